From an optimization exercise on the open Yosys and OpenROAD flow, aimed at small area, a short achievable clock period and few clock cycles; shortcuts taken in it are not production practice.
RTL that was checked went through simulation tests only; none was proved equivalent to the original.
Runs are listed by start time; runs that overlapped did not see each other's results, and the first one shown may already differ from the original design.
Some runs may be left out. An edit can pass the tests and still lose a function that they never use.
For runs 3 to 11, 15, 16 and 18, only the layout was checked, not whether the RTL still works.
Power is estimated from default activity; no workload was simulated.

--- run.sh ---
#!/bin/bash
# synth_recipe.tcl (not shown) runs the flow's synth.tcl, then flattens the netlist and writes it again
# the make line also repeats each setting of config.mk as NAME=value (left out here)
make -C /OpenROAD-flow-scripts/flow DESIGN_CONFIG=/design/flow/config.mk WORK_HOME=/design/flow/orfs CLKGATE_MAP_FILE= SYNTH_SCRIPT=/design/flow/synth_recipe.tcl finish
--- config.mk ---
export PLATFORM = sky130hd
export DESIGN_NAME = csa20_core
export DESIGN_NICKNAME = csa20_core
export VERILOG_FILES = /design/flow/design.v
export SDC_FILE = /design/flow/constraint.sdc
export NUM_CORES = 4
export LEC_CHECK = 0
export CAP_MARGIN = 20
export CORE_MARGIN = 2
export CORE_UTILIZATION = 40
export SLEW_MARGIN = 20
--- constraint.sdc ---
create_clock -name core_clock -period 10.0 [get_ports {clk}]
set_input_delay 2.0000 -clock core_clock [delete_from_list [all_inputs] [get_ports {clk}]]
set_output_delay 2.0000 -clock core_clock [all_outputs]
set_load 0.01 [all_outputs]
--- design.v ---
module csa20_core (
    input  wire        clk,
    input  wire        rst,           
    output reg         mem_valid,
    output reg         mem_we,
    output reg  [10:0] mem_addr,
    output reg  [19:0] mem_wdata,
    input  wire        mem_ready,
    input  wire [19:0] mem_rdata,
    output wire        halted,
    output wire [1:0]  halt_code,     
    output wire [3:0]  mfr,
    output wire        cc_ov,
    output wire        cc_uf
);
    localparam [5:0] OP_LDR = 6'd1,  OP_STR = 6'd2,  OP_LDA = 6'd3,  OP_AMR = 6'd4,
                     OP_SMR = 6'd5,  OP_AIR = 6'd6,  OP_SIR = 6'd7,  OP_LDX = 6'd33,
                     OP_STX = 6'd34;
    localparam [3:0] MFR_ILLEGAL_OPCODE = 4'd2,
                     MFR_ILLEGAL_ADDR   = 4'd3;
    localparam [12:0] BOOT_PC      = 13'd10;
    localparam [12:0] FAULT_ENTRY  = 13'd43;
    localparam [10:0] FAULT_PC_SAVE = 11'd4;
    localparam [3:0] S_FETCH  = 4'd0,
                     S_DECODE = 4'd1,
                     S_EA1    = 4'd2,    
                     S_EA2    = 4'd3,    
                     S_ADDR   = 4'd4,    
                     S_MEM    = 4'd5,    
                     S_IMM    = 4'd6,    
                     S_FAULT  = 4'd7,    
                     S_HALT   = 4'd8;
    reg [3:0]  state;
    reg [12:0] pc;
    reg [19:0] ir;
    reg [19:0] gpr [0:3];
    reg [12:0] ix  [1:3];
    reg [3:0]  mfr_r;
    reg        ov_r, uf_r;
    reg [20:0] ea;           
    reg [10:0] ptr;          
    reg [1:0]  hcode;
    assign halted    = (state == S_HALT);
    assign halt_code = hcode;
    assign mfr       = mfr_r;
    assign cc_ov     = ov_r;
    assign cc_uf     = uf_r;
    wire [5:0] op   = ir[19:14];
    wire [1:0] rf   = ir[13:12];
    wire [1:0] xf   = ir[11:10];
    wire       ind  = ir[9];
    wire [7:0] addr = ir[7:0];
    wire legal = (op == OP_LDR) || (op == OP_STR) || (op == OP_LDA) || (op == OP_AMR) ||
                 (op == OP_SMR) || (op == OP_AIR) || (op == OP_SIR) || (op == OP_LDX) ||
                 (op == OP_STX);
    wire is_store = (op == OP_STR) || (op == OP_STX);
    wire [12:0] ix_x = (xf == 2'd0) ? 13'd0 : ix[xf];
    localparam signed [21:0] MIN_SIGNED_20 = -22'sd524287;
    wire        alu_sub = (op == OP_SMR) || (op == OP_SIR);
    wire [19:0] alu_a   = gpr[rf];
    wire [19:0] alu_b   = (state == S_IMM) ? {12'd0, addr} : mem_rdata;
    wire [19:0] alu_nb  = alu_sub ? (~alu_b + 20'd1) : alu_b;
    wire [20:0] alu_sum = {1'b0, alu_a} + {1'b0, alu_nb};
    wire signed [21:0] alu_true = alu_sub ? ($signed({{2{alu_a[19]}}, alu_a}) - $signed({{2{alu_b[19]}}, alu_b}))
                                          : ($signed({{2{alu_a[19]}}, alu_a}) + $signed({{2{alu_b[19]}}, alu_b}));
    wire        alu_uf  = alu_true < MIN_SIGNED_20;
    always @(*) begin
        mem_valid = 1'b0;
        mem_we    = 1'b0;
        mem_addr  = 11'd0;
        mem_wdata = 20'd0;
        case (state)
            S_FETCH: begin
                mem_valid = (pc <= 13'd2047);
                mem_addr  = pc[10:0];
            end
            S_EA1: begin
                mem_valid = 1'b1;
                mem_addr  = {3'd0, addr};
            end
            S_EA2: begin
                mem_valid = 1'b1;
                mem_addr  = ptr;
            end
            S_MEM: begin
                mem_valid = 1'b1;
                mem_we    = is_store;
                mem_addr  = ea[10:0];
                mem_wdata = (op == OP_STX) ? {7'd0, ix_x} : gpr[rf];
            end
            S_FAULT: begin
                mem_valid = 1'b1;
                mem_we    = 1'b1;
                mem_addr  = FAULT_PC_SAVE;
                mem_wdata = {7'd0, pc};
            end
            default: ;
        endcase
    end
    wire xfer = mem_valid & mem_ready;
    wire [20:0] ea_sum = {8'd0, ix_x} + {1'b0, mem_rdata};
    wire [1:0] ix_tgt = (op == OP_LDA) ? rf : xf;
    always @(posedge clk) begin
        if (rst) begin
            state  <= S_FETCH;
            pc     <= BOOT_PC;
            ir     <= 20'd0;
            gpr[0] <= 20'd0;
            gpr[1] <= 20'd0;
            gpr[2] <= 20'd0;
            gpr[3] <= 20'd0;
            ix[1]  <= 13'd0;
            ix[2]  <= 13'd0;
            ix[3]  <= 13'd0;
            mfr_r  <= 4'd0;
            ov_r   <= 1'b0;
            uf_r   <= 1'b0;
            ea     <= 21'd0;
            ptr    <= 11'd0;
            hcode  <= 2'd0;
        end else begin
            case (state)
                S_FETCH: begin
                    if (pc > 13'd2047) begin
                        mfr_r <= MFR_ILLEGAL_ADDR;
                        state <= S_FAULT;
                    end else if (xfer) begin
                        ir    <= mem_rdata;
                        state <= S_DECODE;
                    end
                end
                S_DECODE: begin
                    if (!legal) begin
                        mfr_r <= MFR_ILLEGAL_OPCODE;
                        state <= S_FAULT;
                    end else if (op == OP_AIR || op == OP_SIR) begin
                        state <= S_IMM;
                    end else if (xf == 2'd0 && !ind) begin
                        ea    <= {13'd0, addr};
                        state <= S_ADDR;
                    end else begin
                        state <= S_EA1;
                    end
                end
                S_EA1: begin
                    if (xfer) begin
                        if (!ind) begin
                            ea    <= ea_sum;
                            state <= S_ADDR;
                        end else if (ea_sum > 21'd2047) begin
                            mfr_r <= MFR_ILLEGAL_ADDR;
                            state <= S_FAULT;
                        end else begin
                            ptr   <= ea_sum[10:0];
                            state <= S_EA2;
                        end
                    end
                end
                S_EA2: begin
                    if (xfer) begin
                        ea    <= {1'b0, mem_rdata};
                        state <= S_ADDR;
                    end
                end
                S_ADDR: begin
                    if (op == OP_STX && xf == 2'd0) begin
                        hcode <= 2'd1;
                        state <= S_HALT;
                    end else if (ea > 21'd2047) begin
                        mfr_r <= MFR_ILLEGAL_ADDR;
                        state <= S_FAULT;
                    end else begin
                        state <= S_MEM;
                    end
                end
                S_MEM: begin
                    if (xfer) begin
                        case (op)
                            OP_LDR: begin
                                gpr[rf] <= mem_rdata;
                                pc      <= pc + 13'd1;
                                state   <= S_FETCH;
                            end
                            OP_LDA, OP_LDX: begin
                                if (ix_tgt == 2'd0) begin
                                    hcode <= 2'd1;
                                    state <= S_HALT;
                                end else if (mem_rdata > 20'd8191) begin
                                    hcode <= 2'd2;
                                    state <= S_HALT;
                                end else begin
                                    ix[ix_tgt] <= mem_rdata[12:0];
                                    pc         <= pc + 13'd1;
                                    state      <= S_FETCH;
                                end
                            end
                            OP_AMR, OP_SMR: begin
                                gpr[rf] <= alu_sum[19:0];
                                ov_r    <= alu_sum[20];
                                uf_r    <= alu_uf;
                                pc      <= pc + 13'd1;
                                state   <= S_FETCH;
                            end
                            default: begin  
                                pc    <= pc + 13'd1;
                                state <= S_FETCH;
                            end
                        endcase
                    end
                end
                S_IMM: begin
                    gpr[rf] <= alu_sum[19:0];
                    ov_r    <= alu_sum[20];
                    uf_r    <= alu_uf;
                    pc      <= pc + 13'd1;
                    state   <= S_FETCH;
                end
                S_FAULT: begin
                    if (xfer) begin
                        pc    <= FAULT_ENTRY;
                        state <= S_FETCH;
                    end
                end
                default: state <= S_HALT;
            endcase
        end
    end
endmodule
==> results of run 1 <==
## how the worst min path moves through the flow
stage	from	end	slack [ns]	depth (start not counted)
2_1_floorplan	ea[16]$_SDFFE_PP0P_	ea[16]$_SDFFE_PP0P_	0.43	2
3_3_place_gp	ea[18]$_SDFFE_PP0P_	ea[18]$_SDFFE_PP0P_	0.44	2
3_5_place_dp	ea[18]$_SDFFE_PP0P_	ea[18]$_SDFFE_PP0P_	0.44	2
4_1_cts	ea[18]$_SDFFE_PP0P_	ea[18]$_SDFFE_PP0P_	0.45	2
5_1_grt	ea[2]$_SDFFE_PP0P_	ea[2]$_SDFFE_PP0P_	0.48	2
6_report	ea[18]$_SDFFE_PP0P_	ea[18]$_SDFFE_PP0P_	0.45	2
## state kept, by name, indices dropped and copies added, names as in the netlist, named ones only
| signal | cells |
|---|---|
| ptr | 11 |
| ix | 52 |
| ir | 19 |
| uf_r | 1 |
| gpr | 80 |
| hcode | 2 |
| state | 4 |
| ea | 21 |
| ov_r | 1 |
| mfr_r | 2 |
| pc | 13 |
## Yosys cell counts (7+ instances only)
master	number	area share, %
nor2_1	189	5.1
nand2_1	152	4.1
edfxtp_1	132	29
a21oi_1	98	3.5
clkbuf_1	80	2.2
dfxtp_1	78	11
and2_1	60	2.7
ha_1	55	5.0
inv_1	51	1.4
o21ai_0	50	1.8
xnor2_1	44	2.8
nor3_1	42	1.5
mux2i_1	35	2.5
mux4_2	33	5.4
xor2_1	32	2.0
a21o_1	29	1.6
nand3_1	25	0.90
nor2b_1	25	1.1
a22oi_1	20	1.1
nand4_1	18	0.81
and3_1	14	0.63
a222oi_1	13	0.94
nand2b_1	13	0.59
a211oi_1	12	0.65
nor4_1	12	0.54
o31ai_1	12	0.65
or3_1	12	0.54
a31oi_1	11	0.50
o21bai_1	11	0.60
buf_1	9	0.24
o211ai_1	8	0.43
nor3b_1	7	0.38
o21a_1	7	0.38
or4_1	7	0.38
## per-layer routing
layer | wire [um] | track usage (%) | up-vias | part of all wire, %
met3 | 2648 | 2.251 | 43 | 6.4
met4 | 642 | 4.442 | 0 | 1.5
met2 | 19610 | 38.48 | 408 | 47
met1 | 18550 | 32.09 | 5646 | 45
met5 | 0 | 0 | - | 0
li1 | - | - | 5567 | -
## kinds of logic (layout without fill, tap and decap cells)
group / after synthesis / count (layout)
AO/OA/AOI/OAI: 341 / 341
XOR/XNOR: 76 / 76
adder cells (fa/ha/maj): 58 / 58
buffers and inverters: 149 / 189
flip-flops: 210 / 210
multiplexers: 69 / 69
other: 1 / 15
AND/OR/NAND/NOR: 599 / 599
## worst reg2reg max path, delay by kind of cell, from the launching register on
family                   cells  cell delay, ns
flip-flops                   1            0.72
adder cells (fa/ha/maj)      2            0.64
AO/OA/AOI/OAI               13            2.22
multiplexers                 1            0.19
AND/OR/NAND/NOR              6            1.43
buffers and inverters        1            0.28
## area by class of cell
class / count / area [um^2]
multi-input combinational: 1158 / 7824
tap: 455 / 569.3
inverter: 51 / 191.4
fill: 3285 / 18490
clock inverter: 14 / 155.1
clock buffer: 32 / 685.7
timing repair buffer: 92 / 848.3
sequential: 210 / 5525
## power by group through the flow
| stage | sequential [mW] | clock [mW] | combinational, mW |
|---|---|---|---|
| after detailed placement | 1.08 | 0 | 1.29 |
| after global placement | 1.08 | 0 | 1.28 |
| after floorplan | 1.05 | 0 | 0.940 |
| after global routing | 1.07 | 0.980 | 1.44 |
| final | 1.06 | 0.932 | 1.31 |
| after CTS | 1.06 | 0.949 | 1.29 |
## placed cells by master (no fill, tap or decap), types with 41 or more instances in the layout
cell type / instances
a21oi_1: 98
and2_1: 60
clkdlybuf4s50_1: 61
dfxtp_1: 78
edfxtp_1: 132
ha_1: 55
inv_1: 51
nand2_1: 151
nor2_1: 188
nor3_1: 41
o21ai_0: 47
xnor2_1: 44
## stage by stage
step / hold WS (ns) / cells / cell area, um^2 / util [%] / worst slack, ns
after global placement: 0.4416 / 1964 / 14930 / 43.55 / 3.189
after floorplan: 0.4321 / 1517 / 13900 / - / 4.264
after detailed placement: 0.4434 / 1964 / 14930 / 43.55 / 3.028
final: 0.4524 / 2012 / 15800 / 46.08 / 3.483
after CTS: 0.4515 / 2010 / 15770 / 46.00 / 3.560
after global routing: 0.4821 / 2012 / 15800 / 46.08 / 3.028
==> impl_metrics.tcl, run 1 <==
set metrics [dict create \
    cp-endpoint "uf_r$_SDFFE_PP0P_" \
    vdd_drop_max_uv 162.4 \
    drv_cap 0 \
    hold_viol_final 0 \
    p_leak_nw 6.069 \
    drc 0 \
    synthArstFlopShare_pct 0 \
    grt_pass1_vias 11040 \
    p_comb_share_pct 39.6 \
    grt_overflow 0 \
    antenna_found_initial 0 \
    cts_buffers 25 \
    ys_ff_latch 210 \
    post_cts_buffers 0 \
    placementRows 68 \
    synth-simple-area-share_pct 20.94 \
    gp_congestion 0.9221 \
    worstMarginPinSlew_ns 1.065 \
    hp-class "reg2reg" \
    crit_type "in2reg" \
    arrival_ns 6.99 \
    via_count 11660 \
    tns_ns 0 \
    timing.final.crit_share_pct 65.17 \
    p_switching_mw 1.234 \
    r2r_slack_ns 4.46 \
    max-clock-path-buffers 3 \
    finalMaxSlewViolations 0 \
    nNetsFinal 1619 \
    outcome "finished clean" \
    synth-edff-count 132 \
    crit_required_ns 10.48 \
    die_h_um 190.1 \
    ctsRootBufferMaster "clkbuf_16" \
    clock-sinks 210 \
    crit_path_cell_trace "clkdlybuf4s50_1 -> inv_1 -> nor2_1 -> a21oi_1 -> ha_1 -> nor3b_1 -> mux2i_1 -> a21oi_1 -> nand2_1 -> nor3_1 -> o21ai_0 -> o31ai_1 -> a22oi_1 -> ha_1 -> a211oi_1 -> o21bai_1 -> a21o_1 -> a21oi_1 -> a21o_1 -> a31oi_1 -> or3b_2 -> o21ai_0 -> o2111a_1" \
    p_clk_share_pct 28.3 \
    ctsResizeCount 0 \
    p_seq_share_pct 32.1 \
    ys_seq_area_share_pct 39.90 \
    htree_levels 1 \
    clk_pin_slew_ns 0.06 \
    final_antenna_net_count 0 \
    setup_violations 0 \
    dpl.hpwl_um 29690 \
    grtUsageTotal_pct 22.85 \
    holdBufCountCts 0 \
    n_antenna_cell 0 \
    cp-start-kind "input pin" \
    worstSkewPairLatency_ns 0.55 \
    fmax_ghz 0.1534 \
    routed_wirelength_um 41440 \
    clock_skew_ns 0.02220 \
    portBuffers 62 \
    critPathMaxFanout 7 \
    synthAdderAreaFrac_pct 5.402 \
    max_stage_delay_ns 0.59 \
    end_kind "flop" \
    synthMuxAreaShare_pct 7.977 \
    r2r-start "state[2]$_SDFFE_PP0P_" \
    coreArea_mm2 0.03429 \
    rsz0062_at_grt "false" \
    switching_share_pct 37.40 \
    wl_per_cell_um 20.60 \
    synth_comb_area_leader "simple AND/OR/NAND/NOR gates" \
    total_power_mw 3.301 \
    routed_via_density 5.797 \
    r2r-end "uf_r$_SDFFE_PP0P_" \
    critPathTopFamily "compound AO/OA/AOI/OAI gates" \
    ys.warnings.count 1 \
    die_x_um 190.1 \
    synth_area_mm2 0.01385 \
    fin_crit_ns 6.517 \
    avgSynthCellArea_um2 9.215 \
    crit_buf_inv 2 \
    initial_utilization_pct 40.39 \
    ff2ff_path_depth 23 \
    slowest_stage "clkdlybuf4s50_1" \
    cts_tree "done" \
    crit_path_frequent_cell "a21oi_1" \
    ys.flop_type "edfxtp_1" \
    grt_max_degree 64 \
    maxSlewHeadroom_pct 28.83 \
    io-pin-count 65 \
    intPower_mw 2.066 \
    cp.depth 23 \
    drt_iter0_markers 1006 \
    synth_compound_area_share_pct 16.75 \
    synth_cells 1503 \
    grt_pass1_wl_um 64520 \
    layout-drive-gt1-share_pct 8.349 \
    syn_to_final_growth_pct 14.08 \
    startpoint "mem_rdata[1]" \
    synth_cell_types 86 \
    firstDrtPassIters 6 \
    powerDensity_mw_per_mm2 208.9 \
    die-area_mm2 0.03613 \
    synthXorXnorAreaFrac_pct 4.806 \
]
Testbench counts, summed over its fixed seeds: cycles 33,633.
==> run 2: changes to the inputs <==
==> design.v (replaced) <==
module csa20_core (
    input  wire        clk,
    input  wire        rst,           
    output reg         mem_valid,
    output reg         mem_we,
    output reg  [10:0] mem_addr,
    output reg  [19:0] mem_wdata,
    input  wire        mem_ready,
    input  wire [19:0] mem_rdata,
    output wire        halted,
    output wire [1:0]  halt_code,     
    output wire [3:0]  mfr,
    output wire        cc_ov,
    output wire        cc_uf
);
    localparam [5:0] OP_LDR = 6'd1,  OP_STR = 6'd2,  OP_LDA = 6'd3,  OP_AMR = 6'd4,
                     OP_SMR = 6'd5,  OP_AIR = 6'd6,  OP_SIR = 6'd7,  OP_LDX = 6'd33,
                     OP_STX = 6'd34;
    localparam [12:0] BOOT_PC       = 13'd10;
    localparam [12:0] FAULT_ENTRY   = 13'd43;
    localparam [10:0] FAULT_PC_SAVE = 11'd4;
    reg s_f;         
    reg s_a1;        
    reg s_a2;        
    reg s_op;        
    reg s_flt;       
    reg s_h;         
    reg [12:0] pc;
    reg [19:0] gpr [0:3];
    reg [12:0] ix  [1:3];
    reg [1:0]  mfr_r;        
    reg        ov_r, uf_r;
    reg [1:0]  hcode;
    reg        c_ldr, c_str, c_ldx, c_alu, c_stx, c_sub, c_lda;
    reg [1:0]  rf, xf;
    reg        ind;
    reg [19:0] ea;           
    reg        eovf;         
    reg        pend;         
    assign halted    = s_h;
    assign halt_code = hcode;
    assign mfr       = {2'b00, mfr_r};
    assign cc_ov     = ov_r;
    assign cc_uf     = uf_r;
    wire [12:0] ix_x   = (xf == 2'd0) ? 13'd0 : ix[xf];
    wire [1:0]  ix_tgt = c_lda ? rf : xf;
    wire stx_halt = c_stx & (xf == 2'd0);
    wire ldx_halt = c_ldx & (ix_tgt == 2'd0);
    wire op_halt  = stx_halt | (~eovf & ldx_halt);
    wire pc_ovf = |pc[12:11];
    wire fault  = (s_f & pc_ovf) | s_flt | (s_a2 & eovf) | (s_op & eovf & ~stx_halt);
    always @(*) begin
        mem_valid = ~s_h & ~(s_op & op_halt);
        mem_we    = fault | (s_op & (c_str | c_stx));
        mem_addr  = fault ? FAULT_PC_SAVE : (s_f ? pc[10:0] : ea[10:0]);
        mem_wdata = fault ? {7'd0, pc} : (c_stx ? {7'd0, ix_x} : gpr[rf]);
    end
    wire xfer = mem_valid & mem_ready;
    wire [5:0] d_op = mem_rdata[19:14];
    wire d_ldr = (d_op == OP_LDR);
    wire d_str = (d_op == OP_STR);
    wire d_lda = (d_op == OP_LDA);
    wire d_ldx = (d_op == OP_LDX) | d_lda;
    wire d_amr = (d_op == OP_AMR) | (d_op == OP_SMR);
    wire d_imm = (d_op == OP_AIR) | (d_op == OP_SIR);
    wire d_stx = (d_op == OP_STX);
    wire d_sub = (d_op == OP_SMR) | (d_op == OP_SIR);
    wire d_legal = d_ldr | d_str | d_ldx | d_amr | d_imm | d_stx;
    wire d_direct = (mem_rdata[11:10] == 2'd0) & ~mem_rdata[9];
    wire [20:0] ea_sum = {8'd0, ix_x} + {1'b0, mem_rdata};
    wire [19:0] alu_a  = gpr[rf];
    wire [19:0] alu_bb = c_sub ? ~ea : ea;
    wire [20:0] alu_s  = {1'b0, alu_a} + {1'b0, alu_bb} + {20'd0, c_sub};
    wire        alu_sg = alu_s[20] ^ alu_a[19] ^ alu_bb[19];
    wire        alu_ov = alu_s[20] & (~c_sub | (ea != 20'd0));
    wire        alu_uf = alu_sg & (~alu_s[19] | (alu_s[18:0] == 19'd0));
    always @(posedge clk) begin
        if (rst) begin
            s_f    <= 1'b1;
            s_a1   <= 1'b0;
            s_a2   <= 1'b0;
            s_op   <= 1'b0;
            s_flt  <= 1'b0;
            s_h    <= 1'b0;
            pc     <= BOOT_PC;
            gpr[0] <= 20'd0;
            gpr[1] <= 20'd0;
            gpr[2] <= 20'd0;
            gpr[3] <= 20'd0;
            ix[1]  <= 13'd0;
            ix[2]  <= 13'd0;
            ix[3]  <= 13'd0;
            mfr_r  <= 2'd0;
            ov_r   <= 1'b0;
            uf_r   <= 1'b0;
            hcode  <= 2'd0;
            pend   <= 1'b0;
        end else begin
            if (pend) begin
                gpr[rf] <= alu_s[19:0];
                ov_r    <= alu_ov;
                uf_r    <= alu_uf;
                pend    <= 1'b0;
            end
            if (fault) begin
                if (xfer) begin
                    mfr_r <= {1'b1, ~s_flt};
                    pc    <= FAULT_ENTRY;
                    s_f   <= 1'b1;
                    s_a2  <= 1'b0;
                    s_op  <= 1'b0;
                    s_flt <= 1'b0;
                end
            end else if (s_f) begin
                if (xfer) begin
                    c_ldr <= d_ldr;
                    c_str <= d_str;
                    c_ldx <= d_ldx;
                    c_lda <= d_lda;
                    c_alu <= d_amr;
                    c_stx <= d_stx;
                    c_sub <= d_sub;
                    rf    <= mem_rdata[13:12];
                    xf    <= mem_rdata[11:10];
                    ind   <= mem_rdata[9];
                    ea    <= {12'd0, mem_rdata[7:0]};
                    eovf  <= 1'b0;
                    if (!d_legal) begin
                        s_f   <= 1'b0;
                        s_flt <= 1'b1;
                    end else if (d_imm) begin
                        pend <= 1'b1;
                        pc   <= pc + 13'd1;
                    end else if (d_direct) begin
                        s_f  <= 1'b0;
                        s_op <= 1'b1;
                    end else begin
                        s_f  <= 1'b0;
                        s_a1 <= 1'b1;
                    end
                end
            end else if (s_a1) begin
                if (xfer) begin
                    ea   <= ea_sum[19:0];
                    eovf <= |ea_sum[20:11];
                    s_a1 <= 1'b0;
                    s_a2 <= ind;
                    s_op <= ~ind;
                end
            end else if (s_a2) begin
                if (xfer) begin
                    ea   <= mem_rdata;
                    eovf <= |mem_rdata[19:11];
                    s_a2 <= 1'b0;
                    s_op <= 1'b1;
                end
            end else if (s_op) begin
                if (op_halt) begin
                    hcode <= 2'd1;
                    s_op  <= 1'b0;
                    s_h   <= 1'b1;
                end else if (xfer) begin
                    if (c_ldx && mem_rdata > 20'd8191) begin
                        hcode <= 2'd2;
                        s_op  <= 1'b0;
                        s_h   <= 1'b1;
                    end else begin
                        if (c_ldr)
                            gpr[rf] <= mem_rdata;
                        if (c_ldx)
                            ix[ix_tgt] <= mem_rdata[12:0];
                        if (c_alu) begin
                            ea   <= mem_rdata;
                            pend <= 1'b1;
                        end
                        pc   <= pc + 13'd1;
                        s_op <= 1'b0;
                        s_f  <= 1'b1;
                    end
                end
            end
        end
    end
endmodule
==> impl_metrics.tcl, run 2 <==
set metrics [dict create \
    final.setup.worst_slack_ns 3.715 \
    layout-drive-gt1-share_pct 9.437 \
    crit_path_cell_trace "clkdlybuf4s50_1 -> or4_4 -> or4_4 -> a21oi_1 -> nand3_1 -> nor2_2 -> buf_4 -> nand2b_1 -> nand3b_1 -> nand2b_1" \
    ctsResizeCount 0 \
    dpl.hpwl_um 22760 \
    die_h_um 171.2 \
    setup_violations 0 \
    fin_crit_ns 6.285 \
    ys_ff_latch 195 \
    largest_reg_flops 80 \
    design_area_mm2 0.01280 \
    ys_seq_area_share_pct 49.66 \
    synth_cell_types 68 \
    grt_pass1_vias 7774 \
    dp_slack_ns 3.091 \
    fmax_ghz 0.1591 \
    cp-start-kind "input pin" \
    hold_viol_final 0 \
    placementRows 61 \
    finalMaxSlewViolations 0 \
    coreArea_mm2 0.02763 \
    grt_max_degree 43 \
    yosysTopAreaCell "edfxtp_1" \
    antenna_found_initial 0 \
    n_antenna_cell 0 \
    netlist_top_cells_area "edfxtp_1, mux4_2, dfxtp_1" \
    maxSlewHeadroom_pct 25.59 \
    grt_pass1_wl_um 46620 \
    ctsRootBufferMaster "clkbuf_16" \
    synth_cells 1041 \
    ys.warnings.count 1 \
    r2r-start "c_stx$_DFFE_PP_" \
    post_cts_buffers 0 \
    synth_area_mm2 0.01119 \
    clock_skew_ns 0.01669 \
    ys.flop_type "edfxtp_1" \
    top_register "gpr" \
    gp_congestion 0.9348 \
    critPathTopFamily "simple AND/OR/NAND/NOR gates" \
    p_leak_nw 4.701 \
    routed_wirelength_um 31060 \
    max-clock-path-buffers 2 \
    gr-usage-met2_pct 34.78 \
    arrival_ns 6.34 \
    max_stage_delay_ns 0.99 \
    ff2ff_path_depth 10 \
    hp-start "hcode[1]$_SDFFE_PP0P_" \
    avgSynthCellArea_um2 10.75 \
    cp-endpoint "gpr[1][9]$_SDFFCE_PN0P_" \
    synth_commonest_cells "edfxtp_1, nor2_1, nand2_1, a21oi_1, and2_1" \
    clk_pin_slew_ns 0.08 \
    routed_via_density 5.547 \
    hp-class "reg2reg" \
    syn_to_final_growth_pct 14.46 \
    cts_tree "done" \
    place_area_mm2 0.01217 \
    cts_buffers 17 \
    die-area_mm2 0.02932 \
    nNetsFinal 1147 \
    initial_utilization_pct 40.49 \
    fin_cells 1480 \
    crit_buf_inv 2 \
    total_power_mw 2.119 \
    io-pin-count 65 \
    grt_use_met1_pct 29.94 \
    holdBufCountCts 0 \
    final_antenna_net_count 0 \
    drc 0 \
    synthArstFlopShare_pct 0 \
    vdd_drop_max_uv 93.67 \
    n_fill_cell 2618 \
    drt_iter0_markers 866 \
    outcome "finished clean" \
    mostFrequentLayoutCells "edfxtp_1, nor2_1, nand2_1" \
    rsz0062_at_grt "false" \
    grt_use_met3_pct 3.981 \
    drv_cap 0 \
    worstSkewPairLatency_ns 0.45 \
    r2r_slack_ns 4.34 \
    timing.final.crit_share_pct 62.85 \
    tns_ns 0 \
    synth-edff-count 165 \
    busiest_layer "met2" \
    htree_levels 4 \
    cp.depth 10 \
    startpoint "mem_rdata[16]" \
    final_common_cell "edfxtp_1" \
    portBuffers 62 \
    grt_overflow 0 \
    numPlacedInstances 1447 \
    r2r-end "gpr[1][9]$_SDFFCE_PN0P_" \
    worstMarginPinSlew_ns 1.088 \
    wl_per_cell_um 20.98 \
    end_kind "flop" \
    reg_top3 "gpr x80, ix x52, ea x20" \
    die_x_um 171.2 \
    via_count 8209 \
    grtUsageTotal_pct 21.66 \
    firstDrtPassIters 6 \
    powerDensity_mw_per_mm2 165.5 \
    crit_type "in2reg" \
    netlist.area_leader.share_pct 44.29 \
    critPathMaxFanout 42 \
    crit_required_ns 10.06 \
    clock-sinks 195 \
    synth.most_common_cell "edfxtp_1" \
    slowest_stage "nand2b_1" \
]
-- run 2: tightest hold or removal path, cell delays in order, from the launching register on --
cell      delay [ns]
dfxtp_1         0.32
inv_1           0.05
a211oi_1        0.05
-- run 2: logic make-up after synthesis --
family / Yosys count / share of synthesized area (%)
fa+ha+maj: 35 / 4.049
buf+inv: 93 / 3.299
compound gates: 178 / 10.24
other cells: 1 / 0.03352
mux: 61 / 9.227
flops: 195 / 49.66
xor+xnor: 63 / 4.932
simple gates: 415 / 18.56
-- run 2: worst min path at each step --
stage               slack, ns               endpoint  depth (start not counted)
floorplan                0.45      s_a2$_SDFFE_PP0P_                          2
global placement         0.45  hcode[1]$_SDFFE_PP0P_                          2
detailed placement       0.45  hcode[1]$_SDFFE_PP0P_                          2
CTS                      0.47  hcode[1]$_SDFFE_PP0P_                          2
global route             0.49       s_h$_SDFFE_PP0P_                          2
finish                   0.46  hcode[1]$_SDFFE_PP0P_                          2
-- run 2: stage by stage --
step	hold WS, ns	utilization, %
6_report	0.4629	46.35
5_1_grt	0.4921	46.35
4_1_cts	0.4660	46.25
3_5_place_dp	0.4524	44.04
3_3_place_gp	0.4457	44.04
2_1_floorplan	0.4544	-
-- run 2: area by class of cell --
type	count	area (um^2)	share of cell area, %
Sequential cell	195	5555	43.38
Multi-Input combinational cell	767	5331	41.64
Timing Repair Buffer	71	695.7	5.433
Tap cell	378	473.0	3.694
Clock buffer	17	425.4	3.322
Clock inverter	15	185.2	1.446
Inverter	37	138.9	1.085
-- run 2: report_power, final --
part / internal (mW) / total, mW / switching, mW
Clock: 0.341 / 0.702 / 0.361
Combinational: 0.198 / 0.474 / 0.276
Sequential: 0.915 / 0.943 / 0.0282
-- run 2: routing by layer --
metal | part of all wire (%) | routed length, um | vias up
met4 | 2.4 | 748 | 0
met3 | 6.1 | 1881 | 45
met1 | 45 | 13950 | 4024
li1 | - | - | 3876
met2 | 47 | 14470 | 264
met5 | 0 | 0 | -
Testbench counts for the RTL of run 2, summed over its fixed seeds: cycles 19,217.
==> run 3: changes to the inputs <==
--- a/design.v
+++ b/design.v
@@ -16,8 +16,8 @@
     localparam [5:0] OP_LDR = 6'd1,  OP_STR = 6'd2,  OP_LDA = 6'd3,  OP_AMR = 6'd4,
                      OP_SMR = 6'd5,  OP_AIR = 6'd6,  OP_SIR = 6'd7,  OP_LDX = 6'd33,
                      OP_STX = 6'd34;
-    localparam [12:0] BOOT_PC       = 13'd10;
-    localparam [12:0] FAULT_ENTRY   = 13'd43;
+    localparam [11:0] BOOT_PC       = 12'd10;
+    localparam [11:0] FAULT_ENTRY   = 12'd43;
     localparam [10:0] FAULT_PC_SAVE = 11'd4;
     reg s_f;         
     reg s_a1;        
@@ -25,7 +25,7 @@
     reg s_op;        
     reg s_flt;       
     reg s_h;         
-    reg [12:0] pc;
+    reg [11:0] pc;           
     reg [19:0] gpr [0:3];
     reg [12:0] ix  [1:3];
     reg [1:0]  mfr_r;        
@@ -47,13 +47,13 @@
     wire stx_halt = c_stx & (xf == 2'd0);
     wire ldx_halt = c_ldx & (ix_tgt == 2'd0);
     wire op_halt  = stx_halt | (~eovf & ldx_halt);
-    wire pc_ovf = |pc[12:11];
+    wire pc_ovf = pc[11];
     wire fault  = (s_f & pc_ovf) | s_flt | (s_a2 & eovf) | (s_op & eovf & ~stx_halt);
     always @(*) begin
         mem_valid = ~s_h & ~(s_op & op_halt);
         mem_we    = fault | (s_op & (c_str | c_stx));
         mem_addr  = fault ? FAULT_PC_SAVE : (s_f ? pc[10:0] : ea[10:0]);
-        mem_wdata = fault ? {7'd0, pc} : (c_stx ? {7'd0, ix_x} : gpr[rf]);
+        mem_wdata = fault ? {8'd0, pc} : (c_stx ? {7'd0, ix_x} : gpr[rf]);
     end
     wire xfer = mem_valid & mem_ready;
     wire [5:0] d_op = mem_rdata[19:14];
@@ -74,6 +74,19 @@
     wire        alu_sg = alu_s[20] ^ alu_a[19] ^ alu_bb[19];
     wire        alu_ov = alu_s[20] & (~c_sub | (ea != 20'd0));
     wire        alu_uf = alu_sg & (~alu_s[19] | (alu_s[18:0] == 19'd0));
+    wire gpr_ld  = s_op & c_ldr & ~eovf;
+    wire ix_ld   = s_op & c_ldx & ~eovf;
+    wire [19:0] gpr_wd = rst ? 20'd0 : (pend ? alu_s[19:0] : mem_rdata);
+    wire [12:0] ix_wd  = rst ? 13'd0 : mem_rdata[12:0];
+    integer k;
+    always @(posedge clk) begin
+        for (k = 0; k < 4; k = k + 1)
+            if (rst || ((pend || gpr_ld) && rf == k))
+                gpr[k] <= gpr_wd;
+        for (k = 1; k < 4; k = k + 1)
+            if (rst || (ix_ld && ix_tgt == k))
+                ix[k] <= ix_wd;
+    end
     always @(posedge clk) begin
         if (rst) begin
             s_f    <= 1'b1;
@@ -83,13 +96,6 @@
             s_flt  <= 1'b0;
             s_h    <= 1'b0;
             pc     <= BOOT_PC;
-            gpr[0] <= 20'd0;
-            gpr[1] <= 20'd0;
-            gpr[2] <= 20'd0;
-            gpr[3] <= 20'd0;
-            ix[1]  <= 13'd0;
-            ix[2]  <= 13'd0;
-            ix[3]  <= 13'd0;
             mfr_r  <= 2'd0;
             ov_r   <= 1'b0;
             uf_r   <= 1'b0;
@@ -97,7 +103,6 @@
             pend   <= 1'b0;
         end else begin
             if (pend) begin
-                gpr[rf] <= alu_s[19:0];
                 ov_r    <= alu_ov;
                 uf_r    <= alu_uf;
                 pend    <= 1'b0;
@@ -130,7 +135,7 @@
                         s_flt <= 1'b1;
                     end else if (d_imm) begin
                         pend <= 1'b1;
-                        pc   <= pc + 13'd1;
+                        pc   <= pc + 12'd1;
                     end else if (d_direct) begin
                         s_f  <= 1'b0;
                         s_op <= 1'b1;
@@ -165,15 +170,11 @@
                         s_op  <= 1'b0;
                         s_h   <= 1'b1;
                     end else begin
-                        if (c_ldr)
-                            gpr[rf] <= mem_rdata;
-                        if (c_ldx)
-                            ix[ix_tgt] <= mem_rdata[12:0];
                         if (c_alu) begin
                             ea   <= mem_rdata;
                             pend <= 1'b1;
                         end
-                        pc   <= pc + 13'd1;
+                        pc   <= pc + 12'd1;
                         s_op <= 1'b0;
                         s_f  <= 1'b1;
                     end
--- a/config.mk
+++ b/config.mk
@@ -5,7 +5,9 @@
 export SDC_FILE = /design/flow/constraint.sdc
 export NUM_CORES = 4
 export LEC_CHECK = 0
+export ABC_AREA = 1
 export CAP_MARGIN = 20
 export CORE_MARGIN = 2
 export CORE_UTILIZATION = 40
+export SETUP_SLACK_MARGIN = 5
 export SLEW_MARGIN = 20
==> impl_metrics.tcl, run 3 <==
set metrics [dict create \
    top_layer "met4" \
    arrival_ns 2.92 \
    wl_met2_um 14210 \
    die-area_mm2 0.02696 \
    p_comb_share_pct 29.9 \
    setup_violations 0 \
    clk_pin_slew_ns 0.08 \
    outcome "finished clean" \
    fin_crit_ns 4.916 \
    fmax_ghz 0.2034 \
    hp-class "reg2reg" \
    grt_overflow 0 \
    r2r-start "xf[0]$_DFFE_PP_" \
    largest_reg_flops 80 \
    intPower_mw 1.442 \
    die_h_um 164.2 \
    htree_levels 4 \
    routed_wirelength_um 31670 \
    final_common_cell "nand2_1" \
    grtUsageTotal_pct 23.84 \
    netlist_top_cells_area "edfxtp_1, nand2_1, inv_1" \
    cp-start-kind "flop" \
    drt_iter0_markers 1033 \
    crit_path_frequent_cell "nor2_4" \
    coreArea_mm2 0.02518 \
    clock-sinks 177 \
    ys_ff_latch 177 \
    clock_skew_ns 0.01947 \
    synth_cells 1206 \
    grt_pass1_wl_um 47440 \
    powerDensity_mw_per_mm2 185.6 \
    netlist.area_leader.share_pct 44.47 \
    synth_commonest_cells "nand2_1, inv_1, edfxtp_1, nor2_1, o21ai_0" \
    ys.warnings.count 16 \
    ys_seq_area_share_pct 49.34 \
    drc 0 \
    maxSlewHeadroom_pct 25.36 \
    routed-wl-met3_um 2221 \
    fin_cells 1629 \
    rsz0062_at_grt "true" \
    critPathMaxFanout 14 \
    crit_path_cell_trace "inv_4 -> nand2_4 -> nor2_4 -> o21ai_2 -> nand2_1 -> nand2_2 -> nor2_4 -> nor2_8 -> clkinvlp_4 -> o21ai_0 -> a21oi_1 -> clkdlybuf4s50_1" \
    p_leak_nw 5.199 \
    synth-edff-count 152 \
    grt_pass1_vias 8049 \
    holdPathEnd "uf_r$_SDFFE_PP0P_" \
    critPathTopFamily "buffers and inverters" \
    firstDrtPassIters 5 \
    vdd_drop_max_uv 104.7 \
    top_register "gpr" \
    via_count 8731 \
    hold_viol_final 0 \
    slowest_stage "clkdlybuf4s50_1" \
    wl_met1_um 14510 \
    dpl.hpwl_um 23470 \
    reg_top3 "gpr x80, ix x39, ea x20" \
    synth_cell_types 57 \
    synth.most_common_cell "nand2_1" \
    r2r-end "eovf$_SDFFCE_PP0P_" \
    n_fill_cell 2426 \
    worstSkewPairLatency_ns 0.45 \
    die_x_um 164.2 \
    initial_utilization_pct 40.76 \
    ctsRootBufferMaster "clkbuf_16" \
    max-clock-path-buffers 2 \
    p_switching_mw 0.8031 \
    ys.flop_type "edfxtp_1" \
    mostFrequentLayoutCells "nand2_1, inv_1, edfxtp_1" \
    hp-start "uf_r$_SDFFE_PP0P_" \
    p_seq_share_pct 39.8 \
    drv_cap 0 \
    routed_via_density 5.360 \
    crit_required_ns 8.00 \
    switching_share_pct 35.78 \
    min_path_cells 2 \
    syn_to_final_growth_pct 17.83 \
    final_antenna_net_count 0 \
    antenna_found_initial 0 \
    end_kind "primary output" \
    cts_buffers 17 \
    max_stage_delay_ns 0.57 \
    cts_tree "done" \
    finalMaxSlewViolations 0 \
    io-pin-count 65 \
    synthArstFlopShare_pct 0 \
    p_clk_share_pct 30.2 \
    synth_area_mm2 0.01026 \
    gp_congestion 0.9196 \
    r2r_slack_ns 6.12 \
    crit_type "reg2out" \
    n_antenna_cell 0 \
    layout-drive-gt1-share_pct 9.084 \
    nNetsFinal 1342 \
    placementRows 58 \
    crit_buf_inv 3 \
    ff2ff_path_depth 20 \
    tns_ns 0 \
    avgSynthCellArea_um2 8.511 \
    wl_per_cell_um 19.44 \
    yosysTopAreaCell "edfxtp_1" \
    grt_max_degree 36 \
    multi_input_area_mm2 0.004492 \
    timing.final.crit_share_pct 49.16 \
    numPlacedInstances 1570 \
    portBuffers 62 \
    ff_latch_area_mm2 0.005065 \
    worstMarginPinSlew_ns 1.120 \
]
==> run 3: tightest hold or removal path: cells and delay by family (launching register included) <==
| family | cells | cell delay, ns |
|---|---|---|
| compound gates | 1 | 0.05 |
| flops | 1 | 0.31 |
| simple gates | 1 | 0.06 |
==> run 3: worst max-delay path by stage <==
stage,start,endpoint,slack [ns],cells after the start
2_1_floorplan,rst,ea[0]$_DFFE_PP_,5.67,4
3_3_place_gp,c_stx$_DFFE_PP_,mem_wdata[12],4.74,11
3_5_place_dp,rf[1]$_DFFE_PP_,mem_wdata[1],4.69,9
4_1_cts,xf[1]$_DFFE_PP_,mem_wdata[12],5.04,12
5_1_grt,xf[1]$_DFFE_PP_,mem_wdata[12],4.92,12
6_report,xf[1]$_DFFE_PP_,mem_wdata[12],5.08,12
==> run 3: cell type report <==
| type | count | area share [%] |
|---|---|---|
| inverter | 167 | 5.307 |
| clock inverter | 14 | 1.334 |
| tap | 330 | 3.414 |
| sequential | 177 | 41.87 |
| multi-input combinational | 826 | 37.14 |
| timing repair buffer | 97 | 7.386 |
| clock buffer | 18 | 3.548 |
==> run 3: power groups by stage <==
stage	sequential, mW	clock (mW)	combinational (mW)
after floorplan	0.899	0	0.422
after global placement	0.913	0	0.624
after detailed placement	0.914	0	0.626
after CTS	0.894	0.683	0.651
after global routing	0.899	0.713	0.738
final	0.894	0.679	0.672
==> run 3: what timing repair did <==
action / CTS / global route
cloned: 2 / 0
pin swaps: 3 / 4
setup endpoints to repair: 32 / 19
hold buffers: 0 / 0
setup buffers: 15 / 10
resized for setup: 10 / 9
==> run 3: logic make-up after synthesis <==
kind of cell,Yosys count,synth area share (%)
flip-flops,177,49.34
adder cells (fa/ha/maj),33,4.169
AND/OR/NAND/NOR,518,21.76
XOR/XNOR,45,3.840
buffers and inverters,206,8.008
AO/OA/AOI/OAI,226,12.85
other,1,0.03653
==> run 3: stage by stage <==
stage                     utilization [%]  hold WS [ns]  area (um^2)  worst slack (ns)  power (mW)
after floorplan                         -        0.4415        10270             5.667       1.321
after global placement              44.53        0.4381        11210             4.741       1.538
after detailed placement            44.59        0.4592        11230             4.687       1.540
after CTS                           47.58        0.4710        11980             5.043       2.228
after global routing                48.03        0.4823        12100             4.925       2.350
final                               48.03        0.4678        12100             5.084       2.245
==> run 3: metal layers <==
| metal | vias to the layer above | global-route usage (%) |
|---|---|---|
| met5 | - | 0 |
| met4 | 0 | 6.738 |
| met3 | 41 | 4.646 |
| met2 | 327 | 36.02 |
| met1 | 4119 | 34.76 |
| li1 | 4244 | - |
==> run 4: changes to the inputs <==
--- a/config.mk
+++ b/config.mk
@@ -5,7 +5,6 @@
 export SDC_FILE = /design/flow/constraint.sdc
 export NUM_CORES = 4
 export LEC_CHECK = 0
-export ABC_AREA = 1
 export CAP_MARGIN = 20
 export CORE_MARGIN = 2
 export CORE_UTILIZATION = 40
==> impl_metrics.tcl, run 4 <==
set metrics [dict create \
    place_area_mm2 0.01111 \
    top_register "gpr" \
    fin_cells 1286 \
    max_stage_delay_ns 0.51 \
    cts_tree "done" \
    p_switching_mw 0.6248 \
    htree_levels 4 \
    setup_violations 0 \
    grt_pass1_wl_um 41920 \
    avgSynthCellArea_um2 11.51 \
    drc 0 \
    fin_crit_ns 4.935 \
    maxSlewHeadroom_pct 26.98 \
    final_antenna_net_count 0 \
    p_seq_share_pct 43.5 \
    finalMaxSlewViolations 0 \
    wl_met2_um 12910 \
    worstMarginPinSlew_ns 1.089 \
    synth_cell_types 86 \
    critPathMaxFanout 7 \
    synth.most_common_cell "edfxtp_1" \
    layout-drive-gt1-share_pct 14.23 \
    grtUsageTotal_pct 21.27 \
    routed_via_density 5.711 \
    initial_utilization_pct 40.41 \
    clk_pin_slew_ns 0.07 \
    routed_wirelength_um 27880 \
    p_comb_share_pct 22.8 \
    io-pin-count 65 \
    synth_area_mm2 0.01012 \
    portBuffers 62 \
    clock-sinks 177 \
    intPower_mw 1.375 \
    yosysTopAreaCell "edfxtp_1" \
    powerDensity_mw_per_mm2 168.1 \
    ys_ff_latch 177 \
    nNetsFinal 999 \
    largest_reg_flops 80 \
    placementRows 58 \
    crit_required_ns 8.00 \
    total_power_mw 2.000 \
    syn_to_final_growth_pct 17.57 \
    reg_top3 "gpr x80, ix x39, ea x20" \
    top_layer "met4" \
    arrival_ns 2.93 \
    design_area_mm2 0.01190 \
    synth_cells 879 \
    die_h_um 163.0 \
    hold_viol_final 0 \
    final_common_cell "edfxtp_1" \
    vdd_drop_max_uv 90.58 \
    cp-start-kind "flop" \
    crit_type "reg2out" \
    cts_buffers 17 \
    crit_path_cell_trace "or3b_1 -> a21o_2 -> a21oi_4 -> buf_4 -> and2_1 -> nand2_1 -> clkdlybuf4s50_1" \
    ys_seq_area_share_pct 50.06 \
    rsz0062_at_grt "true" \
    grt_overflow 0 \
    routed-wl-met3_um 1367 \
    netlist_top_cells_area "edfxtp_1, dfxtp_1, mux4_2" \
    synthArstFlopShare_pct 0 \
    die_x_um 163.0 \
    fmax_ghz 0.2026 \
    ys.flop_type "edfxtp_1" \
    grt_pass1_vias 7067 \
    end_kind "primary output" \
    p_clk_share_pct 33.7 \
    drv_cap 0 \
    holdWs_ns 0.4788 \
    switching_share_pct 31.24 \
    netlist.area_leader.share_pct 45.12 \
    max-clock-path-buffers 2 \
    worstSkewPairLatency_ns 0.45 \
    mostFrequentLayoutCells "edfxtp_1, nor2_1, nand2_1" \
    hp-class "reg2reg" \
    antenna_found_initial 0 \
    slowest_stage "clkdlybuf4s50_1" \
    via_count 7344 \
    p_leak_nw 4.323 \
    wl_met1_um 13060 \
    dpl.hpwl_um 20210 \
    critPathTopFamily "simple AND/OR/NAND/NOR gates" \
    grt_max_degree 53 \
    firstDrtPassIters 5 \
    ys.warnings.count 16 \
    gp_congestion 0.8578 \
    synth-edff-count 152 \
    wl_per_cell_um 21.68 \
    numPlacedInstances 1242 \
    outcome "finished clean" \
    ctsRootBufferMaster "clkbuf_16" \
    tns_ns 0 \
    clock_skew_ns 0.01641 \
    n_antenna_cell 0 \
    crit_buf_inv 2 \
    synth_commonest_cells "edfxtp_1, nor2_1, nand2_1, a21oi_1" \
    coreArea_mm2 0.02504 \
    drt_iter0_markers 697 \
    die-area_mm2 0.02658 \
    timing.final.crit_share_pct 49.35 \
]
run 4: changes by cell type after synthesis, sizes merged, moves of 16 or more:
cell / change
a21oi: -23
mux4: +20
mux2: +16
inv: -142
nor2b: +19
nand2: -225
nand3: -60
o21ai: -61
mux2i: +29
a21o: +19
xnor2: +20
nor2: -32
a22o: +24
run 4: area by class of cell:
class / instances / area (um^2)
clock buffers: 17 / 425.4
clock inverters: 15 / 167.7
fillers: 2276 / 13140
inverters: 25 / 93.84
multi-input cells: 634 / 4891
flip-flops and latches: 177 / 5066
well taps: 330 / 412.9
repair buffers: 88 / 838.3
run 4: stage by stage:
step	util, %	worst slack (ns)
floorplan	-	5.030
global route	47.51	4.900
global placement	44.39	4.379
CTS	47.35	5.005
finish	47.51	5.065
detailed placement	44.39	4.275
run 4: worst min-delay path, delay by kind of cell (launching register included):
family | cells | cell delay [ns]
AOI/OAI and AO/OA | 1 | 0.05
and+or+nand+nor | 1 | 0.05
DFF | 1 | 0.33
run 4: metal layers:
metal	vias to the layer above	GRT usage (%)
li1	3457	-
met3	33	3.098
met2	238	33.59
met5	-	0
met1	3616	30.58
met4	0	6.034
run 4: timing repair:
| item | in CTS | in global routing |
|---|---|---|
| gates cloned | 0 | 1 |
| pin swaps | 4 | 3 |
| hold buffers | 0 | 0 |
| setup buffers | 9 | 2 |
| endpoints found under the hold margin | 0 | 0 |
| setup endpoints to repair | 33 | 13 |
| resized for setup | 11 | 6 |
run 4: cells by family after synthesis:
group	after synthesis	share of synthesized area [%]
xor gates and xnor gates	64	5.689
other	1	0.03707
AOI/OAI and AO/OA	199	14.87
adders and majority gates	33	4.230
muxes	65	9.102
and+or+nand+nor	270	13.07
DFF	177	50.06
buffers and inverters	70	2.943
run 4: final timing paths:
check	start	endpoint	slack (ns)	cells after the start
min reg2reg	uf_r$_SDFFE_PP0P_	uf_r$_SDFFE_PP0P_	0.48	2
min	uf_r$_SDFFE_PP0P_	uf_r$_SDFFE_PP0P_	0.48	2
max	xf[1]$_DFFE_PP_	mem_we	5.07	7
max reg2reg	rf[0]$_DFFE_PP_	uf_r$_SDFFE_PP0P_	5.86	12
run 4: power by group through the flow:
stage	Clock, mW	Combinational, mW	Sequential [mW]
CTS	0.683	0.450	0.870
global placement	0	0.430	0.888
floorplan	0	0.298	0.876
finish	0.673	0.456	0.870
detailed placement	0	0.431	0.889
global route	0.710	0.492	0.874
==> run 5: changes to the inputs <==
==> flow/run.sh (new file) <==
#!/bin/bash
# The standard layout, with timing repair aiming at 8 ns of setup slack.
set -euo pipefail
export SETUP_SLACK_MARGIN=8
bash standard.sh SETUP_SLACK_MARGIN=8 finish > standard_flow.log 2>&1
==> standard.sh (new file) <==
#!/bin/bash
# synth_recipe.tcl (not shown) runs the flow's synth.tcl, then flattens the netlist and writes it again
# the make line also repeats each setting of config.mk as NAME=value (left out here)
make -C /OpenROAD-flow-scripts/flow DESIGN_CONFIG=/design/flow/config.mk WORK_HOME=/design/flow/orfs CLKGATE_MAP_FILE= SYNTH_SCRIPT=/design/flow/synth_recipe.tcl "${@:-finish}"
--- a/config.mk
+++ b/config.mk
@@ -8,5 +8,4 @@
 export CAP_MARGIN = 20
 export CORE_MARGIN = 2
 export CORE_UTILIZATION = 40
-export SETUP_SLACK_MARGIN = 5
 export SLEW_MARGIN = 20
removed: run.sh
==> impl_metrics.tcl, run 5 <==
set metrics [dict create \
    outcome "finished clean" \
    end_kind "primary output" \
    arrival_ns 2.60 \
    grt_overflow 0 \
    p_clk_share_pct 27.7 \
    routed_via_density 6.000 \
    synth_cells 879 \
    netlist.area_leader.share_pct 45.12 \
    portBuffers 62 \
    mostFrequentLayoutCells "edfxtp_1, buf_6, buf_4" \
    top_register "gpr" \
    die-area_mm2 0.02658 \
    drt_iter0_markers 901 \
    netlist_top_cells_area "edfxtp_1, dfxtp_1, mux4_2" \
    grtUsageTotal_pct 27.42 \
    utilization_pct 64.95 \
    fin_cells 1481 \
    ys_seq_area_share_pct 50.06 \
    crit_buf_inv 4 \
    placementRows 58 \
    max_stage_delay_ns 0.46 \
    wl_per_cell_um 25.67 \
    crit_path_frequent_cell "buf_4" \
    reg_top3 "gpr x80, ix x39, ea x20" \
    clock-sinks 177 \
    largest_reg_flops 80 \
    synth.most_common_cell "edfxtp_1" \
    crit_required_ns 8.00 \
    via_count 8886 \
    finalMaxSlewViolations 0 \
    busiest_layer "met2" \
    fin_crit_ns 4.598 \
    die_h_um 163.0 \
    setup_violations 0 \
    ys.flop_type "edfxtp_1" \
    final_antenna_net_count 0 \
    p_leak_nw 6.317 \
    gr-usage-met2_pct 45.24 \
    timing.final.crit_share_pct 45.98 \
    routed_wirelength_um 38010 \
    max-clock-path-buffers 2 \
    die_x_um 163.0 \
    powerDensity_mw_per_mm2 144.9 \
    crit_path_cell_trace "or3b_4 -> a21o_4 -> a2111oi_4 -> buf_4 -> buf_4 -> buf_4 -> a2bb2oi_4 -> buf_6" \
    ys_ff_latch 177 \
    synth_cell_types 86 \
    critPathTopFamily "compound AO/OA/AOI/OAI gates" \
    grt_max_degree 35 \
    clock_skew_ns 0.01555 \
    layout-drive-gt1-share_pct 53.61 \
    clk_pin_slew_ns 0.07 \
    nNetsFinal 1194 \
    dpl.hpwl_um 21200 \
    fmax_ghz 0.2175 \
    critPathMaxFanout 3 \
    drc 0 \
    htree_levels 4 \
    coreArea_mm2 0.02504 \
    synth-edff-count 152 \
    grt_pass1_vias 8307 \
    gp_congestion 0.9180 \
    p_switching_mw 0.7740 \
    firstDrtPassIters 14 \
    cts_buffers 17 \
    yosysTopAreaCell "edfxtp_1" \
    vdd_drop_max_uv 115.2 \
    rsz0062_at_grt "true" \
    n_fill_cell 1726 \
    holdBufCountCts 0 \
    switching_share_pct 32.85 \
    worstMarginPinSlew_ns 0.7904 \
    crit_type "reg2out" \
    syn_to_final_growth_pct 60.73 \
    worstSkewPairLatency_ns 0.45 \
    grt_use_met3_pct 5.663 \
    io-pin-count 65 \
    hold_viol_final 0 \
    p_comb_share_pct 35.3 \
    ctsRootBufferMaster "clkbuf_16" \
    hp-class "reg2reg" \
    antenna_found_initial 0 \
    cp-start-kind "flop" \
    slowest_stage "edfxtp_1" \
    maxSlewHeadroom_pct 47.11 \
    synthArstFlopShare_pct 0 \
    synth_area_mm2 0.01012 \
    numPlacedInstances 1234 \
    grt_use_met1_pct 35.99 \
    intPower_mw 1.582 \
    grt_pass1_wl_um 52940 \
    n_antenna_cell 0 \
    cts_tree "done" \
    ys.warnings.count 16 \
    final_common_cell "edfxtp_1" \
    drv_cap 0 \
    r2r_slack_ns 6.02 \
    tns_ns 0 \
    p_seq_share_pct 37.0 \
    synth_commonest_cells "edfxtp_1, nor2_1, nand2_1, a21oi_1" \
    initial_utilization_pct 40.41 \
    avgSynthCellArea_um2 11.51 \
]
-- run 5: cell count changes in the layout (fill, tap and decap cells not counted), moves of 19 or more --
cell             previous run  this run
buf_2                       1        20
o21ai_0                    31         6
buf_12                      2        36
buf_6                       0       107
nand2_1                    68        46
clkdlybuf4s50_1            60         0
nor2_1                     72        47
buf_4                      24        81
-- run 5: cell families after synthesis --
| logic type | share of synthesized area (%) |
|---|---|
| and+or+nand+nor | 13.07 |
| AOI/OAI and AO/OA | 14.87 |
| DFF | 50.06 |
| buffers and inverters | 2.943 |
| muxes | 9.102 |
| xor gates and xnor gates | 5.689 |
| adders and majority gates | 4.230 |
| other | 0.03707 |
-- run 5: power groups by stage --
stage	clock, mW	combinational (mW)	sequential, mW
6_report	0.653	0.832	0.871
5_1_grt	0.684	0.867	0.874
4_1_cts	0.658	0.709	0.870
3_5_place_dp	0	0.504	0.889
3_3_place_gp	0	0.502	0.888
2_1_floorplan	0	0.387	0.877
-- run 5: final cells by class --
type	count	area, um^2	area share, %
multi-input combinational	641	6748	41.49
sequential	177	5081	31.25
timing repair buffer	276	3334	20.50
clock buffer	18	429.2	2.639
tap	330	412.9	2.539
inverter	25	130.1	0.8002
clock inverter	14	126.4	0.7771
-- run 5: path summary, 6_finish.rpt --
| kind | startpoint | end | cells past startpoint |
|---|---|---|---|
| worst min register to register | uf_r$_SDFFE_PP0P_ | uf_r$_SDFFE_PP0P_ | 2 |
| worst min-delay path | uf_r$_SDFFE_PP0P_ | uf_r$_SDFFE_PP0P_ | 2 |
| worst max-delay path | xf[1]$_DFFE_PP_ | mem_addr[2] | 8 |
| worst max register to register | rf[1]$_DFFE_PP_ | uf_r$_SDFFE_PP0P_ | 18 |
-- run 5: worst reg2reg max path, stage by stage, from the launching register on --
cell      delay, ns
edfxtp_1       0.36
buf_6          0.15
buf_16         0.15
mux4_2         0.55
buf_6          0.14
buf_6          0.12
a21oi_4        0.15
fa_2           0.23
nor2b_2        0.05
o31a_1         0.29
buf_6          0.14
o41ai_4        0.22
buf_6          0.17
o31ai_4        0.09
a211oi_2       0.29
nand4_1        0.19
nor4_4         0.31
a41oi_2        0.17
o21ai_1        0.15
-- run 5: routing by layer --
metal,share of wire (%),vias to the layer above
li1,-,3879
met1,40,4440
met2,49,447
met3,8.1,120
met4,3.4,0
met5,0,-
-- run 5: what timing repair did --
item | in CTS | in global routing
pin swaps | 125 | 83
setup buffers | 140 | 50
resized for setup | 531 | 122
endpoints found under the hold margin | 0 | 0
cloned | 24 | 1
endpoints found under the setup margin | 369 | 364
-- run 5: metrics by stage --
stage / total power [mW] / area [um^2] / hold WS, ns / worst slack (ns)
2_1_floorplan: 1.264 / 11430 / 0.4415 / 5.682
3_3_place_gp: 1.390 / 11990 / 0.4390 / 4.647
3_5_place_dp: 1.393 / 11990 / 0.4510 / 4.619
4_1_cts: 2.237 / 15220 / 0.4702 / 5.347
5_1_grt: 2.426 / 16260 / 0.4814 / 5.329
6_report: 2.356 / 16260 / 0.4619 / 5.402
==> run 6: changes to the inputs <==
==> flow/run.sh (replaced) <==
#!/bin/bash
# The standard layout, with timing repair aiming at 6 ns of setup slack.
set -euo pipefail
export SETUP_SLACK_MARGIN=6
bash standard.sh SETUP_SLACK_MARGIN=6 finish > standard_flow.log 2>&1
==> impl_metrics.tcl, run 6 <==
set metrics [dict create \
    timing.final.crit_share_pct 44.76 \
    grt_pass1_vias 7414 \
    ctsRootBufferMaster "clkbuf_16" \
    synthArstFlopShare_pct 0 \
    synth_cells 879 \
    reg_top3 "gpr x80, ix x39, ea x20" \
    via_count 7722 \
    hp-class "reg2reg" \
    vdd_drop_max_uv 100.2 \
    nNetsFinal 1049 \
    drt_iter0_markers 609 \
    setup_violations 0 \
    portBuffers 62 \
    slowest_stage "or3b_4" \
    max-clock-path-buffers 2 \
    ys_ff_latch 177 \
    grt_max_degree 46 \
    fin_crit_ns 4.476 \
    outcome "finished clean" \
    ys.flop_type "edfxtp_1" \
    cts_buffers 17 \
    die_h_um 163.0 \
    clock-sinks 177 \
    p_clk_share_pct 32.5 \
    top_register "gpr" \
    p_switching_mw 0.6502 \
    yosysTopAreaCell "edfxtp_1" \
    clock_skew_ns 0.01035 \
    antenna_found_initial 1 \
    r2r_slack_ns 6.18 \
    die_x_um 163.0 \
    crit_path_cell_trace "or3b_4 -> a21o_4 -> a2111oi_4 -> buf_4 -> buf_6 -> buf_12 -> a22o_1 -> buf_2" \
    die-area_mm2 0.02658 \
    p_leak_nw 4.797 \
    n_antenna_cell 0 \
    synth-edff-count 152 \
    rsz0062_at_grt "true" \
    critPathMaxFanout 6 \
    avgSynthCellArea_um2 11.51 \
    tns_ns 0 \
    utilization_pct 51.03 \
    final_common_cell "edfxtp_1" \
    grtUsageTotal_pct 22.51 \
    hp-start "mfr_r[1]$_SDFFE_PP0P_" \
    initial_utilization_pct 40.41 \
    cp-start-kind "flop" \
    htree_levels 4 \
    drc 0 \
    grt_overflow 0 \
    arrival_ns 2.48 \
    worstMarginPinSlew_ns 0.8683 \
    r2r-end "eovf$_SDFFCE_PP0P_" \
    r2r-start "xf[0]$_DFFE_PP_" \
    finalMaxSlewViolations 0 \
    p_comb_share_pct 25.7 \
    largest_reg_flops 80 \
    firstDrtPassIters 5 \
    wl_per_cell_um 22.03 \
    routed_wirelength_um 29440 \
    intPower_mw 1.436 \
    maxSlewHeadroom_pct 41.97 \
    synth_commonest_cells "edfxtp_1, nor2_1, nand2_1, a21oi_1" \
    synth_cell_types 86 \
    io-pin-count 65 \
    p_seq_share_pct 41.8 \
    crit_required_ns 8.00 \
    end_kind "primary output" \
    netlist_top_cells_area "edfxtp_1, dfxtp_1, mux4_2" \
    holdWs_ns 0.4764 \
    hold_viol_final 0 \
    max_stage_delay_ns 0.42 \
    netlist.area_leader.share_pct 45.12 \
    crit_type "reg2out" \
    cts_tree "done" \
    min_path_cells 2 \
    dpl.hpwl_um 20190 \
    coreArea_mm2 0.02504 \
    synth.most_common_cell "edfxtp_1" \
    powerDensity_mw_per_mm2 163.3 \
    clk_pin_slew_ns 0.07 \
    routed_via_density 5.780 \
    synth_area_mm2 0.01012 \
    final_antenna_net_count 0 \
    ys.warnings.count 16 \
    layout-drive-gt1-share_pct 30.32 \
    drv_cap 0 \
    grt_pass1_wl_um 44550 \
    syn_to_final_growth_pct 26.29 \
    ys_seq_area_share_pct 50.06 \
    ff2ff_path_depth 16 \
    total_power_mw 2.086 \
    mostFrequentLayoutCells "edfxtp_1, nor2_1, nand2_1" \
    gp_congestion 0.9233 \
    fmax_ghz 0.2234 \
    switching_share_pct 31.17 \
    holdPathEnd "mfr_r[1]$_SDFFE_PP0P_" \
    worstSkewPairLatency_ns 0.44 \
    placementRows 58 \
]
## run 6: area by class of cell
cell class / count / area (um^2)
sequential: 177 / 5066
clock buffer: 17 / 425.4
fill: 2176 / 12260
inverter: 25 / 93.84
timing repair buffer: 135 / 1191
tap: 330 / 412.9
multi-input combinational: 637 / 5423
clock inverter: 15 / 165.2
## run 6: power by group through the flow
| stage | sequential [mW] | combinational, mW | clock (mW) |
|---|---|---|---|
| 2_1_floorplan | 0.876 | 0.306 | 0 |
| 3_3_place_gp | 0.886 | 0.436 | 0 |
| 3_5_place_dp | 0.888 | 0.439 | 0 |
| 4_1_cts | 0.871 | 0.497 | 0.685 |
| 5_1_grt | 0.875 | 0.576 | 0.714 |
| 6_report | 0.871 | 0.537 | 0.678 |
## run 6: worst max-delay path, delay by kind of cell (launching register included)
| kind | cells | cell delay (ns) |
|---|---|---|
| flops | 1 | 0.41 |
| buf+inv | 4 | 0.53 |
| compound gates | 3 | 0.68 |
| simple gates | 1 | 0.42 |
## run 6: stage by stage
step	cell area (um^2)	setup slack (ns)	std cells
after floorplan	10220	5.679	880
after global placement	11180	4.229	1240
after detailed placement	11190	4.160	1240
after CTS	12390	5.552	1318
after global routing	12780	5.454	1336
final	12780	5.524	1336
## run 6: kinds of logic after synthesis
logic type	count (synthesis)	share of synthesized area, %
xor+xnor	64	5.689
flops	177	50.06
buf+inv	70	2.943
fa+ha+maj	33	4.230
other cells	1	0.03707
compound gates	199	14.87
mux	65	9.102
simple gates	270	13.07
## run 6: worst max path at each step
stage               startpoint  slack [ns]            endpoint  cells past startpoint
4_1_cts        xf[0]$_DFFE_PP_        5.55       mem_wdata[16]                      8
6_report       xf[0]$_DFFE_PP_        5.52         mem_addr[6]                      8
3_5_place_dp   c_stx$_DFFE_PP_        4.16       mem_wdata[19]                      7
5_1_grt        xf[0]$_DFFE_PP_        5.45         mem_addr[4]                      8
2_1_floorplan     mem_rdata[0]        5.68  eovf$_SDFFCE_PP0P_                     11
3_3_place_gp   c_stx$_DFFE_PP_        4.23       mem_wdata[19]                      7
## run 6: per-layer routing
layer  vias to the layer above  global-route usage [%]  wire length (um)  share of wire, %
met3                        67                   3.809              1695               5.8
li1                       3573                       -                 -                 -
met2                       301                   35.71             13620                46
met4                         0                   8.005              1033               3.5
met5                         -                       0                 0                 0
met1                      3781                   31.26             13090                44
## run 6: what timing repair did
action | CTS | global route
setup buffers | 42 | 17
endpoints found under the setup margin | 123 | 78
pin swaps | 56 | 45
cloned | 4 | 1
hold buffers | 0 | 0
gates resized for setup | 271 | 78
endpoints found under the hold margin | 0 | 0
==> run 7: changes to the inputs <==
==> design.v (replaced) <==
module csa20_core (
    input  wire        clk,
    input  wire        rst,           
    output reg         mem_valid,
    output reg         mem_we,
    output reg  [10:0] mem_addr,
    output reg  [19:0] mem_wdata,
    input  wire        mem_ready,
    input  wire [19:0] mem_rdata,
    output wire        halted,
    output wire [1:0]  halt_code,     
    output wire [3:0]  mfr,
    output wire        cc_ov,
    output wire        cc_uf
);
    localparam [5:0] OP_LDR = 6'd1,  OP_STR = 6'd2,  OP_LDA = 6'd3,  OP_AMR = 6'd4,
                     OP_SMR = 6'd5,  OP_AIR = 6'd6,  OP_SIR = 6'd7,  OP_LDX = 6'd33,
                     OP_STX = 6'd34;
    localparam [11:0] BOOT_PC       = 12'd10;
    localparam [11:0] FAULT_ENTRY   = 12'd43;
    localparam [10:0] FAULT_PC_SAVE = 11'd4;
    reg s_f;         
    reg s_a1;        
    reg s_a2;        
    reg s_op;        
    reg s_h;         
    reg [11:0] pc;           
    reg [19:0] gpr [0:3];
    reg [12:0] ix  [1:3];
    reg [1:0]  mfr_r;        
    reg        ov_r, uf_r;
    reg [1:0]  hcode;
    reg        c_ldr, c_st, c_ldx, c_alu, c_stx, c_sub, c_lda;
    reg        c_stx0;       
    reg        c_ldt0;       
    reg [1:0]  rf, xf;
    reg        ind;
    reg [19:0] ea;           
    reg        flt;          
    reg        flt_op;       
    reg        pend;         
    assign halted    = s_h;
    assign halt_code = hcode;
    assign mfr       = {2'b00, mfr_r};
    assign cc_ov     = ov_r;
    assign cc_uf     = uf_r;
    wire [12:0] ix_x   = (xf == 2'd0) ? 13'd0 : ix[xf];
    wire [1:0]  ix_tgt = c_lda ? rf : xf;
    wire fault = flt | pc[11];
    always @(*) begin
        mem_valid = ~s_h;
        mem_we    = fault | (s_op & c_st);
        mem_addr  = fault ? FAULT_PC_SAVE : (s_f ? pc[10:0] : ea[10:0]);
        mem_wdata = fault ? {8'd0, pc} : (c_stx ? {7'd0, ix_x} : gpr[rf]);
    end
    wire xfer = ~s_h & mem_ready;
    wire [5:0] d_op = mem_rdata[19:14];
    wire [1:0] d_r  = mem_rdata[13:12];
    wire [1:0] d_x  = mem_rdata[11:10];
    wire d_ldr = (d_op == OP_LDR);
    wire d_str = (d_op == OP_STR);
    wire d_lda = (d_op == OP_LDA);
    wire d_ldx = (d_op == OP_LDX) | d_lda;
    wire d_amr = (d_op == OP_AMR) | (d_op == OP_SMR);
    wire d_imm = (d_op == OP_AIR) | (d_op == OP_SIR);
    wire d_stx = (d_op == OP_STX);
    wire d_sub = (d_op == OP_SMR) | (d_op == OP_SIR);
    wire d_legal = d_ldr | d_str | d_ldx | d_amr | d_imm | d_stx;
    wire d_direct = (d_x == 2'd0) & ~mem_rdata[9];
    wire d_stx0 = d_stx & (d_x == 2'd0);
    wire d_ldt0 = (d_lda & (d_r == 2'd0)) | ((d_op == OP_LDX) & (d_x == 2'd0));
    wire [13:0] ea_sum = {1'b0, ix_x} + {1'b0, mem_rdata[12:0]};
    wire        ea_ovf = (|mem_rdata[19:13]) | (|ea_sum[13:11]);
    wire        rd_ovf = |mem_rdata[19:11];
    wire [19:0] alu_a  = gpr[rf];
    wire [19:0] alu_bb = c_sub ? ~ea : ea;
    wire [20:0] alu_s  = {1'b0, alu_a} + {1'b0, alu_bb} + {20'd0, c_sub};
    wire        alu_sg = alu_s[20] ^ alu_a[19] ^ alu_bb[19];
    wire        alu_ov = alu_s[20] & (~c_sub | (ea != 20'd0));
    wire        alu_uf = alu_sg & (~alu_s[19] | (alu_s[18:0] == 19'd0));
    wire gpr_ld  = s_op & c_ldr & ~flt;
    wire ix_ld   = s_op & c_ldx & ~flt;
    wire [19:0] gpr_wd = rst ? 20'd0 : (pend ? alu_s[19:0] : mem_rdata);
    wire [12:0] ix_wd  = rst ? 13'd0 : mem_rdata[12:0];
    integer k;
    always @(posedge clk) begin
        for (k = 0; k < 4; k = k + 1)
            if (rst || ((pend || gpr_ld) && rf == k))
                gpr[k] <= gpr_wd;
        for (k = 1; k < 4; k = k + 1)
            if (rst || (ix_ld && ix_tgt == k))
                ix[k] <= ix_wd;
    end
    always @(posedge clk) begin
        if (rst) begin
            s_f    <= 1'b1;
            s_a1   <= 1'b0;
            s_a2   <= 1'b0;
            s_op   <= 1'b0;
            s_h    <= 1'b0;
            pc     <= BOOT_PC;
            mfr_r  <= 2'd0;
            ov_r   <= 1'b0;
            uf_r   <= 1'b0;
            hcode  <= 2'd0;
            flt    <= 1'b0;
            pend   <= 1'b0;
        end else begin
            if (pend) begin
                ov_r <= alu_ov;
                uf_r <= alu_uf;
                pend <= 1'b0;
            end
            if (fault) begin
                if (xfer) begin
                    mfr_r <= {1'b1, ~(flt & flt_op)};
                    pc    <= FAULT_ENTRY;
                    flt   <= 1'b0;
                    s_f   <= 1'b1;
                    s_a1  <= 1'b0;
                    s_a2  <= 1'b0;
                    s_op  <= 1'b0;
                end
            end else if (s_f) begin
                if (xfer) begin
                    c_ldr  <= d_ldr;
                    c_st   <= d_str | d_stx;
                    c_ldx  <= d_ldx;
                    c_lda  <= d_lda;
                    c_alu  <= d_amr;
                    c_stx  <= d_stx;
                    c_sub  <= d_sub;
                    c_stx0 <= d_stx0;
                    c_ldt0 <= d_ldt0;
                    rf     <= d_r;
                    xf     <= d_x;
                    ind    <= mem_rdata[9];
                    ea     <= {12'd0, mem_rdata[7:0]};
                    flt_op <= ~d_legal;
                    if (!d_legal) begin
                        flt <= 1'b1;
                    end else if (d_imm) begin
                        pend <= 1'b1;
                        pc   <= pc + 12'd1;
                    end else if (d_direct) begin
                        s_f <= 1'b0;
                        if (d_stx0 || d_ldt0) begin
                            hcode <= 2'd1;
                            s_h   <= 1'b1;
                        end else begin
                            s_op <= 1'b1;
                        end
                    end else begin
                        s_f  <= 1'b0;
                        s_a1 <= 1'b1;
                    end
                end
            end else if (s_a1) begin
                if (xfer) begin
                    ea[10:0]  <= ea_sum[10:0];
                    ea[19:11] <= mem_rdata[19:11];
                    s_a1 <= 1'b0;
                    if (ind) begin
                        flt  <= ea_ovf;
                        s_a2 <= 1'b1;
                    end else if (ea_ovf) begin
                        flt  <= 1'b1;
                        s_op <= 1'b1;
                    end else if (c_ldt0) begin
                        hcode <= 2'd1;
                        s_h   <= 1'b1;
                    end else begin
                        s_op <= 1'b1;
                    end
                end
            end else if (s_a2) begin
                if (xfer) begin
                    ea   <= mem_rdata;
                    s_a2 <= 1'b0;
                    if (c_stx0 || (c_ldt0 && !rd_ovf)) begin
                        hcode <= 2'd1;
                        s_h   <= 1'b1;
                    end else begin
                        flt  <= rd_ovf;
                        s_op <= 1'b1;
                    end
                end
            end else if (s_op) begin
                if (xfer) begin
                    if (c_ldx && mem_rdata[19:13] != 7'd0) begin
                        hcode <= 2'd2;
                        s_op  <= 1'b0;
                        s_h   <= 1'b1;
                    end else begin
                        if (c_alu) begin
                            ea   <= mem_rdata;
                            pend <= 1'b1;
                        end
                        pc   <= pc + 12'd1;
                        s_op <= 1'b0;
                        s_f  <= 1'b1;
                    end
                end
            end
        end
    end
endmodule
==> impl_metrics.tcl, run 7 <==
set metrics [dict create \
    r2r_slack_ns 5.93 \
    top_layer "met4" \
    die_h_um 162.0 \
    max_stage_delay_ns 0.40 \
    synth_cells 894 \
    largest_reg_flops 80 \
    portBuffers 62 \
    cts_buffers 17 \
    min_path_cells 1 \
    max-clock-path-buffers 2 \
    cp-start-kind "flop" \
    gp_congestion 0.8846 \
    wl_per_cell_um 21.83 \
    ys_ff_latch 179 \
    worstSkewPairLatency_ns 0.44 \
    ctsRootBufferMaster "clkbuf_16" \
    synth-edff-count 154 \
    clock_skew_ns 0.01222 \
    die_x_um 162.0 \
    coreArea_mm2 0.02439 \
    via_count 7674 \
    fin_crit_ns 4.128 \
    htree_levels 4 \
    wl_met1_um 13270 \
    hp-class "reg2reg" \
    grt_pass1_vias 7309 \
    timing.final.crit_share_pct 41.28 \
    slowest_stage "edfxtp_1" \
    ys_seq_area_share_pct 51.32 \
    multi_input_area_mm2 0.005092 \
    io-pin-count 65 \
    place_area_mm2 0.01103 \
    critPathMaxFanout 7 \
    initial_utilization_pct 40.95 \
    setup_violations 0 \
    rsz0062_at_grt "true" \
    r2r-end "uf_r$_SDFFE_PP0P_" \
    clk_pin_slew_ns 0.07 \
    yosysTopAreaCell "edfxtp_1" \
    maxSlewHeadroom_pct 32.41 \
    design_area_mm2 0.01251 \
    antenna_found_initial 0 \
    p_leak_nw 4.742 \
    dpl.hpwl_um 19220 \
    avgSynthCellArea_um2 11.17 \
    synth_commonest_cells "edfxtp_1, nand2_1, nor2_1, a21oi_1, o21ai_0" \
    syn_to_final_growth_pct 25.23 \
    worstMarginPinSlew_ns 1.014 \
    cts_tree "done" \
    critPathTopFamily "buffers and inverters" \
    wl_met2_um 13800 \
    utilization_pct 51.28 \
    routed_via_density 5.723 \
    placementRows 57 \
    layout-drive-gt1-share_pct 25.37 \
    grtUsageTotal_pct 22.43 \
    holdPathEnd "mfr_r[0]$_SDFFE_PP0P_" \
    synth_cell_types 71 \
    ff_latch_area_mm2 0.005126 \
    crit_required_ns 8.00 \
    startpoint "rf[1]$_DFFE_PP_" \
    drc 0 \
    netlist.area_leader.share_pct 46.30 \
    grt_max_degree 48 \
    crit_type "reg2out" \
    powerDensity_mw_per_mm2 161.1 \
    clock-sinks 179 \
    routed-wl-met3_um 1670 \
    hp-start "flt_op$_DFFE_PP_" \
    final_common_cell "edfxtp_1" \
    final_antenna_net_count 0 \
    netlist_top_cells_area "edfxtp_1, dfxtp_1, ha_1" \
    synthArstFlopShare_pct 0 \
    crit_path_cell_trace "buf_4 -> buf_16 -> buf_12 -> mux4_2 -> mux2i_1 -> o21ai_1 -> buf_2" \
    crit_buf_inv 4 \
    r2r-start "rf[1]$_DFFE_PP_" \
    grt_pass1_wl_um 43950 \
    reg_top3 "gpr x80, ix x39, ea x20" \
    arrival_ns 2.13 \
    end_kind "primary output" \
    die-area_mm2 0.02625 \
    vdd_drop_max_uv 106.5 \
    top_register "gpr" \
    firstDrtPassIters 5 \
    n_antenna_cell 0 \
    nNetsFinal 1064 \
    hold_viol_final 0 \
    synth.most_common_cell "edfxtp_1" \
    holdBufCountCts 0 \
    grt_overflow 0 \
    ys.warnings.count 16 \
    synth_area_mm2 0.009987 \
    drv_cap 0 \
    n_fill_cell 2171 \
    routed_wirelength_um 29270 \
    outcome "finished clean" \
    drt_iter0_markers 706 \
    ff2ff_path_depth 13 \
    finalMaxSlewViolations 0 \
    fmax_ghz 0.2422 \
    ys.flop_type "edfxtp_1" \
    mostFrequentLayoutCells "edfxtp_1, nand2_1, nor2_1" \
    tns_ns 0 \
]
-- run 7: final cells by class --
class                   count  share of cell area [%]
repair buffers            136                   9.754
clock buffers              17                   3.401
inverters                  21                  0.6303
multi-input cells         651                   40.72
clock inverters            13                   1.271
well taps                 324                   3.241
flip-flops and latches    179                   40.99
-- run 7: cell families (layout without fill, tap and decap cells) --
family | count (synthesis) | after routing | share of synthesized area (%)
flip-flops | 179 | 179 | 51.32
buffers and inverters | 68 | 187 | 2.706
adder cells (fa/ha/maj) | 35 | 35 | 4.535
other | 1 | 2 | 0.03755
AND/OR/NAND/NOR | 296 | 299 | 14.23
XOR/XNOR | 51 | 51 | 4.473
AO/OA/AOI/OAI | 189 | 189 | 12.42
multiplexers | 75 | 75 | 10.29
-- run 7: per-layer routing --
| metal | vias up | track usage, % |
|---|---|---|
| li1 | 3580 | - |
| met5 | - | 0 |
| met2 | 280 | 35.98 |
| met4 | 0 | 6.637 |
| met3 | 31 | 3.626 |
| met1 | 3783 | 31.51 |
-- run 7: worst register-to-register path, delay by kind of cell (launching register included) --
family	cells	cell delay [ns]
AOI/OAI and AO/OA	5	1.23
and+or+nand+nor	3	0.91
muxes	1	0.58
adders and majority gates	1	0.45
DFF	1	0.36
buffers and inverters	2	0.27
xor gates and xnor gates	1	0.17
-- run 7: metrics by stage --
step | total power, mW | worst slack, ns | hold WS [ns] | cells
after floorplan | 1.147 | 5.881 | 0.4233 | 895
after global placement | 1.277 | 4.941 | 0.4514 | 1249
after detailed placement | 1.278 | 4.914 | 0.4418 | 1249
after CTS | 1.993 | 5.865 | 0.4551 | 1327
after global routing | 2.091 | 5.787 | 0.4721 | 1341
final | 2.014 | 5.872 | 0.4519 | 1341
-- run 7: how the worst max path moves through the flow --
stage,to,depth (start not counted)
after floorplan,hcode[1]$_SDFFE_PP0P_,10
after global placement,hcode[1]$_SDFFE_PP0P_,11
after detailed placement,hcode[1]$_SDFFE_PP0P_,11
after CTS,mem_wdata[11],5
after global routing,uf_r$_SDFFE_PP0P_,14
final,mem_wdata[2],7
-- run 7: timing repair --
item                       CTS  global route
setup endpoints to repair   70            76
gates resized for setup    192            65
pin swaps                   26            16
cloned                       2             3
setup buffers               46            11
-- run 7: where the power goes --
part	total (mW)	internal (mW)	switching, mW
combinational	0.459	0.200	0.259
clock	0.680	0.390	0.291
sequential	0.876	0.857	0.0190
total	2.01	1.45	0.569
==> run 8: changes to the inputs <==
==> run.sh (new file) <==
#!/bin/bash
# synth_recipe.tcl (not shown) runs the flow's synth.tcl, then flattens the netlist and writes it again
# the make line also repeats each setting of config.mk as NAME=value (left out here)
make -C /OpenROAD-flow-scripts/flow DESIGN_CONFIG=/design/flow/config.mk WORK_HOME=/design/flow/orfs CLKGATE_MAP_FILE= SYNTH_SCRIPT=/design/flow/synth_recipe.tcl finish
--- a/config.mk
+++ b/config.mk
@@ -8,4 +8,5 @@
 export CAP_MARGIN = 20
 export CORE_MARGIN = 2
 export CORE_UTILIZATION = 40
+export SETUP_SLACK_MARGIN = 5
 export SLEW_MARGIN = 20
removed: flow/run.sh
removed: standard.sh
==> impl_metrics.tcl, run 8 <==
set metrics [dict create \
    design_area_mm2 0.01156 \
    hp-start "flt_op$_DFFE_PP_" \
    grt_pass1_vias 7049 \
    final_antenna_net_count 0 \
    clk_pin_slew_ns 0.07 \
    grtUsageTotal_pct 21.34 \
    min_path_cells 1 \
    critPathMaxFanout 15 \
    max-clock-path-buffers 2 \
    vdd_drop_max_uv 105.9 \
    worstSkewPairLatency_ns 0.43 \
    p_leak_nw 4.258 \
    numPlacedInstances 1248 \
    ys.flop_type "edfxtp_1" \
    crit_required_ns 8.00 \
    synth_cells 894 \
    outcome "finished clean" \
    synth-simple-area-share_pct 14.23 \
    grt_overflow 0 \
    maxSlewHeadroom_pct 35.64 \
    netlist.area_leader.share_pct 46.30 \
    r2r_slack_ns 5.56 \
    timing.final.crit_share_pct 49.05 \
    clock-sinks 179 \
    synth-edff-count 154 \
    powerDensity_mw_per_mm2 165.2 \
    nNetsFinal 1002 \
    cts_buffers 17 \
    synth_compound_area_share_pct 12.42 \
    slowest_stage "edfxtp_1" \
    ff_latch_area_mm2 0.005125 \
    antenna_found_initial 0 \
    r2r-start "rf[0]$_DFFE_PP_" \
    avgSynthCellArea_um2 11.17 \
    r2r-end "uf_r$_SDFFE_PP0P_" \
    n_fill_cell 2266 \
    place_area_mm2 0.01096 \
    worstMarginPinSlew_ns 0.9654 \
    arrival_ns 2.91 \
    cts_tree "done" \
    final_common_cell "edfxtp_1" \
    io-pin-count 65 \
    drt_iter0_markers 460 \
    hp-class "reg2reg" \
    via_count 7288 \
    ys_seq_area_share_pct 51.32 \
    synthArstFlopShare_pct 0 \
    grt_max_degree 48 \
    synthXorXnorAreaFrac_pct 4.473 \
    layout-drive-gt1-share_pct 9.927 \
    wl_per_cell_um 21.34 \
    multi_input_area_mm2 0.004664 \
    die_x_um 162.0 \
    max_stage_delay_ns 0.70 \
    ys_ff_latch 179 \
    synthMuxAreaShare_pct 10.29 \
    synth_comb_area_leader "simple AND/OR/NAND/NOR gates" \
    synth_cell_types 71 \
    yosysTopAreaCell "edfxtp_1" \
    syn_to_final_growth_pct 15.76 \
    critPathTopFamily "flip-flops" \
    die_h_um 162.0 \
    setup_violations 0 \
    clock_skew_ns 0.01242 \
    synth_commonest_cells "edfxtp_1, nand2_1, nor2_1, a21oi_1, o21ai_0" \
    dpl.hpwl_um 19300 \
    cp-start-kind "flop" \
    top_register "gpr" \
    placementRows 57 \
    netlist_top_cells_area "edfxtp_1, dfxtp_1, ha_1" \
    coreArea_mm2 0.02439 \
    total_power_mw 1.909 \
    die-area_mm2 0.02625 \
    fmax_ghz 0.2039 \
    n_antenna_cell 0 \
    synthAdderAreaFrac_pct 4.535 \
    grt_pass1_wl_um 42190 \
    fin_cells 1281 \
    crit_buf_inv 1 \
    synth.most_common_cell "edfxtp_1" \
    mostFrequentLayoutCells "edfxtp_1, nand2_1, nor2_1" \
    finalMaxSlewViolations 0 \
    largest_reg_flops 80 \
    ctsRootBufferMaster "clkbuf_16" \
    cp.depth 5 \
    reg_top3 "gpr x80, ix x39, ea x20" \
    startpoint "xf[1]$_DFFE_PP_" \
    fin_crit_ns 4.905 \
    routed_wirelength_um 27340 \
    cp-endpoint "mem_wdata[2]" \
    firstDrtPassIters 7 \
    ff2ff_path_depth 12 \
    synth_area_mm2 0.009987 \
    holdBufCountCts 0 \
    portBuffers 62 \
    crit_path_cell_trace "nor2b_4 -> a22o_1 -> mux2i_1 -> o21ai_0 -> clkdlybuf4s50_1" \
    drc 0 \
    end_kind "primary output" \
    htree_levels 4 \
    rsz0062_at_grt "false" \
    tns_ns 0 \
    ys.warnings.count 16 \
    routed_via_density 5.689 \
    gp_congestion 0.9278 \
    crit_type "reg2out" \
    initial_utilization_pct 40.95 \
    hold_viol_final 0 \
    drv_cap 0 \
]
-- run 8: cells by family after synthesis --
group           Yosys count
compound gates          189
xor+xnor                 51
fa+ha+maj                35
buf+inv                  68
flops                   179
mux                      75
other cells               1
simple gates            296
-- run 8: how the worst min path moves through the flow --
| stage | slack (ns) | endpoint |
|---|---|---|
| floorplan | 0.42 | mfr_r[0]$_SDFFE_PP0P_ |
| global placement | 0.45 | mfr_r[0]$_SDFFE_PP0P_ |
| detailed placement | 0.46 | mfr_r[0]$_SDFFE_PP0P_ |
| CTS | 0.47 | mfr_r[0]$_SDFFE_PP0P_ |
| global route | 0.49 | mfr_r[0]$_SDFFE_PP0P_ |
| finish | 0.46 | mfr_r[0]$_SDFFE_PP0P_ |
-- run 8: area by class of cell --
cell class                      count  share of cell area, %
Clock buffer                       19                  3.745
Clock inverter                     13                  1.093
Inverter                           21                 0.6818
Multi-Input combinational cell    648                  40.35
Sequential cell                   179                  44.33
Tap cell                          324                  3.506
Timing Repair Buffer               77                  6.299
-- run 8: report_power, final --
group | internal (mW) | total [mW] | switching [mW]
sequential | 0.856 | 0.876 | 0.0202
clock | 0.348 | 0.645 | 0.297
combinational | 0.161 | 0.388 | 0.227
-- run 8: per-layer routing --
| layer | up-vias | part of all wire [%] | track usage, % |
|---|---|---|---|
| li1 | 3443 | - | - |
| met1 | 3606 | 45 | 30.07 |
| met2 | 219 | 48 | 34.80 |
| met3 | 20 | 5.5 | 3.371 |
| met4 | 0 | 1.3 | 5.028 |
| met5 | - | 0 | 0 |
-- run 8: what timing repair did --
action,4_1_cts,5_1_grt
setup buffers,1,0
pin swaps,0,0
endpoints found under the setup margin,15,9
gates resized for setup,3,3
gates cloned,0,0
-- run 8: per-stage QoR --
step | util (%) | setup WS, ns | hold slack (ns)
after floorplan | - | 5.539 | 0.4233
after global placement | 44.95 | 4.390 | 0.4522
after detailed placement | 44.95 | 4.377 | 0.4555
after CTS | 47.31 | 4.991 | 0.4658
after global routing | 47.40 | 4.976 | 0.4856
final | 47.40 | 5.095 | 0.4597
==> run 9: changes to the inputs <==
==> flow/run.sh (new file) <==
#!/bin/bash
# The standard layout, with timing repair aiming at 6 ns of setup slack.
set -euo pipefail
export SETUP_SLACK_MARGIN=6
bash standard.sh SETUP_SLACK_MARGIN=6 finish > standard_flow.log 2>&1
==> standard.sh (new file) <==
#!/bin/bash
# synth_recipe.tcl (not shown) runs the flow's synth.tcl, then flattens the netlist and writes it again
# the make line also repeats each setting of config.mk as NAME=value (left out here)
make -C /OpenROAD-flow-scripts/flow DESIGN_CONFIG=/design/flow/config.mk WORK_HOME=/design/flow/orfs CLKGATE_MAP_FILE= SYNTH_SCRIPT=/design/flow/synth_recipe.tcl "${@:-finish}"
--- a/config.mk
+++ b/config.mk
@@ -7,6 +7,5 @@
 export LEC_CHECK = 0
 export CAP_MARGIN = 20
 export CORE_MARGIN = 2
-export CORE_UTILIZATION = 40
-export SETUP_SLACK_MARGIN = 5
+export CORE_UTILIZATION = 60
 export SLEW_MARGIN = 20
removed: run.sh
==> impl_metrics.tcl, run 9 <==
set metrics [dict create \
    r2r-end "uf_r$_SDFFE_PP0P_" \
    portBuffers 62 \
    die-area_mm2 0.01769 \
    netlist.area_leader.share_pct 46.30 \
    crit_type "reg2reg" \
    crit_required_ns 10.36 \
    drv_cap 0 \
    yosysTopAreaCell "edfxtp_1" \
    grt_pass1_wl_um 43300 \
    mostFrequentLayoutCells "edfxtp_1, nand2_1, nor2_1" \
    grt_pass1_vias 7680 \
    arrival_ns 4.57 \
    drt_iter0_markers 676 \
    critPathMaxFanout 7 \
    worstMarginPinSlew_ns 0.8182 \
    grt_overflow 0 \
    min_path_cells 1 \
    end_kind "flop" \
    routed_via_density 6.429 \
    antenna_found_initial 0 \
    ctsRootBufferMaster "clkbuf_16" \
    tns_ns 0 \
    clock_skew_ns 0.01870 \
    htree_levels 4 \
    n_fill_cell 1047 \
    coreArea_mm2 0.01641 \
    synth-edff-count 154 \
    placementRows 47 \
    io-pin-count 65 \
    clock-sinks 179 \
    r2r-start "rf[0]$_DFFE_PP_" \
    die_x_um 133.0 \
    holdPathEnd "mfr_r[0]$_SDFFE_PP0P_" \
    maxSlewHeadroom_pct 45.40 \
    synth_commonest_cells "edfxtp_1, nand2_1, nor2_1, a21oi_1, o21ai_0" \
    hp-start "flt_op$_DFFE_PP_" \
    ff2ff_path_depth 12 \
    reg_top3 "gpr x80, ix x39, ea x20" \
    p_leak_nw 4.740 \
    top_register "gpr" \
    ys_seq_area_share_pct 51.32 \
    initial_utilization_pct 60.87 \
    r2r_slack_ns 5.78 \
    wl_per_cell_um 23.67 \
    crit_path_cell_trace "buf_12 -> mux4_2 -> ha_1 -> a21oi_2 -> nand2b_1 -> a31oi_4 -> a21o_1 -> a211o_1 -> a31o_2 -> or4_1 -> o41a_1 -> a211oi_2" \
    grtUsageTotal_pct 32.92 \
    clk_pin_slew_ns 0.07 \
    dp_slack_ns 4.878 \
    synth_cell_types 71 \
    switching_share_pct 30.00 \
    hold_viol_final 0 \
    ys.flop_type "edfxtp_1" \
    max_stage_delay_ns 0.62 \
    drc 0 \
    final_antenna_net_count 0 \
    p_seq_share_pct 43.5 \
    final.setup.worst_slack_ns 5.783 \
    p_clk_share_pct 33.5 \
    powerDensity_mw_per_mm2 162.8 \
    routed_wirelength_um 29300 \
    slowest_stage "mux4_2" \
    gp_congestion 0.9208 \
    die_h_um 133.0 \
    fin_crit_ns 4.217 \
    syn_to_final_growth_pct 24.35 \
    p_comb_share_pct 23.0 \
    setup_violations 0 \
    synth_cells 894 \
    netlist_top_cells_area "edfxtp_1, dfxtp_1, ha_1" \
    n_antenna_cell 0 \
    cts_tree "done" \
    firstDrtPassIters 5 \
    cts_buffers 17 \
    fmax_ghz 0.2371 \
    startpoint "rf[0]$_DFFE_PP_" \
    cp-start-kind "flop" \
    ys.warnings.count 16 \
    hp-class "reg2reg" \
    max-clock-path-buffers 2 \
    worstSkewPairLatency_ns 0.44 \
    p_switching_mw 0.6066 \
    outcome "finished clean" \
    total_power_mw 2.022 \
    synthArstFlopShare_pct 0 \
    vdd_drop_max_uv 134.8 \
    finalMaxSlewViolations 0 \
    ys_ff_latch 179 \
    dpl.hpwl_um 18850 \
    intPower_mw 1.415 \
    grt_max_degree 48 \
    largest_reg_flops 80 \
    rsz0062_at_grt "true" \
    nNetsFinal 1063 \
    final_common_cell "edfxtp_1" \
    synth.most_common_cell "edfxtp_1" \
    avgSynthCellArea_um2 11.17 \
    layout-drive-gt1-share_pct 25.25 \
    via_count 7959 \
    timing.final.crit_share_pct 42.17 \
    synth_area_mm2 0.009987 \
]
## run 9: power by group through the flow
stage               logic, mW  clock network (mW)  registers (mW)
finish                  0.465               0.678           0.879
CTS                     0.423               0.684           0.877
global placement        0.371                   0           0.892
detailed placement      0.378                   0           0.895
global route            0.496               0.709           0.882
floorplan               0.264                   0           0.884
## run 9: final cells by class
class	count	area, um^2	area share [%]
repair buffers	136	1205	9.702
clock inverters	15	166.4	1.340
clock buffers	17	425.4	3.425
multi-input cells	650	5144	41.42
inverters	21	78.83	0.6347
well taps	220	275.3	2.216
flip-flops and latches	179	5125	41.27
## run 9: how the worst max path moves through the flow
stage / slack, ns / endpoint / cells past startpoint
CTS: 5.82 / mem_wdata[11] / 6
finish: 5.78 / uf_r$_SDFFE_PP0P_ / 12
detailed placement: 4.88 / hcode[1]$_SDFFE_PP0P_ / 11
global route: 5.68 / uf_r$_SDFFE_PP0P_ / 15
global placement: 4.93 / hcode[1]$_SDFFE_PP0P_ / 11
floorplan: 5.88 / hcode[1]$_SDFFE_PP0P_ / 10
## run 9: repair_timing
item	4_1_cts	5_1_grt
setup buffers	46	14
cloned	3	3
pin swaps	24	22
setup endpoints to repair	65	76
gates resized for setup	176	63
hold buffers	0	0
hold endpoints to repair	0	0
## run 9: layer usage
layer	share of wire, %	vias to the layer above	track usage [%]
met4	3.8	0	13.98
met1	40	3862	42.72
met3	8.1	89	7.050
met2	48	436	53.97
li1	-	3572	-
met5	0	-	0
## run 9: critical path: cells and delay by family (launching register included)
kind,cells,cell delay (ns)
AO/OA/AOI/OAI,7,1.83
adder cells (fa/ha/maj),1,0.40
buffers and inverters,1,0.18
flip-flops,1,0.45
multiplexers,1,0.62
AND/OR/NAND/NOR,2,0.67
## run 9: cell families (layout without fill, tap and decap cells)
logic type | after synthesis | in the layout | synth area share (%)
adders and majority gates | 35 | 35 | 4.535
and+or+nand+nor | 296 | 298 | 14.23
muxes | 75 | 75 | 10.29
DFF | 179 | 179 | 51.32
xor gates and xnor gates | 51 | 51 | 4.473
AOI/OAI and AO/OA | 189 | 189 | 12.42
other | 1 | 2 | 0.03755
buffers and inverters | 68 | 189 | 2.706
## run 9: through the flow
step / cell area [um^2] / std cells / hold WS (ns) / util (%)
finish: 12420 / 1238 / 0.4575 / 75.70
global route: 12420 / 1238 / 0.4633 / 75.70
floorplan: 10060 / 895 / 0.4233 / -
global placement: 10850 / 1140 / 0.4388 / 66.15
CTS: 12140 / 1221 / 0.4575 / 74.00
detailed placement: 10880 / 1140 / 0.4508 / 66.29
==> run 10: changes to the inputs <==
--- a/design.v
+++ b/design.v
@@ -73,11 +73,14 @@
     wire        ea_ovf = (|mem_rdata[19:13]) | (|ea_sum[13:11]);
     wire        rd_ovf = |mem_rdata[19:11];
     wire [19:0] alu_a  = gpr[rf];
-    wire [19:0] alu_bb = c_sub ? ~ea : ea;
+    wire [19:0] alu_bb = ea;
     wire [20:0] alu_s  = {1'b0, alu_a} + {1'b0, alu_bb} + {20'd0, c_sub};
     wire        alu_sg = alu_s[20] ^ alu_a[19] ^ alu_bb[19];
-    wire        alu_ov = alu_s[20] & (~c_sub | (ea != 20'd0));
-    wire        alu_uf = alu_sg & (~alu_s[19] | (alu_s[18:0] == 19'd0));
+    wire        alu_ov = alu_s[20] & (~c_sub | (ea != 20'hfffff));
+    wire [18:0] alu_p  = alu_a[18:0] ^ alu_bb[18:0];
+    wire        alu_z  = (alu_p[0] == c_sub) &
+                         (alu_p[18:1] == (alu_a[17:0] | alu_bb[17:0]));
+    wire        alu_uf = alu_sg & (~alu_s[19] | alu_z);
     wire gpr_ld  = s_op & c_ldr & ~flt;
     wire ix_ld   = s_op & c_ldx & ~flt;
     wire [19:0] gpr_wd = rst ? 20'd0 : (pend ? alu_s[19:0] : mem_rdata);
@@ -102,10 +105,11 @@
             mfr_r  <= 2'd0;
             ov_r   <= 1'b0;
             uf_r   <= 1'b0;
-            hcode  <= 2'd0;
             flt    <= 1'b0;
             pend   <= 1'b0;
         end else begin
+            if (!s_h)
+                hcode <= (s_op && !c_ldt0) ? 2'd2 : 2'd1;
             if (pend) begin
                 ov_r <= alu_ov;
                 uf_r <= alu_uf;
@@ -135,7 +139,7 @@
                     rf     <= d_r;
                     xf     <= d_x;
                     ind    <= mem_rdata[9];
-                    ea     <= {12'd0, mem_rdata[7:0]};
+                    ea     <= {20{d_op == OP_SIR}} ^ {12'd0, mem_rdata[7:0]};
                     flt_op <= ~d_legal;
                     if (!d_legal) begin
                         flt <= 1'b1;
@@ -145,7 +149,6 @@
                     end else if (d_direct) begin
                         s_f <= 1'b0;
                         if (d_stx0 || d_ldt0) begin
-                            hcode <= 2'd1;
                             s_h   <= 1'b1;
                         end else begin
                             s_op <= 1'b1;
@@ -163,13 +166,8 @@
                     if (ind) begin
                         flt  <= ea_ovf;
                         s_a2 <= 1'b1;
-                    end else if (ea_ovf) begin
-                        flt  <= 1'b1;
-                        s_op <= 1'b1;
-                    end else if (c_ldt0) begin
-                        hcode <= 2'd1;
-                        s_h   <= 1'b1;
-                    end else begin
+                    end else begin
+                        flt  <= ea_ovf;
                         s_op <= 1'b1;
                     end
                 end
@@ -177,8 +175,7 @@
                 if (xfer) begin
                     ea   <= mem_rdata;
                     s_a2 <= 1'b0;
-                    if (c_stx0 || (c_ldt0 && !rd_ovf)) begin
-                        hcode <= 2'd1;
+                    if (c_stx0) begin
                         s_h   <= 1'b1;
                     end else begin
                         flt  <= rd_ovf;
@@ -187,13 +184,12 @@
                 end
             end else if (s_op) begin
                 if (xfer) begin
-                    if (c_ldx && mem_rdata[19:13] != 7'd0) begin
-                        hcode <= 2'd2;
+                    if (c_ldt0 || (c_ldx && mem_rdata[19:13] != 7'd0)) begin
                         s_op  <= 1'b0;
                         s_h   <= 1'b1;
                     end else begin
                         if (c_alu) begin
-                            ea   <= mem_rdata;
+                            ea   <= {20{c_sub}} ^ mem_rdata;
                             pend <= 1'b1;
                         end
                         pc   <= pc + 12'd1;
--- a/config.mk
+++ b/config.mk
@@ -7,5 +7,5 @@
 export LEC_CHECK = 0
 export CAP_MARGIN = 20
 export CORE_MARGIN = 2
-export CORE_UTILIZATION = 60
+export CORE_UTILIZATION = 40
 export SLEW_MARGIN = 20
==> impl_metrics.tcl, run 10 <==
set metrics [dict create \
    p_leak_nw 5.032 \
    dp_slack_ns 5.044 \
    clock_skew_ns 0.01584 \
    crit_required_ns 8.00 \
    grt_pass1_vias 7631 \
    cp-start-kind "flop" \
    netlist.area_leader.share_pct 44.77 \
    io-pin-count 65 \
    worstSkewPairLatency_ns 0.44 \
    worstMarginPinSlew_ns 0.9327 \
    clk_pin_slew_ns 0.08 \
    final_antenna_net_count 0 \
    ctsRootBufferMaster "clkbuf_16" \
    initial_utilization_pct 40.49 \
    dpl.hpwl_um 21080 \
    ys_ff_latch 179 \
    top_register "gpr" \
    crit_buf_inv 4 \
    vdd_drop_max_uv 124.5 \
    powerDensity_mw_per_mm2 154.3 \
    yosysTopAreaCell "edfxtp_1" \
    crit_path_cell_trace "buf_6 -> buf_12 -> buf_16 -> mux4_2 -> mux2i_2 -> o21ai_1 -> buf_2" \
    nNetsFinal 1121 \
    routed_via_density 5.626 \
    critPathTopFamily "multiplexers" \
    synth_commonest_cells "edfxtp_1, nor2_1, a21oi_1, nand2_1, o21ai_0" \
    tns_ns 0 \
    setup_violations 0 \
    critPathMaxFanout 6 \
    r2r-start "rf[1]$_DFFE_PP_" \
    ys.flop_type "edfxtp_1" \
    end_kind "primary output" \
    syn_to_final_growth_pct 19.84 \
    slowest_stage "mux4_2" \
    synthXorXnorAreaFrac_pct 5.944 \
    synth_cell_types 68 \
    grt_overflow 0 \
    portBuffers 62 \
    routed_wirelength_um 30290 \
    cts_buffers 17 \
    hp-start "flt_op$_DFFE_PP_" \
    reg_top3 "gpr x80, ix x39, ea x20" \
    die_x_um 165.7 \
    synth-edff-count 156 \
    final.setup.worst_slack_ns 5.809 \
    crit_type "reg2out" \
    htree_levels 4 \
    ys_seq_area_share_pct 49.17 \
    synth.most_common_cell "edfxtp_1" \
    startpoint "rf[1]$_DFFE_PP_" \
    placementRows 59 \
    die_h_um 165.7 \
    max-clock-path-buffers 2 \
    utilization_pct 48.53 \
    rsz0062_at_grt "true" \
    synth_compound_area_share_pct 11.95 \
    via_count 7831 \
    synth_area_mm2 0.01046 \
    hp-class "reg2reg" \
    holdWs_ns 0.4462 \
    layout-drive-gt1-share_pct 19.11 \
    synth_cells 946 \
    timing.final.crit_share_pct 41.91 \
    synthArstFlopShare_pct 0 \
    max_stage_delay_ns 0.50 \
    finalMaxSlewViolations 0 \
    drv_cap 0 \
    drt_iter0_markers 749 \
    maxSlewHeadroom_pct 37.75 \
    gp_congestion 0.9902 \
    drc 0 \
    outcome "finished clean" \
    antenna_found_initial 0 \
    total_power_mw 1.935 \
    coreArea_mm2 0.02584 \
    clock-sinks 179 \
    fmax_ghz 0.2386 \
    netlist_top_cells_area "edfxtp_1, ha_1, dfxtp_1" \
    cts_tree "done" \
    wl_per_cell_um 21.76 \
    synth-simple-area-share_pct 12.81 \
    firstDrtPassIters 5 \
    n_antenna_cell 0 \
    die-area_mm2 0.02747 \
    arrival_ns 2.19 \
    avgSynthCellArea_um2 11.06 \
    largest_reg_flops 80 \
    synthMuxAreaShare_pct 9.244 \
    fin_crit_ns 4.191 \
    mostFrequentLayoutCells "edfxtp_1, nor2_1, nand2_1" \
    grt_pass1_wl_um 45730 \
    synthAdderAreaFrac_pct 6.673 \
    synth_comb_area_leader "simple AND/OR/NAND/NOR gates" \
    grtUsageTotal_pct 21.69 \
    ys.warnings.count 16 \
    n_fill_cell 2338 \
    hold_viol_final 0 \
    grt_max_degree 49 \
    final_common_cell "edfxtp_1" \
]
-- run 10: cell count changes in the layout (fill, tap and decap cells not counted), sizes merged, moves of 10 or more --
cell / before / now
and3: 6 / 16
ha: 33 / 51
inv: 29 / 57
nand2: 91 / 57
nor2: 78 / 91
xnor2: 17 / 36
-- run 10: cell families after synthesis --
group / count (synthesis)
xor gates and xnor gates: 71
muxes: 70
and+or+nand+nor: 274
DFF: 179
buffers and inverters: 102
adders and majority gates: 54
AOI/OAI and AO/OA: 195
other: 1
-- run 10: final timing paths --
check,endpoint,slack [ns],depth (start not counted)
worst max-delay path,mem_wdata[4],5.81,7
worst min-delay path,mfr_r[0]$_SDFFE_PP0P_,0.45,1
worst max register to register,gpr[0][19]$_DFFE_PP_,6.11,14
worst min register to register,mfr_r[0]$_SDFFE_PP0P_,0.45,1
-- run 10: final cells by class --
type | instances | area, um^2 | share of cell area (%)
clock buffer | 18 | 432.9 | 3.453
tap | 335 | 419.2 | 3.343
multi-input combinational | 669 | 5056 | 40.33
sequential | 179 | 5146 | 41.04
clock inverter | 14 | 138.9 | 1.108
timing repair buffer | 127 | 1157 | 9.231
inverter | 50 | 187.7 | 1.497
-- run 10: per-layer routing --
metal	GRT usage [%]	share of wire, %	up-vias
met5	0	0	-
met4	8.431	3.3	0
met3	3.432	6.1	49
met2	35.22	47	299
met1	29.32	43	3811
li1	-	-	3672
-- run 10: what timing repair did --
action,CTS,global route
setup buffers,35,14
pin swaps,5,8
cloned,3,2
endpoints found under the setup margin,94,63
gates resized for setup,116,42
hold buffers,0,0
-- run 10: power by group --
group,internal [mW],leakage (nW),switching [mW],total (mW)
clock network,0.334,0.283,0.318,0.652
logic,0.169,3.01,0.230,0.399
registers,0.860,1.74,0.0229,0.883
-- run 10: worst reg2reg max path, stage by stage (launching register included) --
cell      delay (ns)
edfxtp_1        0.38
buf_6           0.15
buf_12          0.13
buf_4           0.14
mux4_2          0.39
inv_1           0.09
fa_1            0.40
nand2b_1        0.19
a21oi_1         0.24
o21ai_0         0.18
a21oi_2         0.35
o41ai_4         0.15
o31ai_1         0.33
nor3_1          0.09
a311o_1         0.43
-- run 10: through the flow --
step                instances  instance area [um^2]
finish                   1392                 12540
global route             1392                 12540
CTS                      1376                 12350
detailed placement       1306                 11420
global placement         1306                 11420
floorplan                 947                 10490
==> run 11: changes to the inputs <==
==> flow/run.sh (replaced) <==
#!/bin/bash
# The standard layout, with timing repair aiming at 7 ns of setup slack.
set -euo pipefail
export SETUP_SLACK_MARGIN=7
bash standard.sh SETUP_SLACK_MARGIN=7 finish > standard_flow.log 2>&1
==> impl_metrics.tcl, run 11 <==
set metrics [dict create \
    rsz0062_at_grt "true" \
    r2r_slack_ns 6.33 \
    p_leak_nw 5.770 \
    maxSlewHeadroom_pct 38.47 \
    avgSynthCellArea_um2 11.06 \
    holdPathEnd "mfr_r[0]$_SDFFE_PP0P_" \
    n_antenna_cell 0 \
    ys_ff_latch 179 \
    ctsRootBufferMaster "clkbuf_16" \
    routed_wirelength_um 32700 \
    final_common_cell "edfxtp_1" \
    htree_levels 4 \
    grt_use_met3_pct 3.480 \
    critPathMaxFanout 6 \
    cts_tree "done" \
    setup_violations 0 \
    netlist_top_cells_area "edfxtp_1, ha_1, dfxtp_1" \
    timing.final.crit_share_pct 42.23 \
    utilization_pct 57.60 \
    die-area_mm2 0.02747 \
    ys.warnings.count 16 \
    initial_utilization_pct 40.49 \
    routed_via_density 5.669 \
    nNetsFinal 1209 \
    largest_reg_flops 80 \
    synth-edff-count 156 \
    grt_pass1_vias 8209 \
    crit_path_frequent_cell "buf_12" \
    end_kind "primary output" \
    hold_viol_final 0 \
    die_x_um 165.7 \
    mostFrequentLayoutCells "edfxtp_1, buf_4, nor2_1" \
    r2r-start "rf[1]$_DFFE_PP_" \
    drt_iter0_markers 707 \
    min_path_cells 1 \
    ys_seq_area_share_pct 49.17 \
    ys.flop_type "edfxtp_1" \
    placementRows 59 \
    hp-start "flt_op$_DFFE_PP_" \
    grt_overflow 0 \
    synthArstFlopShare_pct 0 \
    grt_max_degree 36 \
    slowest_stage "mux4_2" \
    gp_congestion 0.9126 \
    fmax_ghz 0.2368 \
    clk_pin_slew_ns 0.08 \
    die_h_um 165.7 \
    final_antenna_net_count 0 \
    syn_to_final_growth_pct 42.25 \
    crit_required_ns 8.00 \
    busiest_layer "met2" \
    fin_crit_ns 4.223 \
    synth_area_mm2 0.01046 \
    portBuffers 62 \
    arrival_ns 2.22 \
    max-clock-path-buffers 2 \
    crit_buf_inv 4 \
    crit_type "reg2out" \
    netlist.area_leader.share_pct 44.77 \
    synth_cells 946 \
    drv_cap 0 \
    vdd_drop_max_uv 115.3 \
    synth_commonest_cells "edfxtp_1, nor2_1, a21oi_1, nand2_1, o21ai_0" \
    worstMarginPinSlew_ns 0.9218 \
    cts_buffers 17 \
    dpl.hpwl_um 20780 \
    grtUsageTotal_pct 23.04 \
    r2r-end "gpr[1][18]$_DFFE_PP_" \
    ff2ff_path_depth 17 \
    max_stage_delay_ns 0.49 \
    finalMaxSlewViolations 0 \
    coreArea_mm2 0.02584 \
    antenna_found_initial 0 \
    cp-start-kind "flop" \
    firstDrtPassIters 7 \
    clock-sinks 179 \
    gr-usage-met2_pct 38.35 \
    total_power_mw 2.107 \
    top_register "gpr" \
    powerDensity_mw_per_mm2 141.6 \
    critPathTopFamily "multiplexers" \
    reg_top3 "gpr x80, ix x39, ea x20" \
    via_count 8390 \
    grt_use_met1_pct 30.21 \
    clock_skew_ns 0.01512 \
    crit_path_cell_trace "buf_12 -> buf_12 -> buf_16 -> mux4_2 -> mux2i_1 -> o21bai_1 -> buf_2" \
    yosysTopAreaCell "edfxtp_1" \
    grt_pass1_wl_um 48340 \
    drc 0 \
    synth_cell_types 68 \
    io-pin-count 65 \
    hp-class "reg2reg" \
    worstSkewPairLatency_ns 0.44 \
    tns_ns 0 \
    wl_per_cell_um 22.09 \
    outcome "finished clean" \
    layout-drive-gt1-share_pct 43.84 \
    synth.most_common_cell "edfxtp_1" \
]
==> run 11: cell counts after synthesis <==
Identical to the previous run, type by type.
==> run 11: what timing repair did <==
action / CTS / global route
setup buffers: 91 / 42
hold buffers: 0 / 0
hold endpoints to repair: 0 / 0
gates cloned: 11 / 0
gates resized for setup: 501 / 106
endpoints found under the setup margin: 294 / 165
pin swaps: 83 / 60
==> run 11: cell families after synthesis <==
logic type	count (synthesis)	share of synthesized area [%]
other cells	1	0.03584
buf+inv	102	4.173
fa+ha+maj	54	6.673
compound gates	195	11.95
flops	179	49.17
mux	70	9.244
xor+xnor	71	5.943
simple gates	274	12.81
==> run 11: stage by stage <==
step / std cells / instance area [um^2] / setup WS [ns] / hold WS [ns]
finish: 1480 / 14880 / 5.777 / 0.4578
detailed placement: 1304 / 11760 / 5.162 / 0.4516
global route: 1480 / 14880 / 5.719 / 0.4871
floorplan: 947 / 11090 / 5.925 / 0.4233
global placement: 1304 / 11760 / 5.238 / 0.4418
CTS: 1438 / 14100 / 5.779 / 0.4632
==> run 11: how the worst max path moves through the flow <==
stage,cells after the start,start,to,slack [ns]
floorplan,9,mem_rdata[16],pc[7]$_SDFFE_PP0P_,5.93
global placement,9,mem_rdata[19],pc[9]$_SDFFE_PP0P_,5.24
CTS,7,rf[1]$_DFFE_PP_,mem_wdata[11],5.78
global route,7,rf[1]$_DFFE_PP_,mem_wdata[2],5.72
detailed placement,6,mem_rdata[19],ea[0]$_DFFE_PP_,5.16
finish,7,rf[1]$_DFFE_PP_,mem_wdata[11],5.78
==> run 11: per-layer routing <==
layer  wire, um  part of all wire, %  vias up
met1      13890                   42     4219
met3       1609                  4.9       53
met4       1026                  3.1        0
met2      16170                   49      264
met5          0                    0        -
li1           -                    -     3854
==> run 11: worst register-to-register path, stage by stage (launching register included) <==
cell and delay [ns]:
edfxtp_1 0.42, buf_12 0.16, buf_12 0.13, buf_16 0.14, mux4_2 0.42, buf_6 0.12, inv_2 0.04, fa_2 0.36
fa_2 0.36, nand2b_4 0.16, a21oi_4 0.15, nor2_4 0.07, o211ai_1 0.18, buf_4 0.16, a211oi_2 0.06, xnor2_1 0.12
mux2i_1 0.26, nor2_2 0.10
==> run 11: final cells by class <==
class	count	area, um^2
fill	2020	10950
tap	335	419.2
timing repair buffer	214	2217
inverter	50	207.7
multi-input combinational	670	6309
clock inverter	14	131.4
sequential	179	5160
clock buffer	18	439.2
==> run 11: where the power goes <==
| part | switching (mW) | leakage [nW] | internal [mW] |
|---|---|---|---|
| registers | 0.0217 | 1.74 | 0.860 |
| clock network | 0.325 | 0.286 | 0.339 |
| logic | 0.298 | 3.74 | 0.264 |
==> run 12: changes to the inputs <==
==> design.v (replaced) <==
module csa20_core (
    input  wire        clk,
    input  wire        rst,           
    output reg         mem_valid,
    output reg         mem_we,
    output reg  [10:0] mem_addr,
    output reg  [19:0] mem_wdata,
    input  wire        mem_ready,
    input  wire [19:0] mem_rdata,
    output wire        halted,
    output wire [1:0]  halt_code,     
    output wire [3:0]  mfr,
    output wire        cc_ov,
    output wire        cc_uf
);
    localparam [5:0] OP_LDR = 6'd1,  OP_STR = 6'd2,  OP_LDA = 6'd3,  OP_AMR = 6'd4,
                     OP_SMR = 6'd5,  OP_AIR = 6'd6,  OP_SIR = 6'd7,  OP_LDX = 6'd33,
                     OP_STX = 6'd34;
    localparam [11:0] BOOT_PC       = 12'd10;
    localparam [11:0] FAULT_ENTRY   = 12'd43;
    localparam [10:0] FAULT_PC_SAVE = 11'd4;
    reg s_f;         
    reg s_a1;        
    reg s_a2;        
    reg s_op;        
    reg s_h;         
    reg [11:0] pc;           
    reg [19:0] gpr [0:3];
    reg [12:0] ix  [1:3];
    reg [1:0]  mfr_r;        
    reg        ov_r, uf_r;
    reg [1:0]  hcode;
    reg        c_ldr, c_st, c_ldx, c_alu, c_stx, c_sub, c_lda;
    reg        c_stx0;       
    reg        c_ldt0;       
    reg [1:0]  rf, xf;
    reg        ind;
    reg [19:0] ea;           
    reg        flt;          
    reg        flt_op;       
    reg        pend;         
    assign halted    = s_h;
    assign halt_code = hcode;
    assign mfr       = {2'b00, mfr_r};
    assign cc_ov     = ov_r;
    assign cc_uf     = uf_r;
    reg [12:0] ix_x;
    always @(*) begin
        case (xf)
            2'd1:    ix_x = ix[1];
            2'd2:    ix_x = ix[2];
            2'd3:    ix_x = ix[3];
            default: ix_x = 13'd0;
        endcase
    end
    wire [1:0] ix_tgt = c_lda ? rf : xf;
    wire fault = flt | pc[11];
    always @(*) begin
        mem_valid = ~s_h;
        mem_we    = fault | (s_op & c_st);
        mem_addr  = fault ? FAULT_PC_SAVE : (s_f ? pc[10:0] : ea[10:0]);
        mem_wdata = fault ? {8'd0, pc} : (c_stx ? {7'd0, ix_x} : gpr[rf]);
    end
    wire xfer = ~s_h & mem_ready;
    wire [5:0] d_op = mem_rdata[19:14];
    wire [1:0] d_r  = mem_rdata[13:12];
    wire [1:0] d_x  = mem_rdata[11:10];
    wire d_ldr = (d_op == OP_LDR);
    wire d_str = (d_op == OP_STR);
    wire d_lda = (d_op == OP_LDA);
    wire d_ldx = (d_op == OP_LDX) | d_lda;
    wire d_amr = (d_op == OP_AMR) | (d_op == OP_SMR);
    wire d_imm = (d_op == OP_AIR) | (d_op == OP_SIR);
    wire d_stx = (d_op == OP_STX);
    wire d_sub = (d_op == OP_SMR) | (d_op == OP_SIR);
    wire d_legal = d_ldr | d_str | d_ldx | d_amr | d_imm | d_stx;
    wire d_direct = (d_x == 2'd0) & ~mem_rdata[9];
    wire d_stx0 = d_stx & (d_x == 2'd0);
    wire d_ldt0 = (d_lda & (d_r == 2'd0)) | ((d_op == OP_LDX) & (d_x == 2'd0));
    wire d_mem_direct = d_legal & ~d_imm & d_direct;
    wire d_halt_direct = (d_stx0 | d_ldt0) & d_direct;
    wire [13:0] ea_sum = {1'b0, ix_x} + {1'b0, mem_rdata[12:0]};
    wire        ea_ovf = (|mem_rdata[19:13]) | (|ea_sum[13:11]);
    wire        rd_ovf = |mem_rdata[19:11];
    wire        ix_big = |mem_rdata[19:13];
    wire [19:0] alu_a  = gpr[rf];
    wire [19:0] alu_bb = ea;
    wire [20:0] alu_s  = {1'b0, alu_a} + {1'b0, alu_bb} + {20'd0, c_sub};
    wire        alu_sg = alu_s[20] ^ alu_a[19] ^ alu_bb[19];
    wire        alu_ov = alu_s[20] & (~c_sub | (ea != 20'hfffff));
    wire [18:0] alu_p  = alu_a[18:0] ^ alu_bb[18:0];
    wire        alu_z  = (alu_p[0] == c_sub) &
                         (alu_p[18:1] == (alu_a[17:0] | alu_bb[17:0]));
    wire        alu_uf = alu_sg & (~alu_s[19] | alu_z);
    wire gpr_ld  = s_op & c_ldr & ~flt;
    wire ix_ld   = s_op & c_ldx & ~flt;
    wire [19:0] gpr_wd = rst ? 20'd0 : (pend ? alu_s[19:0] : mem_rdata);
    wire [12:0] ix_wd  = rst ? 13'd0 : mem_rdata[12:0];
    integer k;
    always @(posedge clk) begin
        for (k = 0; k < 4; k = k + 1)
            if (rst || ((pend || gpr_ld) && rf == k))
                gpr[k] <= gpr_wd;
        for (k = 1; k < 4; k = k + 1)
            if (rst || (ix_ld && ix_tgt == k))
                ix[k] <= ix_wd;
    end
    wire f_go = s_f & ~fault & xfer;     
    always @(posedge clk) begin
        if (rst) begin
            s_f  <= 1'b1;
            s_a1 <= 1'b0;
            s_a2 <= 1'b0;
            s_op <= 1'b0;
            s_h  <= 1'b0;
            flt  <= 1'b0;
        end else if (xfer) begin
            s_f  <= (s_f & (fault | ~d_legal | d_imm)) | (s_a2 & flt) |
                    (s_op & (flt | ~(c_ldt0 | (c_ldx & ix_big))));
            s_a1 <= s_f & ~fault & d_legal & ~d_imm & ~d_direct;
            s_a2 <= s_a1 & ind;
            s_op <= (s_f & ~fault & d_mem_direct & ~d_halt_direct) |
                    (s_a1 & ~ind) | (s_a2 & ~flt & ~c_stx0);
            s_h  <= (s_f & ~fault & d_halt_direct) | (s_a2 & ~flt & c_stx0) |
                    (s_op & ~flt & (c_ldt0 | (c_ldx & ix_big)));
            flt  <= (s_f & ~fault & ~d_legal) | (s_a1 & ea_ovf) |
                    (s_a2 & ~flt & rd_ovf & ~c_stx0);
        end
    end
    always @(posedge clk) begin
        if (rst)
            pc <= BOOT_PC;
        else if (xfer & (fault | s_op | (s_f & d_imm)))
            pc <= fault ? FAULT_ENTRY : pc + 12'd1;
    end
    always @(posedge clk) begin
        if (rst)
            mfr_r <= 2'd0;
        else if (xfer & fault)
            mfr_r <= {1'b1, ~(flt & flt_op)};
    end
    always @(posedge clk) begin
        if (!s_h)
            hcode <= (s_op && !c_ldt0) ? 2'd2 : 2'd1;
    end
    always @(posedge clk) begin
        if (rst) begin
            ov_r <= 1'b0;
            uf_r <= 1'b0;
            pend <= 1'b0;
        end else begin
            if (pend) begin
                ov_r <= alu_ov;
                uf_r <= alu_uf;
            end
            pend <= (f_go & d_imm) | (s_op & ~flt & xfer & c_alu);
        end
    end
    always @(posedge clk) begin
        if (f_go) begin
            c_ldr  <= d_ldr;
            c_st   <= d_str | d_stx;
            c_ldx  <= d_ldx;
            c_lda  <= d_lda;
            c_alu  <= d_amr;
            c_stx  <= d_stx;
            c_sub  <= d_sub;
            c_stx0 <= d_stx0;
            c_ldt0 <= d_ldt0;
            rf     <= d_r;
            xf     <= d_x;
            ind    <= mem_rdata[9];
            flt_op <= ~d_legal;
        end
    end
    always @(posedge clk) begin
        if (xfer) begin
            if (s_f)
                ea <= {20{d_op == OP_SIR}} ^ {12'd0, mem_rdata[7:0]};
            else if (s_a1)
                ea <= {mem_rdata[19:11], ea_sum[10:0]};
            else
                ea <= {20{s_op & c_sub}} ^ mem_rdata;
        end
    end
endmodule
==> flow/run.sh (replaced) <==
#!/bin/bash
# The standard layout, with timing repair aiming at 6 ns of setup slack.
set -euo pipefail
export SETUP_SLACK_MARGIN=6
bash standard.sh SETUP_SLACK_MARGIN=6 finish > standard_flow.log 2>&1
--- a/config.mk
+++ b/config.mk
@@ -8,4 +8,5 @@
 export CAP_MARGIN = 20
 export CORE_MARGIN = 2
 export CORE_UTILIZATION = 40
+export CTS_BUF_LIST = sky130_fd_sc_hd__clkbuf_8
 export SLEW_MARGIN = 20
==> impl_metrics.tcl, run 12 <==
set metrics [dict create \
    reg_top3 "gpr x80, ix x39, ea x20" \
    netlist_top_cells_area "edfxtp_1, ha_1, dfxtp_1" \
    outcome "finished clean" \
    drc 0 \
    clock_skew_ns 0.02227 \
    antenna_found_initial 0 \
    synthXorXnorAreaFrac_pct 6.975 \
    tns_ns 0 \
    synth_compound_area_share_pct 10.78 \
    ff_latch_area_mm2 0.005149 \
    via_count 7388 \
    fmax_ghz 0.2364 \
    n_antenna_cell 0 \
    synth-simple-area-share_pct 10.96 \
    io-pin-count 65 \
    powerDensity_mw_per_mm2 155.5 \
    netlist.area_leader.share_pct 46.06 \
    ys_ff_latch 179 \
    synth.most_common_cell "edfxtp_1" \
    p_leak_nw 4.804 \
    vdd_drop_max_uv 89.65 \
    nNetsFinal 1060 \
    timing.final.crit_share_pct 42.31 \
    cts_tree "done" \
    top_register "gpr" \
    synth_cell_types 62 \
    holdBufCountCts 0 \
    routed_wirelength_um 29420 \
    gp_congestion 0.9032 \
    top_layer "met4" \
    rsz0062_at_grt "true" \
    hp-class "reg2reg" \
    multi_input_area_mm2 0.004787 \
    max-clock-path-buffers 2 \
    portBuffers 62 \
    drt_iter0_markers 675 \
    worstMarginPinSlew_ns 1.126 \
    grt_max_degree 45 \
    cts_buffers 17 \
    end_kind "primary output" \
    synthArstFlopShare_pct 0 \
    layout-drive-gt1-share_pct 19.08 \
    yosysTopAreaCell "edfxtp_1" \
    wl_met1_um 12960 \
    ys.flop_type "edfxtp_1" \
    crit_type "reg2out" \
    maxSlewHeadroom_pct 24.95 \
    wl_met2_um 13870 \
    holdWs_ns 0.4451 \
    grt_pass1_wl_um 43360 \
    avgSynthCellArea_um2 11.38 \
    grt_overflow 0 \
    synth-edff-count 156 \
    arrival_ns 2.23 \
    setup_violations 0 \
    synth_comb_area_leader "simple AND/OR/NAND/NOR gates" \
    largest_reg_flops 80 \
    firstDrtPassIters 5 \
    initial_utilization_pct 40.51 \
    ys.warnings.count 3 \
    finalMaxSlewViolations 0 \
    n_fill_cell 2383 \
    grtUsageTotal_pct 21.99 \
    ys_seq_area_share_pct 50.58 \
    numPlacedInstances 1247 \
    synth_cells 894 \
    crit_required_ns 8.00 \
    coreArea_mm2 0.02511 \
    synth_area_mm2 0.01017 \
    grt_pass1_vias 7158 \
    worstSkewPairLatency_ns 0.48 \
    utilization_pct 48.03 \
    cp-start-kind "flop" \
    fin_crit_ns 4.231 \
    routed_via_density 5.572 \
    clk_pin_slew_ns 0.10 \
    final_antenna_net_count 0 \
    mostFrequentLayoutCells "edfxtp_1, nor2_1, inv_1" \
    clock-sinks 179 \
    syn_to_final_growth_pct 18.56 \
    die_x_um 163.5 \
    final_common_cell "edfxtp_1" \
    fin_cells 1326 \
    htree_levels 4 \
    hold_viol_final 0 \
    wl_per_cell_um 22.19 \
    synth_commonest_cells "edfxtp_1, nor2_1, inv_1, nand2_1, ha_1" \
    ctsRootBufferMaster "clkbuf_8" \
    die_h_um 163.5 \
    placementRows 58 \
    synthAdderAreaFrac_pct 6.864 \
    critPathMaxFanout 6 \
    dpl.hpwl_um 19720 \
    synthMuxAreaShare_pct 9.411 \
    routed-wl-met3_um 2076 \
    drv_cap 0 \
    die-area_mm2 0.02672 \
]
## run 12: cell count changes after synthesis, moves of 8 or more
| cell | change |
|---|---|
| o21ai_0 | -24 |
| nor2_1 | -30 |
| a211oi_1 | +9 |
| a21oi_1 | -9 |
| xor2_1 | +8 |
| buf_2 | +11 |
| nand3_1 | +11 |
| inv_1 | +11 |
| o21ai_1 | +8 |
## run 12: report_power, final
part / internal, mW / switching (mW)
clock network: 0.209 / 0.300
logic: 0.203 / 0.272
registers: 0.866 / 0.0262
total: 1.28 / 0.598
## run 12: final timing paths
check                                      start               endpoint  slack (ns)  depth (start not counted)
worst max-delay path             rf[1]$_DFFE_PP_           mem_wdata[8]        5.77                          6
worst min-delay path            flt_op$_DFFE_PP_  mfr_r[0]$_SDFFE_PP0P_        0.45                          1
worst max register to register   rf[1]$_DFFE_PP_   gpr[2][18]$_DFFE_PP_        6.14                         16
worst min register to register  flt_op$_DFFE_PP_  mfr_r[0]$_SDFFE_PP0P_        0.45                          1
## run 12: cell families after synthesis
family,count (synthesis)
and+or+nand+nor,227
DFF,179
AOI/OAI and AO/OA,170
buffers and inverters,113
xor gates and xnor gates,81
muxes,69
adders and majority gates,54
other,1
## run 12: area by class of cell
cell class | instances | share of cell area (%)
Inverter | 60 | 1.868
Multi-Input combinational cell | 606 | 39.70
Sequential cell | 179 | 42.70
Tap cell | 330 | 3.424
Clock inverter | 15 | 1.390
Timing Repair Buffer | 119 | 8.985
Clock buffer | 17 | 1.940
## run 12: repair_timing
action | 4_1_cts | 5_1_grt
pin swaps | 3 | 7
cloned | 2 | 4
endpoints found under the setup margin | 55 | 65
gates resized for setup | 96 | 42
setup buffers | 34 | 7
## run 12: through the flow
stage | setup slack, ns | cell area, um^2 | total power, mW
final | 5.769 | 12060 | 1.876
after global routing | 5.693 | 12060 | 1.959
after CTS | 5.722 | 11840 | 1.864
after detailed placement | 4.904 | 11100 | 1.330
after global placement | 5.057 | 11100 | 1.329
after floorplan | 6.148 | 10170 | 1.183
## run 12: worst max-delay path, cell delays in order (launching register included)
cell and delay [ns]:
edfxtp_1 0.35, buf_6 0.17, buf_12 0.16, mux4_2 0.56
mux2i_2 0.24, o21ai_1 0.09, buf_2 0.17
## run 12: per-layer routing
| metal | track usage, % | up-vias |
|---|---|---|
| met1 | 30.68 | 3615 |
| li1 | - | 3439 |
| met3 | 3.454 | 33 |
| met4 | 5.343 | 0 |
| met5 | 0 | - |
| met2 | 36.04 | 301 |
Testbench counts for the RTL of run 12, summed over its fixed seeds: cycles 19,209.
==> run 13: changes to the inputs <==
==> run.sh (new file) <==
#!/bin/bash
# synth_recipe.tcl (not shown) runs the flow's synth.tcl, then flattens the netlist and writes it again
# the make line also repeats each setting of config.mk as NAME=value (left out here)
make -C /OpenROAD-flow-scripts/flow DESIGN_CONFIG=/design/flow/config.mk WORK_HOME=/design/flow/orfs CLKGATE_MAP_FILE= SYNTH_SCRIPT=/design/flow/synth_recipe.tcl finish
--- a/config.mk
+++ b/config.mk
@@ -8,5 +8,5 @@
 export CAP_MARGIN = 20
 export CORE_MARGIN = 2
 export CORE_UTILIZATION = 40
-export CTS_BUF_LIST = sky130_fd_sc_hd__clkbuf_8
+export SETUP_SLACK_MARGIN = 5
 export SLEW_MARGIN = 20
removed: flow/run.sh
removed: standard.sh
==> impl_metrics.tcl, run 13 <==
set metrics [dict create \
    outcome "finished clean" \
    reg_top3 "gpr x80, ix x39, ea x20" \
    end_kind "primary output" \
    drt_iter0_markers 564 \
    routed_wirelength_um 27680 \
    grt_pass1_wl_um 42640 \
    fin_crit_ns 4.799 \
    synth_area_mm2 0.01017 \
    synth_cell_types 62 \
    p_leak_nw 4.556 \
    worstMarginPinSlew_ns 1.068 \
    critPathMaxFanout 24 \
    n_fill_cell 2399 \
    setup_violations 0 \
    top_register "gpr" \
    arrival_ns 2.80 \
    die_x_um 163.5 \
    holdPathEnd "mfr_r[0]$_SDFFE_PP0P_" \
    synth-edff-count 156 \
    ys_seq_area_share_pct 50.58 \
    initial_utilization_pct 40.51 \
    r2r-start "rf[1]$_DFFE_PP_" \
    nNetsFinal 1020 \
    portBuffers 62 \
    ff2ff_path_depth 14 \
    via_count 7104 \
    wl_per_cell_um 21.53 \
    n_antenna_cell 0 \
    antenna_found_initial 0 \
    synth_compound_area_share_pct 10.78 \
    netlist.area_leader.share_pct 46.06 \
    grtUsageTotal_pct 21.60 \
    synthXorXnorAreaFrac_pct 6.975 \
    layout-drive-gt1-share_pct 10.36 \
    worstSkewPairLatency_ns 0.44 \
    clock_skew_ns 0.01194 \
    maxSlewHeadroom_pct 28.79 \
    largest_reg_flops 80 \
    gp_congestion 0.9032 \
    ctsRootBufferMaster "clkbuf_16" \
    hp-start "flt_op$_DFFE_PP_" \
    synthAdderAreaFrac_pct 6.864 \
    synthMuxAreaShare_pct 9.411 \
    syn_to_final_growth_pct 15.62 \
    powerDensity_mw_per_mm2 169.9 \
    synth.most_common_cell "edfxtp_1" \
    clock-sinks 179 \
    synth-simple-area-share_pct 10.96 \
    final_antenna_net_count 0 \
    vdd_drop_max_uv 91.37 \
    htree_levels 4 \
    drc 0 \
    grt_max_degree 45 \
    coreArea_mm2 0.02511 \
    mostFrequentLayoutCells "edfxtp_1, nor2_1, clkdlybuf4s50_1" \
    holdBufCountCts 0 \
    synth_cells 894 \
    crit_required_ns 8.00 \
    yosysTopAreaCell "edfxtp_1" \
    avgSynthCellArea_um2 11.38 \
    netlist_top_cells_area "edfxtp_1, ha_1, dfxtp_1" \
    min_path_cells 1 \
    finalMaxSlewViolations 0 \
    utilization_pct 46.84 \
    fmax_ghz 0.2084 \
    final_common_cell "edfxtp_1" \
    drv_cap 0 \
    clk_pin_slew_ns 0.08 \
    cts_buffers 17 \
    cts_tree "done" \
    synth_commonest_cells "edfxtp_1, nor2_1, inv_1, nand2_1, ha_1" \
    r2r_slack_ns 5.73 \
    synthArstFlopShare_pct 0 \
    routed_via_density 5.524 \
    rsz0062_at_grt "false" \
    dpl.hpwl_um 19720 \
    placementRows 58 \
    tns_ns 0 \
    synth_comb_area_leader "simple AND/OR/NAND/NOR gates" \
    crit_type "reg2out" \
    die_h_um 163.5 \
    r2r-end "gpr[2][18]$_DFFE_PP_" \
    ys.flop_type "edfxtp_1" \
    ys.warnings.count 3 \
    timing.final.crit_share_pct 47.99 \
    hp-class "reg2reg" \
    cp-start-kind "flop" \
    grt_overflow 0 \
    grt_pass1_vias 6998 \
    total_power_mw 1.998 \
    ys_ff_latch 179 \
    max-clock-path-buffers 2 \
    hold_viol_final 0 \
    firstDrtPassIters 5 \
    io-pin-count 65 \
    die-area_mm2 0.02672 \
]
==> run 13: cell counts after synthesis <==
Identical to the previous run, type by type.
==> run 13: power breakdown <==
part | internal [mW] | total [mW] | switching (mW)
sequential | 0.866 | 0.893 | 0.0268
clock | 0.356 | 0.676 | 0.320
combinational | 0.180 | 0.430 | 0.250
==> run 13: what timing repair did <==
action	in CTS	in global routing
endpoints found under the setup margin	13	0
setup buffers	6	0
resized for setup	2	0
==> run 13: how the worst max path moves through the flow <==
stage                    startpoint          endpoint  slack (ns)  depth (start not counted)
finish              rf[1]$_DFFE_PP_      mem_wdata[9]        5.20                          5
global route        xf[0]$_DFFE_PP_      mem_wdata[1]        5.01                          5
CTS                 xf[0]$_DFFE_PP_      mem_wdata[1]        5.13                          5
detailed placement  xf[1]$_DFFE_PP_      mem_wdata[1]        4.90                          5
global placement    xf[1]$_DFFE_PP_      mem_wdata[1]        5.06                          5
floorplan              mem_rdata[0]  ea[10]$_DFFE_PP_        6.15                         11
==> run 13: cell type report <==
type | instances | area (um^2) | area share (%)
Clock buffer | 17 | 425.4 | 3.617
Clock inverter | 15 | 167.7 | 1.426
Inverter | 60 | 225.2 | 1.915
Multi-Input combinational cell | 603 | 4611 | 39.21
Sequential cell | 179 | 5145 | 43.75
Tap cell | 330 | 412.9 | 3.511
Timing Repair Buffer | 82 | 773.2 | 6.575
==> run 13: metrics by stage <==
step	area (um^2)	std cells	worst slack, ns	hold WS, ns
4_1_cts	11750	1285	5.125	0.4491
3_5_place_dp	11100	1247	4.904	0.4343
2_1_floorplan	10170	895	6.148	0.4233
5_1_grt	11760	1286	5.015	0.4980
3_3_place_gp	11100	1247	5.057	0.4311
6_report	11760	1286	5.201	0.4483
==> run 13: metal layers <==
metal / part of all wire [%] / GRT usage (%) / up-vias
met4: 1.7 / 5.582 / 0
met5: 0 / 0 / -
met1: 45 / 30.05 / 3460
li1: - / - / 3354
met3: 6.2 / 3.657 / 33
met2: 47 / 35.16 / 257
==> run 13: cell families (layout without fill, tap and decap cells) <==
logic type,Yosys count,in the layout
simple gates,227,227
flops,179,179
compound gates,170,170
buf+inv,113,174
xor+xnor,81,81
mux,69,69
fa+ha+maj,54,54
other cells,1,2
==> run 13: critical path, cell delays in order, from the launching register on <==
cell and delay, ns:
edfxtp_1 0.32, buf_4 0.41, mux4_2 0.64, mux2i_1 0.29
o21ai_0 0.14, clkdlybuf4s50_1 0.52
==> run 14: changes to the inputs <==
==> flow/run.sh (new file) <==
#!/bin/bash
# The standard layout, with timing repair aiming at 6 ns of setup slack.
set -euo pipefail
export SETUP_SLACK_MARGIN=6
bash standard.sh SETUP_SLACK_MARGIN=6 finish > standard_flow.log 2>&1
==> standard.sh (new file) <==
#!/bin/bash
# synth_recipe.tcl (not shown) runs the flow's synth.tcl, then flattens the netlist and writes it again
# the make line also repeats each setting of config.mk as NAME=value (left out here)
make -C /OpenROAD-flow-scripts/flow DESIGN_CONFIG=/design/flow/config.mk WORK_HOME=/design/flow/orfs CLKGATE_MAP_FILE= SYNTH_SCRIPT=/design/flow/synth_recipe.tcl "${@:-finish}"
--- a/config.mk
+++ b/config.mk
@@ -8,5 +8,4 @@
 export CAP_MARGIN = 20
 export CORE_MARGIN = 2
 export CORE_UTILIZATION = 40
-export SETUP_SLACK_MARGIN = 5
 export SLEW_MARGIN = 20
removed: run.sh
==> impl_metrics.tcl, run 14 <==
set metrics [dict create \
    synth-edff-count 156 \
    dp_slack_ns 4.904 \
    worstMarginPinSlew_ns 1.119 \
    synth_cells 894 \
    numPlacedInstances 1247 \
    initial_utilization_pct 40.51 \
    crit_type "reg2out" \
    nNetsFinal 1062 \
    routed_wirelength_um 29570 \
    syn_to_final_growth_pct 20.38 \
    antenna_found_initial 0 \
    grtUsageTotal_pct 22.30 \
    max-clock-path-buffers 2 \
    r2r-end "gpr[2][18]$_DFFE_PP_" \
    critPathMaxFanout 6 \
    portBuffers 62 \
    mostFrequentLayoutCells "edfxtp_1, nor2_1, inv_1" \
    top_register "gpr" \
    setup_violations 0 \
    fin_crit_ns 4.185 \
    rsz0062_at_grt "true" \
    firstDrtPassIters 5 \
    die-area_mm2 0.02672 \
    fmax_ghz 0.2389 \
    final_antenna_net_count 0 \
    maxSlewHeadroom_pct 25.43 \
    vdd_drop_max_uv 91.78 \
    r2r-start "rf[1]$_DFFE_PP_" \
    wl_per_cell_um 22.26 \
    synth.most_common_cell "edfxtp_1" \
    synth_area_mm2 0.01017 \
    outcome "finished clean" \
    p_leak_nw 4.886 \
    crit_required_ns 8.00 \
    powerDensity_mw_per_mm2 167.3 \
    utilization_pct 48.76 \
    grt_max_degree 45 \
    yosysTopAreaCell "edfxtp_1" \
    io-pin-count 65 \
    cp-endpoint "mem_wdata[10]" \
    timing.final.crit_share_pct 41.85 \
    layout-drive-gt1-share_pct 19.04 \
    finalMaxSlewViolations 0 \
    holdBufCountCts 0 \
    grt_pass1_vias 7217 \
    final_common_cell "edfxtp_1" \
    hold_viol_final 0 \
    end_kind "primary output" \
    n_antenna_cell 0 \
    cp-start-kind "flop" \
    cts_buffers 17 \
    ys.flop_type "edfxtp_1" \
    synth_commonest_cells "edfxtp_1, nor2_1, inv_1, nand2_1, ha_1" \
    largest_reg_flops 80 \
    clk_pin_slew_ns 0.08 \
    drt_iter0_markers 633 \
    synth_cell_types 62 \
    netlist_top_cells_area "edfxtp_1, ha_1, dfxtp_1" \
    ctsRootBufferMaster "clkbuf_16" \
    drv_cap 0 \
    ys.warnings.count 3 \
    grt_pass1_wl_um 43890 \
    grt_overflow 0 \
    tns_ns 0 \
    reg_top3 "gpr x80, ix x39, ea x20" \
    ff2ff_path_depth 16 \
    startpoint "rf[1]$_DFFE_PP_" \
    die_x_um 163.5 \
    final.setup.worst_slack_ns 5.815 \
    gp_congestion 0.9032 \
    clock-sinks 179 \
    ys_ff_latch 179 \
    clock_skew_ns 0.01282 \
    via_count 7448 \
    arrival_ns 2.19 \
    synthArstFlopShare_pct 0 \
    fin_cells 1328 \
    hp-class "reg2reg" \
    total_power_mw 2.048 \
    avgSynthCellArea_um2 11.38 \
    netlist.area_leader.share_pct 46.06 \
    htree_levels 4 \
    die_h_um 163.5 \
    dpl.hpwl_um 19720 \
    cts_tree "done" \
    worstSkewPairLatency_ns 0.44 \
    routed_via_density 5.608 \
    coreArea_mm2 0.02511 \
    drc 0 \
    placementRows 58 \
    r2r_slack_ns 6.13 \
    ys_seq_area_share_pct 50.58 \
]
-- run 14: cell counts after synthesis --
Identical to the previous run, type by type.
-- run 14: cell families after synthesis --
| logic type | after synthesis | synth area share [%] |
|---|---|---|
| and+or+nand+nor | 227 | 10.96 |
| DFF | 179 | 50.58 |
| AOI/OAI and AO/OA | 170 | 10.78 |
| buffers and inverters | 113 | 4.392 |
| xor gates and xnor gates | 81 | 6.975 |
| muxes | 69 | 9.411 |
| adders and majority gates | 54 | 6.864 |
| other | 1 | 0.03687 |
-- run 14: stage by stage --
step / hold slack [ns] / instance area (um^2)
detailed placement: 0.4343 / 11100
global route: 0.4976 / 12240
global placement: 0.4311 / 11100
CTS: 0.4491 / 12080
floorplan: 0.4233 / 10170
finish: 0.4464 / 12240
-- run 14: worst max-delay path, stage by stage (launching register included) --
cell	delay, ns
edfxtp_1	0.34
buf_6	0.16
buf_12	0.16
mux4_2	0.57
mux2i_4	0.21
o21ai_0	0.11
buf_2	0.17
-- run 14: worst min-delay path by stage --
stage | startpoint | to | slack [ns] | cells after the start
6_report | flt_op$_DFFE_PP_ | mfr_r[0]$_SDFFE_PP0P_ | 0.45 | 1
5_1_grt | flt_op$_DFFE_PP_ | mfr_r[0]$_SDFFE_PP0P_ | 0.50 | 1
4_1_cts | flt_op$_DFFE_PP_ | mfr_r[0]$_SDFFE_PP0P_ | 0.45 | 1
3_5_place_dp | flt_op$_DFFE_PP_ | mfr_r[0]$_SDFFE_PP0P_ | 0.43 | 1
3_3_place_gp | flt_op$_DFFE_PP_ | mfr_r[0]$_SDFFE_PP0P_ | 0.43 | 1
2_1_floorplan | flt_op$_DFFE_PP_ | mfr_r[0]$_SDFFE_PP0P_ | 0.42 | 1
-- run 14: where the power goes --
| part | switching [mW] | internal [mW] | total, mW |
|---|---|---|---|
| Clock | 0.323 | 0.356 | 0.679 |
| Combinational | 0.273 | 0.204 | 0.477 |
| Sequential | 0.0261 | 0.866 | 0.892 |
| Total | 0.623 | 1.43 | 2.05 |
-- run 14: what timing repair did --
item,4_1_cts,5_1_grt
cloned,2,3
setup buffers,37,7
pin swaps,3,8
setup endpoints to repair,56,69
gates resized for setup,99,37
-- run 14: per-layer routing --
layer / up-vias / track usage (%) / wire (um)
met3: 43 / 3.580 / 1984
li1: 3438 / - / -
met5: - / 0 / 0
met1: 3661 / 30.95 / 13110
met4: 0 / 6.300 / 593
met2: 306 / 36.27 / 13880
-- run 14: cell type report --
class,instances,area (um^2)
clock inverters,15,167.7
fillers,2358,12860
well taps,330,412.9
inverters,60,225.2
multi-input cells,606,4787
repair buffers,121,1080
flip-flops and latches,179,5146
clock buffers,17,425.4
==> run 15: changes to the inputs <==
--- a/design.v
+++ b/design.v
@@ -33,7 +33,8 @@
     reg        c_ldr, c_st, c_ldx, c_alu, c_stx, c_sub, c_lda;
     reg        c_stx0;       
     reg        c_ldt0;       
-    reg [1:0]  rf, xf;
+    reg [3:0]  rsel;         
+    reg [3:1]  xsel;         
     reg        ind;
     reg [19:0] ea;           
     reg        flt;          
@@ -44,22 +45,17 @@
     assign mfr       = {2'b00, mfr_r};
     assign cc_ov     = ov_r;
     assign cc_uf     = uf_r;
-    reg [12:0] ix_x;
-    always @(*) begin
-        case (xf)
-            2'd1:    ix_x = ix[1];
-            2'd2:    ix_x = ix[2];
-            2'd3:    ix_x = ix[3];
-            default: ix_x = 13'd0;
-        endcase
-    end
-    wire [1:0] ix_tgt = c_lda ? rf : xf;
-    wire fault = flt | pc[11];
+    wire [12:0] ix_x = ({13{xsel[1]}} & ix[1]) | ({13{xsel[2]}} & ix[2]) |
+                       ({13{xsel[3]}} & ix[3]);
+    wire [19:0] gpr_r = ({20{rsel[0]}} & gpr[0]) | ({20{rsel[1]}} & gpr[1]) |
+                        ({20{rsel[2]}} & gpr[2]) | ({20{rsel[3]}} & gpr[3]);
+    wire [3:1] ix_tgt = c_lda ? rsel[3:1] : xsel;
+    wire fault = flt;
     always @(*) begin
         mem_valid = ~s_h;
         mem_we    = fault | (s_op & c_st);
         mem_addr  = fault ? FAULT_PC_SAVE : (s_f ? pc[10:0] : ea[10:0]);
-        mem_wdata = fault ? {8'd0, pc} : (c_stx ? {7'd0, ix_x} : gpr[rf]);
+        mem_wdata = fault ? {8'd0, pc} : (c_stx ? {7'd0, ix_x} : gpr_r);
     end
     wire xfer = ~s_h & mem_ready;
     wire [5:0] d_op = mem_rdata[19:14];
@@ -79,11 +75,11 @@
     wire d_ldt0 = (d_lda & (d_r == 2'd0)) | ((d_op == OP_LDX) & (d_x == 2'd0));
     wire d_mem_direct = d_legal & ~d_imm & d_direct;
     wire d_halt_direct = (d_stx0 | d_ldt0) & d_direct;
-    wire [13:0] ea_sum = {1'b0, ix_x} + {1'b0, mem_rdata[12:0]};
-    wire        ea_ovf = (|mem_rdata[19:13]) | (|ea_sum[13:11]);
+    wire [11:0] ea_sum = {1'b0, ix_x[10:0]} + {1'b0, mem_rdata[10:0]};
+    wire        ea_ovf = (|mem_rdata[19:11]) | (|ix_x[12:11]) | ea_sum[11];
     wire        rd_ovf = |mem_rdata[19:11];
     wire        ix_big = |mem_rdata[19:13];
-    wire [19:0] alu_a  = gpr[rf];
+    wire [19:0] alu_a  = gpr_r;
     wire [19:0] alu_bb = ea;
     wire [20:0] alu_s  = {1'b0, alu_a} + {1'b0, alu_bb} + {20'd0, c_sub};
     wire        alu_sg = alu_s[20] ^ alu_a[19] ^ alu_bb[19];
@@ -99,13 +95,14 @@
     integer k;
     always @(posedge clk) begin
         for (k = 0; k < 4; k = k + 1)
-            if (rst || ((pend || gpr_ld) && rf == k))
+            if (rst || ((pend || gpr_ld) && rsel[k]))
                 gpr[k] <= gpr_wd;
         for (k = 1; k < 4; k = k + 1)
-            if (rst || (ix_ld && ix_tgt == k))
+            if (rst || (ix_ld && ix_tgt[k]))
                 ix[k] <= ix_wd;
     end
     wire f_go = s_f & ~fault & xfer;     
+    wire pc_last = (pc == 12'd2047);
     always @(posedge clk) begin
         if (rst) begin
             s_f  <= 1'b1;
@@ -123,8 +120,9 @@
                     (s_a1 & ~ind) | (s_a2 & ~flt & ~c_stx0);
             s_h  <= (s_f & ~fault & d_halt_direct) | (s_a2 & ~flt & c_stx0) |
                     (s_op & ~flt & (c_ldt0 | (c_ldx & ix_big)));
-            flt  <= (s_f & ~fault & ~d_legal) | (s_a1 & ea_ovf) |
-                    (s_a2 & ~flt & rd_ovf & ~c_stx0);
+            flt  <= (s_f & ~fault & (~d_legal | (d_imm & pc_last))) |
+                    (s_a1 & ea_ovf) | (s_a2 & ~flt & rd_ovf & ~c_stx0) |
+                    (s_op & ~flt & pc_last);
         end
     end
     always @(posedge clk) begin
@@ -167,8 +165,8 @@
             c_sub  <= d_sub;
             c_stx0 <= d_stx0;
             c_ldt0 <= d_ldt0;
-            rf     <= d_r;
-            xf     <= d_x;
+            rsel   <= {4{~d_stx}} & (4'b0001 << d_r);
+            xsel   <= (4'b0001 << d_x) >> 1;
             ind    <= mem_rdata[9];
             flt_op <= ~d_legal;
         end
==> impl_metrics.tcl, run 15 <==
set metrics [dict create \
    outcome "finished clean" \
    utilization_pct 49.43 \
    critPathTopFamily "compound AO/OA/AOI/OAI gates" \
    worstSkewPairLatency_ns 0.44 \
    clock-sinks 182 \
    routed_via_density 5.604 \
    fmax_ghz 0.2431 \
    die_h_um 163.0 \
    end_kind "primary output" \
    largest_reg_flops 80 \
    clk_pin_slew_ns 0.07 \
    cts_tree "done" \
    die-area_mm2 0.02655 \
    maxSlewHeadroom_pct 29.85 \
    mostFrequentLayoutCells "edfxtp_1, nand2_1, nor2_1" \
    setup_violations 0 \
    antenna_found_initial 0 \
    layout-drive-gt1-share_pct 17.16 \
    gp_congestion 0.9053 \
    drt_iter0_markers 655 \
    reg_top3 "gpr x80, ix x39, ea x20" \
    worstMarginPinSlew_ns 1.052 \
    die_x_um 163.0 \
    ys_ff_latch 182 \
    synth.most_common_cell "edfxtp_1" \
    vdd_drop_max_uv 112.7 \
    crit_required_ns 8.00 \
    tns_ns 0 \
    netlist_top_cells_area "edfxtp_1, ha_1, dfxtp_1" \
    crit_type "reg2out" \
    cts_buffers 17 \
    via_count 7728 \
    finalMaxSlewViolations 0 \
    clock_skew_ns 0.01397 \
    hold_viol_final 0 \
    total_power_mw 2.067 \
    placementRows 58 \
    n_fill_cell 2278 \
    ys_seq_area_share_pct 51.80 \
    grt_pass1_wl_um 43900 \
    slowest_stage "edfxtp_1" \
    top_register "gpr" \
    holdWs_ns 0.4875 \
    synth_area_mm2 0.01011 \
    ys.flop_type "edfxtp_1" \
    dp_slack_ns 4.915 \
    final_common_cell "edfxtp_1" \
    final.setup.worst_slack_ns 5.887 \
    synth-edff-count 159 \
    htree_levels 4 \
    synth_cells 956 \
    grt_max_degree 54 \
    ff_latch_area_mm2 0.005236 \
    initial_utilization_pct 40.48 \
    drv_cap 0 \
    grt_overflow 0 \
    nNetsFinal 1111 \
    cp-start-kind "flop" \
    rsz0062_at_grt "true" \
    portBuffers 62 \
    arrival_ns 2.11 \
    hp-class "reg2reg" \
    synthArstFlopShare_pct 0 \
    crit_path_cell_trace "buf_12 -> a22o_4 -> a221oi_4 -> nor2b_1 -> a211oi_1 -> a21o_1 -> buf_2" \
    coreArea_mm2 0.02496 \
    final_antenna_net_count 0 \
    grtUsageTotal_pct 22.35 \
    multi_input_area_mm2 0.004773 \
    max_stage_delay_ns 0.45 \
    crit_buf_inv 2 \
    synth_commonest_cells "edfxtp_1, nand2_1, nor2_1, inv_1, a21oi_1" \
    avgSynthCellArea_um2 10.57 \
    ys.warnings.count 3 \
    ctsRootBufferMaster "clkbuf_16" \
    syn_to_final_growth_pct 22.10 \
    timing.final.crit_share_pct 41.13 \
    grt_pass1_vias 7378 \
    firstDrtPassIters 6 \
    synth_cell_types 57 \
    p_leak_nw 4.862 \
    dpl.hpwl_um 19790 \
    critPathMaxFanout 5 \
    routed_wirelength_um 29170 \
    io-pin-count 65 \
    powerDensity_mw_per_mm2 167.5 \
    netlist.area_leader.share_pct 47.25 \
    fin_crit_ns 4.113 \
    wl_per_cell_um 21.15 \
    max-clock-path-buffers 2 \
    drc 0 \
    yosysTopAreaCell "edfxtp_1" \
    n_antenna_cell 0 \
]
-- run 15: cells by family after synthesis --
group,count (synthesis),synth area share (%)
DFF,182,51.80
other,1,0.03711
muxes,20,1.981
xor gates and xnor gates,79,6.847
AOI/OAI and AO/OA,239,15.74
and+or+nand+nor,261,12.16
adders and majority gates,52,6.661
buffers and inverters,122,4.779
-- run 15: tightest hold or removal path: cells and delay by family, from the launching register on --
family | cells | cell delay (ns)
flip-flops | 1 | 0.34
AO/OA/AOI/OAI | 1 | 0.05
AND/OR/NAND/NOR | 1 | 0.07
-- run 15: per-stage QoR --
stage,cells,instance area [um^2]
5_1_grt,1379,12340
2_1_floorplan,957,10120
6_report,1379,12340
3_5_place_dp,1304,11010
3_3_place_gp,1304,11010
4_1_cts,1374,12240
-- run 15: where the power goes --
group | total (mW) | leakage (nW) | switching (mW) | internal, mW
Sequential | 0.912 | 1.80 | 0.0298 | 0.882
Clock | 0.663 | 0.293 | 0.318 | 0.346
Combinational | 0.492 | 2.77 | 0.287 | 0.204
-- run 15: area by class of cell --
type                       count  area share (%)
sequential                   182           42.44
multi-input combinational    653           38.68
timing repair buffer         118           8.801
clock buffer                  19           3.671
tap                          330           3.346
inverter                      64           1.977
clock inverter                13           1.085
-- run 15: worst paths after layout --
check                                      startpoint                     to  cells past startpoint  slack, ns
worst max-delay path                rsel[0]$_DFFE_PP_           mem_wdata[0]                      7       5.89
worst min-delay path            mfr_r[1]$_SDFFE_PP0P_  mfr_r[1]$_SDFFE_PP0P_                      2       0.49
worst max register to register      rsel[0]$_DFFE_PP_   gpr[3][19]$_DFFE_PP_                     16       6.11
worst min register to register  mfr_r[1]$_SDFFE_PP0P_  mfr_r[1]$_SDFFE_PP0P_                      2       0.49
-- run 15: routing by layer --
metal / GRT usage, % / share of wire [%] / vias up
li1: - / - / 3649
met1: 31.74 / 46 / 3748
met4: 7.241 / 2.4 / 0
met5: 0 / 0 / -
met3: 3.310 / 6.1 / 48
met2: 35.23 / 46 / 283
-- run 15: timing repair --
item	CTS	global route
cloned	1	1
hold buffers	0	0
endpoints found under the setup margin	75	45
resized for setup	160	31
setup buffers	37	4
endpoints found under the hold margin	0	0
pin swaps	22	21
==> run 16: changes to the inputs <==
==> flow/run.sh (replaced) <==
#!/bin/bash
# The standard layout, with timing repair aiming at 6 ns of setup slack and
# plain buffers (not delay cells) on the ports.
set -euo pipefail
export SETUP_SLACK_MARGIN=6
export BUFFER_PORTS_ARGS="-buffer_cell sky130_fd_sc_hd__buf_4"
bash standard.sh SETUP_SLACK_MARGIN=6 "BUFFER_PORTS_ARGS=-buffer_cell sky130_fd_sc_hd__buf_4" finish > standard_flow.log 2>&1
==> impl_metrics.tcl, run 16 <==
set metrics [dict create \
    outcome "finished clean" \
    crit_type "reg2out" \
    n_antenna_cell 0 \
    dpl.hpwl_um 19730 \
    via_count 7616 \
    htree_levels 4 \
    routed_wirelength_um 28920 \
    grt_pass1_wl_um 43200 \
    synthArstFlopShare_pct 0 \
    grt_overflow 0 \
    synth_cell_types 57 \
    die-area_mm2 0.02655 \
    ys.flop_type "edfxtp_1" \
    clock_skew_ns 0.01904 \
    portBuffers 62 \
    arrival_ns 2.03 \
    gp_congestion 0.9388 \
    io-pin-count 65 \
    clock-sinks 182 \
    drt_iter0_markers 606 \
    coreArea_mm2 0.02496 \
    nNetsFinal 1095 \
    ys.warnings.count 3 \
    cts_buffers 17 \
    firstDrtPassIters 5 \
    clk_pin_slew_ns 0.08 \
    avgSynthCellArea_um2 10.57 \
    syn_to_final_growth_pct 18.89 \
    critPathMaxFanout 3 \
    grt_max_degree 54 \
    hold_viol_final 0 \
    drv_cap 0 \
    hp-class "reg2reg" \
    die_x_um 163.0 \
    synth-edff-count 159 \
    netlist_top_cells_area "edfxtp_1, ha_1, dfxtp_1" \
    reg_top3 "gpr x80, ix x39, ea x20" \
    end_kind "primary output" \
    initial_utilization_pct 40.48 \
    tns_ns 0 \
    ctsRootBufferMaster "clkbuf_16" \
    synth_area_mm2 0.01011 \
    vdd_drop_max_uv 113.8 \
    layout-drive-gt1-share_pct 18.30 \
    fin_crit_ns 4.033 \
    cp-start-kind "flop" \
    timing.final.crit_share_pct 40.33 \
    place_area_mm2 0.01083 \
    grt_pass1_vias 7333 \
    mostFrequentLayoutCells "edfxtp_1, buf_4, nand2_1" \
    fin_cells 1363 \
    maxSlewHeadroom_pct 26.78 \
    cts_tree "done" \
    die_h_um 163.0 \
    synth.most_common_cell "edfxtp_1" \
    grtUsageTotal_pct 22.03 \
    numPlacedInstances 1301 \
    synth_cells 956 \
    max-clock-path-buffers 2 \
    largest_reg_flops 80 \
    worstSkewPairLatency_ns 0.44 \
    rsz0062_at_grt "true" \
    crit_required_ns 8.00 \
    routed_via_density 5.588 \
    total_power_mw 2.059 \
    finalMaxSlewViolations 0 \
    yosysTopAreaCell "edfxtp_1" \
    fmax_ghz 0.2480 \
    final_common_cell "edfxtp_1" \
    ys_seq_area_share_pct 51.80 \
    netlist.area_leader.share_pct 47.25 \
    worstMarginPinSlew_ns 1.098 \
    final_antenna_net_count 0 \
    wl_per_cell_um 21.22 \
    synth_commonest_cells "edfxtp_1, nand2_1, nor2_1, inv_1, a21oi_1" \
    placementRows 58 \
    drc 0 \
    top_register "gpr" \
    powerDensity_mw_per_mm2 171.3 \
    antenna_found_initial 0 \
    setup_violations 0 \
    design_area_mm2 0.01202 \
    ys_ff_latch 182 \
    p_leak_nw 4.773 \
]
run 16: timing repair:
item,CTS,global route
setup buffers,25,5
gates resized for setup,51,20
setup endpoints to repair,51,23
hold buffers,0,0
pin swaps,7,18
run 16: routing by layer:
| metal | up-vias | GRT usage, % | wire length [um] |
|---|---|---|---|
| met2 | 238 | 35.32 | 13530 |
| met1 | 3728 | 30.38 | 13060 |
| met4 | 0 | 6.315 | 620 |
| met5 | - | 0 | 0 |
| li1 | 3614 | - | - |
| met3 | 36 | 4.405 | 1711 |
run 16: path summary, 6_finish.rpt:
check	startpoint	to	slack, ns	depth (start not counted)
worst max register to register	rsel[0]$_DFFE_PP_	gpr[3][14]$_DFFE_PP_	6.09	13
worst min register to register	mfr_r[1]$_SDFFE_PP0P_	mfr_r[1]$_SDFFE_PP0P_	0.48	2
worst min-delay path	mfr_r[1]$_SDFFE_PP0P_	mfr_r[1]$_SDFFE_PP0P_	0.48	2
worst max-delay path	rsel[0]$_DFFE_PP_	mem_wdata[0]	5.97	6
run 16: logic make-up after synthesis:
group	after synthesis	share of synthesized area, %
and+or+nand+nor	261	12.16
xor gates and xnor gates	79	6.847
other	1	0.03711
DFF	182	51.80
muxes	20	1.981
AOI/OAI and AO/OA	239	15.74
buffers and inverters	122	4.779
adders and majority gates	52	6.661
run 16: final cells by class:
| cell class | count | area (um^2) |
|---|---|---|
| Clock inverter | 14 | 147.6 |
| Fill cell | 2341 | 12950 |
| Multi-Input combinational cell | 653 | 4671 |
| Clock buffer | 18 | 450.4 |
| Sequential cell | 182 | 5235 |
| Timing Repair Buffer | 102 | 858.3 |
| Inverter | 64 | 240.2 |
| Tap cell | 330 | 412.9 |
run 16: worst max-delay path, cell delays in order, from the launching register on:
cell	delay, ns
edfxtp_1	0.49
a22o_1	0.30
a221oi_4	0.25
nor2b_4	0.20
a211oi_2	0.05
a21o_1	0.19
buf_6	0.12
run 16: stage by stage:
| stage | hold WS [ns] | util [%] | setup slack [ns] |
|---|---|---|---|
| floorplan | 0.4242 | - | 6.013 |
| global placement | 0.4597 | 43.40 | 5.496 |
| detailed placement | 0.4501 | 43.40 | 5.504 |
| CTS | 0.4879 | 47.56 | 5.949 |
| global route | 0.5089 | 48.13 | 5.895 |
| finish | 0.4795 | 48.13 | 5.967 |
run 16: report_power, final:
| group | switching, mW | leakage (nW) | total, mW | internal [mW] |
|---|---|---|---|---|
| Sequential | 0.0281 | 1.80 | 0.910 | 0.882 |
| Clock | 0.323 | 0.294 | 0.671 | 0.348 |
| Combinational | 0.285 | 2.68 | 0.478 | 0.193 |
| Total | 0.635 | 4.77 | 2.06 | 1.42 |
==> run 17: changes to the inputs <==
--- a/design.v
+++ b/design.v
@@ -30,11 +30,12 @@
     reg [1:0]  mfr_r;        
     reg        ov_r, uf_r;
     reg [1:0]  hcode;
-    reg        c_ldr, c_st, c_ldx, c_alu, c_stx, c_sub, c_lda;
+    reg        c_ldr, c_st, c_ldx, c_alu, c_sub, c_lda;
     reg        c_stx0;       
     reg        c_ldt0;       
     reg [3:0]  rsel;         
     reg [3:1]  xsel;         
+    reg [3:1]  xsel_w;       
     reg        ind;
     reg [19:0] ea;           
     reg        flt;          
@@ -49,13 +50,15 @@
                        ({13{xsel[3]}} & ix[3]);
     wire [19:0] gpr_r = ({20{rsel[0]}} & gpr[0]) | ({20{rsel[1]}} & gpr[1]) |
                         ({20{rsel[2]}} & gpr[2]) | ({20{rsel[3]}} & gpr[3]);
+    wire [12:0] ix_w = ({13{xsel_w[1]}} & ix[1]) | ({13{xsel_w[2]}} & ix[2]) |
+                       ({13{xsel_w[3]}} & ix[3]);
     wire [3:1] ix_tgt = c_lda ? rsel[3:1] : xsel;
     wire fault = flt;
     always @(*) begin
         mem_valid = ~s_h;
         mem_we    = fault | (s_op & c_st);
         mem_addr  = fault ? FAULT_PC_SAVE : (s_f ? pc[10:0] : ea[10:0]);
-        mem_wdata = fault ? {8'd0, pc} : (c_stx ? {7'd0, ix_x} : gpr_r);
+        mem_wdata = fault ? {8'd0, pc} : (gpr_r | {7'd0, ix_w});
     end
     wire xfer = ~s_h & mem_ready;
     wire [5:0] d_op = mem_rdata[19:14];
@@ -161,12 +164,12 @@
             c_ldx  <= d_ldx;
             c_lda  <= d_lda;
             c_alu  <= d_amr;
-            c_stx  <= d_stx;
             c_sub  <= d_sub;
             c_stx0 <= d_stx0;
             c_ldt0 <= d_ldt0;
             rsel   <= {4{~d_stx}} & (4'b0001 << d_r);
             xsel   <= (4'b0001 << d_x) >> 1;
+            xsel_w <= {3{d_stx}} & ((4'b0001 << d_x) >> 1);
             ind    <= mem_rdata[9];
             flt_op <= ~d_legal;
         end
==> impl_metrics.tcl, run 17 <==
set metrics [dict create \
    fin_cells 1333 \
    drc 0 \
    cts_tree "done" \
    fin_crit_ns 4.030 \
    portBuffers 62 \
    initial_utilization_pct 40.62 \
    worstSkewPairLatency_ns 0.45 \
    ys.flop_type "edfxtp_1" \
    synth.most_common_cell "edfxtp_1" \
    grt_overflow 0 \
    top_register "gpr" \
    die_h_um 163.7 \
    firstDrtPassIters 8 \
    p_switching_mw 0.6354 \
    via_count 7617 \
    vdd_drop_max_uv 122.0 \
    intPower_mw 1.468 \
    switching_share_pct 30.20 \
    cts_buffers 17 \
    ys_seq_area_share_pct 51.92 \
    hold_viol_final 0 \
    placementRows 58 \
    coreArea_mm2 0.02511 \
    worstMarginPinSlew_ns 0.9903 \
    grt_pass1_wl_um 43660 \
    p_clk_share_pct 32.7 \
    synth_cell_types 67 \
    p_leak_nw 4.695 \
    critPathMaxFanout 20 \
    netlist_top_cells_area "edfxtp_1, ha_1, dfxtp_1" \
    grtUsageTotal_pct 22.02 \
    holdWs_ns 0.4646 \
    grt_pass1_vias 7353 \
    dpl.hpwl_um 20520 \
    drv_cap 0 \
    wl_per_cell_um 21.68 \
    final_common_cell "edfxtp_1" \
    largest_reg_flops 80 \
    p_comb_share_pct 23.0 \
    layout-drive-gt1-share_pct 16.25 \
    clock_skew_ns 0.01733 \
    die_x_um 163.7 \
    reg_top3 "gpr x80, ix x39, ea x20" \
    die-area_mm2 0.02679 \
    netlist.area_leader.share_pct 47.41 \
    end_kind "primary output" \
    ys_ff_latch 184 \
    routed_via_density 5.714 \
    rsz0062_at_grt "true" \
    syn_to_final_growth_pct 17.95 \
    timing.final.crit_share_pct 40.30 \
    maxSlewHeadroom_pct 33.73 \
    synth_area_mm2 0.01020 \
    synth-edff-count 161 \
    crit_type "reg2out" \
    ctsRootBufferMaster "clkbuf_16" \
    n_antenna_cell 0 \
    ys.warnings.count 3 \
    grt_max_degree 45 \
    htree_levels 4 \
    final_antenna_net_count 0 \
    clk_pin_slew_ns 0.07 \
    fmax_ghz 0.2481 \
    powerDensity_mw_per_mm2 174.9 \
    routed_wirelength_um 28910 \
    p_seq_share_pct 44.3 \
    avgSynthCellArea_um2 10.94 \
    io-pin-count 65 \
    finalMaxSlewViolations 0 \
    antenna_found_initial 0 \
    crit_required_ns 8.00 \
    max-clock-path-buffers 2 \
    outcome "finished clean" \
    clock-sinks 184 \
    synthArstFlopShare_pct 0 \
    yosysTopAreaCell "edfxtp_1" \
    synth_commonest_cells "edfxtp_1, nor2_1, inv_1, ha_1, a21oi_1" \
    mostFrequentLayoutCells "edfxtp_1, nor2_1, buf_4" \
    gp_congestion 0.8870 \
    cp-start-kind "flop" \
    numPlacedInstances 1285 \
    setup_violations 0 \
    nNetsFinal 1065 \
    drt_iter0_markers 767 \
    synth_cells 932 \
    hp-class "reg2reg" \
    arrival_ns 2.03 \
    tns_ns 0 \
]
-- run 17: cell types whose count changed after synthesis, moves of 11 or more --
| cell | previous run | this run |
|---|---|---|
| nand2_1 | 88 | 42 |
| o21ai_0 | 53 | 20 |
| nor2_1 | 70 | 99 |
| a22oi_1 | 29 | 6 |
| a221oi_1 | 7 | 20 |
| a31oi_1 | 5 | 18 |
| a222oi_1 | 13 | 24 |
-- run 17: routing by layer --
layer,up-vias,track usage (%),wire length [um]
met5,-,0,0
met4,0,8.214,750
met3,40,3.225,1638
met2,257,35.18,13810
met1,3746,30.38,12710
li1,3574,-,-
-- run 17: repair_timing --
action,CTS,global route
setup buffers,8,8
gates resized for setup,33,14
pin swaps,2,11
endpoints found under the setup margin,28,28
gates cloned,0,0
hold buffers,0,0
-- run 17: logic make-up after synthesis --
| family | after synthesis | share of synthesized area, % |
|---|---|---|
| adder cells (fa/ha/maj) | 52 | 6.600 |
| multiplexers | 25 | 2.454 |
| AO/OA/AOI/OAI | 216 | 15.58 |
| AND/OR/NAND/NOR | 251 | 11.86 |
| buffers and inverters | 124 | 4.760 |
| XOR/XNOR | 79 | 6.785 |
| flip-flops | 184 | 51.92 |
| other | 1 | 0.03677 |
-- run 17: path summary, 6_finish.rpt --
kind,from,endpoint,slack (ns),cells after the start
worst min-delay path,flt_op$_DFFE_PP_,mfr_r[0]$_SDFFE_PP0P_,0.46,1
worst max register to register,rsel[1]$_DFFE_PP_,gpr[3][18]$_DFFE_PP_,6.22,14
worst max-delay path,rsel[0]$_DFFE_PP_,mem_wdata[9],5.97,5
worst min register to register,flt_op$_DFFE_PP_,mfr_r[0]$_SDFFE_PP0P_,0.46,1
-- run 17: stage by stage --
stage	area (um^2)	setup WS [ns]	power (mW)	util [%]
3_3_place_gp	10990	5.602	1.385	43.77
5_1_grt	12030	5.913	2.187	47.91
4_1_cts	11890	5.944	2.096	47.34
6_report	12030	5.970	2.104	47.91
3_5_place_dp	10990	5.547	1.387	43.77
2_1_floorplan	10220	5.975	1.237	-
-- run 17: critical path, cell delays in order (launching register included) --
cell and delay [ns]:
edfxtp_1 0.42, buf_6 0.20, a22o_1 0.25, a221oi_4 0.35, a31oi_2 0.18, buf_4 0.17
-- run 17: layout make-up --
class	instances	area (um^2)
Fill cell	2349	13080
Sequential cell	184	5296
Multi-Input combinational cell	625	4750
Timing Repair Buffer	94	724.4
Clock buffer	17	425.4
Tap cell	330	412.9
Inverter	68	255.2
Clock inverter	15	165.2
-- run 17: power by group through the flow --
stage          Sequential, mW  Combinational [mW]  Clock [mW]
3_3_place_gp            0.946               0.439           0
2_1_floorplan           0.930               0.307           0
3_5_place_dp            0.947               0.440           0
6_report                0.933               0.484       0.688
5_1_grt                 0.938               0.527       0.723
4_1_cts                 0.931               0.469       0.696
Testbench counts for the RTL of run 17, summed over its fixed seeds: cycles 19,209.
==> run 18: changes to the inputs <==
--- a/design.v
+++ b/design.v
@@ -37,7 +37,7 @@
     reg [3:1]  xsel;         
     reg [3:1]  xsel_w;       
     reg        ind;
-    reg [19:0] ea;           
+    reg [10:0] ea;           
     reg        flt;          
     reg        flt_op;       
     reg        pend;         
@@ -83,22 +83,24 @@
     wire        rd_ovf = |mem_rdata[19:11];
     wire        ix_big = |mem_rdata[19:13];
     wire [19:0] alu_a  = gpr_r;
-    wire [19:0] alu_bb = ea;
+    wire [19:0] alu_b  = s_op ? mem_rdata : {12'd0, ea[7:0]};
+    wire [19:0] alu_bb = {20{c_sub}} ^ alu_b;
+    wire        alu_go = pend | (s_op & c_alu & ~flt & mem_ready);
     wire [20:0] alu_s  = {1'b0, alu_a} + {1'b0, alu_bb} + {20'd0, c_sub};
     wire        alu_sg = alu_s[20] ^ alu_a[19] ^ alu_bb[19];
-    wire        alu_ov = alu_s[20] & (~c_sub | (ea != 20'hfffff));
+    wire        alu_ov = alu_s[20] & (~c_sub | (alu_b != 20'd0));
     wire [18:0] alu_p  = alu_a[18:0] ^ alu_bb[18:0];
     wire        alu_z  = (alu_p[0] == c_sub) &
                          (alu_p[18:1] == (alu_a[17:0] | alu_bb[17:0]));
     wire        alu_uf = alu_sg & (~alu_s[19] | alu_z);
     wire gpr_ld  = s_op & c_ldr & ~flt;
     wire ix_ld   = s_op & c_ldx & ~flt;
-    wire [19:0] gpr_wd = rst ? 20'd0 : (pend ? alu_s[19:0] : mem_rdata);
+    wire [19:0] gpr_wd = rst ? 20'd0 : (c_ldr ? mem_rdata : alu_s[19:0]);
     wire [12:0] ix_wd  = rst ? 13'd0 : mem_rdata[12:0];
     integer k;
     always @(posedge clk) begin
         for (k = 0; k < 4; k = k + 1)
-            if (rst || ((pend || gpr_ld) && rsel[k]))
+            if (rst || ((alu_go || gpr_ld) && rsel[k]))
                 gpr[k] <= gpr_wd;
         for (k = 1; k < 4; k = k + 1)
             if (rst || (ix_ld && ix_tgt[k]))
@@ -150,11 +152,11 @@
             uf_r <= 1'b0;
             pend <= 1'b0;
         end else begin
-            if (pend) begin
+            if (alu_go) begin
                 ov_r <= alu_ov;
                 uf_r <= alu_uf;
             end
-            pend <= (f_go & d_imm) | (s_op & ~flt & xfer & c_alu);
+            pend <= f_go & d_imm;
         end
     end
     always @(posedge clk) begin
@@ -175,13 +177,13 @@
         end
     end
     always @(posedge clk) begin
-        if (xfer) begin
+        if (xfer & ~s_op) begin
             if (s_f)
-                ea <= {20{d_op == OP_SIR}} ^ {12'd0, mem_rdata[7:0]};
+                ea <= {3'd0, mem_rdata[7:0]};
             else if (s_a1)
-                ea <= {mem_rdata[19:11], ea_sum[10:0]};
+                ea <= ea_sum[10:0];
             else
-                ea <= {20{s_op & c_sub}} ^ mem_rdata;
+                ea <= mem_rdata[10:0];
         end
     end
 endmodule
==> impl_metrics.tcl, run 18 <==
set metrics [dict create \
    outcome "finished clean" \
    fin_crit_ns 4.304 \
    clock_skew_ns 0.007376 \
    holdWs_ns 0.4568 \
    yosysTopAreaCell "edfxtp_1" \
    switching_share_pct 34.40 \
    synth_commonest_cells "edfxtp_1, nor2_1, nand2_1, inv_1, ha_1" \
    p_clk_share_pct 25.9 \
    p_switching_mw 0.8444 \
    firstDrtPassIters 7 \
    grt_overflow 0 \
    min_path_cells 1 \
    dpl.hpwl_um 19990 \
    grt_max_degree 63 \
    place_area_mm2 0.01086 \
    io-pin-count 65 \
    ys.warnings.count 3 \
    top_register "gpr" \
    crit_required_ns 10.18 \
    synth.most_common_cell "edfxtp_1" \
    p_comb_share_pct 35.8 \
    coreArea_mm2 0.02439 \
    ys_seq_area_share_pct 50.52 \
    clk_pin_slew_ns 0.07 \
    timing.final.crit_share_pct 43.04 \
    initial_utilization_pct 40.78 \
    numPlacedInstances 1271 \
    routed_via_density 5.798 \
    tns_ns 0 \
    cts_tree "done" \
    crit_type "in2reg" \
    synth_cells 933 \
    fin_cells 1368 \
    largest_reg_flops 80 \
    synth_cell_types 63 \
    nNetsFinal 1105 \
    final_common_cell "edfxtp_1" \
    grt_pass1_vias 7499 \
    reg_top3 "gpr x80, ix x39, pc x12" \
    r2r_slack_ns 6.29 \
    p_seq_share_pct 38.4 \
    powerDensity_mw_per_mm2 194.6 \
    mostFrequentLayoutCells "edfxtp_1, buf_4, nor2_1" \
    ys.flop_type "edfxtp_1" \
    avgSynthCellArea_um2 10.66 \
    antenna_found_initial 1 \
    netlist.area_leader.share_pct 45.89 \
    portBuffers 62 \
    n_antenna_cell 0 \
    drv_cap 0 \
    placementRows 57 \
    worstMarginPinSlew_ns 0.9598 \
    intPower_mw 1.610 \
    wl_per_cell_um 22.25 \
    critPathMaxFanout 4 \
    htree_levels 4 \
    setup_violations 0 \
    arrival_ns 4.48 \
    holdPathEnd "mfr_r[0]$_SDFFE_PP0P_" \
    holdBufCountCts 0 \
    final_antenna_net_count 0 \
    synth_area_mm2 0.009947 \
    end_kind "flop" \
    ys_ff_latch 175 \
    drc 0 \
    hp-start "flt_op$_DFFE_PP_" \
    synth-edff-count 152 \
    die_x_um 161.7 \
    die-area_mm2 0.02615 \
    synthArstFlopShare_pct 0 \
    vdd_drop_max_uv 106.1 \
    syn_to_final_growth_pct 26.78 \
    cp-start-kind "input pin" \
    n_fill_cell 2171 \
    p_leak_nw 5.009 \
    r2r-start "rsel[2]$_DFFE_PP_" \
    ff2ff_path_depth 15 \
    max-clock-path-buffers 2 \
    drt_iter0_markers 776 \
    design_area_mm2 0.01261 \
    utilization_pct 51.70 \
    worstSkewPairLatency_ns 0.43 \
    rsz0062_at_grt "true" \
    netlist_top_cells_area "edfxtp_1, ha_1, dfxtp_1" \
    ctsRootBufferMaster "clkbuf_16" \
    layout-drive-gt1-share_pct 26.53 \
    routed_wirelength_um 30440 \
    finalMaxSlewViolations 0 \
    cts_buffers 17 \
    clock-sinks 175 \
    hold_viol_final 0 \
    die_h_um 161.7 \
    gp_congestion 0.8879 \
    via_count 7932 \
    fmax_ghz 0.2324 \
    r2r-end "gpr[0][16]$_DFFE_PP_" \
    hp-class "reg2reg" \
    grt_pass1_wl_um 44930 \
    maxSlewHeadroom_pct 34.36 \
    grtUsageTotal_pct 23.08 \
]
-- run 18: cell count changes after synthesis, moves of 10 or more --
| cell | delta |
|---|---|
| a211oi_1 | -14 |
| inv_1 | -11 |
| xor2_1 | -10 |
| nor2_1 | -15 |
| nand3_1 | -14 |
| nand2_1 | +37 |
-- run 18: critical path: stages --
cell	delay, ns
buf_12	0.10
mux2i_4	0.16
xnor2_2	0.15
inv_2	0.07
fa_2	0.35
nand3b_1	0.17
nand2_2	0.12
a221oi_4	0.08
or4_4	0.57
a21boi_4	0.18
o21a_1	0.17
o21ai_2	0.05
a32o_2	0.30
-- run 18: cells by family (layout without fill, tap and decap cells) --
logic type | Yosys count | in the layout | share of synthesized area [%]
buf+inv | 115 | 225 | 4.453
xor+xnor | 69 | 69 | 6.226
flops | 175 | 175 | 50.52
other cells | 1 | 2 | 0.03770
mux | 27 | 27 | 2.742
simple gates | 271 | 271 | 13.12
fa+ha+maj | 51 | 51 | 6.566
compound gates | 224 | 224 | 16.34
-- run 18: routing by layer --
layer  wire length [um]  GRT usage, %  share of wire, %  up-vias
met5                 10             0             0.033        -
met3               2551         4.750               8.4       44
met4                700         6.959               2.3        2
met2              13840         35.94                45      347
met1              13330         32.66                44     3884
li1                   -             -                 -     3655
-- run 18: how the worst max path moves through the flow --
| stage | from | to | slack [ns] | depth (start not counted) |
|---|---|---|---|---|
| 2_1_floorplan | mem_rdata[2] | gpr[0][17]$_DFFE_PP_ | 5.57 | 11 |
| 3_3_place_gp | mem_rdata[0] | gpr[0][16]$_DFFE_PP_ | 5.18 | 13 |
| 3_5_place_dp | mem_rdata[1] | gpr[0][17]$_DFFE_PP_ | 5.14 | 12 |
| 4_1_cts | mem_rdata[1] | gpr[0][16]$_DFFE_PP_ | 5.65 | 13 |
| 5_1_grt | mem_rdata[7] | gpr[1][16]$_DFFE_PP_ | 5.61 | 12 |
| 6_report | mem_rdata[1] | gpr[0][16]$_DFFE_PP_ | 5.70 | 13 |
-- run 18: cell type report --
| cell class | count | area [um^2] | area share, % |
|---|---|---|---|
| inverters | 56 | 214.0 | 1.697 |
| well taps | 324 | 405.4 | 3.215 |
| repair buffers | 136 | 1134 | 8.989 |
| multi-input cells | 644 | 5270 | 41.79 |
| clock buffers | 18 | 429.2 | 3.403 |
| repair inverters | 1 | 7.507 | 0.05953 |
| clock inverters | 14 | 126.4 | 1.002 |
| flip-flops and latches | 175 | 5025 | 39.85 |
-- run 18: metrics by stage --
step	power [mW]	setup slack [ns]
finish	2.454	5.696
global route	2.559	5.607
CTS	2.362	5.649
detailed placement	1.622	5.141
global placement	1.619	5.184
floorplan	1.417	5.573
-- run 18: what timing repair did --
action	in CTS	in global routing
gates resized for setup	67	56
cloned	0	1
endpoints found under the hold margin	0	0
setup buffers	43	20
setup endpoints to repair	75	85
pin swaps	31	58
-- run 18: power groups by stage --
| stage | Sequential (mW) | Clock [mW] | Combinational [mW] |
|---|---|---|---|
| after floorplan | 0.931 | 0 | 0.486 |
| after global placement | 0.948 | 0 | 0.671 |
| after detailed placement | 0.951 | 0 | 0.671 |
| after CTS | 0.938 | 0.642 | 0.783 |
| after global routing | 0.949 | 0.669 | 0.942 |
| final | 0.942 | 0.635 | 0.877 |
==> run 19: changes to the inputs <==
==> design.v: back to that of run 17 <==
==> flow/run.sh (replaced) <==
#!/bin/bash
# The standard layout, with timing repair aiming at 6.5 ns of setup slack and
# plain buffers (not delay cells) on the ports.
set -euo pipefail
export SETUP_SLACK_MARGIN=6.5
export BUFFER_PORTS_ARGS="-buffer_cell sky130_fd_sc_hd__buf_4"
bash standard.sh SETUP_SLACK_MARGIN=6.5 "BUFFER_PORTS_ARGS=-buffer_cell sky130_fd_sc_hd__buf_4" finish > standard_flow.log 2>&1
==> impl_metrics.tcl, run 19 <==
set metrics [dict create \
    nNetsFinal 1114 \
    fmax_ghz 0.2422 \
    synth_cells 932 \
    cts_buffers 17 \
    firstDrtPassIters 9 \
    yosysTopAreaCell "edfxtp_1" \
    place_area_mm2 0.01102 \
    final_common_cell "edfxtp_1" \
    clock-sinks 184 \
    netlist_top_cells_area "edfxtp_1, ha_1, dfxtp_1" \
    ys.warnings.count 3 \
    crit_path_cell_trace "a222oi_1 -> a21oi_1 -> buf_4" \
    vdd_drop_max_uv 130.2 \
    grt_max_degree 45 \
    outcome "finished clean" \
    ys_ff_latch 184 \
    tns_ns 0 \
    critPathTopFamily "compound AO/OA/AOI/OAI gates" \
    routed_wirelength_um 29830 \
    grt_overflow 0 \
    synth_area_mm2 0.01020 \
    crit_buf_inv 1 \
    hold_viol_final 0 \
    clk_pin_slew_ns 0.07 \
    routed_via_density 5.643 \
    crit_required_ns 8.00 \
    synth-edff-count 161 \
    drt_iter0_markers 686 \
    placementRows 58 \
    worstMarginPinSlew_ns 0.9235 \
    finalMaxSlewViolations 0 \
    holdWs_ns 0.4406 \
    htree_levels 4 \
    p_leak_nw 5.055 \
    ctsRootBufferMaster "clkbuf_16" \
    grt_pass1_wl_um 45030 \
    synth.most_common_cell "edfxtp_1" \
    via_count 7798 \
    avgSynthCellArea_um2 10.94 \
    coreArea_mm2 0.02511 \
    powerDensity_mw_per_mm2 168.4 \
    cts_tree "done" \
    hp-class "reg2reg" \
    synth_commonest_cells "edfxtp_1, nor2_1, inv_1, ha_1, a21oi_1" \
    antenna_found_initial 0 \
    grtUsageTotal_pct 22.51 \
    dpl.hpwl_um 20160 \
    grt_pass1_vias 7696 \
    synthArstFlopShare_pct 0 \
    end_kind "primary output" \
    max-clock-path-buffers 2 \
    die_x_um 163.7 \
    slowest_stage "a222oi_1" \
    mostFrequentLayoutCells "edfxtp_1, buf_4, nor2_1" \
    crit_type "reg2out" \
    syn_to_final_growth_pct 26.77 \
    io-pin-count 65 \
    worstSkewPairLatency_ns 0.44 \
    reg_top3 "gpr x80, ix x39, ea x20" \
    final_antenna_net_count 0 \
    gp_congestion 0.8937 \
    maxSlewHeadroom_pct 38.21 \
    initial_utilization_pct 40.62 \
    drv_cap 0 \
    critPathMaxFanout 6 \
    wl_per_cell_um 21.58 \
    netlist.area_leader.share_pct 47.41 \
    fin_crit_ns 4.129 \
    cp-start-kind "flop" \
    synth_cell_types 67 \
    total_power_mw 2.178 \
    layout-drive-gt1-share_pct 25.67 \
    die_h_um 163.7 \
    timing.final.crit_share_pct 41.29 \
    ys.flop_type "edfxtp_1" \
    design_area_mm2 0.01293 \
    arrival_ns 2.13 \
    die-area_mm2 0.02679 \
    n_antenna_cell 0 \
    largest_reg_flops 80 \
    ys_seq_area_share_pct 51.92 \
    setup_violations 0 \
    max_stage_delay_ns 0.80 \
    clock_skew_ns 0.01021 \
    top_register "gpr" \
    rsz0062_at_grt "true" \
    drc 0 \
    portBuffers 62 \
]
-- run 19: logic make-up after synthesis --
logic type	after synthesis	synth area share [%]
AOI/OAI and AO/OA	216	15.58
xor gates and xnor gates	79	6.785
adders and majority gates	52	6.600
buffers and inverters	124	4.760
DFF	184	51.92
muxes	25	2.454
other	1	0.03677
and+or+nand+nor	251	11.86
-- run 19: worst paths after layout --
| kind | endpoint | depth (start not counted) | slack (ns) | startpoint |
|---|---|---|---|---|
| max | mem_wdata[12] | 3 | 5.87 | xsel_w[1]$_DFFE_PP_ |
| min | mfr_r[0]$_SDFFE_PP0P_ | 1 | 0.44 | flt_op$_DFFE_PP_ |
| min reg2reg | mfr_r[0]$_SDFFE_PP0P_ | 1 | 0.44 | flt_op$_DFFE_PP_ |
| max reg2reg | gpr[0][18]$_DFFE_PP_ | 16 | 6.25 | rsel[1]$_DFFE_PP_ |
-- run 19: per-stage QoR --
step / cells / utilization (%) / setup WS [ns]
after global placement: 1283 / 43.88 / 5.691
after CTS: 1359 / 49.73 / 5.890
after global routing: 1382 / 51.49 / 5.792
final: 1382 / 51.49 / 5.871
after detailed placement: 1283 / 43.88 / 5.614
after floorplan: 933 / - / 5.975
-- run 19: routing by layer --
metal  vias up  track usage (%)  part of all wire [%]
li1       3678                -                     -
met1      3856            30.02                    43
met2       229            37.95                    49
met3        35            3.682                   5.4
met4         0            6.220                   1.8
met5         -                0                     0
-- run 19: power by group --
group	switching, mW	internal [mW]	total, mW
registers	0.0405	0.895	0.935
clock network	0.311	0.357	0.669
logic	0.317	0.257	0.574
total	0.668	1.51	2.18
-- run 19: timing repair --
item,4_1_cts,5_1_grt
resized for setup,82,60
hold buffers,0,0
endpoints found under the setup margin,176,191
pin swaps,38,45
setup buffers,42,23
cloned,2,0
-- run 19: area by class of cell --
class | instances | area, um^2
clock buffers | 19 | 442.9
clock inverters | 13 | 133.9
fillers | 2227 | 12180
inverters | 68 | 260.3
multi-input cells | 625 | 5140
flip-flops and latches | 184 | 5299
well taps | 330 | 412.9
repair buffers | 143 | 1240
Testbench counts for the RTL of run 19, summed over its fixed seeds: cycles 19,209.
==> run 20: changes to the inputs <==
==> flow/run.sh (replaced) <==
#!/bin/bash
# The standard layout, with timing repair aiming at 6 ns of setup slack and
# plain buffers (not delay cells) on the ports.
set -euo pipefail
export SETUP_SLACK_MARGIN=6
export BUFFER_PORTS_ARGS="-buffer_cell sky130_fd_sc_hd__buf_4"
bash standard.sh SETUP_SLACK_MARGIN=6 "BUFFER_PORTS_ARGS=-buffer_cell sky130_fd_sc_hd__buf_4" finish > standard_flow.log 2>&1
--- a/config.mk
+++ b/config.mk
@@ -8,4 +8,5 @@
 export CAP_MARGIN = 20
 export CORE_MARGIN = 2
 export CORE_UTILIZATION = 40
+export PLACE_DENSITY = 0.8
 export SLEW_MARGIN = 20
==> impl_metrics.tcl, run 20 <==
set metrics [dict create \
    cts_buffers 17 \
    placementRows 58 \
    holdPathEnd "mfr_r[0]$_SDFFE_PP0P_" \
    fin_crit_ns 4.082 \
    p_leak_nw 4.656 \
    n_antenna_cell 0 \
    final_common_cell "edfxtp_1" \
    routed_wirelength_um 28380 \
    wl_per_cell_um 21.44 \
    coreArea_mm2 0.02511 \
    nNetsFinal 1056 \
    r2r_slack_ns 6.18 \
    hold_viol_final 0 \
    drc 0 \
    hp-start "flt_op$_DFFE_PP_" \
    powerDensity_mw_per_mm2 174.1 \
    synth.most_common_cell "edfxtp_1" \
    drv_cap 0 \
    die-area_mm2 0.02679 \
    hp-class "reg2reg" \
    fmax_ghz 0.2450 \
    setup_violations 0 \
    die_h_um 163.7 \
    grtUsageTotal_pct 21.25 \
    worstSkewPairLatency_ns 0.44 \
    yosysTopAreaCell "edfxtp_1" \
    largest_reg_flops 80 \
    antenna_found_initial 0 \
    io-pin-count 65 \
    grt_max_degree 47 \
    firstDrtPassIters 6 \
    r2r-start "rsel[0]$_DFFE_PP_" \
    syn_to_final_growth_pct 17.58 \
    crit_type "reg2out" \
    netlist.area_leader.share_pct 47.41 \
    crit_required_ns 8.00 \
    portBuffers 62 \
    r2r-end "gpr[3][18]$_DFFE_PP_" \
    initial_utilization_pct 40.62 \
    layout-drive-gt1-share_pct 15.79 \
    ys_seq_area_share_pct 51.92 \
    rsz0062_at_grt "true" \
    synth_commonest_cells "edfxtp_1, nor2_1, inv_1, ha_1, a21oi_1" \
    clock_skew_ns 0.008506 \
    end_kind "primary output" \
    synth_area_mm2 0.01020 \
    drt_iter0_markers 1078 \
    finalMaxSlewViolations 0 \
    ff2ff_path_depth 14 \
    cts_tree "done" \
    tns_ns 0 \
    netlist_top_cells_area "edfxtp_1, ha_1, dfxtp_1" \
    gp_congestion 0.9295 \
    holdBufCountCts 0 \
    vdd_drop_max_uv 116.9 \
    n_fill_cell 2267 \
    maxSlewHeadroom_pct 32.44 \
    grt_pass1_vias 7343 \
    ys.flop_type "edfxtp_1" \
    ys_ff_latch 184 \
    synthXorXnorAreaFrac_pct 6.784 \
    grt_pass1_wl_um 42750 \
    clk_pin_slew_ns 0.07 \
    cp-start-kind "flop" \
    min_path_cells 1 \
    timing.final.crit_share_pct 40.82 \
    via_count 7849 \
    clock-sinks 184 \
    synthMuxAreaShare_pct 2.454 \
    synth-edff-count 161 \
    ys.warnings.count 3 \
    ctsRootBufferMaster "clkbuf_16" \
    reg_top3 "gpr x80, ix x39, ea x20" \
    die_x_um 163.7 \
    max-clock-path-buffers 2 \
    startpoint "xsel_w[1]$_DFFE_PP_" \
    htree_levels 4 \
    top_register "gpr" \
    avgSynthCellArea_um2 10.94 \
    synth_comb_area_leader "compound AO/OA/AOI/OAI gates" \
    mostFrequentLayoutCells "edfxtp_1, nor2_1, buf_4" \
    synthAdderAreaFrac_pct 6.600 \
    synth_cell_types 67 \
    arrival_ns 2.08 \
    dp_slack_ns 5.580 \
    synth_cells 932 \
    synth_compound_area_share_pct 15.58 \
    routed_via_density 5.928 \
    dpl.hpwl_um 19420 \
    synthArstFlopShare_pct 0 \
    critPathMaxFanout 7 \
    grt_overflow 0 \
    final_antenna_net_count 0 \
    outcome "finished clean" \
    final.setup.worst_slack_ns 5.918 \
    synth-simple-area-share_pct 11.86 \
    worstMarginPinSlew_ns 1.011 \
]
[run 20: worst max path at each step]
stage / endpoint / slack, ns
floorplan: ea[10]$_DFFE_PP_ / 5.98
global placement: ea[7]$_DFFE_PP_ / 5.61
detailed placement: ea[7]$_DFFE_PP_ / 5.58
CTS: mem_wdata[9] / 5.87
global route: mem_wdata[2] / 5.92
finish: mem_wdata[2] / 5.92
[run 20: critical path, cell delays in order, from the launching register on]
cell and delay (ns):
edfxtp_1 0.48, buf_12 0.19, a222oi_1 0.53, a31oi_1 0.24
buf_4 0.21
[run 20: power breakdown]
group / switching (mW) / internal [mW]
Combinational: 0.282 / 0.196
Clock: 0.319 / 0.355
Sequential: 0.0414 / 0.895
[run 20: kinds of logic after synthesis]
kind of cell               count (synthesis)
muxes                                     25
adders and majority gates                 52
xor gates and xnor gates                  79
other                                      1
buffers and inverters                    124
AOI/OAI and AO/OA                        216
DFF                                      184
and+or+nand+nor                          251
[run 20: routing by layer]
layer  part of all wire (%)  wire length (um)  global-route usage [%]  vias up
li1                       -                 -                       -     3553
met2                     47             13350                   34.21      411
met4                    3.0               862                   7.376        0
met1                     41             11760                   28.45     3831
met3                    8.5              2411                   4.469       54
met5                      0                 0                       0        -
[run 20: final cells by class]
class	count	area, um^2	area share [%]
sequential	184	5299	44.19
clock buffer	17	425.4	3.548
multi-input combinational	625	4727	39.42
timing repair inverter	1	7.507	0.06260
tap	330	412.9	3.443
timing repair buffer	84	704.4	5.874
clock inverter	15	156.4	1.304
inverter	68	259.0	2.160
[run 20: what timing repair did]
item | CTS | global route
gates resized for setup | 28 | 16
pin swaps | 5 | 6
endpoints found under the setup margin | 24 | 31
gates cloned | 1 | 0
setup buffers | 5 | 6
[run 20: metrics by stage]
stage | hold slack, ns | cell area, um^2 | utilization, % | total power, mW | cells
4_1_cts | 0.4492 | 11810 | 47.02 | 2.069 | 1318
3_5_place_dp | 0.4382 | 10950 | 43.62 | 1.381 | 1280
3_3_place_gp | 0.4386 | 10950 | 43.62 | 1.372 | 1280
6_report | 0.4470 | 11990 | 47.76 | 2.087 | 1324
2_1_floorplan | 0.4242 | 10220 | - | 1.237 | 933
5_1_grt | 0.4706 | 11990 | 47.76 | 2.165 | 1324
==> run 21: changes to the inputs <==
==> flow/run.sh (replaced) <==
#!/bin/bash
# The standard layout, with timing repair aiming at 5.5 ns of setup slack and
# plain buffers (not delay cells) on the ports.
set -euo pipefail
export SETUP_SLACK_MARGIN=5.5
export BUFFER_PORTS_ARGS="-buffer_cell sky130_fd_sc_hd__buf_4"
bash standard.sh SETUP_SLACK_MARGIN=5.5 "BUFFER_PORTS_ARGS=-buffer_cell sky130_fd_sc_hd__buf_4" finish > standard_flow.log 2>&1
--- a/config.mk
+++ b/config.mk
@@ -8,5 +8,4 @@
 export CAP_MARGIN = 20
 export CORE_MARGIN = 2
 export CORE_UTILIZATION = 40
-export PLACE_DENSITY = 0.8
 export SLEW_MARGIN = 20
==> impl_metrics.tcl, run 21 <==
set metrics [dict create \
    final_common_cell "edfxtp_1" \
    yosysTopAreaCell "edfxtp_1" \
    portBuffers 62 \
    firstDrtPassIters 6 \
    powerDensity_mw_per_mm2 176.3 \
    routed_via_density 5.768 \
    synth_commonest_cells "edfxtp_1, nor2_1, inv_1, ha_1, a21oi_1" \
    numPlacedInstances 1286 \
    arrival_ns 2.49 \
    clock_skew_ns 0.01272 \
    clock-sinks 184 \
    synth_area_mm2 0.01020 \
    fin_crit_ns 4.491 \
    ys_seq_area_share_pct 51.92 \
    die-area_mm2 0.02679 \
    hp-start "flt_op$_DFFE_PP_" \
    die_x_um 163.7 \
    hp-class "reg2reg" \
    nNetsFinal 1050 \
    netlist_top_cells_area "edfxtp_1, ha_1, dfxtp_1" \
    n_antenna_cell 0 \
    fmax_ghz 0.2227 \
    drc 0 \
    fin_cells 1317 \
    vdd_drop_max_uv 92.59 \
    holdBufCountCts 0 \
    grt_pass1_vias 7301 \
    r2r-start "rsel[1]$_DFFE_PP_" \
    grt_max_degree 45 \
    die_h_um 163.7 \
    max-clock-path-buffers 2 \
    final_antenna_net_count 0 \
    dpl.hpwl_um 20610 \
    total_power_mw 2.039 \
    dp_slack_ns 5.355 \
    crit_required_ns 8.00 \
    utilization_pct 46.08 \
    placementRows 58 \
    timing.final.crit_share_pct 44.91 \
    via_count 7597 \
    critPathMaxFanout 22 \
    gp_congestion 0.9127 \
    routed_wirelength_um 29160 \
    maxSlewHeadroom_pct 33.42 \
    synth.most_common_cell "edfxtp_1" \
    netlist.area_leader.share_pct 47.41 \
    p_leak_nw 4.534 \
    r2r_slack_ns 5.73 \
    tns_ns 0 \
    ctsRootBufferMaster "clkbuf_16" \
    setup_violations 0 \
    synth-edff-count 161 \
    worstMarginPinSlew_ns 0.9986 \
    ys.warnings.count 3 \
    htree_levels 4 \
    rsz0062_at_grt "false" \
    cp-start-kind "flop" \
    ys_ff_latch 184 \
    avgSynthCellArea_um2 10.94 \
    syn_to_final_growth_pct 13.45 \
    post_cts_buffers 0 \
    reg_top3 "gpr x80, ix x39, ea x20" \
    crit_type "reg2out" \
    end_kind "primary output" \
    io-pin-count 65 \
    final.setup.worst_slack_ns 5.509 \
    grt_pass1_wl_um 43920 \
    finalMaxSlewViolations 0 \
    clk_pin_slew_ns 0.07 \
    place_area_mm2 0.01098 \
    coreArea_mm2 0.02511 \
    worstSkewPairLatency_ns 0.43 \
    cts_tree "done" \
    drv_cap 0 \
    ys.flop_type "edfxtp_1" \
    layout-drive-gt1-share_pct 12.16 \
    holdWs_ns 0.4434 \
    synth_cell_types 67 \
    cts_buffers 17 \
    largest_reg_flops 80 \
    startpoint "rsel[1]$_DFFE_PP_" \
    synth_cells 932 \
    mostFrequentLayoutCells "edfxtp_1, nor2_1, buf_4" \
    top_register "gpr" \
    grtUsageTotal_pct 22.07 \
    initial_utilization_pct 40.62 \
    wl_per_cell_um 22.14 \
    synthArstFlopShare_pct 0 \
    hold_viol_final 0 \
    antenna_found_initial 0 \
    drt_iter0_markers 784 \
    design_area_mm2 0.01157 \
    grt_overflow 0 \
    outcome "finished clean" \
]
-- run 21: cell type report --
class | count | area [um^2]
Clock buffer | 20 | 457.9
Clock inverter | 11 | 113.9
Fill cell | 2411 | 13540
Inverter | 68 | 255.2
Multi-Input combinational cell | 625 | 4441
Sequential cell | 184 | 5296
Tap cell | 330 | 412.9
Timing Repair Buffer | 79 | 593.1
-- run 21: cells by family after synthesis --
kind of cell / count (synthesis) / synth area share, %
adders and majority gates: 52 / 6.600
other: 1 / 0.03677
and+or+nand+nor: 251 / 11.86
AOI/OAI and AO/OA: 216 / 15.58
muxes: 25 / 2.454
buffers and inverters: 124 / 4.760
xor gates and xnor gates: 79 / 6.785
DFF: 184 / 51.92
-- run 21: worst paths after layout --
kind                                 to  cells past startpoint
setup / recovery           mem_wdata[9]                      5
hold / removal    mfr_r[0]$_SDFFE_PP0P_                      1
setup reg to reg   gpr[0][18]$_DFFE_PP_                     13
hold reg to reg   mfr_r[0]$_SDFFE_PP0P_                      1
-- run 21: power breakdown --
part	internal, mW	switching, mW
Combinational	0.176	0.269
Clock	0.362	0.300
Sequential	0.894	0.0380
-- run 21: repair_timing --
item,CTS,global route
resized for setup,2,1
pin swaps,0,0
endpoints found under the setup margin,2,1
-- run 21: critical path, stage by stage, from the launching register on --
cell      delay, ns
edfxtp_1       0.36
buf_4          0.25
a22o_1         0.24
a221oi_1       0.78
a31oi_1        0.22
buf_4          0.20
-- run 21: layer usage --
layer	share of wire, %	track usage (%)	vias to the layer above
met5	0	0	-
met4	2.6	7.297	0
met3	8.1	3.834	44
met2	47	35.06	322
met1	43	30.61	3690
li1	-	-	3541
==> run 22: changes to the inputs <==
==> flow/run.sh (replaced) <==
#!/bin/bash
# The standard layout, with timing repair aiming at 6 ns of setup slack and
# plain buffers (not delay cells) on the ports.
set -euo pipefail
export SETUP_SLACK_MARGIN=6
export BUFFER_PORTS_ARGS="-buffer_cell sky130_fd_sc_hd__buf_4"
bash standard.sh SETUP_SLACK_MARGIN=6 "BUFFER_PORTS_ARGS=-buffer_cell sky130_fd_sc_hd__buf_4" finish > standard_flow.log 2>&1
--- a/config.mk
+++ b/config.mk
@@ -5,6 +5,7 @@
 export SDC_FILE = /design/flow/constraint.sdc
 export NUM_CORES = 4
 export LEC_CHECK = 0
+export ABC_CLOCK_PERIOD_IN_PS = 3000
 export CAP_MARGIN = 20
 export CORE_MARGIN = 2
 export CORE_UTILIZATION = 40
==> impl_metrics.tcl, run 22 <==
set metrics [dict create \
    outcome "finished clean" \
    grt_pass1_wl_um 43660 \
    dp_slack_ns 5.547 \
    netlist_top_cells_area "edfxtp_1, ha_1, dfxtp_1" \
    synth.most_common_cell "edfxtp_1" \
    initial_utilization_pct 40.62 \
    ys.warnings.count 3 \
    placementRows 58 \
    numPlacedInstances 1285 \
    portBuffers 62 \
    clock_skew_ns 0.01733 \
    grtUsageTotal_pct 22.02 \
    fin_crit_ns 4.030 \
    firstDrtPassIters 8 \
    drt_iter0_markers 767 \
    utilization_pct 47.91 \
    synth_cell_types 67 \
    nNetsFinal 1065 \
    end_kind "primary output" \
    finalMaxSlewViolations 0 \
    synth_area_mm2 0.01020 \
    reg_top3 "gpr x80, ix x39, ea x20" \
    syn_to_final_growth_pct 17.95 \
    io-pin-count 65 \
    ys_seq_area_share_pct 51.92 \
    fin_cells 1333 \
    hp-class "reg2reg" \
    dpl.hpwl_um 20520 \
    arrival_ns 2.03 \
    layout-drive-gt1-share_pct 16.25 \
    max-clock-path-buffers 2 \
    die_h_um 163.7 \
    die-area_mm2 0.02679 \
    cts_buffers 17 \
    clk_pin_slew_ns 0.07 \
    drv_cap 0 \
    setup_violations 0 \
    yosysTopAreaCell "edfxtp_1" \
    rsz0062_at_grt "true" \
    crit_type "reg2out" \
    maxSlewHeadroom_pct 33.73 \
    ctsRootBufferMaster "clkbuf_16" \
    ys.flop_type "edfxtp_1" \
    hold_viol_final 0 \
    clock-sinks 184 \
    avgSynthCellArea_um2 10.94 \
    final_common_cell "edfxtp_1" \
    final_antenna_net_count 0 \
    htree_levels 4 \
    total_power_mw 2.104 \
    p_leak_nw 4.695 \
    worstSkewPairLatency_ns 0.45 \
    n_antenna_cell 0 \
    routed_via_density 5.714 \
    vdd_drop_max_uv 122.0 \
    timing.final.crit_share_pct 40.30 \
    routed_wirelength_um 28910 \
    crit_required_ns 8.00 \
    powerDensity_mw_per_mm2 174.9 \
    synth_cells 932 \
    die_x_um 163.7 \
    via_count 7617 \
    top_register "gpr" \
    mostFrequentLayoutCells "edfxtp_1, nor2_1, buf_4" \
    ys_ff_latch 184 \
    critPathMaxFanout 20 \
    synth_commonest_cells "edfxtp_1, nor2_1, inv_1, ha_1, a21oi_1" \
    tns_ns 0 \
    fmax_ghz 0.2481 \
    netlist.area_leader.share_pct 47.41 \
    holdBufCountCts 0 \
    antenna_found_initial 0 \
    grt_pass1_vias 7353 \
    grt_overflow 0 \
    drc 0 \
    final.setup.worst_slack_ns 5.970 \
    worstMarginPinSlew_ns 0.9903 \
    largest_reg_flops 80 \
    synthArstFlopShare_pct 0 \
    cp-start-kind "flop" \
    gp_congestion 0.8870 \
    grt_max_degree 45 \
    coreArea_mm2 0.02511 \
    wl_per_cell_um 21.68 \
    cts_tree "done" \
    synth-edff-count 161 \
]
## run 22: cell counts after synthesis
Identical to the previous run, type by type.
## run 22: metal layers
layer  routed length [um]  GRT usage (%)
met3                 1638          3.225
met2                13810          35.18
met5                    0              0
met4                  750          8.214
met1                12710          30.38
## run 22: report_power, final
group | internal, mW | switching [mW]
clock | 0.375 | 0.312
sequential | 0.895 | 0.0375
combinational | 0.198 | 0.285
total | 1.47 | 0.635
## run 22: through the flow
step | hold WS [ns] | instance area [um^2]
after CTS | 0.4716 | 11890
after floorplan | 0.4242 | 10220
after global routing | 0.4835 | 12030
final | 0.4646 | 12030
after detailed placement | 0.4508 | 10990
after global placement | 0.4562 | 10990
## run 22: cells by family after synthesis
logic type / count (synthesis) / share of synthesized area, %
buf+inv: 124 / 4.760
compound gates: 216 / 15.58
xor+xnor: 79 / 6.785
flops: 184 / 51.92
mux: 25 / 2.454
fa+ha+maj: 52 / 6.600
other cells: 1 / 0.03677
simple gates: 251 / 11.86
## run 22: area by class of cell
type / instances / area [um^2]
repair buffers: 94 / 724.4
clock inverters: 15 / 165.2
inverters: 68 / 255.2
clock buffers: 17 / 425.4
multi-input cells: 625 / 4750
well taps: 330 / 412.9
flip-flops and latches: 184 / 5296
fillers: 2349 / 13080
## run 22: final timing paths
check	cells after the start	slack (ns)	from	to
worst max-delay path	5	5.97	rsel[0]$_DFFE_PP_	mem_wdata[9]
worst min-delay path	1	0.46	flt_op$_DFFE_PP_	mfr_r[0]$_SDFFE_PP0P_
worst max register to register	14	6.22	rsel[1]$_DFFE_PP_	gpr[3][18]$_DFFE_PP_
worst min register to register	1	0.46	flt_op$_DFFE_PP_	mfr_r[0]$_SDFFE_PP0P_
## run 22: critical path: stages (launching register included)
cell and delay, ns:
edfxtp_1 0.42, buf_6 0.20, a22o_1 0.25, a221oi_4 0.35, a31oi_2 0.18, buf_4 0.17
## run 22: repair_timing
action	in CTS	in global routing
setup endpoints to repair	28	28
setup buffers	8	8
pin swaps	2	11
gates resized for setup	33	14
endpoints found under the hold margin	0	0
==> run 23: changes to the inputs <==
--- a/config.mk
+++ b/config.mk
@@ -5,8 +5,9 @@
 export SDC_FILE = /design/flow/constraint.sdc
 export NUM_CORES = 4
 export LEC_CHECK = 0
-export ABC_CLOCK_PERIOD_IN_PS = 3000
 export CAP_MARGIN = 20
 export CORE_MARGIN = 2
 export CORE_UTILIZATION = 40
+export CTS_CLUSTER_DIAMETER = 150
+export CTS_CLUSTER_SIZE = 40
 export SLEW_MARGIN = 20
==> impl_metrics.tcl, run 23 <==
set metrics [dict create \
    gp_congestion 0.8870 \
    slowest_stage "edfxtp_1" \
    drv_cap 0 \
    antenna_found_initial 0 \
    timing.final.crit_share_pct 40.30 \
    grt_overflow 0 \
    layout-drive-gt1-share_pct 16.25 \
    yosysTopAreaCell "edfxtp_1" \
    dp_slack_ns 5.547 \
    r2r-start "rsel[1]$_DFFE_PP_" \
    ys_seq_area_share_pct 51.92 \
    cts_buffers 17 \
    critPathTopFamily "compound AO/OA/AOI/OAI gates" \
    wl_per_cell_um 21.68 \
    routed_wirelength_um 28910 \
    die_x_um 163.7 \
    grt_pass1_wl_um 43660 \
    rsz0062_at_grt "true" \
    total_power_mw 2.104 \
    final_common_cell "edfxtp_1" \
    max-clock-path-buffers 2 \
    crit_required_ns 8.00 \
    synth_area_mm2 0.01020 \
    netlist_top_cells_area "edfxtp_1, ha_1, dfxtp_1" \
    crit_type "reg2out" \
    r2r-end "gpr[3][18]$_DFFE_PP_" \
    ys.warnings.count 3 \
    portBuffers 62 \
    finalMaxSlewViolations 0 \
    die_h_um 163.7 \
    clock-sinks 184 \
    holdPathEnd "mfr_r[0]$_SDFFE_PP0P_" \
    crit_buf_inv 2 \
    grt_max_degree 45 \
    mostFrequentLayoutCells "edfxtp_1, nor2_1, buf_4" \
    numPlacedInstances 1285 \
    coreArea_mm2 0.02511 \
    min_path_cells 1 \
    p_leak_nw 4.695 \
    synthArstFlopShare_pct 0 \
    grtUsageTotal_pct 22.02 \
    vdd_drop_max_uv 122.0 \
    synth_commonest_cells "edfxtp_1, nor2_1, inv_1, ha_1, a21oi_1" \
    worstMarginPinSlew_ns 0.9903 \
    placementRows 58 \
    end_kind "primary output" \
    holdWs_ns 0.4646 \
    fmax_ghz 0.2481 \
    crit_path_cell_trace "buf_6 -> a22o_1 -> a221oi_4 -> a31oi_2 -> buf_4" \
    initial_utilization_pct 40.62 \
    syn_to_final_growth_pct 17.95 \
    synth_cells 932 \
    r2r_slack_ns 6.22 \
    ys_ff_latch 184 \
    setup_violations 0 \
    synth_cell_types 67 \
    drc 0 \
    hp-start "flt_op$_DFFE_PP_" \
    grt_pass1_vias 7353 \
    ctsRootBufferMaster "clkbuf_16" \
    dpl.hpwl_um 20520 \
    reg_top3 "gpr x80, ix x39, ea x20" \
    worstSkewPairLatency_ns 0.45 \
    n_antenna_cell 0 \
    largest_reg_flops 80 \
    routed_via_density 5.714 \
    arrival_ns 2.03 \
    powerDensity_mw_per_mm2 174.9 \
    cp-start-kind "flop" \
    avgSynthCellArea_um2 10.94 \
    die-area_mm2 0.02679 \
    ys.flop_type "edfxtp_1" \
    final.setup.worst_slack_ns 5.970 \
    top_register "gpr" \
    clk_pin_slew_ns 0.07 \
    cts_tree "done" \
    critPathMaxFanout 20 \
    place_area_mm2 0.01099 \
    synth-edff-count 161 \
    fin_cells 1333 \
    max_stage_delay_ns 0.42 \
    clock_skew_ns 0.01733 \
    hp-class "reg2reg" \
    utilization_pct 47.91 \
    drt_iter0_markers 767 \
    maxSlewHeadroom_pct 33.73 \
    firstDrtPassIters 8 \
    via_count 7617 \
    final_antenna_net_count 0 \
    synth.most_common_cell "edfxtp_1" \
    outcome "finished clean" \
    io-pin-count 65 \
    hold_viol_final 0 \
    nNetsFinal 1065 \
    holdBufCountCts 0 \
    ff2ff_path_depth 14 \
    htree_levels 4 \
    netlist.area_leader.share_pct 47.41 \
    design_area_mm2 0.01203 \
    tns_ns 0 \
    fin_crit_ns 4.030 \
]
## run 23: cell counts after synthesis
No cell type changed its count.
## run 23: worst max path at each step
stage / from / endpoint / cells after the start
6_report: rsel[0]$_DFFE_PP_ / mem_wdata[9] / 5
5_1_grt: rsel[0]$_DFFE_PP_ / mem_wdata[9] / 5
4_1_cts: rsel[0]$_DFFE_PP_ / mem_wdata[9] / 5
3_5_place_dp: mem_rdata[1] / ea[9]$_DFFE_PP_ / 9
3_3_place_gp: mem_rdata[1] / ea[9]$_DFFE_PP_ / 9
2_1_floorplan: mem_rdata[0] / ea[10]$_DFFE_PP_ / 10
## run 23: logic make-up after synthesis
| group | count (synthesis) | synth area share (%) |
|---|---|---|
| AOI/OAI and AO/OA | 216 | 15.58 |
| and+or+nand+nor | 251 | 11.86 |
| xor gates and xnor gates | 79 | 6.785 |
| other | 1 | 0.03677 |
| DFF | 184 | 51.92 |
| muxes | 25 | 2.454 |
| adders and majority gates | 52 | 6.600 |
| buffers and inverters | 124 | 4.760 |
## run 23: power by group
part | total, mW | internal, mW | switching [mW] | leakage (nW)
sequential | 0.933 | 0.895 | 0.0375 | 1.82
combinational | 0.484 | 0.198 | 0.285 | 2.59
clock | 0.688 | 0.375 | 0.312 | 0.286
## run 23: routing by layer
| layer | vias up | global-route usage, % | part of all wire (%) |
|---|---|---|---|
| li1 | 3574 | - | - |
| met1 | 3746 | 30.38 | 44 |
| met5 | - | 0 | 0 |
| met2 | 257 | 35.18 | 48 |
| met3 | 40 | 3.225 | 5.7 |
| met4 | 0 | 8.214 | 2.6 |
## run 23: final cells by class
type	count	area, um^2
Clock buffer	17	425.4
Inverter	68	255.2
Multi-Input combinational cell	625	4750
Timing Repair Buffer	94	724.4
Sequential cell	184	5296
Tap cell	330	412.9
Clock inverter	15	165.2
Fill cell	2349	13080
## run 23: what timing repair did
action | 4_1_cts | 5_1_grt
pin swaps | 2 | 11
setup buffers | 8 | 8
endpoints found under the setup margin | 28 | 28
gates resized for setup | 33 | 14
endpoints found under the hold margin | 0 | 0
==> run 24: changes to the inputs <==
--- a/config.mk
+++ b/config.mk
@@ -7,7 +7,5 @@
 export LEC_CHECK = 0
 export CAP_MARGIN = 20
 export CORE_MARGIN = 2
-export CORE_UTILIZATION = 40
-export CTS_CLUSTER_DIAMETER = 150
-export CTS_CLUSTER_SIZE = 40
+export CORE_UTILIZATION = 30
 export SLEW_MARGIN = 20
==> impl_metrics.tcl, run 24 <==
set metrics [dict create \
    outcome "finished clean" \
    crit_buf_inv 1 \
    top_register "gpr" \
    vdd_drop_max_uv 115.1 \
    drt_iter0_markers 634 \
    max_stage_delay_ns 0.79 \
    holdBufCountCts 0 \
    setup_violations 0 \
    tns_ns 0 \
    portBuffers 62 \
    place_area_mm2 0.01111 \
    via_count 7615 \
    largest_reg_flops 80 \
    worstMarginPinSlew_ns 0.9843 \
    htree_levels 4 \
    worstSkewPairLatency_ns 0.44 \
    synthArstFlopShare_pct 0 \
    synth.most_common_cell "edfxtp_1" \
    clk_pin_slew_ns 0.07 \
    yosysTopAreaCell "edfxtp_1" \
    avgSynthCellArea_um2 10.94 \
    ctsRootBufferMaster "clkbuf_16" \
    r2r-end "gpr[2][18]$_DFFE_PP_" \
    r2r-start "rsel[2]$_DFFE_PP_" \
    layout-drive-gt1-share_pct 16.22 \
    grtUsageTotal_pct 16.52 \
    cp-endpoint "mem_wdata[12]" \
    rsz0062_at_grt "true" \
    n_antenna_cell 0 \
    grt_overflow 0 \
    grt_max_degree 45 \
    critPathTopFamily "compound AO/OA/AOI/OAI gates" \
    mostFrequentLayoutCells "edfxtp_1, nor2_1, buf_4" \
    cp-start-kind "flop" \
    finalMaxSlewViolations 0 \
    die-area_mm2 0.03549 \
    fmax_ghz 0.2396 \
    final.setup.worst_slack_ns 5.826 \
    synth_area_mm2 0.01020 \
    final_common_cell "edfxtp_1" \
    netlist_top_cells_area "edfxtp_1, ha_1, dfxtp_1" \
    total_power_mw 2.090 \
    die_h_um 188.4 \
    nNetsFinal 1061 \
    ys.warnings.count 3 \
    hold_viol_final 0 \
    startpoint "xsel_w[1]$_DFFE_PP_" \
    hp-start "flt_op$_DFFE_PP_" \
    clock-sinks 184 \
    crit_type "reg2out" \
    utilization_pct 36.18 \
    cts_buffers 17 \
    die_x_um 188.4 \
    ys_seq_area_share_pct 51.92 \
    synth_cells 932 \
    synth-edff-count 161 \
    cts_tree "done" \
    fin_crit_ns 4.174 \
    routed_wirelength_um 29180 \
    ff2ff_path_depth 13 \
    wl_per_cell_um 20.16 \
    ff_latch_area_mm2 0.005296 \
    multi_input_area_mm2 0.004737 \
    grt_pass1_wl_um 44240 \
    syn_to_final_growth_pct 18.94 \
    maxSlewHeadroom_pct 34.22 \
    ys.flop_type "edfxtp_1" \
    synth_commonest_cells "edfxtp_1, nor2_1, inv_1, ha_1, a21oi_1" \
    numPlacedInstances 1399 \
    powerDensity_mw_per_mm2 172.3 \
    timing.final.crit_share_pct 41.74 \
    netlist.area_leader.share_pct 47.41 \
    initial_utilization_pct 30.41 \
    n_fill_cell 3349 \
    antenna_found_initial 0 \
    coreArea_mm2 0.03353 \
    ys_ff_latch 184 \
    grt_pass1_vias 7430 \
    drv_cap 0 \
    end_kind "primary output" \
    gp_congestion 0.8924 \
    io-pin-count 65 \
    critPathMaxFanout 8 \
    crit_required_ns 8.00 \
    crit_path_cell_trace "a222oi_1 -> a21oi_1 -> buf_4" \
    firstDrtPassIters 5 \
    placementRows 67 \
    arrival_ns 2.17 \
    synth_cell_types 67 \
    routed_via_density 5.263 \
    p_leak_nw 4.660 \
    fin_cells 1447 \
    r2r_slack_ns 6.13 \
    reg_top3 "gpr x80, ix x39, ea x20" \
    clock_skew_ns 0.01242 \
    max-clock-path-buffers 2 \
    dpl.hpwl_um 20860 \
    dp_slack_ns 5.645 \
    slowest_stage "a222oi_1" \
    drc 0 \
    holdWs_ns 0.4453 \
    final_antenna_net_count 0 \
    design_area_mm2 0.01213 \
    cp.depth 3 \
    hp-class "reg2reg" \
]
## run 24: cell counts after synthesis
Identical to the previous run, type by type.
## run 24: worst min path at each step
| stage | to | slack, ns | cells past startpoint |
|---|---|---|---|
| after floorplan | mfr_r[0]$_SDFFE_PP0P_ | 0.42 | 1 |
| after global placement | mfr_r[0]$_SDFFE_PP0P_ | 0.43 | 1 |
| after detailed placement | mfr_r[0]$_SDFFE_PP0P_ | 0.44 | 1 |
| after CTS | mfr_r[0]$_SDFFE_PP0P_ | 0.45 | 1 |
| after global routing | mfr_r[0]$_SDFFE_PP0P_ | 0.46 | 1 |
| final | mfr_r[0]$_SDFFE_PP0P_ | 0.45 | 1 |
## run 24: cell type report
class | count | area share, %
Clock buffer | 17 | 3.507
Tap cell | 448 | 4.621
Multi-Input combinational cell | 625 | 39.05
Clock inverter | 15 | 1.269
Timing Repair Buffer | 89 | 5.694
Sequential cell | 184 | 43.66
Timing Repair inverter | 1 | 0.06189
Inverter | 68 | 2.135
## run 24: routing by layer
layer | routed length [um] | GRT usage (%) | vias to the layer above | part of all wire [%]
met2 | 14260 | 27.87 | 238 | 49
met4 | 807 | 6.611 | 0 | 2.8
met3 | 1479 | 1.937 | 49 | 5.1
met5 | 0 | 0 | - | 0
li1 | - | - | 3564 | -
met1 | 12630 | 21.64 | 3764 | 43
## run 24: worst register-to-register path: cells and delay by family (launching register included)
family | cells | cell delay, ns
compound gates | 6 | 1.44
simple gates | 2 | 0.37
flops | 1 | 0.42
mux | 1 | 0.25
buf+inv | 2 | 0.35
fa+ha+maj | 2 | 0.74
## run 24: cell families (layout without fill, tap and decap cells)
group / Yosys count / in the layout / synth area share (%)
other: 1 / 2 / 0.03677
buffers and inverters: 124 / 190 / 4.760
xor gates and xnor gates: 79 / 79 / 6.785
DFF: 184 / 184 / 51.92
adders and majority gates: 52 / 52 / 6.600
AOI/OAI and AO/OA: 216 / 216 / 15.58
and+or+nand+nor: 251 / 251 / 11.86
muxes: 25 / 25 / 2.454
## run 24: timing repair
| item | in CTS | in global routing |
|---|---|---|
| setup buffers | 13 | 2 |
| pin swaps | 9 | 5 |
| gates resized for setup | 26 | 23 |
| gates cloned | 1 | 0 |
| endpoints found under the setup margin | 29 | 33 |
## run 24: where the power goes
| part | switching [mW] | leakage (nW) | internal, mW | total, mW |
|---|---|---|---|---|
| sequential | 0.0399 | 1.82 | 0.895 | 0.935 |
| combinational | 0.284 | 2.56 | 0.195 | 0.479 |
| clock | 0.323 | 0.281 | 0.353 | 0.676 |
==> run 25: changes to the inputs <==
--- a/config.mk
+++ b/config.mk
@@ -7,5 +7,5 @@
 export LEC_CHECK = 0
 export CAP_MARGIN = 20
 export CORE_MARGIN = 2
-export CORE_UTILIZATION = 30
+export CORE_UTILIZATION = 50
 export SLEW_MARGIN = 20
==> impl_metrics.tcl, run 25 <==
set metrics [dict create \
    ys.flop_type "edfxtp_1" \
    holdWs_ns 0.4558 \
    rsz0062_at_grt "true" \
    wl_met1_um 12740 \
    holdBufCountCts 0 \
    firstDrtPassIters 7 \
    routed_via_density 6.051 \
    timing.final.crit_share_pct 40.45 \
    ys_ff_latch 184 \
    maxSlewHeadroom_pct 29.12 \
    fin_crit_ns 4.045 \
    nNetsFinal 1065 \
    grt_overflow 0 \
    total_power_mw 2.100 \
    wl_per_cell_um 22.86 \
    routed_wirelength_um 29120 \
    top_layer "met4" \
    design_area_mm2 0.01197 \
    final.setup.worst_slack_ns 5.955 \
    setup_violations 0 \
    top_register "gpr" \
    synthArstFlopShare_pct 0 \
    reg_top3 "gpr x80, ix x39, ea x20" \
    slowest_stage "a222oi_1" \
    mostFrequentLayoutCells "edfxtp_1, nor2_1, buf_4" \
    synth-edff-count 161 \
    antenna_found_initial 0 \
    hp-class "reg2reg" \
    final_antenna_net_count 0 \
    cts_tree "done" \
    synth_commonest_cells "edfxtp_1, nor2_1, inv_1, ha_1, a21oi_1" \
    place_area_mm2 0.01088 \
    placementRows 52 \
    worstSkewPairLatency_ns 0.44 \
    dpl.hpwl_um 20570 \
    syn_to_final_growth_pct 17.40 \
    largest_reg_flops 80 \
    finalMaxSlewViolations 0 \
    fmax_ghz 0.2472 \
    grt_pass1_vias 7602 \
    die_h_um 146.8 \
    wl_met2_um 14330 \
    synth.most_common_cell "edfxtp_1" \
    p_leak_nw 4.694 \
    drt_iter0_markers 718 \
    end_kind "primary output" \
    drc 0 \
    synth_cells 932 \
    cp-start-kind "flop" \
    max-clock-path-buffers 2 \
    ctsRootBufferMaster "clkbuf_16" \
    numPlacedInstances 1220 \
    utilization_pct 59.55 \
    die_x_um 146.8 \
    gp_congestion 0.9231 \
    synth_cell_types 67 \
    fin_cells 1274 \
    clock-sinks 184 \
    ys.warnings.count 3 \
    cts_buffers 17 \
    netlist_top_cells_area "edfxtp_1, ha_1, dfxtp_1" \
    coreArea_mm2 0.02010 \
    crit_type "reg2out" \
    tns_ns 0 \
    clock_skew_ns 0.01109 \
    yosysTopAreaCell "edfxtp_1" \
    io-pin-count 65 \
    routed-wl-met3_um 1460 \
    worstMarginPinSlew_ns 1.061 \
    outcome "finished clean" \
    r2r-start "rsel[0]$_DFFE_PP_" \
    htree_levels 4 \
    vdd_drop_max_uv 126.3 \
    max_stage_delay_ns 0.63 \
    grtUsageTotal_pct 27.51 \
    drv_cap 0 \
    synth_area_mm2 0.01020 \
    portBuffers 62 \
    powerDensity_mw_per_mm2 175.4 \
    grt_max_degree 47 \
    arrival_ns 2.05 \
    crit_required_ns 8.00 \
    ys_seq_area_share_pct 51.92 \
    critPathMaxFanout 6 \
    via_count 7709 \
    netlist.area_leader.share_pct 47.41 \
    initial_utilization_pct 50.73 \
    startpoint "xsel_w[1]$_DFFE_PP_" \
    layout-drive-gt1-share_pct 15.95 \
    die-area_mm2 0.02156 \
    hp-start "flt_op$_DFFE_PP_" \
    final_common_cell "edfxtp_1" \
    crit_path_cell_trace "buf_6 -> a222oi_1 -> a31oi_1 -> buf_4" \
    clk_pin_slew_ns 0.07 \
    dp_slack_ns 5.535 \
    hold_viol_final 0 \
    avgSynthCellArea_um2 10.94 \
    grt_pass1_wl_um 44280 \
]
==> run 25: cell counts after synthesis <==
Identical to the previous run, type by type.
==> run 25: cell type report <==
class | count | area (um^2)
antenna | 1 | 2.502
clock buffer | 23 | 521.8
clock inverter | 9 | 75.07
fill | 1647 | 8132
inverter | 68 | 255.2
multi-input combinational | 625 | 4748
sequential | 184 | 5303
tap | 270 | 337.8
timing repair buffer | 94 | 729.5
==> run 25: worst paths after layout <==
path | endpoint | slack (ns) | depth (start not counted)
setup / recovery | mem_wdata[0] | 5.95 | 4
hold reg to reg | mfr_r[0]$_SDFFE_PP0P_ | 0.46 | 1
hold / removal | mfr_r[0]$_SDFFE_PP0P_ | 0.46 | 1
setup reg to reg | gpr[0][18]$_DFFE_PP_ | 6.20 | 14
==> run 25: power breakdown <==
| part | switching [mW] | leakage (nW) | total [mW] | internal [mW] |
|---|---|---|---|---|
| registers | 0.0449 | 1.82 | 0.940 | 0.895 |
| logic | 0.279 | 2.60 | 0.479 | 0.200 |
| clock network | 0.306 | 0.283 | 0.681 | 0.374 |
| total | 0.630 | 4.69 | 2.10 | 1.47 |
==> run 25: per-layer routing <==
layer  global-route usage [%]  vias to the layer above
met1                    37.79                     3866
li1                         -                     3568
met3                    4.379                       42
met2                    44.84                      233
met4                    9.320                        0
met5                        0                        -
==> run 25: repair_timing <==
item / 4_1_cts / 5_1_grt
pin swaps: 5 / 12
setup buffers: 8 / 12
gates cloned: 1 / 0
gates resized for setup: 32 / 17
setup endpoints to repair: 43 / 26
==> run 25: cells by family (layout without fill, tap and decap cells) <==
| kind of cell | count (synthesis) | count (layout) | share of synthesized area [%] |
|---|---|---|---|
| flip-flops | 184 | 184 | 51.92 |
| other | 1 | 3 | 0.03677 |
| adder cells (fa/ha/maj) | 52 | 52 | 6.600 |
| AO/OA/AOI/OAI | 216 | 216 | 15.58 |
| buffers and inverters | 124 | 194 | 4.760 |
| multiplexers | 25 | 25 | 2.454 |
| AND/OR/NAND/NOR | 251 | 251 | 11.86 |
| XOR/XNOR | 79 | 79 | 6.785 |
==> run 25: worst max-delay path, delay by kind of cell (launching register included) <==
kind	cells	cell delay [ns]
DFF	1	0.38
buffers and inverters	2	0.35
AOI/OAI and AO/OA	2	0.88

-- re-timing with driven ports --
Ports are ideal in the flow. The routed layouts listed here were re-timed in OpenROAD.
Step 1 sets driving cells, clkbuf_16 on the clock port and buf_2 on the other inputs (assumed; they add their load-dependent delay and slew).
Step 2 adds t to the input delays and takes it off the output delays; t is the mean of the earliest and latest rising clock arrival at the registers after step 1. Input paths then give back, and output paths get back, about the clock's delay inside the block.
a / b / c = no drivers / after step 1 / after step 2; a / b = the first two.
| run | t, ns | setup slack, ns | hold WS [ns] | worst setup path after step 2 | pins driven straight from the clock port |
|---|---|---|---|---|---|
| run 1 | 0.591 | 3.483 / 3.513 / 2.922 | 0.452 / 0.452 / 0.452 | input to register | 1 |
| run 2 | 0.489 | 3.715 / 3.718 / 3.229 | 0.463 / 0.463 / 0.463 | input to register | 1 |
| run 3 | 0.485 | 5.084 / 5.035 / 4.857 | 0.468 / 0.468 / 0.468 | input to register | 1 |
| run 4 | 0.486 | 5.065 / 5.018 / 4.641 | 0.479 / 0.479 / 0.479 | input to register | 1 |
| run 5 | 0.491 | 5.402 / 5.354 / 5.416 | 0.462 / 0.462 / 0.462 | input to register | 1 |
| run 6 | 0.488 | 5.524 / 5.474 / 5.402 | 0.476 / 0.476 / 0.476 | input to register | 1 |
| run 7 | 0.485 | 5.872 / 5.823 / 5.530 | 0.452 / 0.452 / 0.452 | input to register | 1 |
| run 8 | 0.472 | 5.095 / 5.051 / 4.782 | 0.460 / 0.460 / 0.460 | input to register | 1 |
| run 9 | 0.475 | 5.783 / 5.741 / 5.538 | 0.457 / 0.457 / 0.457 | input to register | 1 |
| run 10 | 0.478 | 5.809 / 5.761 / 5.655 | 0.446 / 0.446 / 0.446 | input to register | 1 |
| run 11 | 0.477 | 5.777 / 5.728 / 5.792 | 0.458 / 0.458 / 0.458 | input to register | 1 |
| run 12 | 0.510 | 5.769 / 5.727 / 5.640 | 0.445 / 0.445 / 0.445 | input to register | 1 |
| run 13 | 0.479 | 5.201 / 5.154 / 5.071 | 0.448 / 0.448 / 0.448 | input to register | 1 |
| run 14 | 0.479 | 5.815 / 5.769 / 5.652 | 0.446 / 0.446 / 0.446 | input to register | 1 |
| run 15 | 0.485 | 5.887 / 5.840 / 5.626 | 0.488 / 0.488 / 0.488 | input to register | 1 |
| run 16 | 0.478 | 5.967 / 5.924 / 5.663 | 0.479 / 0.479 / 0.479 | input to register | 1 |
| run 17 | 0.479 | 5.970 / 5.927 / 5.643 | 0.465 / 0.465 / 0.465 | input to register | 1 |
| run 18 | 0.476 | 5.696 / 5.696 / 5.220 | 0.457 / 0.457 / 0.457 | input to register | 1 |
| run 19 | 0.484 | 5.871 / 5.824 / 5.770 | 0.441 / 0.441 / 0.441 | input to register | 1 |
| run 20 | 0.482 | 5.918 / 5.872 / 5.615 | 0.447 / 0.447 / 0.447 | input to register | 1 |
| run 21 | 0.475 | 5.509 / 5.461 / 5.278 | 0.443 / 0.443 / 0.443 | input to register | 1 |
| run 22 | 0.479 | 5.970 / 5.927 / 5.643 | 0.465 / 0.465 / 0.465 | input to register | 1 |
| run 23 | 0.479 | 5.970 / 5.927 / 5.643 | 0.465 / 0.465 / 0.465 | input to register | 1 |
| run 24 | 0.481 | 5.826 / 5.785 / 5.565 | 0.445 / 0.445 / 0.445 | input to register | 1 |
| run 25 | 0.479 | 5.955 / 5.907 / 5.620 | 0.456 / 0.456 / 0.456 | input to register | 1 |
After both steps every run listed still meets setup and hold. For run 1, which loses most, drivers alone change the setup slack by +0.030 ns; drivers and shift together by -0.561 ns.
